Background: an optimization exercise with open tools, aiming at small area. Do not read the settings as production practice. Only simulation tests tie the RTL to the original design; equivalence was not proved. Order is by start time. A run may have started before the one above it ended, and the first run may already hold edits. The series may have gaps, and a smaller design here may also do less where the tests do not look. Power is estimated from default activity; no workload was simulated.

[design/flow/design.v]
module usb_msc_bot #(
    parameter [31:0] T_DATA_MS = 32'd250,   
    parameter [31:0] T_CSW_MS  = 32'd100    
) (
    input  wire        clk,
    input  wire        rst,            
    input  wire [31:0] now_ms,         
    input  wire [31:0] flash_blocks,   
    input  wire        out_valid,
    input  wire [7:0]  out_data,
    output wire        out_ready,
    output reg         in_valid,
    output reg  [7:0]  in_data,
    output reg         in_csw,
    input  wire        in_ready,
    output reg         fl_cmd_valid,
    output reg         fl_cmd_write,
    output reg  [31:0] fl_cmd_addr,
    output reg  [24:0] fl_cmd_len,
    input  wire        fl_sts_valid,
    input  wire        fl_sts_ok,
    output reg         fl_abort,
    input  wire        fl_rd_valid,
    input  wire [7:0]  fl_rd_data,
    output wire        fl_rd_ready,
    output wire        fl_wr_valid,
    output wire [7:0]  fl_wr_data,
    input  wire        fl_wr_ready
);
    localparam [2:0] PH_AWAIT  = 3'd0,
                     PH_CMD    = 3'd1,
                     PH_DIN    = 3'd2,
                     PH_DOUT   = 3'd3,
                     PH_NODATA = 3'd4,
                     PH_STATUS = 3'd5;
    localparam [3:0] HK_NONE      = 4'd0,
                     HK_TUR       = 4'd1,
                     HK_REQSENSE  = 4'd2,
                     HK_INQUIRY   = 4'd3,
                     HK_MODESENSE = 4'd4,
                     HK_READCAP   = 4'd5,
                     HK_READ10    = 4'd6,
                     HK_WRITE10   = 4'd7,
                     HK_NOOP      = 4'd8,
                     HK_INVALID   = 4'd9;
    localparam [7:0] ST_PASSED = 8'h00,
                     ST_FAILED = 8'h01;
    reg  [2:0]   phase;
    reg  [7:0]   mbox [0:30];
    reg  [4:0]   mb_cnt;
    reg          new_cbw;
    reg  [31:0]  cur_tag;
    reg  [31:0]  cur_dtl;
    reg  [7:0]   cur_flags;
    reg  [7:0]   cur_lun;
    reg  [7:0]   cur_cblen;
    reg  [7:0]   cur_cb [0:15];
    reg  [3:0]   hkind;
    reg  [31:0]  xfer_len;
    reg  [31:0]  flash_off;
    reg  [31:0]  xferred;
    reg  [7:0]   csw_status;
    reg          tx_state;         
    reg          tx_kind;          
    reg  [31:0]  tx_start;
    reg          tx_done;
    reg  [31:0]  tx_idx;           
    reg          fl_rd_wait;
    reg          rx_armed;
    reg  [31:0]  rx_len;
    reg  [31:0]  rx_count;
    reg          data_done;
    reg  [31:0]  rx_start;
    reg          sense_valid;
    reg  [3:0]   sense_key;
    reg  [7:0]   sense_asc;
    reg  [7:0]   sense_ascq;
    reg  [7:0]   csw_buf [0:12];
    integer i;
    function [7:0] inquiry_byte(input [5:0] idx);
        case (idx)
            6'd0:  inquiry_byte = 8'h00;
            6'd1:  inquiry_byte = 8'h00;
            6'd2:  inquiry_byte = 8'h00;
            6'd3:  inquiry_byte = 8'h02;
            6'd4:  inquiry_byte = 8'h1F;
            6'd5:  inquiry_byte = 8'h00;
            6'd6:  inquiry_byte = 8'h00;
            6'd7:  inquiry_byte = 8'h00;
            6'd8:  inquiry_byte = 8'h55;
            6'd9:  inquiry_byte = 8'h4E;
            6'd10: inquiry_byte = 8'h49;
            6'd11: inquiry_byte = 8'h56;
            6'd12: inquiry_byte = 8'h42;
            6'd13: inquiry_byte = 8'h4F;
            6'd14: inquiry_byte = 8'h58;
            6'd15: inquiry_byte = 8'h20;
            6'd16: inquiry_byte = 8'h53;
            6'd17: inquiry_byte = 8'h50;
            6'd18: inquiry_byte = 8'h49;
            6'd19: inquiry_byte = 8'h20;
            6'd20: inquiry_byte = 8'h46;
            6'd21: inquiry_byte = 8'h4C;
            6'd22: inquiry_byte = 8'h41;
            6'd23: inquiry_byte = 8'h53;
            6'd24: inquiry_byte = 8'h48;
            6'd25: inquiry_byte = 8'h20;
            6'd26: inquiry_byte = 8'h44;
            6'd27: inquiry_byte = 8'h49;
            6'd28: inquiry_byte = 8'h53;
            6'd29: inquiry_byte = 8'h4B;
            6'd30: inquiry_byte = 8'h20;
            6'd31: inquiry_byte = 8'h20;
            6'd32: inquiry_byte = 8'h31;
            6'd33: inquiry_byte = 8'h2E;
            6'd34: inquiry_byte = 8'h30;
            6'd35: inquiry_byte = 8'h30;
            default: inquiry_byte = 8'h00;
        endcase
    endfunction
    function [7:0] modesense_byte(input [1:0] idx);
        case (idx)
            2'd0: modesense_byte = 8'h03;
            2'd1: modesense_byte = 8'h00;
            2'd2: modesense_byte = 8'h80;
            default: modesense_byte = 8'h00;
        endcase
    endfunction
    function [7:0] readcap_byte(input [2:0] idx, input [31:0] blocks);
        case (idx)
            3'd0: readcap_byte = blocks[31:24];
            3'd1: readcap_byte = blocks[23:16];
            3'd2: readcap_byte = blocks[15:8];
            3'd3: readcap_byte = blocks[7:0];
            3'd4: readcap_byte = 8'h00;
            3'd5: readcap_byte = 8'h00;
            3'd6: readcap_byte = 8'h02;    
            default: readcap_byte = 8'h00;
        endcase
    endfunction
    function [7:0] sense_byte(input [4:0] idx, input valid, input [3:0] key,
                              input [7:0] asc, input [7:0] ascq);
        case (idx)
            5'd0:  sense_byte = 8'h70;
            5'd2:  sense_byte = valid ? {4'h0, key} : 8'h00;
            5'd7:  sense_byte = 8'h0A;
            5'd12: sense_byte = valid ? asc : 8'h00;
            5'd13: sense_byte = valid ? ascq : 8'h00;
            default: sense_byte = 8'h00;
        endcase
    endfunction
    function [31:0] fixed_len(input [31:0] n, input [31:0] dtl);
        fixed_len = (dtl < n) ? dtl : n;
    endfunction
    wire [7:0]  op      = cur_cb[0];
    wire [31:0] lba     = {cur_cb[2], cur_cb[3], cur_cb[4], cur_cb[5]};
    wire [15:0] blocks  = {cur_cb[7], cur_cb[8]};
    wire [31:0] residue = (cur_dtl >= xferred) ? (cur_dtl - xferred) : 32'd0;
    wire tx_expired_data = (now_ms - tx_start) >= T_DATA_MS;
    wire tx_expired_csw  = (now_ms - tx_start) >= T_CSW_MS;
    wire din_pending  = (phase == PH_DIN) && tx_state && !tx_done;
    wire din_flash    = din_pending && (hkind == HK_READ10);
    wire sts_pending  = (phase == PH_STATUS) && tx_state && !tx_done;
    wire rx_active    = (phase == PH_DOUT) && rx_armed && !data_done;
    wire cbw_accept   = !new_cbw && !rx_active &&
                        ((phase == PH_AWAIT) ||
                         ((phase == PH_STATUS) && tx_state));
    assign out_ready   = rx_active ? fl_wr_ready : cbw_accept;
    assign fl_wr_valid = rx_active && out_valid;
    assign fl_wr_data  = out_data;
    assign fl_rd_ready = din_flash && in_ready;
    reg [7:0] din_byte;
    always @(*) begin
        case (hkind)
            HK_REQSENSE:  din_byte = sense_byte(tx_idx[4:0], sense_valid, sense_key,
                                                sense_asc, sense_ascq);
            HK_INQUIRY:   din_byte = inquiry_byte(tx_idx[5:0]);
            HK_MODESENSE: din_byte = modesense_byte(tx_idx[1:0]);
            HK_READCAP:   din_byte = readcap_byte(tx_idx[2:0], flash_blocks);
            HK_READ10:    din_byte = fl_rd_data;
            default:      din_byte = 8'h00;
        endcase
    end
    always @(*) begin
        in_valid = 1'b0;
        in_data  = 8'h00;
        in_csw   = 1'b0;
        if (din_pending) begin
            in_valid = (hkind == HK_READ10) ? fl_rd_valid : 1'b1;
            in_data  = din_byte;
        end else if (sts_pending) begin
            in_valid = 1'b1;
            in_data  = csw_buf[tx_idx[3:0]];
            in_csw   = 1'b1;
        end
    end
    wire in_fire   = in_valid && in_ready;
    wire tx_last   = din_pending ? (tx_idx == xfer_len - 32'd1)
                                 : (tx_idx == 32'd12);
    wire out_fire  = out_valid && out_ready;
    always @(posedge clk) begin
        fl_cmd_valid <= 1'b0;
        fl_abort     <= 1'b0;
        if (rst) begin
            phase       <= PH_AWAIT;
            mb_cnt      <= 5'd0;
            new_cbw     <= 1'b0;
            cur_tag     <= 32'd0;
            cur_dtl     <= 32'd0;
            cur_flags   <= 8'd0;
            cur_lun     <= 8'd0;
            cur_cblen   <= 8'd0;
            for (i = 0; i < 16; i = i + 1)
                cur_cb[i] <= 8'd0;
            hkind       <= HK_NONE;
            xfer_len    <= 32'd0;
            flash_off   <= 32'd0;
            xferred     <= 32'd0;
            csw_status  <= ST_PASSED;
            tx_state    <= 1'b0;
            tx_kind     <= 1'b0;
            tx_start    <= 32'd0;
            tx_done     <= 1'b0;
            tx_idx      <= 32'd0;
            fl_rd_wait  <= 1'b0;
            rx_armed    <= 1'b0;
            rx_len      <= 32'd0;
            rx_count    <= 32'd0;
            data_done   <= 1'b0;
            rx_start    <= 32'd0;
            sense_valid <= 1'b0;
            sense_key   <= 4'h0;
            sense_asc   <= 8'h00;
            sense_ascq  <= 8'h00;
            fl_cmd_write <= 1'b0;
            fl_cmd_addr  <= 32'd0;
            fl_cmd_len   <= 25'd0;
        end else begin
            if (out_fire && !rx_active) begin
                mbox[mb_cnt] <= out_data;
                if (mb_cnt == 5'd30) begin
                    mb_cnt <= 5'd0;
                    if (mbox[0] == 8'h55 && mbox[1] == 8'h53 &&
                        mbox[2] == 8'h42 && mbox[3] == 8'h43)
                        new_cbw <= 1'b1;
                end else begin
                    mb_cnt <= mb_cnt + 5'd1;
                end
            end
            if (out_fire && rx_active) begin
                rx_count <= rx_count + 32'd1;
                if (rx_count + 32'd1 == rx_len)
                    data_done <= 1'b1;
            end
            if (in_fire) begin
                tx_idx <= tx_idx + 32'd1;
                if (tx_last)
                    tx_done <= 1'b1;
            end
            case (phase)
            PH_AWAIT: begin
                if (new_cbw) begin
                    cur_tag   <= {mbox[7], mbox[6], mbox[5], mbox[4]};
                    cur_dtl   <= {mbox[11], mbox[10], mbox[9], mbox[8]};
                    cur_flags <= mbox[12];
                    cur_lun   <= mbox[13];
                    cur_cblen <= mbox[14];
                    for (i = 0; i < 16; i = i + 1)
                        cur_cb[i] <= mbox[15 + i];
                    new_cbw    <= 1'b0;
                    hkind      <= HK_NONE;
                    xfer_len   <= 32'd0;
                    flash_off  <= 32'd0;
                    xferred    <= 32'd0;
                    csw_status <= ST_PASSED;
                    rx_count   <= 32'd0;
                    phase      <= PH_CMD;
                end
            end
            PH_CMD: begin
                csw_status <= ST_PASSED;
                xfer_len   <= 32'd0;
                flash_off  <= 32'd0;
                case (op)
                8'h00: begin
                    hkind      <= HK_TUR;
                    csw_status <= sense_valid ? ST_FAILED : ST_PASSED;
                    phase      <= PH_NODATA;
                end
                8'h03: begin
                    hkind    <= HK_REQSENSE;
                    xfer_len <= fixed_len(32'd18, cur_dtl);
                    phase    <= PH_DIN;
                end
                8'h12: begin
                    hkind    <= HK_INQUIRY;
                    xfer_len <= fixed_len(32'd36, cur_dtl);
                    phase    <= PH_DIN;
                end
                8'h1A: begin
                    hkind    <= HK_MODESENSE;
                    xfer_len <= fixed_len(32'd4, cur_dtl);
                    phase    <= PH_DIN;
                end
                8'h25: begin
                    hkind    <= HK_READCAP;
                    xfer_len <= fixed_len(32'd8, cur_dtl);
                    phase    <= PH_DIN;
                end
                8'h28: begin
                    hkind     <= HK_READ10;
                    flash_off <= {lba[22:0], 9'd0};
                    xfer_len  <= {7'd0, blocks, 9'd0};
                    phase     <= PH_DIN;
                end
                8'h2A: begin
                    hkind     <= HK_WRITE10;
                    flash_off <= {lba[22:0], 9'd0};
                    xfer_len  <= {7'd0, blocks, 9'd0};
                    phase     <= PH_DOUT;
                end
                8'h1B, 8'h1E: begin
                    hkind <= HK_NOOP;
                    phase <= PH_NODATA;
                end
                default: begin
                    hkind       <= HK_INVALID;
                    csw_status  <= ST_FAILED;
                    sense_valid <= 1'b1;
                    sense_key   <= 4'h5;
                    sense_asc   <= 8'h20;
                    sense_ascq  <= 8'h00;
                    phase       <= PH_NODATA;
                end
                endcase
            end
            PH_NODATA: begin
                xferred <= 32'd0;
                phase   <= PH_STATUS;
            end
            PH_DIN: begin
                if (!tx_state) begin
                    if (fl_rd_wait) begin
                        if (fl_sts_valid) begin
                            fl_rd_wait <= 1'b0;
                            if (fl_sts_ok) begin
                                tx_done  <= 1'b0;
                                tx_kind  <= 1'b0;
                                tx_start <= now_ms;
                                tx_state <= 1'b1;
                                tx_idx   <= 32'd0;
                            end else begin
                                sense_valid <= 1'b1;
                                sense_key   <= 4'h3;
                                sense_asc   <= 8'h11;
                                sense_ascq  <= 8'h00;
                                csw_status  <= ST_FAILED;
                                xferred     <= 32'd0;
                                phase       <= PH_STATUS;
                            end
                        end
                    end else if (xfer_len == 32'd0) begin
                        xferred <= 32'd0;
                        if (hkind == HK_REQSENSE) begin
                            sense_valid <= 1'b0;
                            sense_key   <= 4'h0;
                            sense_asc   <= 8'h00;
                            sense_ascq  <= 8'h00;
                        end
                        phase <= PH_STATUS;
                    end else if (hkind == HK_READ10) begin
                        fl_cmd_valid <= 1'b1;
                        fl_cmd_write <= 1'b0;
                        fl_cmd_addr  <= flash_off;
                        fl_cmd_len   <= xfer_len[24:0];
                        fl_rd_wait   <= 1'b1;
                    end else begin
                        tx_done  <= 1'b0;
                        tx_kind  <= 1'b0;
                        tx_start <= now_ms;
                        tx_state <= 1'b1;
                        tx_idx   <= 32'd0;
                    end
                end else begin
                    if (tx_done || (in_fire && tx_last)) begin
                        tx_done  <= 1'b0;
                        tx_state <= 1'b0;
                        xferred  <= xfer_len;
                        if (hkind == HK_REQSENSE) begin
                            sense_valid <= 1'b0;
                            sense_key   <= 4'h0;
                            sense_asc   <= 8'h00;
                            sense_ascq  <= 8'h00;
                        end
                        phase <= PH_STATUS;
                    end else if (tx_expired_data) begin
                        if (hkind == HK_READ10)
                            fl_abort <= 1'b1;
                        tx_state   <= 1'b0;
                        xferred    <= 32'd0;
                        csw_status <= ST_FAILED;
                        if (!sense_valid) begin
                            sense_valid <= 1'b1;
                            sense_key   <= 4'hB;
                            sense_asc   <= 8'h00;
                            sense_ascq  <= 8'h00;
                        end
                        phase <= PH_STATUS;
                    end
                end
            end
            PH_DOUT: begin
                if (!rx_armed) begin
                    if (xfer_len == 32'd0) begin
                        xferred <= 32'd0;
                        phase   <= PH_STATUS;
                    end else begin
                        rx_len       <= xfer_len;
                        rx_count     <= 32'd0;
                        data_done    <= 1'b0;
                        rx_start     <= now_ms;
                        rx_armed     <= 1'b1;
                        fl_cmd_valid <= 1'b1;
                        fl_cmd_write <= 1'b1;
                        fl_cmd_addr  <= flash_off;
                        fl_cmd_len   <= xfer_len[24:0];
                    end
                end else if (data_done && fl_sts_valid) begin
                    data_done <= 1'b0;
                    rx_armed  <= 1'b0;
                    xferred   <= rx_count;
                    if (!fl_sts_ok) begin
                        sense_valid <= 1'b1;
                        sense_key   <= 4'h3;
                        sense_asc   <= 8'h0C;
                        sense_ascq  <= 8'h00;
                        csw_status  <= ST_FAILED;
                    end
                    phase <= PH_STATUS;
                end
            end
            PH_STATUS: begin
                if (!tx_state) begin
                    csw_buf[0]  <= 8'h55;
                    csw_buf[1]  <= 8'h53;
                    csw_buf[2]  <= 8'h42;
                    csw_buf[3]  <= 8'h53;
                    csw_buf[4]  <= cur_tag[7:0];
                    csw_buf[5]  <= cur_tag[15:8];
                    csw_buf[6]  <= cur_tag[23:16];
                    csw_buf[7]  <= cur_tag[31:24];
                    csw_buf[8]  <= residue[7:0];
                    csw_buf[9]  <= residue[15:8];
                    csw_buf[10] <= residue[23:16];
                    csw_buf[11] <= residue[31:24];
                    csw_buf[12] <= csw_status;
                    tx_done  <= 1'b0;
                    tx_kind  <= 1'b1;
                    tx_start <= now_ms;
                    tx_state <= 1'b1;
                    tx_idx   <= 32'd0;
                end else begin
                    if (tx_done || (in_fire && tx_last)) begin
                        tx_done  <= 1'b0;
                        tx_state <= 1'b0;
                        phase    <= PH_AWAIT;
                    end else if (tx_expired_csw) begin
                        tx_state <= 1'b0;
                        phase    <= PH_AWAIT;
                    end
                end
            end
            default: begin
            end
            endcase
        end
    end
endmodule
[design/flow/run.sh]
#!/bin/bash
# synth_recipe.tcl (not shown) runs the flow's synth.tcl, then flattens the netlist and writes it again
# the make line also repeats each setting of config.mk as NAME=value (left out here)
make -C /OpenROAD-flow-scripts/flow DESIGN_CONFIG=/design/flow/config.mk WORK_HOME=/design/flow/orfs CLKGATE_MAP_FILE= SYNTH_SCRIPT=/design/flow/synth_recipe.tcl finish
[design/flow/config.mk]
export PLATFORM = sky130hd
export DESIGN_NAME = usb_msc_bot
export DESIGN_NICKNAME = usb_msc_bot
export VERILOG_FILES = /design/flow/design.v
export SDC_FILE = /design/flow/constraint.sdc
export NUM_CORES = 4
export LEC_CHECK = 0
export CAP_MARGIN = 20
export CORE_MARGIN = 2
export CORE_UTILIZATION = 40
export PLACE_DENSITY = 0.6
export SLEW_MARGIN = 20
[design/flow/constraint.sdc]
create_clock -name core_clock -period 10.0 [get_ports {clk}]
set_input_delay 2.0000 -clock core_clock [delete_from_list [all_inputs] [get_ports {clk}]]
set_output_delay 2.0000 -clock core_clock [all_outputs]
set_load 0.01 [all_outputs]
==> impl_metrics.yaml, run 1 <==
worst_setup_path:
  endpoint_kind: "primary output"
  cp.required_ps: 8000
  path_class: "input port to primary output"
  start_kind: "input port"
  cp_data_arrival_time_ps: 4280
  reg2reg_slack_ps: 4280
  worst-path-max-fanout: 1
power_and_ir_drop:
  power.internal_mw: 5.12
  power_density_nw_per_um2: 200
  leakage_nw: 12.6
  p_switching_mw: 2.28
  power_mw: 7.41
  pwr-share-clk: 0.378
  seqPwrFrac: 0.393
  ir_worst_vdd_mv: 0.177
  combPwrFrac: 0.229
  netSwitchingFraction: 0.308
floorplanning:
  core_area_um2: 79100
  die_area_um2: 82400
  ios: 169
  floorplan.initialDensity: 0.405
  die_w_um: 287
  fp.dieH_um: 287
  core.rowCount: 103
logic_synthesis:
  postSynthCellCount: 3639
  synthFlopType: "dfxtp_1"
  syn_area_um2: 32000
  synthMostInstantiatedCell: "nand2_1"
  yosys.area.top_type_share: 0.269
  ys_ff_latch: 646
  synth_commonest_cells: "630 x nand2_1, 431 x dfxtp_1, 371 x a21oi_1, 301 x nor2_1, 215 x edfxtp_1"
  ys_seq_area_frac: 0.471
  async_flop_share: 0
  synth_area_leaders: "dfxtp_1 27%, edfxtp_1 20%, nand2_1 7.4%"
  syn_area_per_cell_um2: 8.81
  yosysUniqueCellTypes: 88
  yosys_warnings: 3
  yosys.area.top_type: "dfxtp_1"
  synth_edf_count: 215
routing:
  vias: 27100
  drc: 0
  drt_iter0_drc: 2268
  wirelength_mm: 99.1
  wl_per_cell_um: 20.7
  drtPass1Iterations: 8
  ant_nets: 0
  viasPerCell: 5.65
cts:
  holdBufCountCts: 0
  cts_tree: "built"
  cts_max_level: 3
  cts_setup_buffers: 0
  cts-root-buf: "clkbuf_16"
  clk_path_buf_depth: 3
  path_clk_slew_ps: 60
  cts-buffers-inserted: 74
  clock-sinks: 646
  cts_resized: 0
  clk_latency_ps: 660
global_route:
  grt_overflow: 0
  track_usage: 0.237
  grt_pass1_vias: 25700
  antenna_found_initial: 3
  grt_start_max_net_pins: 101
  grt_pass1_wl_mm: 154
sta:
  setup_viol: 0
  tightestPinTransition_ps: 1060
  slew_viol_final: 0
  fin_crit_sh: 0.628
  max_freq_mhz: 159
  rsz0062_at_grt: "false"
  hold_viol: 0
  period_needed_ps: 6280
  maxSlewHeadroom: 0.292
  setup_tns_ps: 0
  skew_ps: 58.7
place:
  io_buffer_count: 159
  dp_hpwl_mm: 68.6
  gp_congestion: 0.924
layout:
  regArea_um2: 15100
  drive_gt1_frac: 0.0660
  multi_input_area_um2: 15600
  nFillCells: 7705
  syn_to_final_growth_pct: 15.4
  design.final.nets: 3853
run_status:
  status: "no timing/DRC/antenna violations"
worst_hold_path:
  worstHoldPathType: "flop to flop"
flow_run:
  drv_cap: 0
[final timing paths]
check	from	to	cells past startpoint
worst max-delay path	flash_blocks[14]	in_data[6]	7
worst max register to register	tx_state	xferred[11]	13
worst min register to register	cur_tag[24]	csw_buf[7][0]	0
worst min-delay path	cur_tag[24]	csw_buf[7][0]	0
[layout by cell type (no fill, tap or decap), drive strengths merged, types with 21 or more instances in the layout]
cell / netlist / layout
nand2: 630 / 630
dfxtp: 431 / 431
a21oi: 371 / 371
nor2: 301 / 301
edfxtp: 215 / 215
clkdlybuf4s50: 0 / 158
o21ai: 128 / 128
inv: 125 / 127
clkbuf: 208 / 110
a22oi: 98 / 98
xnor2: 92 / 92
ha: 83 / 83
nand3: 76 / 76
nor3: 65 / 65
xor2: 62 / 62
a211oi: 56 / 56
buf: 44 / 51
nand4: 46 / 46
nor4: 42 / 42
and3: 40 / 40
a21o: 39 / 39
a22o: 38 / 38
or3: 38 / 38
nor3b: 27 / 27
and2: 25 / 25
o21a: 22 / 22
or4: 21 / 21
[power groups by stage]
| stage | Clock, mW | Combinational [mW] | Sequential [mW] |
|---|---|---|---|
| after CTS | 2.85 | 1.70 | 2.91 |
| after detailed placement | 0 | 1.69 | 2.97 |
| final | 2.80 | 1.70 | 2.91 |
| after global placement | 0 | 1.68 | 2.96 |
| after global routing | 2.96 | 1.83 | 2.92 |
| after floorplan | 0 | 1.20 | 2.94 |
[cell families (layout without fill, tap and decap cells)]
kind of cell,count (synthesis),count (layout),share of synthesized area
simple gates,1404,1404,0.203
compound gates,948,948,0.195
flops,646,646,0.471
buf+inv,377,471,0.0477
xor+xnor,155,155,0.0428
fa+ha+maj,85,85,0.0337
mux,23,23,0.00757
other cells,1,10,0.000117
[metal layers]
metal  vias to the layer above  routed length (um)  GRT usage
met1                     13100               44100      0.318
met2                       722               47700      0.399
li1                      13100                   -          -
met4                         4                2490     0.0645
met3                       158                4830     0.0332
met5                         -                  28          0
[worst max-delay path: stages]
cell             delay, ps
clkdlybuf4s50_1        400
a222oi_1               400
o21ai_0                170
a222oi_1               390
a21boi_0               220
o22ai_1                150
clkdlybuf4s50_1        540
[flip-flops by register name, summed over array words and instances, names as in the netlist, 25 cells and up, named ones only]
signal,flops
mbox,143
csw_buf,72
cur_cb,47
cur_dtl,32
cur_tag,32
rx_count,32
rx_len,32
tx_idx,32
tx_start,32
xfer_len,32
xferred,32
fl_cmd_len,25
[stage by stage]
stage | utilization | area [um2] | worst slack, ps | hold slack, ps | instances
floorplan | - | 32100 | 1800 | 400 | 3647
global placement | 0.435 | 34400 | 3450 | 407 | 4654
detailed placement | 0.435 | 34400 | 3490 | 408 | 4654
CTS | 0.467 | 37000 | 3710 | 417 | 4791
global route | 0.467 | 37000 | 3520 | 434 | 4792
finish | 0.467 | 37000 | 3720 | 417 | 4792
[cell type report]
| type | count | share of cell area |
|---|---|---|
| Clock buffer | 110 | 0.0578 |
| Clock inverter | 27 | 0.0119 |
| Multi-Input combinational cell | 2624 | 0.421 |
| Inverter | 125 | 0.0127 |
| Tap cell | 1050 | 0.0355 |
| Timing Repair Buffer | 209 | 0.0533 |
| Sequential cell | 646 | 0.408 |
| Antenna cell | 1 | 0.0000677 |
==> run 2, diff against run 1 <==
==> design/flow/design.v (replaced) <==
module usb_msc_bot #(
    parameter [31:0] T_DATA_MS = 32'd250,   
    parameter [31:0] T_CSW_MS  = 32'd100    
) (
    input  wire        clk,
    input  wire        rst,            
    input  wire [31:0] now_ms,         
    input  wire [31:0] flash_blocks,   
    input  wire        out_valid,
    input  wire [7:0]  out_data,
    output wire        out_ready,
    output reg         in_valid,
    output reg  [7:0]  in_data,
    output reg         in_csw,
    input  wire        in_ready,
    output wire        fl_cmd_valid,
    output wire        fl_cmd_write,
    output wire [31:0] fl_cmd_addr,
    output wire [24:0] fl_cmd_len,
    input  wire        fl_sts_valid,
    input  wire        fl_sts_ok,
    output reg         fl_abort,
    input  wire        fl_rd_valid,
    input  wire [7:0]  fl_rd_data,
    output wire        fl_rd_ready,
    output wire        fl_wr_valid,
    output wire [7:0]  fl_wr_data,
    input  wire        fl_wr_ready
);
    localparam [2:0] S_CBW   = 3'd0,    
                     S_DISP  = 3'd1,    
                     S_RWAIT = 3'd2,    
                     S_DIN   = 3'd3,    
                     S_WDATA = 3'd4,    
                     S_WSTS  = 3'd5,    
                     S_CPRE  = 3'd6,    
                     S_CSW   = 3'd7;    
    localparam [2:0] K_NODATA = 3'd0,
                     K_RS     = 3'd1,
                     K_INQ    = 3'd2,
                     K_MS     = 3'd3,
                     K_RC     = 3'd4,
                     K_RD     = 3'd5,
                     K_WR     = 3'd6;
    localparam [2:0] L_NONE  = 3'd0,
                     L_INV   = 3'd1,    
                     L_RDERR = 3'd2,    
                     L_WRERR = 3'd3,    
                     L_TMO   = 3'd4;    
    genvar gi;
    reg  [2:0]  state;
    reg  [2:0]  kind;
    reg         status;       
    reg  [2:0]  sense;
    reg         sig_ok;
    reg  [63:0] tdr;          
    reg  [38:0] lb;           
    reg  [8:0]  st_lo;        
    reg  [24:0] cnt;          
    reg  [3:0]  ci;           
    reg         bor;          
    reg         sat;          
    wire [15:0] blocks = lb[15:0];
    wire [31:0] dtl    = {tdr[7:0], tdr[15:8], tdr[23:16], tdr[31:24]};
    wire [31:0] start  = {lb[38:16], st_lo};
    assign fl_cmd_addr  = {lb[38:16], 9'd0};
    assign fl_cmd_len   = {blocks, 9'd0};
    wire st_cbw  = (state == S_CBW);
    wire st_disp = (state == S_DISP);
    wire st_din  = (state == S_DIN);
    wire st_csw  = (state == S_CSW);
    wire k_rw    = (kind == K_RD) || (kind == K_WR);
    wire blk_nz  = |blocks;
    wire dtl_small = ~|dtl[31:6];
    wire dtl_nz  = |dtl;
    assign fl_cmd_valid = st_disp && k_rw && blk_nz;
    assign fl_cmd_write = (kind == K_WR);
    wire writing = (st_disp && kind == K_WR && blk_nz) || (state == S_WDATA);
    assign out_ready   = st_cbw || (writing && fl_wr_ready);
    assign fl_wr_valid = writing && out_valid;
    assign fl_wr_data  = out_data;
    assign fl_rd_ready = st_din && (kind == K_RD) && in_ready;
    wire out_fire = out_valid && out_ready;
    wire [25:0] ic;
    wire [24:0] cnt_inc;
    assign ic[0] = 1'b1;
    generate for (gi = 0; gi < 25; gi = gi + 1) begin : g_inc
        assign cnt_inc[gi] = cnt[gi] ^ ic[gi];
        assign ic[gi+1] = cnt[gi] & ic[gi];
    end endgenerate
    wire [32:0] eb;
    wire [31:0] elapsed;
    assign eb[0] = 1'b0;
    generate for (gi = 0; gi < 32; gi = gi + 1) begin : g_sub
        assign elapsed[gi] = now_ms[gi] ^ start[gi] ^ eb[gi];
        assign eb[gi+1] = (~now_ms[gi] & start[gi]) | (~(now_ms[gi] ^ start[gi]) & eb[gi]);
    end endgenerate
    wire expired = (|elapsed[31:8]) ||
                   (st_csw ? (elapsed[7:0] >= T_CSW_MS[7:0]) : (elapsed[7:0] >= T_DATA_MS[7:0]));
    reg [7:0] inq_b;
    always @(*) begin
        case (cnt[5:0])
            6'd3:  inq_b = 8'h02;
            6'd4:  inq_b = 8'h1F;
            6'd8:  inq_b = 8'h55;
            6'd9:  inq_b = 8'h4E;
            6'd10: inq_b = 8'h49;
            6'd11: inq_b = 8'h56;
            6'd12: inq_b = 8'h42;
            6'd13: inq_b = 8'h4F;
            6'd14: inq_b = 8'h58;
            6'd15: inq_b = 8'h20;
            6'd16: inq_b = 8'h53;
            6'd17: inq_b = 8'h50;
            6'd18: inq_b = 8'h49;
            6'd19: inq_b = 8'h20;
            6'd20: inq_b = 8'h46;
            6'd21: inq_b = 8'h4C;
            6'd22: inq_b = 8'h41;
            6'd23: inq_b = 8'h53;
            6'd24: inq_b = 8'h48;
            6'd25: inq_b = 8'h20;
            6'd26: inq_b = 8'h44;
            6'd27: inq_b = 8'h49;
            6'd28: inq_b = 8'h53;
            6'd29: inq_b = 8'h4B;
            6'd30: inq_b = 8'h20;
            6'd31: inq_b = 8'h20;
            6'd32: inq_b = 8'h31;
            6'd33: inq_b = 8'h2E;
            6'd34: inq_b = 8'h30;
            6'd35: inq_b = 8'h30;
            default: inq_b = 8'h00;
        endcase
    end
    reg [3:0] s_key;
    reg [7:0] s_asc;
    always @(*) begin
        case (sense)
            L_INV:   begin s_key = 4'h5; s_asc = 8'h20; end
            L_RDERR: begin s_key = 4'h3; s_asc = 8'h11; end
            L_WRERR: begin s_key = 4'h3; s_asc = 8'h0C; end
            L_TMO:   begin s_key = 4'hB; s_asc = 8'h00; end
            default: begin s_key = 4'h0; s_asc = 8'h00; end
        endcase
    end
    reg [7:0] rs_b;
    always @(*) begin
        case (cnt[4:0])
            5'd0:  rs_b = 8'h70;
            5'd2:  rs_b = {4'h0, s_key};
            5'd7:  rs_b = 8'h0A;
            5'd12: rs_b = s_asc;
            default: rs_b = 8'h00;
        endcase
    end
    reg [7:0] ms_b;
    always @(*) begin
        case (cnt[1:0])
            2'd0: ms_b = 8'h03;
            2'd2: ms_b = 8'h80;
            default: ms_b = 8'h00;
        endcase
    end
    reg [7:0] rc_b;
    always @(*) begin
        case (cnt[2:0])
            3'd0: rc_b = flash_blocks[31:24];
            3'd1: rc_b = flash_blocks[23:16];
            3'd2: rc_b = flash_blocks[15:8];
            3'd3: rc_b = flash_blocks[7:0];
            3'd6: rc_b = 8'h02;
            default: rc_b = 8'h00;
        endcase
    end
    reg [7:0] din_b;
    always @(*) begin
        case (kind)
            K_RS:    din_b = rs_b;
            K_INQ:   din_b = inq_b;
            K_MS:    din_b = ms_b;
            K_RC:    din_b = rc_b;
            default: din_b = fl_rd_data;
        endcase
    end
    reg [5:0] fix_n;
    always @(*) begin
        case (kind)
            K_RS:    fix_n = 6'd18;
            K_INQ:   fix_n = 6'd36;
            K_MS:    fix_n = 6'd4;
            default: fix_n = 6'd8;
        endcase
    end
    wire din_last = (kind == K_RD) ? (cnt_inc == {blocks, 9'd0})
                                   : ((cnt_inc[5:0] == fix_n) ||
                                      (dtl_small && cnt_inc[5:0] == dtl[5:0]));
    wire wr_last  = (cnt_inc == {blocks, 9'd0});
    reg [7:0] x_b;
    always @(*) begin
        case (ci[1:0])
            2'd0: x_b = cnt[7:0];
            2'd1: x_b = cnt[15:8];
            2'd2: x_b = cnt[23:16];
            default: x_b = {7'd0, cnt[24]};
        endcase
    end
    wire [7:0] sub_a  = ci[3] ? tdr[63:56] : tdr[31:24];
    wire       bor_in = (ci[1:0] != 2'd0) && bor;
    wire [8:0] db;
    wire [8:0] diff;
    assign db[0] = bor_in;
    generate for (gi = 0; gi < 8; gi = gi + 1) begin : g_res
        assign diff[gi] = sub_a[gi] ^ x_b[gi] ^ db[gi];
        assign db[gi+1] = (~sub_a[gi] & x_b[gi]) | (~(sub_a[gi] ^ x_b[gi]) & db[gi]);
    end endgenerate
    assign diff[8] = db[8];
    reg [7:0] csw_b;
    always @(*) begin
        if (ci[3:2] == 2'd0) begin
            case (ci[1:0])
                2'd0: csw_b = 8'h55;
                2'd1: csw_b = 8'h53;
                2'd2: csw_b = 8'h42;
                default: csw_b = 8'h53;
            endcase
        end else if (ci[3:2] == 2'd1)
            csw_b = tdr[63:56];
        else if (ci[3:2] == 2'd2)
            csw_b = sat ? 8'h00 : diff[7:0];
        else
            csw_b = {7'd0, status};
    end
    always @(*) begin
        in_csw   = st_csw;
        in_valid = st_csw || (st_din && (kind != K_RD || fl_rd_valid));
        in_data  = st_csw ? csw_b : din_b;
    end
    wire in_fire = in_valid && in_ready;
    wire cbw_fire = st_cbw && out_fire;
    wire csw_shift = st_csw && in_fire && (ci[3:2] == 2'd1 || ci[3:2] == 2'd2);
    always @(posedge clk) begin
        if ((cbw_fire && cnt[4:0] >= 5'd4 && cnt[4:0] <= 5'd11) || csw_shift)
            tdr <= {tdr[55:0], out_data};
        if (cbw_fire && ((cnt[4:0] >= 5'd17 && cnt[4:0] <= 5'd20) ||
                         cnt[4:0] == 5'd22 || cnt[4:0] == 5'd23))
            lb <= {lb[30:0], out_data};
        else if (state == S_DISP || state == S_RWAIT || state == S_CPRE)
            {lb[38:16], st_lo} <= now_ms;
        if (cbw_fire) begin
            if (cnt[4:0] == 5'd0)
                sig_ok <= (out_data == 8'h55);
            else if (cnt[4:0] <= 5'd3)
                sig_ok <= sig_ok && (out_data == ((cnt[1:0] == 2'd3) ? 8'h43 :
                                                  (cnt[1:0] == 2'd2) ? 8'h42 : 8'h53));
        end
        if (st_csw && in_fire) begin
            ci  <= ci + 4'd1;
            bor <= diff[8];
            if (ci == 4'd7)
                sat <= diff[8];
        end else if (state == S_CPRE)
            ci <= 4'd0;
    end
    always @(posedge clk) begin
        fl_abort <= 1'b0;
        if (rst) begin
            state <= S_CBW;
            cnt   <= 25'd0;
            sense <= L_NONE;
        end else begin
            case (state)
            S_CBW: if (out_fire) begin
                cnt <= cnt_inc;
                if (cnt[4:0] == 5'd15 && sig_ok) begin
                    status <= 1'b0;
                    case (out_data)
                        8'h00: begin kind <= K_NODATA; status <= (sense != L_NONE); end
                        8'h03: kind <= K_RS;
                        8'h12: kind <= K_INQ;
                        8'h1A: kind <= K_MS;
                        8'h25: kind <= K_RC;
                        8'h28: kind <= K_RD;
                        8'h2A: kind <= K_WR;
                        8'h1B, 8'h1E: kind <= K_NODATA;
                        default: begin
                            kind   <= K_NODATA;
                            status <= 1'b1;
                            sense  <= L_INV;
                        end
                    endcase
                end
                if (cnt[4:0] == 5'd30) begin
                    cnt <= 25'd0;
                    if (sig_ok)
                        state <= S_DISP;
                end
            end
            S_DISP: begin
                if (kind == K_NODATA)
                    state <= S_CPRE;
                else if (k_rw) begin
                    if (!blk_nz)
                        state <= S_CPRE;
                    else if (kind == K_RD)
                        state <= S_RWAIT;
                    else begin
                        if (out_fire) cnt <= cnt_inc;
                        state <= S_WDATA;
                    end
                end else begin
                    if (!dtl_nz) begin
                        if (kind == K_RS) sense <= L_NONE;
                        state <= S_CPRE;
                    end else
                        state <= S_DIN;
                end
            end
            S_RWAIT: if (fl_sts_valid) begin
                if (fl_sts_ok)
                    state <= S_DIN;
                else begin
                    status <= 1'b1;
                    sense  <= L_RDERR;
                    state  <= S_CPRE;
                end
            end
            S_DIN: begin
                if (in_fire) cnt <= cnt_inc;
                if (in_fire && din_last) begin
                    if (kind == K_RS) sense <= L_NONE;
                    state <= S_CPRE;
                end else if (expired) begin
                    cnt    <= 25'd0;
                    status <= 1'b1;
                    if (sense == L_NONE) sense <= L_TMO;
                    if (kind == K_RD) fl_abort <= 1'b1;
                    state  <= S_CPRE;
                end
            end
            S_WDATA: if (out_fire) begin
                cnt <= cnt_inc;
                if (wr_last) state <= S_WSTS;
            end
            S_WSTS: if (fl_sts_valid) begin
                if (!fl_sts_ok) begin
                    status <= 1'b1;
                    sense  <= L_WRERR;
                end
                state <= S_CPRE;
            end
            S_CPRE: state <= S_CSW;
            S_CSW: begin
                if (in_fire && ci == 4'd12) begin
                    cnt   <= 25'd0;
                    state <= S_CBW;
                end else if (expired) begin
                    cnt   <= 25'd0;
                    state <= S_CBW;
                end
            end
            endcase
        end
    end
endmodule
==> run 2 against run 1 <==
Compared with the run above: the layout now fails its checks (setup timing); clock skew is 44 ps lower; register-to-register slack worse by 6800 ps; non-clock buffer count is 4 higher; wire length is 67% lower; synthesized cell count is 73% lower; critical path depth is 38 higher; power is 79% lower; via count is 68% lower; global-route usage is 1.1 points higher; die area is 68% lower; highest routed layer is now met4.
==> impl_metrics.yaml, run 2 <==
logic_synthesis:
  synth-adder-area-share: 0.126
  synth-simple-area-share: 0.157
  ys_seq_area_frac: 0.440
  syn_area_per_cell_um2: 10.3
  yosys.area.top_type_share: 0.363
  synth_comb_area_leader: "compound AO/OA/AOI/OAI gates"
  ys_ff_latch: 162
  syn_area_um2: 10200
  yosysUniqueCellTypes: 89
  synthMostInstantiatedCell: "edfxtp_1"
  synth_area_leaders: "edfxtp_1 36%, dfxtp_1 7.7%, fa_1 7.5%"
  synth-xor-area-share: 0.0312
  synth_commonest_cells: "123 x edfxtp_1, 83 x nand2_1, 71 x nor2_1, 60 x inv_1, 52 x o21ai_0"
  yosys_warnings: 1
  async_flop_share: 0
  postSynthCellCount: 992
  synthFlopType: "edfxtp_1"
  yosys.area.top_type: "edfxtp_1"
  synth-compound-area-share: 0.160
  synth_edf_count: 123
  synth_mux_area_frac: 0.0215
cts:
  clk_path_buf_depth: 2
  path_clk_slew_ps: 70
  cts-buffers-inserted: 17
  cts_max_level: 4
  holdBufCountCts: 0
  cts-root-buf: "clkbuf_16"
  cts_tree: "built"
  clk_latency_ps: 440
  clock-sinks: 162
power_and_ir_drop:
  ir_worst_vdd_mv: 0.0958
  power_density_nw_per_um2: 116
  leakage_nw: 4.79
global_route:
  grt_start_max_net_pins: 65
  grt_overflow: 0
  antenna_found_initial: 0
  grt_pass1_wl_mm: 49.5
  track_usage: 0.248
  grt_pass1_vias: 8373
place:
  dp_hpwl_mm: 25.2
  placed_cells: 1459
  io_buffer_count: 150
  place_ws_ps: -4870
  placed_area_um2: 12300
  gp_congestion: 0.968
sta:
  rsz0062_at_grt: "true"
  max_freq_mhz: 72.9
  period_needed_ps: 13720
  slew_viol_final: 0
  setup_ws_ps: -3720
  hold_viol: 0
  tightestPinTransition_ps: 912
  skew_ps: 14.4
  maxSlewHeadroom: 0.390
  setup_viol: 40
  holdWs_ps: 423
  fin_crit_sh: 1.37
worst_hold_path:
  min_from: "tdr[46]"
  holdPathEnd: "tdr[54]"
  worstHoldPathType: "flop to flop"
  worstHoldPathCells: 0
worst_setup_path:
  cp.required_ps: 10310
  r2r_end: "inq_b[5]"
  critPathBufInv: 5
  path_class: "input port to flop"
  max_stage_delay_ps: 560
  ff2ff_path_depth: 43
  crit_top_cell: "fa_2"
  cp_data_arrival_time_ps: 14030
  critPathSlowestCell: "a2111o_2"
  worst-path-max-fanout: 4
  reg2reg_slack_ps: -2490
  start_kind: "input port"
  r2r-start: "st_lo[0]"
  crit_family: "adder cells"
  endpoint_kind: "flop"
  startpoint: "now_ms[0]"
run_status:
  status: "complete, but fails checks"
  failed_checks: "setup timing"
routing:
  ant_nets: 0
  viasPerCell: 5.70
  vias: 8571
  drt_iter0_drc: 1002
  wl_per_cell_um: 21.9
  wirelength_mm: 32.9
  drtPass1Iterations: 5
  drc: 0
layout:
  nFillCells: 2324
  design.final.nets: 1328
  largest_reg_flops: 64
  antenna_cells_inserted: 0
  largestRegisters: "tdr: 64 flops, lb: 39 flops, cnt: 25 flops"
  final_area_um2: 13400
  final_common_cell: "clkdlybuf4s50_1"
  mostFrequentLayoutCells: "147 x clkdlybuf4s50_1, 123 x edfxtp_1, 78 x nand2_1"
  fin_cells: 1504
  drive_gt1_frac: 0.188
  syn_to_final_growth_pct: 31.3
  largest-register: "tdr"
floorplanning:
  die_area_um2: 26700
  core.rowCount: 58
  floorplan.initialDensity: 0.405
  die_w_um: 164
  fp.dieH_um: 164
  core_area_um2: 25100
  ios: 169
flow_run:
  drv_cap: 0
[run 2: cell count changes after synthesis, moves of 42 or more]
cell	previous run	this run
a21oi_1	371	45
a22oi_1	98	28
clkbuf_1	207	45
dfxtp_1	431	39
edfxtp_1	215	123
ha_1	83	41
inv_1	124	60
nand2_1	630	83
nand3_1	76	23
nor2_1	301	71
nor3_1	64	20
o21ai_0	125	52
xnor2_1	92	25
xor2_1	62	6
[run 2: kinds of logic (layout without fill, tap and decap cells)]
| logic type | count (synthesis) | in the layout |
|---|---|---|
| AND/OR/NAND/NOR | 316 | 316 |
| AO/OA/AOI/OAI | 236 | 236 |
| flip-flops | 162 | 162 |
| buffers and inverters | 144 | 309 |
| adder cells (fa/ha/maj) | 80 | 80 |
| XOR/XNOR | 33 | 33 |
| multiplexers | 20 | 20 |
| other | 1 | 18 |
[run 2: layer usage]
| metal | wire length, um | up-vias | global-route usage | share of wire |
|---|---|---|---|---|
| met4 | 731 | 0 | 0.0666 | 0.022 |
| met1 | 14100 | 4263 | 0.345 | 0.43 |
| met3 | 1940 | 43 | 0.0401 | 0.059 |
| li1 | - | 3962 | - | - |
| met2 | 16100 | 303 | 0.403 | 0.49 |
| met5 | 0 | - | 0 | 0 |
[run 2: layout make-up]
type / count / area (um2) / share of cell area
multi-input cells: 703 / 5580 / 0.417
flip-flops and latches: 162 / 4470 / 0.335
repair buffers: 213 / 2050 / 0.153
clock buffers: 17 / 425 / 0.0318
well taps: 330 / 413 / 0.0309
inverters: 64 / 255 / 0.0191
clock inverters: 15 / 169 / 0.0126
[run 2: where the power goes]
group	switching [mW]	internal (mW)
Sequential	0.00415	0.720
Clock	0.313	0.335
Combinational	0.0908	0.0887
Total	0.408	1.14
[run 2: what timing repair did]
| item | in CTS | in global routing |
|---|---|---|
| setup buffers | 9 | 11 |
| gates cloned | 0 | 0 |
| endpoints found under the setup margin | 40 | 40 |
| gates resized for setup | 57 | 42 |
| pin swaps | 15 | 16 |
[run 2: worst max path at each step]
stage,end,depth (start not counted)
6_report,inq_b[5],45
4_1_cts,inq_b[1],49
3_5_place_dp,inq_b[1],49
2_1_floorplan,inq_b[1],48
3_3_place_gp,inq_b[1],44
5_1_grt,inq_b[1],48
[run 2: metrics by stage]
stage | util | setup TNS, ps | power [mW]
2_1_floorplan | - | -119160 | 0.825
3_3_place_gp | 0.489 | -158710 | 0.903
3_5_place_dp | 0.489 | -171140 | 0.905
4_1_cts | 0.524 | -121150 | 1.56
5_1_grt | 0.532 | -137250 | 1.61
6_report | 0.532 | -124520 | 1.55
==> run 3, diff against run 2 <==
==> design/flow/design.v (replaced) <==
module usb_msc_bot #(
    parameter [31:0] T_DATA_MS = 32'd250,   
    parameter [31:0] T_CSW_MS  = 32'd100    
) (
    input  wire        clk,
    input  wire        rst,            
    input  wire [31:0] now_ms,         
    input  wire [31:0] flash_blocks,   
    input  wire        out_valid,
    input  wire [7:0]  out_data,
    output wire        out_ready,
    output reg         in_valid,
    output reg  [7:0]  in_data,
    output reg         in_csw,
    input  wire        in_ready,
    output wire        fl_cmd_valid,
    output wire        fl_cmd_write,
    output wire [31:0] fl_cmd_addr,
    output wire [24:0] fl_cmd_len,
    input  wire        fl_sts_valid,
    input  wire        fl_sts_ok,
    output wire        fl_abort,
    input  wire        fl_rd_valid,
    input  wire [7:0]  fl_rd_data,
    output wire        fl_rd_ready,
    output wire        fl_wr_valid,
    output wire [7:0]  fl_wr_data,
    input  wire        fl_wr_ready
);
    genvar gi;
    localparam [2:0] S_CBW   = 3'd0,    
                     S_DISP  = 3'd1,    
                     S_RWAIT = 3'd3,    
                     S_DIN   = 3'd2,    
                     S_WDATA = 3'd4,    
                     S_WSTS  = 3'd5,    
                     S_CPRE  = 3'd7,    
                     S_CSW   = 3'd6;    
    localparam [2:0] K_NODATA = 3'b000,
                     K_RD     = 3'b010,
                     K_WR     = 3'b011,
                     K_RS     = 3'b100,
                     K_INQ    = 3'b101,
                     K_MS     = 3'b110,
                     K_RC     = 3'b111;
    localparam [2:0] L_NONE  = 3'b000,
                     L_INV   = 3'b100,    
                     L_RDERR = 3'b010,    
                     L_WRERR = 3'b011,    
                     L_TMO   = 3'b001;    
    reg  [2:0]  state;
    reg  [2:0]  kind;
    reg         status;       
    reg  [2:0]  sense;
    reg         sig_ok;
    reg  [63:0] tdr;          
    reg  [38:0] lb;           
    reg  [8:0]  st_lo;        
    reg  [24:0] cnt;          
    reg  [3:0]  ci;           
    reg         bor;          
    reg         sat;          
    wire [15:0] blocks = lb[15:0];
    wire [31:0] dtl    = {tdr[7:0], tdr[15:8], tdr[23:16], tdr[31:24]};
    wire [31:0] start  = {lb[38:16], st_lo};
    assign fl_cmd_addr  = {lb[38:16], 9'd0};
    assign fl_cmd_len   = {blocks, 9'd0};
    wire st_cbw  = (state == S_CBW);
    wire st_disp = (state == S_DISP);
    wire st_din  = (state == S_DIN);
    wire st_csw  = (state == S_CSW);
    wire k_fix   = kind[2];
    wire k_rw    = (kind[2:1] == 2'b01);
    wire k_rd    = (kind == K_RD);
    wire k_wr    = (kind == K_WR);
    wire k_rs    = (kind == K_RS);
    wire blk_nz  = |blocks;
    wire dtl_small = ~|dtl[31:6];
    wire dtl_nz  = |dtl;
    assign fl_cmd_valid = st_disp && k_rw && blk_nz;
    assign fl_cmd_write = kind[0];
    assign fl_abort     = (state == S_CPRE) && k_rd && status;
    wire writing = (st_disp && k_wr && blk_nz) || (state == S_WDATA);
    assign out_ready   = st_cbw || (writing && fl_wr_ready);
    assign fl_wr_valid = writing && out_valid;
    assign fl_wr_data  = out_data;
    assign fl_rd_ready = st_din && k_rd && in_ready;
    wire out_fire = out_valid && out_ready;
    wire [25:0] ic;
    wire [24:0] cnt_inc;
    assign ic[0] = 1'b1;
    generate for (gi = 0; gi < 25; gi = gi + 1) begin : g_inc
        assign cnt_inc[gi] = cnt[gi] ^ ic[gi];
        assign ic[gi+1] = cnt[gi] & ic[gi];
    end endgenerate
    wire [8:0] lb_b;
    wire [7:0] el_lo;
    assign lb_b[0] = 1'b0;
    generate for (gi = 0; gi < 8; gi = gi + 1) begin : g_sub
        assign el_lo[gi] = now_ms[gi] ^ start[gi] ^ lb_b[gi];
        assign lb_b[gi+1] = (~now_ms[gi] & start[gi]) | (~(now_ms[gi] ^ start[gi]) & lb_b[gi]);
    end endgenerate
    wire [23:0] e_hi = now_ms[31:8] ^ start[31:8];
    wire [23:0] p_hi;                      
    assign p_hi[0] = 1'b1;
    generate for (gi = 1; gi < 24; gi = gi + 1) begin : g_pre
        assign p_hi[gi] = p_hi[gi-1] & start[8+gi-1];
    end endgenerate
    wire hi_eq0 = ~|e_hi;
    wire hi_eq1 = &(e_hi ~^ p_hi);
    wire hi_zero = lb_b[8] ? hi_eq1 : hi_eq0;
    wire expired = !hi_zero ||
                   (st_csw ? (el_lo >= T_CSW_MS[7:0]) : (el_lo >= T_DATA_MS[7:0]));
    wire [1:0] k = kind[1:0];
    wire [5:0] i = cnt[5:0];
    wire [7:0] rom;
    assign rom[0] = (i[4] & i[3] & i[2] & ~i[1]) | (i[4] & ~i[3] & i[1] & ~i[0]) | (k[0] & ~i[4] & i[3] & ~i[2] & ~i[0]) | (i[5] & ~i[1] & ~i[0]) | (k[1] & ~k[0] & ~i[1] & ~i[0]) | (i[4] & ~i[3] & i[2] & i[1]) | (k[0] & i[4] & ~i[3] & ~i[2] & ~i[0]) | (k[0] & i[3] & i[2] & ~i[1] & i[0]) | (i[4] & i[3] & ~i[2] & i[1] & i[0]) | (~k[1] & k[0] & ~i[4] & ~i[3] & i[2] & ~i[1] & ~i[0]);
    assign rom[1] = (k[0] & i[3] & i[2] & ~i[1]) | (k[0] & i[4] & ~i[3] & ~i[1] & ~i[0]) | (k[0] & ~i[4] & i[3] & ~i[2] & i[0]) | (i[5] & ~i[1] & i[0]) | (k[1] & i[2] & i[1] & ~i[0]) | (k[1] & ~k[0] & ~i[1] & ~i[0]) | (i[4] & ~i[3] & i[2] & i[1] & i[0]) | (~k[0] & ~i[3] & i[2] & i[1] & i[0]) | (~k[1] & k[0] & i[2] & ~i[1] & ~i[0]) | (~k[1] & k[0] & ~i[5] & ~i[4] & ~i[2] & i[1] & i[0]);
    assign rom[2] = (i[4] & ~i[3] & i[2] & ~i[1]) | (k[0] & ~i[4] & i[3] & ~i[1] & i[0]) | (i[5] & ~i[1] & i[0]) | (k[0] & ~i[4] & i[3] & ~i[2] & ~i[1]) | (i[4] & i[3] & ~i[2] & i[1] & ~i[0]) | (k[0] & ~i[4] & i[3] & ~i[2] & i[0]) | (~k[1] & k[0] & ~i[3] & i[2] & ~i[1] & ~i[0]);
    assign rom[3] = (i[4] & i[2] & ~i[1] & i[0]) | (k[0] & ~i[4] & i[3] & ~i[1] & i[0]) | (k[0] & ~i[4] & i[3] & i[1] & ~i[0]) | (i[5] & ~i[1] & i[0]) | (i[4] & ~i[3] & ~i[2] & i[1] & ~i[0]) | (i[4] & i[3] & ~i[2] & ~i[1] & ~i[0]) | (~k[0] & ~i[3] & i[2] & i[1] & i[0]) | (i[4] & i[3] & ~i[2] & i[1] & i[0]) | (~k[1] & k[0] & ~i[4] & ~i[3] & i[2] & ~i[1] & ~i[0]);
    assign rom[4] = (i[5] & ~i[0]) | (k[0] & i[4] & ~i[3] & ~i[2] & ~i[1]) | (i[5] & i[1]) | (i[4] & i[3] & i[2] & ~i[1] & ~i[0]) | (i[4] & ~i[3] & i[2] & i[1] & i[0]) | (k[0] & ~i[4] & i[3] & ~i[2] & i[1] & i[0]) | (k[0] & ~i[4] & i[3] & i[2] & i[1] & ~i[0]) | (k[0] & ~i[4] & i[3] & ~i[2] & ~i[1] & ~i[0]) | (~k[1] & ~k[0] & ~i[4] & ~i[3] & ~i[2] & ~i[1] & ~i[0]) | (~k[1] & k[0] & ~i[4] & ~i[3] & i[2] & ~i[1] & ~i[0]);
    assign rom[5] = (i[5]) | (i[4] & i[3] & i[2] & i[1]) | (i[4] & i[3] & ~i[2] & ~i[1] & i[0]) | (i[4] & ~i[3] & ~i[2] & i[1] & i[0]) | (k[0] & i[3] & i[2] & i[1] & i[0]) | (~k[1] & ~k[0] & ~i[4] & ~i[3] & ~i[2] & ~i[1] & ~i[0]);
    assign rom[6] = (i[4] & ~i[3] & i[2]) | (k[0] & ~i[4] & i[3] & ~i[2]) | (k[0] & i[3] & i[2] & ~i[1]) | (k[0] & i[4] & ~i[2] & ~i[0]) | (k[0] & ~i[4] & i[3] & ~i[0]) | (k[0] & i[3] & ~i[2] & i[1]) | (k[0] & i[4] & ~i[3] & ~i[1]) | (~k[1] & ~k[0] & ~i[4] & ~i[3] & ~i[2] & ~i[1] & ~i[0]);
    assign rom[7] = (k[1] & ~k[0] & i[1] & ~i[0]);
    wire [3:0] s_key = {sense == L_TMO, sense == L_INV, sense[1] | sense[0], |sense};
    wire [7:0] s_asc = {2'b00, sense == L_INV, sense == L_RDERR, {2{sense == L_WRERR}},
                        1'b0, sense == L_RDERR};
    reg [7:0] fb_b;
    always @(*) begin
        case (i[1:0])
            2'd0: fb_b = flash_blocks[31:24];
            2'd1: fb_b = flash_blocks[23:16];
            2'd2: fb_b = flash_blocks[15:8];
            default: fb_b = flash_blocks[7:0];
        endcase
    end
    wire [7:0] var_b = ((k == 2'd0 && i[4:0] == 5'd2) ? {4'h0, s_key} : 8'h00) |
                       ((k == 2'd0 && i[3:0] == 4'd12) ? s_asc : 8'h00) |
                       ((k == 2'd3 && !i[2]) ? fb_b : 8'h00);
    wire [7:0] din_b = k_fix ? (rom | var_b) : fl_rd_data;
    reg [5:0] fix_n;
    always @(*) begin
        case (k)
            2'd0:    fix_n = 6'd18;
            2'd1:    fix_n = 6'd36;
            2'd2:    fix_n = 6'd4;
            default: fix_n = 6'd8;
        endcase
    end
    wire rw_last  = (cnt_inc == {blocks, 9'd0});
    wire din_last = k_fix ? ((cnt_inc[5:0] == fix_n) ||
                             (dtl_small && cnt_inc[5:0] == dtl[5:0]))
                          : rw_last;
    reg [7:0] x_b;
    always @(*) begin
        case (ci[1:0])
            2'd0: x_b = cnt[7:0];
            2'd1: x_b = cnt[15:8];
            2'd2: x_b = cnt[23:16];
            default: x_b = {7'd0, cnt[24]};
        endcase
    end
    wire [7:0] sub_a  = ci[3] ? tdr[63:56] : tdr[31:24];
    wire       bor_in = (ci[1:0] != 2'd0) && bor;
    wire [8:0] db;
    wire [7:0] diff;
    assign db[0] = bor_in;
    generate for (gi = 0; gi < 8; gi = gi + 1) begin : g_res
        assign diff[gi] = sub_a[gi] ^ x_b[gi] ^ db[gi];
        assign db[gi+1] = (~sub_a[gi] & x_b[gi]) | (~(sub_a[gi] ^ x_b[gi]) & db[gi]);
    end endgenerate
    reg [7:0] csw_b;
    always @(*) begin
        if (ci[3:2] == 2'd0) begin
            case (ci[1:0])
                2'd0: csw_b = 8'h55;
                2'd1: csw_b = 8'h53;
                2'd2: csw_b = 8'h42;
                default: csw_b = 8'h53;
            endcase
        end else if (ci[3:2] == 2'd1)
            csw_b = tdr[63:56];
        else if (ci[3:2] == 2'd2)
            csw_b = sat ? 8'h00 : diff;
        else
            csw_b = {7'd0, status};
    end
    always @(*) begin
        in_csw   = st_csw;
        in_valid = st_csw || (st_din && (k_fix || fl_rd_valid));
        in_data  = st_csw ? csw_b : din_b;
    end
    wire in_fire = in_valid && in_ready;
    wire cbw_fire  = st_cbw && out_fire;
    wire csw_shift = st_csw && in_fire && (ci[3] ^ ci[2]);
    always @(posedge clk) begin
        if ((cbw_fire && cnt[4:0] >= 5'd4 && cnt[4:0] <= 5'd11) || csw_shift)
            tdr <= {tdr[55:0], out_data};
        if (cbw_fire && ((cnt[4:0] >= 5'd17 && cnt[4:0] <= 5'd20) ||
                         cnt[4:0] == 5'd22 || cnt[4:0] == 5'd23))
            lb <= {lb[30:0], out_data};
        else if (state == S_DISP || state == S_RWAIT || state == S_CPRE)
            {lb[38:16], st_lo} <= now_ms;
        if (cbw_fire) begin
            if (cnt[4:0] == 5'd0)
                sig_ok <= (out_data == 8'h55);
            else if (cnt[4:0] <= 5'd3)
                sig_ok <= sig_ok && (out_data == ((cnt[1:0] == 2'd3) ? 8'h43 :
                                                  (cnt[1:0] == 2'd2) ? 8'h42 : 8'h53));
        end
        if (st_csw && in_fire) begin
            ci  <= ci + 4'd1;
            bor <= db[8];
            if (ci == 4'd7)
                sat <= db[8];
        end else if (!st_csw)
            ci <= 4'd0;
    end
    always @(posedge clk) begin
        if (rst) begin
            state <= S_CBW;
            cnt   <= 25'd0;
            sense <= L_NONE;
        end else begin
            case (state)
            S_CBW: if (out_fire) begin
                cnt <= cnt_inc;
                if (cnt[4:0] == 5'd15 && sig_ok) begin
                    status <= 1'b0;
                    case (out_data)
                        8'h00: begin kind <= K_NODATA; status <= (sense != L_NONE); end
                        8'h03: kind <= K_RS;
                        8'h12: kind <= K_INQ;
                        8'h1A: kind <= K_MS;
                        8'h25: kind <= K_RC;
                        8'h28: kind <= K_RD;
                        8'h2A: kind <= K_WR;
                        8'h1B, 8'h1E: kind <= K_NODATA;
                        default: begin
                            kind   <= K_NODATA;
                            status <= 1'b1;
                            sense  <= L_INV;
                        end
                    endcase
                end
                if (cnt[4:0] == 5'd30) begin
                    cnt <= 25'd0;
                    if (sig_ok)
                        state <= S_DISP;
                end
            end
            S_DISP: begin
                if (k_fix) begin
                    if (!dtl_nz) begin
                        if (k_rs) sense <= L_NONE;
                        state <= S_CPRE;
                    end else
                        state <= S_DIN;
                end else if (k_rw && blk_nz) begin
                    if (k_rd)
                        state <= S_RWAIT;
                    else begin
                        if (out_fire) cnt <= cnt_inc;
                        state <= S_WDATA;
                    end
                end else
                    state <= S_CPRE;
            end
            S_RWAIT: if (fl_sts_valid) begin
                if (fl_sts_ok)
                    state <= S_DIN;
                else begin
                    status <= 1'b1;
                    sense  <= L_RDERR;
                    state  <= S_CSW;
                end
            end
            S_DIN: begin
                if (in_fire) cnt <= cnt_inc;
                if (in_fire && din_last) begin
                    if (k_rs) sense <= L_NONE;
                    state <= S_CPRE;
                end else if (expired) begin
                    cnt    <= 25'd0;
                    status <= 1'b1;
                    if (sense == L_NONE) sense <= L_TMO;
                    state  <= S_CPRE;
                end
            end
            S_WDATA: if (out_fire) begin
                cnt <= cnt_inc;
                if (rw_last) state <= S_WSTS;
            end
            S_WSTS: if (fl_sts_valid) begin
                if (!fl_sts_ok) begin
                    status <= 1'b1;
                    sense  <= L_WRERR;
                end
                state <= S_CPRE;
            end
            S_CPRE: state <= S_CSW;
            S_CSW: begin
                if ((in_fire && ci == 4'd12) || expired) begin
                    cnt   <= 25'd0;
                    state <= S_CBW;
                end
            end
            default: state <= S_CBW;
            endcase
        end
    end
endmodule
==> run 3 against run 2 <==
Compared with the run above: the run now finishes clean; area after synthesis is 3.9% lower; hold slack lost 2.7 ps; utilization fell by 3.5 points; cell count is 5.1% lower.
==> impl_metrics.yaml, run 3 <==
logic_synthesis:
  synth-xor-area-share: 0.0494
  synthFlopType: "edfxtp_1"
  postSynthCellCount: 966
  syn_area_um2: 9780
  synth-simple-area-share: 0.184
  synth-compound-area-share: 0.161
  syn_area_per_cell_um2: 10.1
  synth_comb_area_leader: "simple AND/OR/NAND/NOR gates"
  synth_commonest_cells: "127 x nand2_1, 123 x edfxtp_1, 48 x a21oi_1, 48 x nor2_1, 44 x o21ai_0"
  ys_seq_area_frac: 0.441
  synth_mux_area_frac: 0.0217
  ys_ff_latch: 154
  synth_area_leaders: "edfxtp_1 38%, dfxtp_1 6.3%, ha_1 5.4%"
  synth_edf_count: 123
  yosys_warnings: 1
  yosysUniqueCellTypes: 86
  synthMostInstantiatedCell: "nand2_1"
  synth-adder-area-share: 0.0844
  async_flop_share: 0
  yosys.area.top_type: "edfxtp_1"
  yosys.area.top_type_share: 0.378
worst_hold_path:
  worstHoldPathCells: 0
  min_from: "tdr[43]"
  worstHoldPathType: "flop to flop"
  holdPathEnd: "tdr[51]"
layout:
  largest_reg_flops: 64
  nFillCells: 2220
  syn_to_final_growth_pct: 22.9
  utilization: 0.497
  fin_cells: 1427
  mostFrequentLayoutCells: "150 x clkdlybuf4s50_1, 127 x nand2_1, 123 x edfxtp_1"
  design.final.nets: 1235
  largestRegisters: "tdr: 64 flops, lb: 39 flops, cnt: 25 flops"
  drive_gt1_frac: 0.0689
  final_common_cell: "clkdlybuf4s50_1"
  largest-register: "tdr"
  final_area_um2: 12000
  antenna_cells_inserted: 0
routing:
  drt_iter0_drc: 769
  wl_per_cell_um: 20.3
  drtPass1Iterations: 8
  vias: 8181
  viasPerCell: 5.73
  wirelength_mm: 28.9
  ant_nets: 0
  drc: 0
floorplanning:
  die_area_um2: 25700
  die_w_um: 160
  ios: 169
  fp.dieH_um: 160
  floorplan.initialDensity: 0.405
  core_area_um2: 24200
  core.rowCount: 57
worst_setup_path:
  reg2reg_slack_ps: 2150
  critical_path.cell_chain: "inv_1, ha_1, a222oi_1, nand2_1, o21ai_0, fa_1, fa_1, fa_1, fa_1, fa_1, fa_1, fa_1, fa_1, a22oi_1, o22ai_1, clkdlybuf4s50_1"
  crit_family: "adder cells"
  ff2ff_path_depth: 33
  max_stage_delay_ps: 570
  endpoint_kind: "primary output"
  cp.required_ps: 8000
  worst-path-max-fanout: 12
  critPathSlowestCell: "clkdlybuf4s50_1"
  cp_data_arrival_time_ps: 6000
  critPathBufInv: 2
  crit_top_cell: "fa_1"
  r2r_end: "cnt[8]"
  path_class: "flop to primary output"
  start_kind: "flop"
  r2r-start: "cnt[1]"
cts:
  cts_setup_buffers: 0
  cts_resized: 0
  cts_max_level: 4
  clk_path_buf_depth: 2
  cts-buffers-inserted: 17
  clock-sinks: 154
  cts_tree: "built"
  holdBufCountCts: 0
  cts-root-buf: "clkbuf_16"
  path_clk_slew_ps: 70
  clk_latency_ps: 430
global_route:
  grt_pass1_vias: 7976
  grt_start_max_net_pins: 65
  track_usage: 0.222
  grt_pass1_wl_mm: 44.5
  grt_overflow: 0
  antenna_found_initial: 0
power_and_ir_drop:
  leakage_nw: 4.39
  power_mw: 1.99
  power_density_nw_per_um2: 166
  ir_worst_vdd_mv: 0.0968
place:
  place_ws_ps: 2260
  placed_cells: 1395
  io_buffer_count: 150
  placed_area_um2: 11400
  dp_hpwl_mm: 21.8
  gp_congestion: 0.929
sta:
  hold_viol: 0
  fin_crit_sh: 0.800
  setup_ws_ps: 2000
  slew_viol_final: 0
  setup_tns_ps: 0
  skew_ps: 11.8
  maxSlewHeadroom: 0.326
  setup_viol: 0
  max_freq_mhz: 125
  holdWs_ps: 420
  tightestPinTransition_ps: 1010
  period_needed_ps: 8000
  rsz0062_at_grt: "false"
run_status:
  status: "no timing/DRC/antenna violations"
flow_run:
  drv_cap: 0
-- run 3: cell types whose count changed in the layout (fill, tap and decap cells not counted), sizes merged, moves of 7 or more --
cell   before  now
buf        64    9
nand2      84  127
nor2       73   48
a22o        1   24
fa         38   15
inv        68   45
a22oi      28    7
xor2        6   18
dfxtp      39   31
o21ai      53   45
xnor2      25   32
-- run 3: how the worst max path moves through the flow --
stage / start / to / slack [ps] / cells past startpoint
3_3_place_gp: cnt[1] / cnt[23] / 2220 / 31
4_1_cts: ci[0] / in_data[7] / 2010 / 16
5_1_grt: ci[0] / in_data[7] / 1750 / 16
6_report: ci[0] / in_data[7] / 2000 / 16
2_1_floorplan: ci[0] / in_data[7] / 3230 / 16
3_5_place_dp: cnt[1] / cnt[15] / 2260 / 33
-- run 3: cell type report --
| type | count | area, um2 | share of cell area |
|---|---|---|---|
| timing repair buffer | 159 | 1570 | 0.131 |
| clock inverter | 15 | 199 | 0.0165 |
| sequential | 154 | 4310 | 0.359 |
| inverter | 37 | 139 | 0.0116 |
| multi-input combinational | 721 | 4970 | 0.413 |
| tap | 324 | 405 | 0.0337 |
| clock buffer | 17 | 425 | 0.0354 |
-- run 3: routing by layer --
| metal | vias up | GRT usage | part of all wire |
|---|---|---|---|
| li1 | 3833 | - | - |
| met1 | 3912 | 0.302 | 0.45 |
| met2 | 384 | 0.359 | 0.45 |
| met3 | 52 | 0.0405 | 0.069 |
| met4 | 0 | 0.0708 | 0.024 |
| met5 | - | 0 | 0 |
-- run 3: power breakdown --
group	leakage, nW	switching (mW)	internal (mW)	total (mW)
Sequential	1.38	0.0800	0.734	0.814
Clock	0.302	0.321	0.346	0.667
Combinational	2.71	0.292	0.220	0.512
Total	4.39	0.693	1.30	1.99
-- run 3: kinds of logic after synthesis --
logic type	count (synthesis)
muxes	20
and+or+nand+nor	349
buffers and inverters	108
AOI/OAI and AO/OA	225
adders and majority gates	57
other	1
DFF	154
xor gates and xnor gates	52
-- run 3: worst reg2reg max path: cells and delay by family, from the launching register on --
| family | cells | cell delay (ps) |
|---|---|---|
| simple gates | 4 | 950 |
| fa+ha+maj | 23 | 4540 |
| compound gates | 3 | 990 |
| buf+inv | 2 | 420 |
| flops | 1 | 650 |
| xor+xnor | 1 | 280 |
==> run 4, diff against run 3 <==
==> design/flow/flow/run.sh (new file) <==
#!/bin/bash
# Own layout flow: the standard ORFS flow (standard.sh, unchanged synthesis,
# floorplan, tap cells, power grid, placement, CTS and routing), with
#  - the port buffers made with the smallest buffer cell (buf_1) instead of
#    the resizer's default pick, and
#  - the clock tree built from small clock buffers without dummy loads.
# Every port still gets its own buffer; the clock tree is balanced as usual.
set -euo pipefail
cd "$(dirname "$0")/.."
export BUFFER_PORTS_ARGS="-buffer_cell sky130_fd_sc_hd__buf_1"
export CTS_ARGS="-sink_clustering_enable -repair_clock_nets -dont_use_dummy_load -buf_list {sky130_fd_sc_hd__clkbuf_4 sky130_fd_sc_hd__clkbuf_8}"
bash standard.sh > standard_flow.log 2>&1
==> design/flow/standard.sh (new file) <==
#!/bin/bash
# synth_recipe.tcl (not shown) runs the flow's synth.tcl, then flattens the netlist and writes it again
# the make line also repeats each setting of config.mk as NAME=value (left out here)
make -C /OpenROAD-flow-scripts/flow DESIGN_CONFIG=/design/flow/config.mk WORK_HOME=/design/flow/orfs CLKGATE_MAP_FILE= SYNTH_SCRIPT=/design/flow/synth_recipe.tcl "${@:-finish}"
removed: design/flow/run.sh
==> run 4 against run 3 <==
Compared with the run above: design area is 11% lower; worst setup slack better by 330 ps; area after synthesis stayed put; sequential cell count stayed put; power is 19% lower; utilization is 5.5 points lower; first-iteration DRC count is 5.1% lower; hold slack worse by 18 ps; clock skew is 41 ps higher; clock power is 47% lower; largest cell class unchanged; highest routed layer is now met5.
==> impl_metrics.yaml, run 4 <==
run_status:
  status: "no timing/DRC/antenna violations"
power_and_ir_drop:
  power_density_nw_per_um2: 151
  leakage_nw: 3.80
  ir_worst_vdd_mv: 0.0849
  power_mw: 1.62
global_route:
  grt_pass1_vias: 7690
  grt_pass1_wl_mm: 42.9
  grt_overflow: 0
  grt_start_max_net_pins: 65
  track_usage: 0.214
  antenna_found_initial: 1
sta:
  skew_ps: 52.7
  rsz0062_at_grt: "false"
  slew_viol_final: 0
  setup_tns_ps: 0
  setup_viol: 0
  setup_ws_ps: 2340
  tightestPinTransition_ps: 901
  maxSlewHeadroom: 0.399
  fin_crit_sh: 0.766
  hold_viol: 0
  max_freq_mhz: 130
  period_needed_ps: 7660
layout:
  syn_to_final_growth_pct: 9.21
  largestRegisters: "tdr: 64 flops, lb: 39 flops, cnt: 25 flops"
  final_common_cell: "buf_1"
  mostFrequentLayoutCells: "150 x buf_1, 127 x nand2_1, 123 x edfxtp_1"
  antenna_cells_inserted: 0
  design.final.nets: 1234
  largest_reg_flops: 64
  largest-register: "tdr"
  drive_gt1_frac: 0.0552
place:
  gp_congestion: 0.920
  dp_hpwl_mm: 21.0
  io_buffer_count: 150
  place_ws_ps: 2470
floorplanning:
  floorplan.initialDensity: 0.405
  core_area_um2: 24200
  die_area_um2: 25700
  core.rowCount: 57
  die_w_um: 160
  ios: 169
  fp.dieH_um: 160
cts:
  path_clk_slew_ps: 120
  cts_resized: 0
  cts-root-buf: "clkbuf_8"
  cts_setup_buffers: 0
  cts_tree: "built"
  holdBufCountCts: 0
  cts_max_level: 4
  cts-buffers-inserted: 17
  clock-sinks: 154
  clk_latency_ps: 470
  clk_path_buf_depth: 2
worst_setup_path:
  start_kind: "flop"
  endpoint_kind: "primary output"
  critPathSlowestCell: "fa_1"
  worst-path-max-fanout: 12
  crit_top_cell: "fa_1"
  startpoint: "ci[0]"
  endpoint: "in_data[7]"
  r2r-start: "cnt[0]"
  max_stage_delay_ps: 490
  path_class: "flop to primary output"
  reg2reg_slack_ps: 2450
  r2r_end: "cnt[2]"
  critical_path.cell_chain: "inv_1, ha_1, a222oi_1, nand2_1, o21ai_0, fa_1, fa_1, fa_1, fa_1, fa_1, fa_1, fa_1, fa_1, a22oi_1, o22ai_1, buf_1"
  cp.required_ps: 8000
  ff2ff_path_depth: 32
  cp_data_arrival_time_ps: 5660
routing:
  ant_nets: 0
  drt_iter0_drc: 730
  vias: 8057
  viasPerCell: 5.71
  drc: 0
  wl_per_cell_um: 19.7
  drtPass1Iterations: 6
  wirelength_mm: 27.7
logic_synthesis:
  ys_ff_latch: 154
  yosys.area.top_type_share: 0.378
  synth_commonest_cells: "127 x nand2_1, 123 x edfxtp_1, 48 x a21oi_1, 48 x nor2_1, 44 x o21ai_0"
  synth-adder-area-share: 0.0844
  yosys_warnings: 1
  synth_comb_area_leader: "simple AND/OR/NAND/NOR gates"
  synth-simple-area-share: 0.184
  synthFlopType: "edfxtp_1"
  syn_area_um2: 9780
  yosys.area.top_type: "edfxtp_1"
  ys_seq_area_frac: 0.441
  synth-compound-area-share: 0.161
  synth_area_leaders: "edfxtp_1 38%, dfxtp_1 6.3%, ha_1 5.4%"
  async_flop_share: 0
  synth-xor-area-share: 0.0494
  synthMostInstantiatedCell: "nand2_1"
  synth_edf_count: 123
  synth_mux_area_frac: 0.0217
  postSynthCellCount: 966
  yosysUniqueCellTypes: 86
  syn_area_per_cell_um2: 10.1
flow_run:
  drv_cap: 0
worst_hold_path:
  worstHoldPathType: "flop to flop"
==> run 4: cell counts after synthesis <==
No cell type changed its count.
==> run 4: metal layers <==
layer	track usage	up-vias	part of all wire
met5	0	-	0.00047
met4	0.0557	2	0.019
met3	0.0359	43	0.077
met2	0.343	374	0.46
met1	0.302	3825	0.45
li1	-	3813	-
==> run 4: cells by family after synthesis <==
| family | Yosys count |
|---|---|
| muxes | 20 |
| xor gates and xnor gates | 52 |
| and+or+nand+nor | 349 |
| AOI/OAI and AO/OA | 225 |
| adders and majority gates | 57 |
| DFF | 154 |
| other | 1 |
| buffers and inverters | 108 |
==> run 4: where the power goes <==
part | switching, mW | internal [mW] | leakage [nW]
logic | 0.296 | 0.171 | 2.30
clock network | 0.201 | 0.150 | 0.122
registers | 0.0661 | 0.734 | 1.38
total | 0.563 | 1.05 | 3.80
==> run 4: how the worst min path moves through the flow <==
stage,startpoint,endpoint,slack [ps],cells past startpoint
3_5_place_dp,tdr[32],tdr[40],400,0
2_1_floorplan,tdr[32],tdr[40],400,0
5_1_grt,tdr[38],tdr[46],410,0
4_1_cts,tdr[38],tdr[46],400,0
6_report,tdr[54],tdr[62],400,0
3_3_place_gp,tdr[46],tdr[54],400,0
==> run 4: critical path: cells and delay by family (launching register included) <==
kind	cells	cell delay, ps
adders and majority gates	9	3720
AOI/OAI and AO/OA	4	630
and+or+nand+nor	1	110
DFF	1	460
buffers and inverters	2	310
==> run 4: area by class of cell <==
cell class,instances,area (um2)
Timing Repair Buffer,158,623
Clock buffer,17,234
Multi-Input combinational cell,721,4970
Sequential cell,154,4310
Fill cell,2376,13500
Tap cell,324,405
Inverter,37,139
==> run 4: per-stage QoR <==
step	util	instance area, um2	cells	hold slack (ps)
floorplan	-	9850	983	400
global placement	0.432	10400	1393	401
detailed placement	0.432	10400	1394	405
CTS	0.442	10700	1411	403
global route	0.442	10700	1411	413
finish	0.442	10700	1411	403
==> run 5, diff against run 4 <==
--- a/design/flow/design.v
+++ b/design/flow/design.v
@@ -59,3 +59,2 @@
     reg  [24:0] cnt;          
-    reg  [3:0]  ci;           
     reg         bor;          
@@ -88,5 +87,7 @@
     wire out_fire = out_valid && out_ready;
+    wire cnt_clr;
+    wire cnt_en;
     wire [25:0] ic;
     wire [24:0] cnt_inc;
-    assign ic[0] = 1'b1;
+    assign ic[0] = cnt_en;
     generate for (gi = 0; gi < 25; gi = gi + 1) begin : g_inc
@@ -102,11 +103,5 @@
     end endgenerate
-    wire [23:0] e_hi = now_ms[31:8] ^ start[31:8];
-    wire [23:0] p_hi;                      
-    assign p_hi[0] = 1'b1;
-    generate for (gi = 1; gi < 24; gi = gi + 1) begin : g_pre
-        assign p_hi[gi] = p_hi[gi-1] & start[8+gi-1];
-    end endgenerate
-    wire hi_eq0 = ~|e_hi;
-    wire hi_eq1 = &(e_hi ~^ p_hi);
-    wire hi_zero = lb_b[8] ? hi_eq1 : hi_eq0;
+    wire [23:0] hz = now_ms[31:8] ~^ start[31:8];
+    wire [23:0] ho = now_ms[31:8] | ~start[31:8];
+    wire hi_zero = (hz[0] == ~lb_b[8]) && ((ho[22:0] ~^ hz[23:1]) == 23'h7FFFFF);
     wire expired = !hi_zero ||
@@ -114,2 +109,3 @@
     wire [1:0] k = kind[1:0];
+    wire [3:0] ci = cnt[3:0];      
     wire [5:0] i = cnt[5:0];
@@ -150,5 +146,6 @@
     wire rw_last  = (cnt_inc == {blocks, 9'd0});
-    wire din_last = k_fix ? ((cnt_inc[5:0] == fix_n) ||
-                             (dtl_small && cnt_inc[5:0] == dtl[5:0]))
-                          : rw_last;
+    wire [5:0] fix_x = (dtl_small && dtl[5:0] < fix_n) ? dtl[5:0] : fix_n;
+    wire din_last = k_fix ? (cnt_inc[5:0] == fix_x) : rw_last;
+    wire       x_rw  = k_wr || (k_rd && !status);
+    wire       x_fix = k_fix && !status;
     reg [7:0] x_b;
@@ -156,6 +153,6 @@
         case (ci[1:0])
-            2'd0: x_b = cnt[7:0];
-            2'd1: x_b = cnt[15:8];
-            2'd2: x_b = cnt[23:16];
-            default: x_b = {7'd0, cnt[24]};
+            2'd0: x_b = x_fix ? {2'b00, fix_n} : 8'h00;
+            2'd1: x_b = x_rw ? {blocks[6:0], 1'b0} : 8'h00;
+            2'd2: x_b = x_rw ? blocks[14:7] : 8'h00;
+            default: x_b = {7'd0, x_rw && blocks[15]};
         endcase
@@ -194,2 +191,5 @@
     wire cbw_fire  = st_cbw && out_fire;
+    assign cnt_en  = (st_csw || st_din) ? in_fire : out_fire;
+    assign cnt_clr = (cbw_fire && cnt[4:0] == 5'd30) || (state == S_CPRE) ||
+                     (st_csw && ((in_fire && ci == 4'd12) || expired));
     wire csw_shift = st_csw && in_fire && (ci[3] ^ ci[2]);
@@ -211,3 +211,2 @@
         if (st_csw && in_fire) begin
-            ci  <= ci + 4'd1;
             bor <= db[8];
@@ -215,4 +214,9 @@
                 sat <= db[8];
-        end else if (!st_csw)
-            ci <= 4'd0;
+        end
+    end
+    always @(posedge clk) begin
+        if (rst || cnt_clr)
+            cnt <= 25'd0;
+        else
+            cnt <= cnt_inc;
     end
@@ -221,3 +225,2 @@
             state <= S_CBW;
-            cnt   <= 25'd0;
             sense <= L_NONE;
@@ -226,3 +229,2 @@
             S_CBW: if (out_fire) begin
-                cnt <= cnt_inc;
                 if (cnt[4:0] == 5'd15 && sig_ok) begin
@@ -246,3 +248,2 @@
                 if (cnt[4:0] == 5'd30) begin
-                    cnt <= 25'd0;
                     if (sig_ok)
@@ -253,6 +254,5 @@
                 if (k_fix) begin
-                    if (!dtl_nz) begin
-                        if (k_rs) sense <= L_NONE;
+                    if (!dtl_nz)
                         state <= S_CPRE;
-                    end else
+                    else
                         state <= S_DIN;
@@ -261,6 +261,4 @@
                         state <= S_RWAIT;
-                    else begin
-                        if (out_fire) cnt <= cnt_inc;
+                    else
                         state <= S_WDATA;
-                    end
                 end else
@@ -278,10 +276,6 @@
             S_DIN: begin
-                if (in_fire) cnt <= cnt_inc;
-                if (in_fire && din_last) begin
-                    if (k_rs) sense <= L_NONE;
+                if (in_fire && din_last)
                     state <= S_CPRE;
-                end else if (expired) begin
-                    cnt    <= 25'd0;
+                else if (expired) begin
                     status <= 1'b1;
-                    if (sense == L_NONE) sense <= L_TMO;
                     state  <= S_CPRE;
@@ -289,6 +283,3 @@
             end
-            S_WDATA: if (out_fire) begin
-                cnt <= cnt_inc;
-                if (rw_last) state <= S_WSTS;
-            end
+            S_WDATA: if (out_fire && rw_last) state <= S_WSTS;
             S_WSTS: if (fl_sts_valid) begin
@@ -300,8 +291,12 @@
             end
-            S_CPRE: state <= S_CSW;
+            S_CPRE: begin
+                if (k_rs && !status)
+                    sense <= L_NONE;
+                else if ((k_fix || k_rd) && status && sense == L_NONE)
+                    sense <= L_TMO;
+                state <= S_CSW;
+            end
             S_CSW: begin
-                if ((in_fire && ci == 4'd12) || expired) begin
-                    cnt   <= 25'd0;
+                if ((in_fire && ci == 4'd12) || expired)
                     state <= S_CBW;
-                end
             end
--- a/design/flow/flow/run.sh
+++ b/design/flow/flow/run.sh
@@ -10,3 +10,3 @@
 export BUFFER_PORTS_ARGS="-buffer_cell sky130_fd_sc_hd__buf_1"
-export CTS_ARGS="-sink_clustering_enable -repair_clock_nets -dont_use_dummy_load -buf_list {sky130_fd_sc_hd__clkbuf_4 sky130_fd_sc_hd__clkbuf_8}"
+export CTS_ARGS="-sink_clustering_enable -repair_clock_nets -dont_use_dummy_load -sink_clustering_size 12 -buf_list {sky130_fd_sc_hd__clkbuf_4 sky130_fd_sc_hd__clkbuf_8}"
 bash standard.sh > standard_flow.log 2>&1
==> run 5 against run 4 <==
Compared with the run above: cell count shrank 8.9%; worst setup slack lost 990 ps; largest cell class unchanged; non-clock buffer count grew 3.
==> impl_metrics.yaml, run 5 <==
worst_setup_path:
  critPathSlowestCell: "or4_1"
  crit_top_cell: "ha_1"
  worst-path-max-fanout: 3
  max_stage_delay_ps: 520
  endpoint_kind: "flop"
  critPathBufInv: 1
  path_class: "input port to flop"
  cp.required_ps: 10310
  start_kind: "input port"
  cp_data_arrival_time_ps: 8970
  crit_family: "adder cells"
layout:
  largestRegisters: "tdr: 64 flops, lb: 39 flops, cnt: 25 flops"
  antenna_cells_inserted: 0
  drive_gt1_frac: 0.0519
  mostFrequentLayoutCells: "150 x buf_1, 119 x edfxtp_1, 80 x nand2_1"
  fin_cells: 1286
  regArea_um2: 4190
  nFillCells: 2200
  design.final.nets: 1169
  syn_to_final_growth_pct: 10.1
  final_common_cell: "buf_1"
  largest_reg_flops: 64
  largest-register: "tdr"
  multi_input_area_um2: 4550
cts:
  cts_resized: 0
  cts_max_level: 4
  clk_path_buf_depth: 2
  cts-root-buf: "clkbuf_8"
  cts-buffers-inserted: 17
  holdBufCountCts: 0
  path_clk_slew_ps: 80
  cts_setup_buffers: 0
  cts_tree: "built"
  clk_latency_ps: 450
  clock-sinks: 150
logic_synthesis:
  ys_ff_latch: 150
  synthFlopType: "edfxtp_1"
  yosysUniqueCellTypes: 74
  yosys_warnings: 1
  yosys.area.top_type_share: 0.386
  synth_area_leaders: "edfxtp_1 39%, ha_1 8.5%, dfxtp_1 6.7%"
  syn_area_um2: 9250
  synthMostInstantiatedCell: "edfxtp_1"
  postSynthCellCount: 873
  synth_edf_count: 119
  syn_area_per_cell_um2: 10.6
  yosys.area.top_type: "edfxtp_1"
  async_flop_share: 0
  synth_commonest_cells: "119 x edfxtp_1, 80 x nand2_1, 63 x ha_1, 53 x inv_1, 47 x nor2_1"
  ys_seq_area_frac: 0.454
flow_run:
  drv_cap: 0
power_and_ir_drop:
  combPwrFrac: 0.299
  power.internal_mw: 1.07
  seqPwrFrac: 0.487
  netSwitchingFraction: 0.339
  leakage_nw: 3.70
  power_density_nw_per_um2: 159
  ir_worst_vdd_mv: 0.0805
  p_switching_uw: 549
  pwr-share-clk: 0.214
routing:
  wl_per_cell_um: 19.4
  vias: 7207
  viasPerCell: 5.60
  drt_iter0_drc: 611
  wirelength_mm: 25.0
  drc: 0
  ant_nets: 0
  drtPass1Iterations: 7
floorplanning:
  core_area_um2: 22600
  ios: 169
  core.rowCount: 55
  fp.dieH_um: 156
  die_area_um2: 24300
  die_w_um: 156
  floorplan.initialDensity: 0.408
sta:
  hold_viol: 0
  period_needed_ps: 8660
  maxSlewHeadroom: 0.300
  tightestPinTransition_ps: 1050
  setup_viol: 0
  rsz0062_at_grt: "false"
  skew_ps: 20.6
  fin_crit_sh: 0.866
  setup_ws_ps: 1340
  slew_viol_final: 0
  setup_tns_ps: 0
  max_freq_mhz: 115
global_route:
  grt_start_max_net_pins: 65
  grt_pass1_vias: 6847
  grt_overflow: 0
  grt_pass1_wl_mm: 38.1
  antenna_found_initial: 0
  track_usage: 0.205
place:
  dp_hpwl_mm: 18.8
  io_buffer_count: 150
  place_ws_ps: 933
  placed_cells: 1269
  gp_congestion: 0.926
run_status:
  status: "no timing/DRC/antenna violations"
worst_hold_path:
  worstHoldPathType: "flop to flop"
## run 5: cell count changes after synthesis, sizes merged, moves of 10 or more
cell	previous run	this run
nand3	26	13
a222oi	16	0
nand2	127	80
nand2b	15	5
inv	36	53
a22o	24	9
ha	42	63
xnor2	32	16
and2	5	27
or2	14	4
xor2	18	33
a21oi	48	25
## run 5: cell families (layout without fill, tap and decap cells)
kind of cell | after synthesis | after routing | synth area share
AOI/OAI and AO/OA | 175 | 175 | 0.131
xor gates and xnor gates | 49 | 49 | 0.0472
adders and majority gates | 78 | 78 | 0.118
buffers and inverters | 120 | 231 | 0.0618
DFF | 150 | 150 | 0.454
muxes | 25 | 25 | 0.0365
other | 1 | 18 | 0.000406
and+or+nand+nor | 275 | 275 | 0.152
## run 5: power by group through the flow
stage	Combinational (mW)	Sequential, mW	Clock, mW
floorplan	0.342	0.787	0
global placement	0.478	0.797	0
detailed placement	0.483	0.799	0
CTS	0.485	0.786	0.356
global route	0.539	0.793	0.379
finish	0.484	0.787	0.346
## run 5: stage by stage
step | total power [mW] | cell area (um2) | util | hold WS (ps)
after floorplan | 1.13 | 9310 | - | 400
after global placement | 1.28 | 9950 | 0.439 | 401
after detailed placement | 1.28 | 9950 | 0.439 | 405
after CTS | 1.63 | 10200 | 0.450 | 417
after global routing | 1.71 | 10200 | 0.450 | 426
final | 1.62 | 10200 | 0.450 | 414
## run 5: routing by layer
layer / routed length, um / GRT usage / vias to the layer above
li1: - / - / 3442
met1: 11600 / 0.295 / 3406
met2: 10900 / 0.306 / 324
met3: 2020 / 0.0444 / 35
met4: 388 / 0.0695 / 0
met5: 0 / 0 / -
## run 5: path summary, 6_finish.rpt
kind                            slack, ps  endpoint   startpoint  cells past startpoint
worst max-delay path                 1340  state[0]  fl_wr_ready                     35
worst min-delay path                  410   tdr[46]      tdr[38]                      0
worst max register to register       1830  state[0]     state[0]                     35
worst min register to register        410   tdr[46]      tdr[38]                      0
## run 5: final cells by class
| class | count | area share |
|---|---|---|
| well taps | 285 | 0.0350 |
| clock buffers | 17 | 0.0230 |
| inverters | 53 | 0.0195 |
| flip-flops and latches | 150 | 0.412 |
| repair buffers | 161 | 0.0634 |
| multi-input cells | 620 | 0.447 |
==> run 6, diff against run 5 <==
==> design/flow/run.sh (new file) <==
#!/bin/bash
# synth_recipe.tcl (not shown) runs the flow's synth.tcl, then flattens the netlist and writes it again
# the make line also repeats each setting of config.mk as NAME=value (left out here)
make -C /OpenROAD-flow-scripts/flow DESIGN_CONFIG=/design/flow/config.mk WORK_HOME=/design/flow/orfs CLKGATE_MAP_FILE= SYNTH_SCRIPT=/design/flow/synth_recipe.tcl finish
removed: design/flow/flow/run.sh
removed: design/flow/standard.sh
==> run 6 against run 5 <==
Compared with the run above: still clean on timing, DRC and antenna; clock power grew 84%; power grew 22%; count of clock-buffer cells in the layout grew 4; combinational power grew 12%; sequential power is essentially flat; clock skew shrank 5.5 ps; fmax shrank 3.9%; register-to-register slack is essentially flat; critical path type unchanged; largest power group unchanged; highest routed layer unchanged.
==> impl_metrics.yaml, run 6 <==
worst_setup_path:
  max_stage_delay_ps: 510
  cp_data_arrival_time_ps: 9310
  worst-path-max-fanout: 3
  path_class: "input port to flop"
  ff2ff_path_depth: 35
  crit_family: "adder cells"
  cp.required_ps: 10300
  path_depth: 35
  r2r-start: "state[2]"
  reg2reg_slack_ps: 1830
  start_kind: "input port"
  r2r_end: "state[0]"
  endpoint_kind: "flop"
  startpoint: "fl_wr_ready"
  critPathSlowestCell: "or4_1"
  crit_top_cell: "ha_1"
  critPathBufInv: 1
power_and_ir_drop:
  power_density_nw_per_um2: 172
  ir_worst_vdd_mv: 0.111
  leakage_nw: 4.27
  power_mw: 1.97
place:
  gp_congestion: 0.921
  io_buffer_count: 150
  dp_hpwl_mm: 19.5
cts:
  clk_latency_ps: 430
  clk_path_buf_depth: 2
  path_clk_slew_ps: 70
  cts-buffers-inserted: 17
  cts-root-buf: "clkbuf_16"
  cts_tree: "built"
  clock-sinks: 150
  cts_resized: 0
  cts_setup_buffers: 0
  holdBufCountCts: 0
  cts_max_level: 4
sta:
  maxSlewHeadroom: 0.272
  hold_viol: 0
  max_freq_mhz: 111
  holdWs_ps: 412
  tightestPinTransition_ps: 1090
  skew_ps: 15.1
  period_needed_ps: 9010
  setup_viol: 0
  rsz0062_at_grt: "false"
  setup_tns_ps: 0
  fin_crit_sh: 0.901
  slew_viol_final: 0
logic_synthesis:
  synthFlopType: "edfxtp_1"
  synth_area_leaders: "edfxtp_1 39%, ha_1 8.5%, dfxtp_1 6.7%"
  synth_edf_count: 119
  syn_area_per_cell_um2: 10.6
  yosysUniqueCellTypes: 74
  ys_ff_latch: 150
  yosys_warnings: 1
  synth_commonest_cells: "119 x edfxtp_1, 80 x nand2_1, 63 x ha_1, 53 x inv_1, 47 x nor2_1"
  syn_area_um2: 9250
  yosys.area.top_type_share: 0.386
  postSynthCellCount: 873
  yosys.area.top_type: "edfxtp_1"
  ys_seq_area_frac: 0.454
  synthMostInstantiatedCell: "edfxtp_1"
  async_flop_share: 0
layout:
  syn_to_final_growth_pct: 23.9
  final_common_cell: "clkdlybuf4s50_1"
  largest_reg_flops: 64
  multi_input_area_um2: 4560
  mostFrequentLayoutCells: "150 x clkdlybuf4s50_1, 119 x edfxtp_1, 80 x nand2_1"
  utilization: 0.506
  regArea_um2: 4190
  nFillCells: 2085
  drive_gt1_frac: 0.0642
  largest-register: "tdr"
  antenna_cells_inserted: 0
  largestRegisters: "tdr: 64 flops, lb: 39 flops, cnt: 25 flops"
  design.final.nets: 1166
floorplanning:
  ios: 169
  die_w_um: 156
  fp.dieH_um: 156
  die_area_um2: 24300
  floorplan.initialDensity: 0.408
  core_area_um2: 22600
  core.rowCount: 55
routing:
  drt_iter0_drc: 599
  drtPass1Iterations: 5
  vias: 7278
  wirelength_mm: 26.3
  wl_per_cell_um: 20.3
  drc: 0
  viasPerCell: 5.61
  ant_nets: 0
worst_hold_path:
  worstHoldPathType: "flop to flop"
  min_from: "tdr[51]"
  holdPathEnd: "tdr[59]"
  worstHoldPathCells: 0
global_route:
  track_usage: 0.218
  grt_overflow: 0
  grt_pass1_wl_mm: 40.4
  grt_pass1_vias: 7076
  grt_start_max_net_pins: 65
  antenna_found_initial: 0
run_status:
  status: "no timing/DRC/antenna violations"
flow_run:
  drv_cap: 0
-- run 6: changes by cell type in the layout (fill, tap and decap cells not counted), sizes merged --
| cell | delta |
|---|---|
| inv | +6 |
| clkbuf | +4 |
| buf | -153 |
| clkinvlp | +1 |
| clkdlybuf4s50 | +150 |
| clkinv | +4 |
-- run 6: power by group --
group / total (mW) / internal [mW] / leakage [nW] / switching (mW)
clock: 0.635 / 0.364 / 0.292 / 0.271
combinational: 0.544 / 0.243 / 2.64 / 0.301
sequential: 0.790 / 0.734 / 1.33 / 0.0561
total: 1.97 / 1.34 / 4.27 / 0.628
-- run 6: final cells by class --
class	instances	area share
multi-input cells	620	0.398
clock buffers	21	0.0439
repair buffers	158	0.136
well taps	285	0.0311
inverters	53	0.0174
flip-flops and latches	150	0.366
clock inverters	11	0.00732
-- run 6: worst max path at each step --
stage                     to  slack, ps
CTS                 state[0]        980
finish              state[0]        990
floorplan           state[0]       1680
detailed placement  state[0]        560
global placement    state[0]        670
global route        state[2]        530
-- run 6: cells by family (layout without fill, tap and decap cells) --
logic type / after synthesis / count (layout) / synth area share
AOI/OAI and AO/OA: 175 / 175 / 0.131
xor gates and xnor gates: 49 / 49 / 0.0472
adders and majority gates: 78 / 78 / 0.118
buffers and inverters: 120 / 243 / 0.0618
DFF: 150 / 150 / 0.454
muxes: 25 / 25 / 0.0365
other: 1 / 18 / 0.000406
and+or+nand+nor: 275 / 275 / 0.152
-- run 6: through the flow --
| stage | worst slack, ps | instance area, um2 | std cells |
|---|---|---|---|
| floorplan | 1680 | 9310 | 890 |
| global placement | 667 | 10900 | 1266 |
| detailed placement | 564 | 10900 | 1266 |
| CTS | 981 | 11500 | 1298 |
| global route | 531 | 11500 | 1298 |
| finish | 991 | 11500 | 1298 |
-- run 6: worst reg2reg max path, delay by kind of cell (launching register included) --
family,cells,cell delay (ps)
AOI/OAI and AO/OA,6,1190
xor gates and xnor gates,1,140
adders and majority gates,24,4460
DFF,1,810
and+or+nand+nor,4,1420
-- run 6: per-layer routing --
| metal | vias to the layer above | global-route usage | part of all wire | routed length [um] |
|---|---|---|---|---|
| li1 | 3448 | - | - | - |
| met1 | 3474 | 0.306 | 0.46 | 12200 |
| met2 | 310 | 0.330 | 0.44 | 11700 |
| met3 | 46 | 0.0522 | 0.074 | 1940 |
| met4 | 0 | 0.0751 | 0.022 | 574 |
| met5 | - | 0 | 0 | 0 |
==> run 7, diff against run 6 <==
--- a/design/flow/design.v
+++ b/design/flow/design.v
@@ -54,3 +54,2 @@
     reg  [2:0]  sense;
-    reg         sig_ok;
     reg  [63:0] tdr;          
@@ -191,2 +190,6 @@
     wire cbw_fire  = st_cbw && out_fire;
+    wire lb_shift  = cbw_fire && ((cnt[4:0] >= 5'd17 && cnt[4:0] <= 5'd20) ||
+                                  cnt[4:0] == 5'd22 || cnt[4:0] == 5'd23);
+    wire lb_take   = (state == S_DISP || state == S_RWAIT || state == S_CPRE);
+    wire lb_hold   = !lb_shift && !lb_take;
     assign cnt_en  = (st_csw || st_din) ? in_fire : out_fire;
@@ -198,14 +201,9 @@
             tdr <= {tdr[55:0], out_data};
-        if (cbw_fire && ((cnt[4:0] >= 5'd17 && cnt[4:0] <= 5'd20) ||
-                         cnt[4:0] == 5'd22 || cnt[4:0] == 5'd23))
-            lb <= {lb[30:0], out_data};
-        else if (state == S_DISP || state == S_RWAIT || state == S_CPRE)
-            {lb[38:16], st_lo} <= now_ms;
-        if (cbw_fire) begin
-            if (cnt[4:0] == 5'd0)
-                sig_ok <= (out_data == 8'h55);
-            else if (cnt[4:0] <= 5'd3)
-                sig_ok <= sig_ok && (out_data == ((cnt[1:0] == 2'd3) ? 8'h43 :
-                                                  (cnt[1:0] == 2'd2) ? 8'h42 : 8'h53));
-        end
+        lb[38:16] <= ({23{lb_shift}} & lb[30:8]) |
+                     ({23{lb_take}}  & now_ms[31:9]) |
+                     ({23{lb_hold}}  & lb[38:16]);
+        if (lb_shift)
+            lb[15:0] <= {lb[7:0], out_data};
+        if (lb_take)
+            st_lo <= now_ms[8:0];
         if (st_csw && in_fire) begin
@@ -216,2 +214,7 @@
     end
+    wire sig_bad = cbw_fire && (cnt[4:2] == 3'd0) &&
+                   (out_data != ((cnt[1:0] == 2'd3) ? 8'h43 :
+                                 (cnt[1:0] == 2'd2) ? 8'h42 :
+                                 (cnt[1:0] == 2'd1) ? 8'h53 : 8'h55));
+    wire sig_ok = !cnt[5];
     always @(posedge clk) begin
@@ -220,3 +223,3 @@
         else
-            cnt <= cnt_inc;
+            cnt <= {cnt_inc[24:6], cnt_inc[5] | sig_bad, cnt_inc[4:0]};
     end
==> design/flow/flow/run.sh (new file) <==
#!/bin/bash
# Own layout flow: the standard ORFS flow (standard.sh, unchanged synthesis,
# floorplan, tap cells, power grid, placement, CTS and routing), with
#  - the port buffers made with the smallest buffer cell (buf_1) instead of
#    the resizer's default pick, and
#  - the clock tree built from small clock buffers without dummy loads.
# Every port still gets its own buffer; the clock tree is balanced as usual.
set -euo pipefail
cd "$(dirname "$0")/.."
export BUFFER_PORTS_ARGS="-buffer_cell sky130_fd_sc_hd__buf_1"
export CTS_ARGS="-sink_clustering_enable -repair_clock_nets -dont_use_dummy_load -sink_clustering_size 12 -buf_list {sky130_fd_sc_hd__clkbuf_4 sky130_fd_sc_hd__clkbuf_8}"
bash standard.sh > standard_flow.log 2>&1
==> design/flow/standard.sh (new file) <==
#!/bin/bash
# synth_recipe.tcl (not shown) runs the flow's synth.tcl, then flattens the netlist and writes it again
# the make line also repeats each setting of config.mk as NAME=value (left out here)
make -C /OpenROAD-flow-scripts/flow DESIGN_CONFIG=/design/flow/config.mk WORK_HOME=/design/flow/orfs CLKGATE_MAP_FILE= SYNTH_SCRIPT=/design/flow/synth_recipe.tcl "${@:-finish}"
removed: design/flow/run.sh
==> run 7 against run 6 <==
Compared with the run above: still clean; power shrank 25%; wire length fell by 8.1%; via count is 3.0% lower; critical path depth fell by 19; cell count decreased by 0.92%; non-clock buffer count grew 4; register-to-register slack better by 360 ps; first-iteration DRC count is 2.0% lower; fmax is 5.5% higher; sequential share of layout area is 2.7 points higher; sequential cell count down 1; critical path type is now flop to primary output; critical endpoint is now in_data[7].
==> impl_metrics.yaml, run 7 <==
sta:
  slew_viol_final: 0
  period_needed_ps: 8540
  hold_viol: 0
  setup_viol: 0
  fin_crit_sh: 0.854
  tightestPinTransition_ps: 791
  setup_tns_ps: 0
  max_freq_mhz: 117
  maxSlewHeadroom: 0.471
  skew_ps: 28.2
  rsz0062_at_grt: "false"
global_route:
  grt_pass1_wl_mm: 36.9
  antenna_found_initial: 0
  track_usage: 0.200
  grt_start_max_net_pins: 65
  grt_overflow: 0
  grt_pass1_vias: 6556
worst_setup_path:
  ff2ff_path_depth: 38
  r2r_end: "state[2]"
  endpoint_kind: "primary output"
  reg2reg_slack_ps: 2190
  cp.required_ps: 8000
  r2r-start: "lb[11]"
  path_class: "flop to primary output"
  start_kind: "flop"
  cp_data_arrival_time_ps: 6540
  worst-path-max-fanout: 13
cts:
  cts_max_level: 4
  cts_resized: 0
  clk_latency_ps: 450
  clk_path_buf_depth: 2
  cts-root-buf: "clkbuf_8"
  cts-buffers-inserted: 17
  holdBufCountCts: 0
  cts_tree: "built"
  path_clk_slew_ps: 90
  clock-sinks: 149
  cts_setup_buffers: 0
routing:
  drt_iter0_drc: 587
  wl_per_cell_um: 18.8
  drtPass1Iterations: 5
  wirelength_mm: 24.2
  drc: 0
  viasPerCell: 5.49
  vias: 7063
  ant_nets: 0
logic_synthesis:
  synth_edf_count: 95
  synth_area_leaders: "edfxtp_1 32%, dfxtp_1 12%, ha_1 8.6%"
  syn_area_per_cell_um2: 10.4
  postSynthCellCount: 871
  synth_commonest_cells: "95 x edfxtp_1, 91 x nand2_1, 62 x ha_1, 54 x dfxtp_1, 54 x inv_1"
  async_flop_share: 0
  yosys.area.top_type: "edfxtp_1"
  syn_area_um2: 9040
  yosys.area.top_type_share: 0.315
  yosysUniqueCellTypes: 72
  yosys_warnings: 1
  synthFlopType: "edfxtp_1"
  synthMostInstantiatedCell: "edfxtp_1"
  ys_ff_latch: 149
  ys_seq_area_frac: 0.435
worst_hold_path:
  worstHoldPathType: "flop to flop"
  worstHoldPathCells: 0
  min_from: "tdr[32]"
  holdPathEnd: "tdr[40]"
layout:
  final_area_um2: 10000
  largest-register: "tdr"
  antenna_cells_inserted: 0
  final_common_cell: "buf_1"
  design.final.nets: 1168
  nFillCells: 2209
  syn_to_final_growth_pct: 10.6
  mostFrequentLayoutCells: "150 x buf_1, 95 x edfxtp_1, 91 x nand2_1"
  utilization: 0.446
  largest_reg_flops: 64
  drive_gt1_frac: 0.0609
  fin_cells: 1286
  largestRegisters: "tdr: 64 flops, lb: 39 flops, cnt: 25 flops"
place:
  dp_hpwl_mm: 18.1
  io_buffer_count: 150
  gp_congestion: 0.895
  placed_area_um2: 9760
  placed_cells: 1268
power_and_ir_drop:
  ir_worst_vdd_mv: 0.102
  leakage_nw: 3.70
  power_density_nw_per_um2: 147
floorplanning:
  fp.dieH_um: 154
  core_area_um2: 22400
  die_area_um2: 23800
  floorplan.initialDensity: 0.403
  ios: 169
  die_w_um: 154
  core.rowCount: 55
run_status:
  status: "no timing/DRC/antenna violations"
flow_run:
  drv_cap: 0
run 7: cell count changes in the layout (fill, tap and decap cells not counted), moves of 8 or more:
cell,before,now
xnor2_1,15,47
edfxtp_1,119,95
dfxtp_1,31,54
a22oi_1,11,34
clkdlybuf4s50_1,150,0
xor2_1,33,10
nand2_1,80,91
clkbuf_8,2,17
buf_1,0,150
o21ai_1,12,0
o21ai_0,37,29
clkbuf_16,19,0
nor2_1,47,37
run 7: cell families after synthesis:
logic type                 after synthesis  share of synthesized area
xor gates and xnor gates                57                     0.0552
muxes                                   23                     0.0368
buffers and inverters                  121                     0.0630
DFF                                    149                      0.435
and+or+nand+nor                        275                      0.156
adders and majority gates               77                      0.119
AOI/OAI and AO/OA                      168                      0.134
other                                    1                   0.000415
run 7: critical path: stages, from the launching register on:
cell and delay (ps):
edfxtp_1 580, inv_1 250, ha_1 440, a21oi_1 120
nor2_1 360, nand3_1 170, fa_1 450, fa_1 470
fa_1 470, fa_1 460, fa_1 490, fa_1 470
fa_1 440, fa_1 480, a22oi_1 70, o22ai_1 210
buf_1 180
run 7: power by group:
part           leakage [nW]  switching, mW  total, mW  internal [mW]
clock network         0.122          0.197      0.347          0.150
logic                  2.27          0.212      0.369          0.157
registers              1.30         0.0530      0.754          0.701
run 7: how the worst max path moves through the flow:
stage / startpoint / to / slack (ps) / depth (start not counted)
2_1_floorplan: fl_rd_valid / status / 2170 / 32
3_3_place_gp: fl_rd_valid / status / 1620 / 33
3_5_place_dp: fl_rd_valid / state[2] / 1490 / 34
4_1_cts: kind[0] / in_data[7] / 1440 / 16
5_1_grt: kind[0] / in_data[7] / 1100 / 16
6_report: kind[0] / in_data[7] / 1460 / 16
run 7: per-layer routing:
layer	global-route usage	vias to the layer above	wire [um]
li1	-	3402	-
met1	0.276	3392	10900
met2	0.317	241	11200
met3	0.0426	28	1530
met4	0.0648	0	502
met5	0	-	0
run 7: layout make-up:
cell class                 instances  area (um2)  area share
timing repair buffer             162         657      0.0657
inverter                          55         206      0.0206
tap                              285         357      0.0357
sequential                       149        3930       0.393
multi-input combinational        618        4610       0.461
clock buffer                      17         234      0.0234
run 7: metrics by stage:
step / total power [mW] / setup WS, ps / hold slack (ps)
final: 1.47 / 1460 / 409
after global routing: 1.55 / 1100 / 413
after CTS: 1.48 / 1440 / 404
after detailed placement: 1.14 / 1490 / 405
after global placement: 1.13 / 1620 / 401
after floorplan: 1.02 / 2170 / 400
==> run 8, diff against run 7 <==
--- a/design/flow/design.v
+++ b/design/flow/design.v
@@ -34,4 +34,4 @@
                      S_DIN   = 3'd2,    
-                     S_WDATA = 3'd4,    
-                     S_WSTS  = 3'd5,    
+                     S_WDATA = 3'd5,    
+                     S_WSTS  = 3'd4,    
                      S_CPRE  = 3'd7,    
@@ -145,4 +145,5 @@
     wire rw_last  = (cnt_inc == {blocks, 9'd0});
-    wire [5:0] fix_x = (dtl_small && dtl[5:0] < fix_n) ? dtl[5:0] : fix_n;
-    wire din_last = k_fix ? (cnt_inc[5:0] == fix_x) : rw_last;
+    wire din_last = k_fix ? ((cnt_inc[5:0] == fix_n) ||
+                             (dtl_small && cnt_inc[5:0] == dtl[5:0]))
+                          : rw_last;
     wire       x_rw  = k_wr || (k_rd && !status);
@@ -192,3 +193,3 @@
                                   cnt[4:0] == 5'd22 || cnt[4:0] == 5'd23);
-    wire lb_take   = (state == S_DISP || state == S_RWAIT || state == S_CPRE);
+    wire lb_take   = state[0];
     wire lb_hold   = !lb_shift && !lb_take;
==> run 8 against run 7 <==
Compared with the run above: cell count down 3.7%; sequential share of layout area up 1.1 points; synthesized cell count down 5.1%; hold slack better by 2.8 ps; sequential power up 8.0%; critical path depth unchanged; count of clock-buffer cells in the layout unchanged; critical endpoint unchanged.
==> impl_metrics.yaml, run 8 <==
layout:
  design.final.nets: 1121
  final_area_um2: 9720
  utilization: 0.448
  drive_gt1_frac: 0.0636
  largestRegisters: "tdr: 64 flops, lb: 39 flops, cnt: 25 flops"
  mostFrequentLayoutCells: "150 x buf_1, 95 x nand2_1, 95 x edfxtp_1"
  largest_reg_flops: 64
  final_common_cell: "buf_1"
  largest-register: "tdr"
  antenna_cells_inserted: 0
  syn_to_final_growth_pct: 10.9
place:
  io_buffer_count: 150
  dp_hpwl_mm: 18.1
  placed_area_um2: 9490
  gp_congestion: 0.924
sta:
  fin_crit_sh: 0.853
  tightestPinTransition_ps: 814
  skew_ps: 46.2
  maxSlewHeadroom: 0.456
  max_freq_mhz: 117
  slew_viol_final: 0
  setup_tns_ps: 0
  rsz0062_at_grt: "false"
  period_needed_ps: 8530
  hold_viol: 0
  setup_viol: 0
global_route:
  grt_pass1_wl_mm: 37.9
  track_usage: 0.211
  antenna_found_initial: 0
  grt_overflow: 0
  grt_pass1_vias: 6635
  grt_start_max_net_pins: 65
cts:
  cts_resized: 0
  cts_max_level: 4
  path_clk_slew_ps: 70
  cts-buffers-inserted: 17
  cts_setup_buffers: 0
  clk_latency_ps: 460
  cts-root-buf: "clkbuf_8"
  holdBufCountCts: 0
  clock-sinks: 149
  cts_tree: "built"
  clk_path_buf_depth: 2
logic_synthesis:
  yosys_warnings: 1
  synth_area_leaders: "edfxtp_1 33%, dfxtp_1 12%, ha_1 8.1%"
  syn_area_um2: 8770
  synth_edf_count: 95
  ys_seq_area_frac: 0.449
  ys_ff_latch: 149
  yosysUniqueCellTypes: 77
  async_flop_share: 0
  yosys.area.top_type: "edfxtp_1"
  syn_area_per_cell_um2: 10.6
  yosys.area.top_type_share: 0.325
  synth_commonest_cells: "95 x edfxtp_1, 95 x nand2_1, 57 x ha_1, 54 x dfxtp_1, 47 x inv_1"
  postSynthCellCount: 827
  synthFlopType: "edfxtp_1"
routing:
  drc: 0
  wl_per_cell_um: 19.5
  wirelength_mm: 24.2
  ant_nets: 0
  drtPass1Iterations: 7
  vias: 6851
  drt_iter0_drc: 602
  viasPerCell: 5.53
worst_setup_path:
  cp.required_ps: 8000
  reg2reg_slack_ps: 2070
  r2r-start: "lb[1]"
  start_kind: "flop"
  cp_data_arrival_time_ps: 6530
  endpoint_kind: "primary output"
  critPathBufInv: 2
  crit_family: "adder cells"
  critPathSlowestCell: "edfxtp_1"
  r2r_end: "status"
  ff2ff_path_depth: 38
  crit_top_cell: "fa_1"
  path_class: "flop to primary output"
  worst-path-max-fanout: 12
  max_stage_delay_ps: 570
  critical_path.cell_chain: "inv_1, ha_1, a21oi_1, nor2_1, nand3_1, fa_1, fa_1, fa_1, fa_1, fa_1, fa_1, fa_1, fa_1, a22oi_1, o22ai_1, buf_1"
floorplanning:
  core.rowCount: 54
  ios: 169
  die_area_um2: 23100
  die_w_um: 152
  fp.dieH_um: 152
  core_area_um2: 21700
  floorplan.initialDensity: 0.404
power_and_ir_drop:
  ir_worst_vdd_mv: 0.0792
  power_mw: 1.81
  leakage_nw: 3.74
  power_density_nw_per_um2: 186
worst_hold_path:
  worstHoldPathCells: 0
  holdPathEnd: "tdr[56]"
  min_from: "tdr[48]"
  worstHoldPathType: "flop to flop"
flow_run:
  drv_cap: 0
run_status:
  status: "no timing/DRC/antenna violations"
==> run 8: changes by cell type in the layout (fill, tap and decap cells not counted), sizes merged, moves of 4 or more <==
| cell | delta |
|---|---|
| a31oi | +5 |
| ha | -5 |
| inv | -8 |
| nand3 | +7 |
| nor2 | -8 |
| nor3 | -4 |
| nor4 | -10 |
| o21ai | -12 |
| xnor2 | -32 |
| xor2 | +29 |
==> run 8: worst max-delay path by stage <==
stage	cells past startpoint	slack (ps)	end	start
after detailed placement	36	1340	status	fl_rd_valid
after CTS	16	1540	in_data[7]	kind[0]
after floorplan	35	1890	status	fl_rd_valid
after global routing	16	1100	in_data[7]	kind[0]
final	16	1470	in_data[7]	kind[0]
after global placement	36	1480	status	fl_rd_valid
==> run 8: metrics by stage <==
stage                     hold slack [ps]  setup WS, ps  cells
after floorplan                       400          1890    844
after global placement                401          1480   1222
after detailed placement              405          1340   1222
after CTS                             410          1540   1239
after global routing                  427          1100   1239
final                                 411          1470   1239
==> run 8: layout make-up <==
| type | instances | area (um2) |
|---|---|---|
| Clock buffer | 17 | 234 |
| Fill cell | 2131 | 12000 |
| Inverter | 47 | 176 |
| Multi-Input combinational cell | 585 | 4380 |
| Sequential cell | 149 | 3930 |
| Tap cell | 280 | 350 |
| Timing Repair Buffer | 161 | 646 |
==> run 8: cell families after synthesis <==
logic type      synth area share
flops                      0.449
fa+ha+maj                  0.116
xor+xnor                  0.0539
other cells             0.000428
buf+inv                   0.0595
compound gates             0.134
mux                       0.0357
simple gates               0.153
==> run 8: power breakdown <==
part           internal [mW]  switching (mW)  leakage, nW
Combinational          0.269           0.383         2.31
Sequential             0.725          0.0889         1.30
Clock                  0.150           0.196        0.122
Total                   1.14           0.668         3.74
==> run 8: layer usage <==
| metal | GRT usage | wire length [um] | part of all wire | vias to the layer above |
|---|---|---|---|---|
| li1 | - | - | - | 3251 |
| met3 | 0.0445 | 1970 | 0.082 | 28 |
| met4 | 0.0596 | 428 | 0.018 | 0 |
| met5 | 0 | 0 | 0 | - |
| met2 | 0.331 | 11000 | 0.46 | 336 |
| met1 | 0.296 | 10700 | 0.44 | 3236 |
==> run 9, diff against run 8 <==
==> design/flow/flow/run.sh (replaced) <==
#!/bin/bash
# Own layout flow: the standard ORFS flow (standard.sh), with three changes.
#  - Synthesis is ORFS's synthesis exactly as synth_recipe.tcl runs it, except
#    that ABC maps the logic with an area-oriented script (flow/area.abc)
#    instead of ORFS's speed script. Registers are mapped before ABC runs,
#    so they are the standard synthesis's registers, names and cell types.
#  - The port buffers are made with the smallest buffer cell (buf_1).
#  - The clock tree is built from clkbuf_4/clkbuf_8 without dummy loads.
# Floorplan, tap cells, power grid, placement, CTS and routing are ORFS's.
set -euo pipefail
cd "$(dirname "$0")/.."
W=$PWD
mkdir -p "$W/own"
# ORFS synth.tcl, with the ABC script swapped right after the preamble sets it
sed -e "s#^source \$::env(SCRIPTS_DIR)/synth_preamble.tcl\$#&\nset abc_args [lreplace \$abc_args 1 1 $W/flow/area.abc]#" \
    "$FLOW_HOME/scripts/synth.tcl" > "$W/own/synth_area.tcl"
grep -q "flow/area.abc" "$W/own/synth_area.tcl"
sed -e "s#^source \$::env(SCRIPTS_DIR)/synth.tcl\$#source $W/own/synth_area.tcl#" \
    "$W/synth_recipe.tcl" > "$W/own/synth_recipe_area.tcl"
grep -q "own/synth_area.tcl" "$W/own/synth_recipe_area.tcl"
sed -e "s#SYNTH_SCRIPT=[^ ]*#SYNTH_SCRIPT=$W/own/synth_recipe_area.tcl#" \
    "$W/standard.sh" > "$W/own/standard_area.sh"
grep -q "own/synth_recipe_area.tcl" "$W/own/standard_area.sh"
export BUFFER_PORTS_ARGS="-buffer_cell sky130_fd_sc_hd__buf_1"
export CTS_ARGS="-sink_clustering_enable -repair_clock_nets -dont_use_dummy_load -sink_clustering_size 12 -buf_list {sky130_fd_sc_hd__clkbuf_4 sky130_fd_sc_hd__clkbuf_8}"
bash "$W/own/standard_area.sh" > "$W/standard_flow.log" 2>&1
==> design/flow/flow/area.abc (new file) <==
strash; dch -f; map -a; strash; dch -f; map -a; strash; dch -f; map -a; topo; buffer -c; upsize -c; dnsize -c
==> run 9 against run 8 <==
Compared with the run above: critical path depth unchanged; worst setup slack lost 110 ps; utilization is 0.48 points higher; clock skew is 24 ps lower; critical path type unchanged; critical endpoint unchanged.
==> impl_metrics.yaml, run 9 <==
cts:
  holdBufCountCts: 0
  clk_path_buf_depth: 2
  clock-sinks: 149
  cts-buffers-inserted: 17
  cts-root-buf: "clkbuf_8"
  path_clk_slew_ps: 80
  clk_latency_ps: 440
  cts_resized: 0
  cts_setup_buffers: 0
  cts_max_level: 4
  cts_tree: "built"
sta:
  skew_ps: 22.1
  setup_viol: 0
  period_needed_ps: 8640
  setup_tns_ps: 0
  fin_crit_sh: 0.864
  hold_viol: 0
  maxSlewHeadroom: 0.336
  slew_viol_final: 0
  tightestPinTransition_ps: 993
  rsz0062_at_grt: "false"
  max_freq_mhz: 116
routing:
  wl_per_cell_um: 18.9
  ant_nets: 0
  drt_iter0_drc: 631
  drtPass1Iterations: 5
  viasPerCell: 5.53
  vias: 7264
  wirelength_mm: 24.8
  drc: 0
floorplanning:
  core.rowCount: 53
  ios: 169
  die_area_um2: 22600
  floorplan.initialDensity: 0.408
  die_w_um: 150
  core_area_um2: 21000
  fp.dieH_um: 150
worst_hold_path:
  worstHoldPathType: "flop to flop"
logic_synthesis:
  async_flop_share: 0
  yosys.area.top_type_share: 0.333
  syn_area_per_cell_um2: 9.54
  postSynthCellCount: 899
  syn_area_um2: 8580
  synthMostInstantiatedCell: "inv_1"
  synth_commonest_cells: "122 x inv_1, 95 x edfxtp_1, 86 x nand2_1, 79 x nor2_1, 57 x ha_1"
  yosys_warnings: 1
  synthFlopType: "edfxtp_1"
  ys_seq_area_frac: 0.459
  ys_ff_latch: 149
  yosys.area.top_type: "edfxtp_1"
  synth_edf_count: 95
  synth_area_leaders: "edfxtp_1 33%, dfxtp_1 13%, ha_1 8.3%"
  yosysUniqueCellTypes: 55
flow_run:
  drv_cap: 0
global_route:
  track_usage: 0.216
  grt_pass1_vias: 6769
  grt_pass1_wl_mm: 37.0
  grt_start_max_net_pins: 65
  use_met3: 0.0421
  use_met2: 0.315
  busiest_layer: "met1"
  grt_use_met1: 0.320
  antenna_found_initial: 0
  grt_overflow: 0
worst_setup_path:
  crit_top_cell: "fa_1"
  start_kind: "flop"
  path_class: "flop to primary output"
  critPathBufInv: 2
  cp.required_ps: 8000
  crit_family: "adder cells"
  critical_path.cell_chain: "inv_1, ha_1, nand2_1, o22ai_1, nand2_1, fa_1, fa_1, fa_1, fa_1, fa_1, fa_1, fa_1, fa_1, a21oi_1, o32ai_1, buf_1"
  max_stage_delay_ps: 510
  worst-path-max-fanout: 8
  critPathSlowestCell: "edfxtp_1"
  endpoint_kind: "primary output"
  cp_data_arrival_time_ps: 6640
layout:
  design.final.nets: 1201
  largest-register: "tdr"
  largestRegisters: "tdr: 64 flops, lb: 39 flops, cnt: 25 flops"
  syn_to_final_growth_pct: 11.1
  fin_cells: 1314
  largest_reg_flops: 64
  antenna_cells_inserted: 0
  drive_gt1_frac: 0.0491
  final_common_cell: "buf_1"
  mostFrequentLayoutCells: "150 x buf_1, 122 x inv_1, 95 x edfxtp_1"
power_and_ir_drop:
  ir_worst_vdd_mv: 0.0876
  power_density_nw_per_um2: 188
  leakage_nw: 3.65
place:
  dp_hpwl_mm: 19.1
  placed_cells: 1297
  io_buffer_count: 150
  gp_congestion: 0.955
run_status:
  status: "no timing/DRC/antenna violations"
==> run 9: cell count changes in the layout (fill, tap and decap cells not counted), sizes merged, moves of 14 or more <==
cell,delta
xor2,-25
nor3,+16
inv,+85
nor2,+56
a21oi,+14
o21ai,+30
and2,-26
==> run 9: area by class of cell <==
cell class,instances,area (um2)
sequential,149,3930
timing repair buffer,155,601
fill,2095,11500
multi-input combinational,582,3900
inverter,136,512
clock buffer,17,234
tap,275,344
==> run 9: routing by layer <==
layer | wire [um] | vias up
met4 | 524 | 0
li1 | - | 3444
met3 | 2190 | 37
met5 | 0 | -
met2 | 10800 | 364
met1 | 11200 | 3419
==> run 9: kinds of logic after synthesis <==
group	count (synthesis)	share of synthesized area
compound gates	204	0.162
xor+xnor	25	0.0255
fa+ha+maj	72	0.118
buf+inv	185	0.0942
flops	149	0.459
other cells	1	0.000437
simple gates	263	0.141
==> run 9: worst paths after layout <==
kind	startpoint	endpoint	slack [ps]	cells past startpoint
max	kind[0]	in_data[7]	1360	16
min	tdr[53]	tdr[61]	410	0
max reg2reg	lb[1]	state[0]	1900	41
min reg2reg	tdr[53]	tdr[61]	410	0
==> run 9: through the flow <==
step	hold WS (ps)	utilization	area, um2	power, mW	setup WS, ps
CTS	408	0.453	9530	1.80	1390
finish	406	0.453	9530	1.79	1360
global placement	400	0.442	9290	1.45	1260
global route	408	0.453	9530	1.90	1030
detailed placement	405	0.442	9290	1.45	1040
floorplan	400	-	8640	1.25	1940
==> run 9: where the power goes <==
group	internal, mW	switching (mW)
sequential	0.726	0.0762
combinational	0.238	0.407
clock	0.150	0.191
==> run 9: worst register-to-register path, delay by kind of cell, from the launching register on <==
family,cells,cell delay (ps)
adder cells (fa/ha/maj),23,4310
AO/OA/AOI/OAI,8,1700
AND/OR/NAND/NOR,9,1340
buffers and inverters,1,60
flip-flops,1,550
==> run 10, diff against run 9 <==
==> design/flow/flow/run.sh (replaced) <==
#!/bin/bash
# Own layout flow: the standard ORFS flow (standard.sh, unchanged synthesis,
# floorplan, tap cells, power grid, placement, CTS and routing), with
#  - the port buffers made with the smallest buffer cell (buf_1) instead of
#    the resizer's default pick, and
#  - the clock tree built from small clock buffers without dummy loads.
# Every port still gets its own buffer; the clock tree is balanced as usual.
set -euo pipefail
cd "$(dirname "$0")/.."
export BUFFER_PORTS_ARGS="-buffer_cell sky130_fd_sc_hd__buf_1"
export CTS_ARGS="-sink_clustering_enable -repair_clock_nets -dont_use_dummy_load -sink_clustering_size 20 -buf_list {sky130_fd_sc_hd__clkbuf_16}"
bash standard.sh > standard_flow.log 2>&1
removed: design/flow/flow/area.abc
==> run 10 against run 9 <==
Compared with the run above: still clean; area after synthesis grew 2.2%; sequential power rose by 2%; fmax rose by 2.3%; wire length fell by 2.3%; combinational power increased by 0.8%; sequential share of layout area is 1.6 points lower; die area is 2.2% higher; hold slack improved by 2.9 ps; worst setup slack better by 200 ps; register-to-register slack improved by 150 ps; clock skew increased by 11 ps; sequential cell count did not move; critical path type unchanged.
==> impl_metrics.yaml, run 10 <==
run_status:
  status: "no timing/DRC/antenna violations"
power_and_ir_drop:
  combPwrFrac: 0.330
  leakage_nw: 3.82
  seqPwrFrac: 0.412
  power_density_nw_per_um2: 199
  p_switching_uw: 688
  power.internal_mw: 1.29
  pwr-share-clk: 0.258
  ir_worst_vdd_mv: 0.113
  netSwitchingFraction: 0.348
layout:
  mostFrequentLayoutCells: "150 x buf_1, 95 x nand2_1, 95 x edfxtp_1"
  syn_to_final_growth_pct: 13.1
  drive_gt1_frac: 0.0636
  largestRegisters: "tdr: 64 flops, lb: 39 flops, cnt: 25 flops"
  largest-register: "tdr"
  largest_reg_flops: 64
  final_common_cell: "buf_1"
  nFillCells: 2103
  antenna_cells_inserted: 0
  design.final.nets: 1121
sta:
  fin_crit_sh: 0.845
  tightestPinTransition_ps: 820
  setup_tns_ps: 0
  maxSlewHeadroom: 0.452
  hold_viol: 0
  period_needed_ps: 8450
  setup_ws_ps: 1550
  rsz0062_at_grt: "false"
  slew_viol_final: 0
  skew_ps: 33.0
  setup_viol: 0
  max_freq_mhz: 118
worst_hold_path:
  min_from: "tdr[48]"
  worstHoldPathType: "flop to flop"
  holdPathEnd: "tdr[56]"
  worstHoldPathCells: 0
logic_synthesis:
  ys_ff_latch: 149
  synth_commonest_cells: "95 x edfxtp_1, 95 x nand2_1, 57 x ha_1, 54 x dfxtp_1, 47 x inv_1"
  yosys.area.top_type: "edfxtp_1"
  syn_area_per_cell_um2: 10.6
  synthFlopType: "edfxtp_1"
  synth_edf_count: 95
  async_flop_share: 0
  synth_area_leaders: "edfxtp_1 33%, dfxtp_1 12%, ha_1 8.1%"
  postSynthCellCount: 827
  yosysUniqueCellTypes: 77
  syn_area_um2: 8770
  yosys_warnings: 1
  ys_seq_area_frac: 0.449
  yosys.area.top_type_share: 0.325
place:
  io_buffer_count: 150
  dp_hpwl_mm: 18.1
  gp_congestion: 0.924
  place_ws_ps: 1340
floorplanning:
  core_area_um2: 21700
  ios: 169
  die_w_um: 152
  core.rowCount: 54
  floorplan.initialDensity: 0.404
  fp.dieH_um: 152
  die_area_um2: 23100
flow_run:
  drv_cap: 0
cts:
  cts_setup_buffers: 0
  clk_latency_ps: 430
  cts_resized: 0
  path_clk_slew_ps: 50
  cts-root-buf: "clkbuf_16"
  clock-sinks: 149
  cts-buffers-inserted: 17
  holdBufCountCts: 0
  cts_max_level: 4
  cts_tree: "built"
  clk_path_buf_depth: 2
routing:
  drc: 0
  drtPass1Iterations: 7
  vias: 6905
  drt_iter0_drc: 581
  viasPerCell: 5.57
  ant_nets: 0
  wirelength_mm: 24.2
  wl_per_cell_um: 19.5
global_route:
  grt_pass1_wl_mm: 38.0
  antenna_found_initial: 0
  track_usage: 0.212
  grt_pass1_vias: 6646
  grt_overflow: 0
  grt_start_max_net_pins: 65
worst_setup_path:
  endpoint_kind: "primary output"
  ff2ff_path_depth: 38
  r2r-start: "lb[1]"
  path_class: "flop to primary output"
  r2r_end: "status"
  worst-path-max-fanout: 12
  reg2reg_slack_ps: 2050
  start_kind: "flop"
  cp_data_arrival_time_ps: 6450
  cp.required_ps: 8000
==> run 10: cell count changes in the layout (fill, tap and decap cells not counted), sizes merged, moves of 12 or more <==
| cell | delta |
|---|---|
| a21oi | -14 |
| and2 | +26 |
| inv | -85 |
| mux2 | +12 |
| nor2 | -56 |
| nor2b | +13 |
| nor3 | -16 |
| o21ai | -30 |
| o221ai | -13 |
| xor2 | +25 |
==> run 10: per-layer routing <==
metal	up-vias	wire length, um	track usage
li1	3263	-	-
met1	3290	10900	0.297
met2	322	11100	0.329
met3	30	1750	0.0465
met4	0	461	0.0645
met5	-	0	0
==> run 10: cells by family after synthesis <==
group	share of synthesized area
adders and majority gates	0.116
xor gates and xnor gates	0.0539
and+or+nand+nor	0.153
AOI/OAI and AO/OA	0.134
DFF	0.449
muxes	0.0357
buffers and inverters	0.0595
other	0.000428
==> run 10: how the worst max path moves through the flow <==
stage	to	start	slack, ps
after floorplan	status	fl_rd_valid	1890
after global placement	status	fl_rd_valid	1480
after detailed placement	status	fl_rd_valid	1340
after CTS	in_data[7]	kind[0]	1570
after global routing	in_data[7]	kind[0]	1120
final	in_data[7]	kind[0]	1550
==> run 10: stage by stage <==
step | cell area, um2 | hold slack, ps | total power, mW | utilization | cells
after global routing | 9920 | 425 | 2.10 | 0.457 | 1239
after floorplan | 8830 | 400 | 1.27 | - | 844
after detailed placement | 9490 | 405 | 1.47 | 0.438 | 1222
after CTS | 9920 | 410 | 1.99 | 0.457 | 1239
final | 9920 | 409 | 1.98 | 0.457 | 1239
after global placement | 9490 | 401 | 1.47 | 0.438 | 1222
==> run 10: critical path, cell delays in order (launching register included) <==
cell and delay [ps]:
edfxtp_1 560, inv_1 180, ha_1 440, a21oi_1 130, nor2_1 360, nand3_1 170, fa_1 440, fa_1 460
fa_1 460, fa_1 460, fa_1 460, fa_1 470, fa_1 440, fa_1 490, a22oi_1 70, o22ai_1 250
buf_1 190
==> run 10: area by class of cell <==
| class | instances | area, um2 | share of cell area |
|---|---|---|---|
| multi-input cells | 585 | 4380 | 0.442 |
| flip-flops and latches | 149 | 3930 | 0.397 |
| repair buffers | 161 | 646 | 0.0651 |
| clock buffers | 17 | 425 | 0.0429 |
| well taps | 280 | 350 | 0.0353 |
| inverters | 47 | 176 | 0.0178 |
==> run 10: power by group through the flow <==
stage          combinational [mW]  clock (mW)  sequential, mW
2_1_floorplan               0.461           0           0.813
3_3_place_gp                0.645           0           0.827
3_5_place_dp                0.647           0           0.828
4_1_cts                     0.652       0.522           0.816
5_1_grt                     0.725       0.546           0.828
6_report                    0.651       0.510           0.815
==> run 11, diff against run 10 <==
==> design/flow/flow/run.sh (replaced) <==
#!/bin/bash
# Own layout flow: the standard ORFS flow (standard.sh), with three changes.
#  - Synthesis is ORFS's synthesis exactly as synth_recipe.tcl runs it, except
#    that ABC maps the logic with an area-oriented script (flow/area.abc)
#    instead of ORFS's speed script. Registers are mapped before ABC runs,
#    so they are the standard synthesis's registers, names and cell types.
#  - The port buffers are made with the smallest buffer cell (buf_1).
#  - The clock tree is built from clkbuf_4/clkbuf_8 without dummy loads.
# Floorplan, tap cells, power grid, placement, CTS and routing are ORFS's.
set -euo pipefail
cd "$(dirname "$0")/.."
W=$PWD
mkdir -p "$W/own"
# ORFS synth.tcl, with the ABC script swapped right after the preamble sets it
sed -e "s#^source \$::env(SCRIPTS_DIR)/synth_preamble.tcl\$#&\nset abc_args [lreplace \$abc_args 1 1 $W/flow/area.abc]#" \
    "$FLOW_HOME/scripts/synth.tcl" > "$W/own/synth_area.tcl"
grep -q "flow/area.abc" "$W/own/synth_area.tcl"
sed -e "s#^source \$::env(SCRIPTS_DIR)/synth.tcl\$#source $W/own/synth_area.tcl#" \
    "$W/synth_recipe.tcl" > "$W/own/synth_recipe_area.tcl"
grep -q "own/synth_area.tcl" "$W/own/synth_recipe_area.tcl"
sed -e "s#SYNTH_SCRIPT=[^ ]*#SYNTH_SCRIPT=$W/own/synth_recipe_area.tcl#" \
    "$W/standard.sh" > "$W/own/standard_area.sh"
grep -q "own/synth_recipe_area.tcl" "$W/own/standard_area.sh"
export BUFFER_PORTS_ARGS="-buffer_cell sky130_fd_sc_hd__buf_1"
export CTS_ARGS="-sink_clustering_enable -repair_clock_nets -dont_use_dummy_load -sink_clustering_size 12 -buf_list {sky130_fd_sc_hd__clkbuf_4 sky130_fd_sc_hd__clkbuf_8}"
bash "$W/own/standard_area.sh" > "$W/standard_flow.log" 2>&1
==> design/flow/flow/area.abc (new file) <==
strash; dch -f; map -a; strash; dch -f; map -a; strash; dch -f; map -a; topo
==> run 11 against run 10 <==
Compared with the run above: still clean; first-iteration DRC count down 2.4%; utilization up 0.58 points; cell count up 6.0%; register-to-register slack worse by 650 ps; sequential power down 0.6%; global-route usage up 1.2 points; via count up 5.5%; die area down 4.3%; highest routed layer unchanged.
==> impl_metrics.yaml, run 11 <==
run_status:
  status: "no timing/DRC/antenna violations"
cts:
  cts-buffers-inserted: 17
  cts_tree: "built"
  path_clk_slew_ps: 90
  cts_max_level: 4
  cts_setup_buffers: 0
  clk_path_buf_depth: 2
  cts-root-buf: "clkbuf_8"
  clock-sinks: 149
  clk_latency_ps: 450
  holdBufCountCts: 0
  cts_resized: 0
logic_synthesis:
  yosys.area.top_type: "edfxtp_1"
  synth-xor-area-share: 0.0261
  ys_seq_area_frac: 0.469
  synth-adder-area-share: 0.121
  synth_commonest_cells: "136 x clkinv_1, 95 x edfxtp_1, 87 x nand2_1, 85 x nor2_1, 57 x ha_1"
  synth_area_leaders: "edfxtp_1 34%, dfxtp_1 13%, ha_1 8.5%"
  synthMostInstantiatedCell: "clkinv_1"
  synth-simple-area-share: 0.138
  yosysUniqueCellTypes: 39
  synth_edf_count: 95
  synth_mux_area_frac: 0
  syn_area_um2: 8390
  synthFlopType: "edfxtp_1"
  synth-compound-area-share: 0.161
  postSynthCellCount: 876
  synth_comb_area_leader: "compound AO/OA/AOI/OAI gates"
  yosys.area.top_type_share: 0.340
  syn_area_per_cell_um2: 9.57
  yosys_warnings: 1
  async_flop_share: 0
  ys_ff_latch: 149
place:
  placed_area_um2: 9230
  gp_congestion: 0.910
  dp_hpwl_mm: 19.4
  io_buffer_count: 150
routing:
  m1WireLength_mm: 11.8
  ant_nets: 0
  viasPerCell: 5.55
  vias: 7287
  drc: 0
  wl_per_cell_um: 18.9
  wl_met3_mm: 1.54
  drt_iter0_drc: 567
  dr_wl_met2_mm: 11.0
  drtPass1Iterations: 5
  wirelength_mm: 24.9
  highest_layer: "met4"
power_and_ir_drop:
  combPwrFrac: 0.351
  pwr-share-clk: 0.192
  leakage_nw: 3.31
  power.internal_mw: 1.11
  power_density_nw_per_um2: 187
  p_switching_uw: 665
  ir_worst_vdd_mv: 0.0773
  seqPwrFrac: 0.457
  netSwitchingFraction: 0.375
worst_setup_path:
  crit_family: "adder cells"
  worst-path-max-fanout: 3
  critPathSlowestCell: "a2111oi_0"
  max_stage_delay_ps: 570
  cp.required_ps: 10360
  cp_data_arrival_time_ps: 9330
  critPathBufInv: 3
  path_class: "input port to flop"
  start_kind: "input port"
  endpoint_kind: "flop"
  crit_top_cell: "ha_1"
floorplanning:
  core_area_um2: 20400
  floorplan.initialDensity: 0.410
  core.rowCount: 52
  die_area_um2: 22100
  die_w_um: 149
  ios: 169
  fp.dieH_um: 149
sta:
  setup_viol: 0
  hold_viol: 0
  maxSlewHeadroom: 0.279
  rsz0062_at_grt: "false"
  max_freq_mhz: 112
  setup_tns_ps: 0
  tightestPinTransition_ps: 1080
  skew_ps: 26.9
  holdWs_ps: 405
  period_needed_ps: 8970
  slew_viol_final: 0
  fin_crit_sh: 0.897
worst_hold_path:
  worstHoldPathType: "flop to flop"
global_route:
  antenna_found_initial: 0
  track_usage: 0.224
  grt_pass1_vias: 6749
  grt_overflow: 0
  grt_pass1_wl_mm: 37.8
  grt_start_max_net_pins: 65
layout:
  largest-register: "tdr"
  antenna_cells_inserted: 0
  final_common_cell: "buf_1"
  syn_to_final_growth_pct: 12.8
  largestRegisters: "tdr: 64 flops, lb: 39 flops, cnt: 25 flops"
  final_area_um2: 9460
  design.final.nets: 1205
  largest_reg_flops: 64
  mostFrequentLayoutCells: "150 x buf_1, 136 x clkinv_1, 95 x edfxtp_1"
  drive_gt1_frac: 0.0307
flow_run:
  drv_cap: 0
## run 11: area by class of cell
cell class,count,area [um2]
timing repair buffer,159,631
multi-input combinational,582,3810
sequential,149,3930
tap,270,338
fill,2052,11000
inverter,136,510
clock buffer,17,234
## run 11: cell families (layout without fill, tap and decap cells)
group,Yosys count,count (layout)
compound gates,204,204
xor+xnor,25,25
fa+ha+maj,72,72
buf+inv,162,312
flops,149,149
other cells,1,18
simple gates,263,263
## run 11: worst paths after layout
check / from / endpoint / slack [ps] / cells past startpoint
setup / recovery: fl_rd_valid / state[1] / 1030 / 38
hold / removal: tdr[49] / tdr[57] / 410 / 0
setup reg to reg: state[0] / state[1] / 1400 / 44
hold reg to reg: tdr[49] / tdr[57] / 410 / 0
## run 11: stage by stage
stage	total power, mW	worst slack, ps	utilization	instances
floorplan	1.22	1750	-	893
global placement	1.43	970	0.452	1296
detailed placement	1.44	733	0.452	1296
CTS	1.78	1150	0.463	1313
global route	1.89	531	0.463	1313
finish	1.77	1030	0.463	1313
## run 11: metal layers
layer,vias up,track usage
li1,3468,-
met4,0,0.0729
met2,280,0.335
met5,-,0
met3,29,0.0413
met1,3510,0.327
## run 11: power groups by stage
| stage | clock, mW | combinational, mW | sequential [mW] |
|---|---|---|---|
| final | 0.340 | 0.623 | 0.810 |
| after global routing | 0.374 | 0.691 | 0.822 |
| after global placement | 0 | 0.611 | 0.821 |
| after CTS | 0.353 | 0.619 | 0.809 |
| after detailed placement | 0 | 0.616 | 0.823 |
| after floorplan | 0 | 0.398 | 0.821 |
==> run 12, diff against run 11 <==
--- a/design/flow/design.v
+++ b/design/flow/design.v
@@ -144,3 +144,3 @@
     end
-    wire rw_last  = (cnt_inc == {blocks, 9'd0});
+    wire rw_last  = (&cnt_inc[24:9]) && !(|cnt_inc[8:0]);
     wire din_last = k_fix ? ((cnt_inc[5:0] == fix_n) ||
@@ -223,2 +223,4 @@
             cnt <= 25'd0;
+        else if (st_disp)
+            cnt <= {~blocks, cnt_inc[8:0]};
         else
==> run 12 against run 11 <==
Compared with the run above: still clean; hold slack got worse by 2.8 ps; worst setup slack improved by 620 ps; sequential share of layout area up 0.15 points; combinational power increased by 22%; first-iteration DRC count decreased by 14%; critical path depth shrank 23; fmax is 7.4% higher; global-route usage down 0.16 points; design area shrank 0.36%; synthesized cell count shrank 0.57%; clock skew is 0.78 ps higher; power up 9.4%; highest routed layer unchanged.
==> impl_metrics.yaml, run 12 <==
layout:
  largest_reg_flops: 64
  final_area_um2: 9430
  largestRegisters: "tdr: 64 flops, lb: 39 flops, cnt: 25 flops"
  final_common_cell: "buf_1"
  fin_cells: 1309
  multi_input_area_um2: 3830
  mostFrequentLayoutCells: "150 x buf_1, 121 x clkinv_1, 95 x edfxtp_1"
  utilization: 0.463
  drive_gt1_frac: 0.0356
  antenna_cells_inserted: 0
  regArea_um2: 3930
  design.final.nets: 1201
  syn_to_final_growth_pct: 13.0
  largest-register: "tdr"
  nFillCells: 1992
logic_synthesis:
  ys_seq_area_frac: 0.472
  yosys.area.top_type: "edfxtp_1"
  ys_ff_latch: 149
  synthFlopType: "edfxtp_1"
  postSynthCellCount: 871
  yosysUniqueCellTypes: 41
  syn_area_um2: 8340
  syn_area_per_cell_um2: 9.58
  async_flop_share: 0
  synthMostInstantiatedCell: "clkinv_1"
  synth_commonest_cells: "121 x clkinv_1, 95 x edfxtp_1, 93 x nor2_1, 89 x nand2_1, 57 x ha_1"
  synth_area_leaders: "edfxtp_1 34%, dfxtp_1 13%, ha_1 8.5%"
  yosys.area.top_type_share: 0.342
  yosys_warnings: 1
  synth_edf_count: 95
worst_setup_path:
  start_kind: "flop"
  cp_data_arrival_time_ps: 6350
  path_class: "flop to primary output"
  endpoint_kind: "primary output"
  worst-path-max-fanout: 15
  cp.required_ps: 8000
sta:
  rsz0062_at_grt: "false"
  fin_crit_sh: 0.835
  period_needed_ps: 8350
  setup_viol: 0
  skew_ps: 27.7
  tightestPinTransition_ps: 881
  slew_viol_final: 0
  maxSlewHeadroom: 0.397
  max_freq_mhz: 120
  setup_tns_ps: 0
  hold_viol: 0
floorplanning:
  floorplan.initialDensity: 0.410
  die_w_um: 148
  core_area_um2: 20400
  ios: 169
  fp.dieH_um: 148
  die_area_um2: 22000
  core.rowCount: 52
routing:
  drtPass1Iterations: 5
  highest_layer: "met4"
  ant_nets: 0
  drt_iter0_drc: 487
  drc: 0
  wl_per_cell_um: 18.5
  wl_met3_mm: 1.78
  dr_wl_met2_mm: 10.9
  viasPerCell: 5.45
  m1WireLength_mm: 10.8
  wirelength_mm: 24.2
  vias: 7128
place:
  io_buffer_count: 150
  dp_hpwl_mm: 18.9
  placed_cells: 1292
  placed_area_um2: 9190
  gp_congestion: 0.931
cts:
  clock-sinks: 149
  cts_tree: "built"
  cts_max_level: 4
  cts_setup_buffers: 0
  holdBufCountCts: 0
  cts-root-buf: "clkbuf_8"
  clk_path_buf_depth: 2
  path_clk_slew_ps: 90
  cts_resized: 0
  clk_latency_ps: 440
  cts-buffers-inserted: 17
global_route:
  grt_overflow: 0
  track_usage: 0.222
  grt_pass1_wl_mm: 37.3
  grt_start_max_net_pins: 65
  grt_pass1_vias: 6817
  antenna_found_initial: 0
power_and_ir_drop:
  power_density_nw_per_um2: 206
  power_mw: 1.94
  leakage_nw: 3.31
  ir_worst_vdd_mv: 0.115
flow_run:
  drv_cap: 0
worst_hold_path:
  worstHoldPathType: "flop to flop"
run_status:
  status: "no timing/DRC/antenna violations"
[run 12: path summary, 6_finish.rpt]
path | start | end | slack [ps] | cells past startpoint
setup / recovery | kind[2] | in_data[7] | 1650 | 15
hold / removal | tdr[55] | tdr[63] | 400 | 0
setup reg to reg | kind[2] | state[1] | 2190 | 40
hold reg to reg | tdr[55] | tdr[63] | 400 | 0
[run 12: area by class of cell]
| class | count | area share |
|---|---|---|
| Clock buffer | 17 | 0.0248 |
| Multi-Input combinational cell | 592 | 0.406 |
| Sequential cell | 149 | 0.417 |
| Tap cell | 270 | 0.0358 |
| Inverter | 121 | 0.0482 |
| Timing Repair Buffer | 160 | 0.0677 |
[run 12: kinds of logic (layout without fill, tap and decap cells)]
kind of cell    after synthesis  after routing  share of synthesized area
compound gates              204            204                      0.161
xor+xnor                     17             17                     0.0178
fa+ha+maj                    72             72                      0.121
buf+inv                     147            298                     0.0778
flops                       149            149                      0.472
other cells                   1             18                   0.000449
simple gates                281            281                      0.150
[run 12: power by group]
group	switching (mW)	total, mW	internal [mW]
Clock	0.188	0.338	0.150
Sequential	0.0896	0.841	0.751
Combinational	0.483	0.761	0.279
Total	0.760	1.94	1.18
[run 12: through the flow]
| stage | hold WS [ps] | setup WS, ps |
|---|---|---|
| global route | 412 | 1380 |
| finish | 403 | 1650 |
| detailed placement | 405 | 1610 |
| floorplan | 400 | 2190 |
| CTS | 405 | 1650 |
| global placement | 401 | 1740 |
[run 12: worst max-delay path: stages (launching register included)]
cell and delay (ps):
edfxtp_1 660, clkinv_1 290, nand2_1 130, o22ai_1 510, nand2_1 160, fa_1 450, fa_1 460, fa_1 460
fa_1 460, fa_1 460, fa_1 470, fa_1 450, fa_1 490, a31oi_1 110, o22ai_1 190, buf_1 170
[run 12: per-layer routing]
metal	vias to the layer above	global-route usage
li1	3467	-
met1	3282	0.306
met2	330	0.351
met3	49	0.0390
met4	0	0.0848
met5	-	0
==> run 13, diff against run 12 <==
--- a/design/flow/flow/run.sh
+++ b/design/flow/flow/run.sh
@@ -3,5 +3,7 @@
 #  - Synthesis is ORFS's synthesis exactly as synth_recipe.tcl runs it, except
-#    that ABC maps the logic with an area-oriented script (flow/area.abc)
-#    instead of ORFS's speed script. Registers are mapped before ABC runs,
-#    so they are the standard synthesis's registers, names and cell types.
+#    that full/half adders are not extracted into adder cells (ADDER_MAP_FILE
+#    empty) and ABC maps all the logic with an area-oriented script
+#    (flow/area.abc, ABC's area mapper amap) instead of ORFS's speed script.
+#    Registers are mapped before ABC runs and neither change touches them, so
+#    they are the standard synthesis's registers, names and cell types.
 #  - The port buffers are made with the smallest buffer cell (buf_1).
@@ -23,2 +25,3 @@
 grep -q "own/synth_recipe_area.tcl" "$W/own/standard_area.sh"
+export ADDER_MAP_FILE=
 export BUFFER_PORTS_ARGS="-buffer_cell sky130_fd_sc_hd__buf_1"
==> design/flow/flow/area.abc (replaced) <==
strash; dch -f; amap; strash; dch -f; amap; strash; dch -f; amap; topo
==> run 13 against run 12 <==
Compared with the run above: cell count grew 2.7%; power shrank 2.5%; global-route usage grew 1.2 points; critical path type is now input port to flop; critical endpoint is now state[2]; largest cell class unchanged; largest power group unchanged.
==> impl_metrics.yaml, run 13 <==
place:
  gp_congestion: 0.932
  dp_hpwl_mm: 18.8
  io_buffer_count: 150
  placed_area_um2: 8800
  place_ws_ps: 1950
  placed_cells: 1326
global_route:
  grt_start_max_net_pins: 65
  grt_overflow: 0
  grt_pass1_vias: 6898
  antenna_found_initial: 0
  track_usage: 0.234
  grt_pass1_wl_mm: 38.5
routing:
  drtPass1Iterations: 6
  drt_iter0_drc: 691
  wirelength_mm: 25.1
  wl_per_cell_um: 18.7
  drc: 0
  ant_nets: 0
  viasPerCell: 5.69
  vias: 7653
worst_setup_path:
  endpoint_kind: "flop"
  path_class: "input port to flop"
  cp_data_arrival_time_ps: 8060
  worst-path-max-fanout: 6
  crit_family: "simple AND/OR/NAND/NOR gates"
  startpoint: "fl_wr_ready"
  max_stage_delay_ps: 600
  critPathSlowestCell: "or4b_1"
  critPathBufInv: 9
  start_kind: "input port"
  r2r-start: "kind[2]"
  crit_top_cell: "nand2_1"
  cp.required_ps: 10310
sta:
  fin_crit_sh: 0.775
  tightestPinTransition_ps: 917
  max_freq_mhz: 129
  maxSlewHeadroom: 0.373
  setup_viol: 0
  hold_viol: 0
  setup_tns_ps: 0
  holdWs_ps: 393
  rsz0062_at_grt: "false"
  setup_ws_ps: 2250
  slew_viol_final: 0
  period_needed_ps: 7750
  skew_ps: 31.1
cts:
  cts_max_level: 4
  cts_resized: 0
  cts_setup_buffers: 0
  cts_tree: "built"
  path_clk_slew_ps: 90
  clock-sinks: 149
  clk_path_buf_depth: 2
  cts-root-buf: "clkbuf_8"
  clk_latency_ps: 460
  cts-buffers-inserted: 17
  holdBufCountCts: 0
floorplanning:
  die_area_um2: 21000
  ios: 169
  core.rowCount: 51
  floorplan.initialDensity: 0.409
  core_area_um2: 19500
  die_w_um: 145
  fp.dieH_um: 145
layout:
  fin_cells: 1344
  final_area_um2: 9060
  largestRegisters: "tdr: 64 flops, lb: 39 flops, cnt: 25 flops"
  drive_gt1_frac: 0.0269
  largest-register: "tdr"
  largest_reg_flops: 64
  design.final.nets: 1169
  nFillCells: 1977
  final_common_cell: "buf_1"
  syn_to_final_growth_pct: 13.9
  utilization: 0.465
  antenna_cells_inserted: 0
  mostFrequentLayoutCells: "150 x buf_1, 131 x nor2_1, 115 x clkinv_1"
logic_synthesis:
  synthFlopType: "edfxtp_1"
  synthMostInstantiatedCell: "nor2_1"
  async_flop_share: 0
  ys_ff_latch: 149
  yosys.area.top_type: "edfxtp_1"
  synth_area_leaders: "edfxtp_1 36%, dfxtp_1 14%, nor2_1 6.3%"
  syn_area_per_cell_um2: 8.73
  yosys_warnings: 1
  yosysUniqueCellTypes: 48
  syn_area_um2: 7950
  synth_commonest_cells: "133 x nor2_1, 115 x clkinv_1, 95 x edfxtp_1, 86 x nand2_1, 78 x o21ai_0"
  ys_seq_area_frac: 0.495
  postSynthCellCount: 911
  synth_edf_count: 95
  yosys.area.top_type_share: 0.359
worst_hold_path:
  min_from: "tdr[46]"
  worstHoldPathType: "flop to flop"
power_and_ir_drop:
  leakage_nw: 2.80
  power_mw: 1.89
  power_density_nw_per_um2: 209
  ir_worst_vdd_mv: 0.102
run_status:
  status: "no timing/DRC/antenna violations"
flow_run:
  drv_cap: 0
[run 13: changes by cell type in the layout (fill, tap and decap cells not counted), sizes merged, moves of 10 or more]
cell / delta
a22oi: -14
a21oi: +25
fa: -15
ha: -57
nand4: -10
a211oi: -11
xor2: -13
o21a: +16
o21ai: +30
nand3: -14
nor2: +40
a222oi: +15
o22ai: +14
[run 13: path summary, 6_finish.rpt]
kind / to / depth (start not counted) / slack [ps]
worst max-delay path: state[2] / 42 / 2250
worst min-delay path: tdr[54] / 0 / 390
worst max register to register: state[2] / 44 / 2440
worst min register to register: tdr[54] / 0 / 390
[run 13: report_power, final]
part           switching (mW)  internal (mW)  total (mW)
clock                   0.194          0.150       0.344
sequential             0.0852          0.744       0.829
combinational           0.465          0.254       0.719
[run 13: per-layer routing]
metal / GRT usage / vias to the layer above / wire, um
met1: 0.331 / 3564 / 11500
met5: 0 / - / 0
met3: 0.0453 / 39 / 1940
met2: 0.360 / 347 / 11100
met4: 0.0812 / 0 / 535
li1: - / 3703 / -
[run 13: worst register-to-register path, delay by kind of cell, from the launching register on]
family | cells | cell delay, ps
AO/OA/AOI/OAI | 7 | 1750
buffers and inverters | 8 | 720
AND/OR/NAND/NOR | 29 | 4290
flip-flops | 1 | 680
[run 13: layout make-up]
class                      count  area (um2)  area share
multi-input combinational    638        3470       0.383
sequential                   149        3930       0.434
timing repair buffer         160         658      0.0727
tap                          265         332      0.0366
inverter                     115         432      0.0477
clock buffer                  17         234      0.0258
[run 13: cell families after synthesis]
group                  after synthesis  synth area share
AO/OA/AOI/OAI                      301             0.247
buffers and inverters              141            0.0788
flip-flops                         149             0.495
other                                1          0.000472
AND/OR/NAND/NOR                    319             0.179
==> run 14, diff against run 13 <==
--- a/design/flow/config.mk
+++ b/design/flow/config.mk
@@ -7,3 +7,3 @@
 export LEC_CHECK = 0
-export CAP_MARGIN = 20
+export CAP_MARGIN = 0
 export CORE_MARGIN = 2
@@ -11,2 +11,2 @@
 export PLACE_DENSITY = 0.6
-export SLEW_MARGIN = 20
+export SLEW_MARGIN = 0
==> run 14 against run 13 <==
Compared with the run above: first-iteration DRC count is 1.0% higher; critical path depth stayed put; sequential cell count stayed put; register-to-register slack worse by 80 ps; clock skew hardly changed; clock power hardly changed; synthesized cell count stayed put; non-clock buffer count is 1 lower; largest power group unchanged.
==> impl_metrics.yaml, run 14 <==
run_status:
  status: "no timing/DRC/antenna violations"
worst_hold_path:
  holdPathEnd: "tdr[54]"
  worstHoldPathType: "flop to flop"
  min_from: "tdr[46]"
  worstHoldPathCells: 0
sta:
  slew_viol_final: 0
  maxSlewHeadroom: 0.265
  rsz0062_at_grt: "false"
  setup_viol: 0
  max_freq_mhz: 128
  skew_ps: 30.9
  hold_viol: 0
  tightestPinTransition_ps: 1100
  fin_crit_sh: 0.782
  setup_ws_ps: 2180
  setup_tns_ps: 0
  period_needed_ps: 7820
floorplanning:
  core.rowCount: 51
  die_w_um: 145
  fp.dieH_um: 145
  die_area_um2: 21000
  core_area_um2: 19500
  ios: 169
  floorplan.initialDensity: 0.409
global_route:
  grt_pass1_vias: 6898
  grt_overflow: 0
  antenna_found_initial: 0
  track_usage: 0.234
  grt_pass1_wl_mm: 38.5
  grt_start_max_net_pins: 65
routing:
  drc: 0
  vias: 7654
  wl_per_cell_um: 18.7
  wirelength_mm: 25.1
  viasPerCell: 5.70
  drtPass1Iterations: 6
  drt_iter0_drc: 698
  ant_nets: 0
place:
  dp_hpwl_mm: 18.8
  io_buffer_count: 150
  gp_congestion: 0.932
  place_ws_ps: 1950
worst_setup_path:
  cp_data_arrival_time_ps: 8130
  cp.required_ps: 10310
  max_stage_delay_ps: 600
  r2r_end: "state[2]"
  endpoint_kind: "flop"
  start_kind: "input port"
  worst-path-max-fanout: 6
  r2r-start: "kind[2]"
  reg2reg_slack_ps: 2360
  ff2ff_path_depth: 44
  crit_top_cell: "nand2_1"
  critPathSlowestCell: "or4b_1"
  path_class: "input port to flop"
  startpoint: "fl_wr_ready"
logic_synthesis:
  synth_edf_count: 95
  yosys.area.top_type_share: 0.359
  yosys.area.top_type: "edfxtp_1"
  synth_commonest_cells: "133 x nor2_1, 115 x clkinv_1, 95 x edfxtp_1, 86 x nand2_1, 78 x o21ai_0"
  synth-compound-area-share: 0.247
  ys_ff_latch: 149
  synth_area_leaders: "edfxtp_1 36%, dfxtp_1 14%, nor2_1 6.3%"
  synth-simple-area-share: 0.179
  yosysUniqueCellTypes: 48
  synth_mux_area_frac: 0
  synthFlopType: "edfxtp_1"
  ys_seq_area_frac: 0.495
  postSynthCellCount: 911
  async_flop_share: 0
  synth-adder-area-share: 0
  syn_area_um2: 7950
  yosys_warnings: 1
  synth_comb_area_leader: "compound AO/OA/AOI/OAI gates"
  synthMostInstantiatedCell: "nor2_1"
  synth-xor-area-share: 0
  syn_area_per_cell_um2: 8.73
cts:
  cts_resized: 0
  cts_tree: "built"
  clk_latency_ps: 450
  clk_path_buf_depth: 2
  cts-buffers-inserted: 17
  cts_max_level: 4
  path_clk_slew_ps: 90
  clock-sinks: 149
  cts_setup_buffers: 0
  cts-root-buf: "clkbuf_8"
  holdBufCountCts: 0
power_and_ir_drop:
  ir_worst_vdd_mv: 0.103
  pwr-share-clk: 0.183
  combPwrFrac: 0.380
  seqPwrFrac: 0.437
  power.internal_mw: 1.15
  netSwitchingFraction: 0.394
  p_switching_uw: 747
  leakage_nw: 2.79
  power_density_nw_per_um2: 210
layout:
  largest_reg_flops: 64
  largest-register: "tdr"
  largestRegisters: "tdr: 64 flops, lb: 39 flops, cnt: 25 flops"
  mostFrequentLayoutCells: "150 x buf_1, 131 x nor2_1, 115 x clkinv_1"
  design.final.nets: 1168
  syn_to_final_growth_pct: 13.6
  final_common_cell: "buf_1"
  antenna_cells_inserted: 0
  drive_gt1_frac: 0.0260
flow_run:
  drv_cap: 0
run 14: cell counts after synthesis:
No cell type changed its count.
run 14: logic make-up (layout without fill, tap and decap cells):
| kind of cell | Yosys count | in the layout |
|---|---|---|
| and+or+nand+nor | 319 | 319 |
| buffers and inverters | 141 | 291 |
| DFF | 149 | 149 |
| AOI/OAI and AO/OA | 301 | 301 |
| other | 1 | 18 |
run 14: per-layer routing:
metal  part of all wire  vias to the layer above  wire length [um]  GRT usage
met4              0.024                        0               595     0.0812
met3              0.083                       45              2070     0.0453
met2               0.44                      363             11100      0.360
met5                  0                        -                 0          0
met1               0.45                     3547             11300      0.331
li1                   -                     3699                 -          -
run 14: area by class of cell:
cell class,count,area [um2]
fill,1980,10400
sequential,149,3930
multi-input combinational,638,3470
timing repair buffer,159,631
inverter,115,432
tap,265,332
clock buffer,17,234
run 14: how the worst max path moves through the flow:
stage / end / slack (ps)
after floorplan: state[2] / 2720
after global placement: state[2] / 2220
after detailed placement: state[2] / 1950
after CTS: state[2] / 2410
after global routing: state[2] / 1440
final: state[2] / 2180
run 14: power by group through the flow:
stage | combinational (mW) | sequential (mW) | clock [mW]
after floorplan | 0.461 | 0.849 | 0
after CTS | 0.713 | 0.826 | 0.354
after detailed placement | 0.710 | 0.838 | 0
after global placement | 0.707 | 0.839 | 0
final | 0.719 | 0.829 | 0.347
after global routing | 0.798 | 0.841 | 0.374
run 14: critical path, delay by kind of cell:
kind	cells	cell delay (ps)
AOI/OAI and AO/OA	5	1390
buffers and inverters	9	590
and+or+nand+nor	28	4130
run 14: through the flow:
| step | hold WS, ps | util | power (mW) | cell area, um2 | cells |
|---|---|---|---|---|---|
| 4_1_cts | 394 | 0.464 | 1.89 | 9030 | 1343 |
| 3_3_place_gp | 401 | 0.452 | 1.55 | 8800 | 1326 |
| 2_1_floorplan | 400 | - | 1.31 | 8020 | 928 |
| 6_report | 391 | 0.464 | 1.89 | 9030 | 1343 |
| 5_1_grt | 398 | 0.464 | 2.01 | 9030 | 1343 |
| 3_5_place_dp | 405 | 0.452 | 1.55 | 8800 | 1326 |
==> run 15, diff against run 14 <==
--- a/design/flow/design.v
+++ b/design/flow/design.v
@@ -58,4 +58,2 @@
     reg  [24:0] cnt;          
-    reg         bor;          
-    reg         sat;          
     wire [15:0] blocks = lb[15:0];
@@ -134,3 +132,2 @@
                        ((k == 2'd3 && !i[2]) ? fb_b : 8'h00);
-    wire [7:0] din_b = k_fix ? (rom | var_b) : fl_rd_data;
     reg [5:0] fix_n;
@@ -160,2 +157,4 @@
     wire [7:0] sub_a  = ci[3] ? tdr[63:56] : tdr[31:24];
+    wire       bor = cnt[7];
+    wire       sat = cnt[8];
     wire       bor_in = (ci[1:0] != 2'd0) && bor;
@@ -168,18 +167,10 @@
     end endgenerate
-    reg [7:0] csw_b;
-    always @(*) begin
-        if (ci[3:2] == 2'd0) begin
-            case (ci[1:0])
-                2'd0: csw_b = 8'h55;
-                2'd1: csw_b = 8'h53;
-                2'd2: csw_b = 8'h42;
-                default: csw_b = 8'h53;
-            endcase
-        end else if (ci[3:2] == 2'd1)
-            csw_b = tdr[63:56];
-        else if (ci[3:2] == 2'd2)
-            csw_b = sat ? 8'h00 : diff;
-        else
-            csw_b = {7'd0, status};
-    end
+    wire sel_sig = st_csw && ci[3:2] == 2'd0;
+    wire sel_tag = st_csw && ci[3:2] == 2'd1;
+    wire sel_res = st_csw && ci[3:2] == 2'd2 && !sat;
+    wire sel_sts = st_csw && ci[3:2] == 2'd3;
+    wire sel_fix = !st_csw && k_fix;
+    wire sel_rd  = !st_csw && !k_fix;
+    wire [7:0] sig_b = {1'b0, 1'b1, 1'b0, ci[1:0] != 2'd2, 1'b0, ci[1:0] == 2'd0,
+                        ci[1:0] != 2'd0, ci[1:0] != 2'd2};
     always @(*) begin
@@ -187,3 +178,8 @@
         in_valid = st_csw || (st_din && (k_fix || fl_rd_valid));
-        in_data  = st_csw ? csw_b : din_b;
+        in_data  = ({8{sel_sig}} & sig_b) |
+                   ({8{sel_tag}} & tdr[63:56]) |
+                   ({8{sel_res}} & diff) |
+                   {7'd0, sel_sts & status} |
+                   ({8{sel_fix}} & (rom | var_b)) |
+                   ({8{sel_rd}}  & fl_rd_data);
     end
@@ -209,7 +205,2 @@
             st_lo <= now_ms[8:0];
-        if (st_csw && in_fire) begin
-            bor <= db[8];
-            if (ci == 4'd7)
-                sat <= db[8];
-        end
     end
@@ -220,2 +211,3 @@
     wire sig_ok = !cnt[5];
+    wire csw_fire = st_csw && in_fire;
     always @(posedge clk) begin
@@ -226,3 +218,6 @@
         else
-            cnt <= {cnt_inc[24:6], cnt_inc[5] | sig_bad, cnt_inc[4:0]};
+            cnt <= {cnt_inc[24:9],
+                    csw_fire ? (ci == 4'd7 ? db[8] : cnt[8]) : cnt_inc[8],
+                    csw_fire ? db[8] : cnt_inc[7],
+                    cnt_inc[6], cnt_inc[5] | sig_bad, cnt_inc[4:0]};
     end
--- a/design/flow/config.mk
+++ b/design/flow/config.mk
@@ -7,3 +7,3 @@
 export LEC_CHECK = 0
-export CAP_MARGIN = 0
+export CAP_MARGIN = 20
 export CORE_MARGIN = 2
@@ -11,2 +11,2 @@
 export PLACE_DENSITY = 0.6
-export SLEW_MARGIN = 0
+export SLEW_MARGIN = 20
==> run 15 against run 14 <==
Compared with the run above: cell count increased by 0.22%; largest power group unchanged; utilization decreased by 0.14 points; area after synthesis decreased by 0.65%; sequential share of layout area decreased by 0.39 points; count of clock-buffer cells in the layout unchanged; global-route usage increased by 0.47 points; critical path depth decreased by 1; clock skew decreased by 1.9 ps; sequential power increased by 0.7%; critical path type is now flop to flop; via count decreased by 2.1%; sequential cell count decreased by 2.
==> impl_metrics.yaml, run 15 <==
worst_setup_path:
  max_stage_delay_ps: 540
  cp.required_ps: 10290
  cp_data_arrival_time_ps: 8390
  endpoint_kind: "flop"
  path_class: "flop to flop"
  start_kind: "flop"
  worst-path-max-fanout: 11
  critPathSlowestCell: "nor2_1"
  crit_top_cell: "nor2_1"
layout:
  drive_gt1_frac: 0.0259
  largestRegisters: "tdr: 64 flops, lb: 39 flops, cnt: 25 flops"
  final_common_cell: "buf_1"
  mostFrequentLayoutCells: "150 x buf_1, 144 x nor2_1, 108 x clkinv_1"
  largest-register: "tdr"
  design.final.nets: 1171
  syn_to_final_growth_pct: 13.6
  antenna_cells_inserted: 0
  largest_reg_flops: 64
  nFillCells: 2013
routing:
  ant_nets: 0
  vias: 7495
  wirelength_mm: 24.8
  wl_per_cell_um: 18.4
  viasPerCell: 5.57
  drc: 0
  drtPass1Iterations: 8
  drt_iter0_drc: 811
cts:
  cts_tree: "built"
  path_clk_slew_ps: 70
  clk_path_buf_depth: 2
  cts_max_level: 4
  cts-buffers-inserted: 17
  clk_latency_ps: 450
  holdBufCountCts: 0
  cts-root-buf: "clkbuf_8"
  cts_setup_buffers: 0
  cts_resized: 0
  clock-sinks: 147
floorplanning:
  core.rowCount: 51
  core_area_um2: 19400
  fp.dieH_um: 145
  floorplan.initialDensity: 0.407
  ios: 169
  die_area_um2: 20900
  die_w_um: 145
worst_hold_path:
  worstHoldPathType: "flop to flop"
place:
  io_buffer_count: 150
  dp_hpwl_mm: 18.8
  gp_congestion: 0.999
power_and_ir_drop:
  p_switching_uw: 729
  ir_worst_vdd_mv: 0.0936
  pwr-share-clk: 0.181
  leakage_nw: 2.78
  netSwitchingFraction: 0.393
  power.internal_mw: 1.13
  power_density_nw_per_um2: 207
  seqPwrFrac: 0.450
  combPwrFrac: 0.370
sta:
  skew_ps: 29.0
  tightestPinTransition_ps: 996
  hold_viol: 0
  maxSlewHeadroom: 0.335
  period_needed_ps: 8100
  fin_crit_sh: 0.810
  max_freq_mhz: 123
  setup_tns_ps: 0
  setup_viol: 0
  slew_viol_final: 0
  holdWs_ps: 400
  rsz0062_at_grt: "false"
logic_synthesis:
  async_flop_share: 0
  ys_ff_latch: 147
  synthFlopType: "edfxtp_1"
  syn_area_per_cell_um2: 8.64
  ys_seq_area_frac: 0.490
  synth_commonest_cells: "144 x nor2_1, 108 x clkinv_1, 93 x edfxtp_1, 84 x o21ai_0, 78 x nand2_1"
  syn_area_um2: 7900
  synth_edf_count: 93
  yosys_warnings: 1
  yosys.area.top_type: "edfxtp_1"
  synthMostInstantiatedCell: "nor2_1"
  yosys.area.top_type_share: 0.354
  synth_area_leaders: "edfxtp_1 35%, dfxtp_1 14%, nor2_1 6.8%"
  yosysUniqueCellTypes: 50
  postSynthCellCount: 914
flow_run:
  drv_cap: 0
global_route:
  grt_overflow: 0
  antenna_found_initial: 0
  grt_pass1_wl_mm: 37.4
  grt_pass1_vias: 6726
  grt_start_max_net_pins: 65
  track_usage: 0.239
run_status:
  status: "no timing/DRC/antenna violations"
## run 15: cell types whose count changed in the layout (fill, tap and decap cells not counted), moves of 5 or more
cell / before / now
nand2_1: 86 / 78
nand3_1: 7 / 13
o21ai_0: 78 / 84
clkinv_1: 115 / 108
a21oi_1: 64 / 69
nor2_1: 131 / 144
o22a_1: 6 / 1
## run 15: worst paths after layout
kind         cells after the start     start        to  slack [ps]
max                             41  state[2]  state[2]        1900
min reg2reg                      0   tdr[54]   tdr[62]         400
min                              0   tdr[54]   tdr[62]         400
max reg2reg                     41  state[2]  state[2]        1900
## run 15: kinds of logic (layout without fill, tap and decap cells)
group	count (synthesis)	count (layout)	synth area share
simple gates	325	325	0.184
flops	147	147	0.490
buf+inv	134	284	0.0760
compound gates	307	307	0.249
other cells	1	18	0.000475
## run 15: routing by layer
layer,share of wire,GRT usage
met5,0,0
met4,0.024,0.0731
met3,0.072,0.0447
met2,0.43,0.351
met1,0.47,0.356
## run 15: through the flow
stage | instance area [um2] | utilization | cells | setup WS (ps) | power (mW)
after floorplan | 7970 | - | 931 | 1920 | 1.29
after global placement | 8740 | 0.451 | 1329 | 2320 | 1.53
after detailed placement | 8740 | 0.451 | 1329 | 2070 | 1.52
after CTS | 8970 | 0.463 | 1346 | 1990 | 1.86
after global routing | 8970 | 0.463 | 1346 | 752 | 1.99
final | 8970 | 0.463 | 1346 | 1900 | 1.86
## run 15: area by class of cell
| cell class | instances | area [um2] | share of cell area |
|---|---|---|---|
| multi-input cells | 650 | 3500 | 0.390 |
| repair buffers | 159 | 631 | 0.0703 |
| well taps | 265 | 332 | 0.0369 |
| inverters | 108 | 405 | 0.0452 |
| flip-flops and latches | 147 | 3870 | 0.432 |
| clock buffers | 17 | 234 | 0.0261 |
## run 15: power by group through the flow
| stage | logic (mW) | clock network [mW] | registers, mW |
|---|---|---|---|
| after floorplan | 0.452 | 0 | 0.840 |
| after global placement | 0.681 | 0 | 0.846 |
| after detailed placement | 0.678 | 0 | 0.847 |
| after CTS | 0.681 | 0.349 | 0.834 |
| after global routing | 0.767 | 0.374 | 0.851 |
| final | 0.687 | 0.336 | 0.835 |
## run 15: worst max-delay path: cells and delay by family (launching register included)
family / cells / cell delay, ps
DFF: 1 / 390
and+or+nand+nor: 28 / 4570
AOI/OAI and AO/OA: 7 / 1830
buffers and inverters: 6 / 1180
==> run 16, diff against run 15 <==
--- a/design/flow/design.v
+++ b/design/flow/design.v
@@ -109,10 +109,96 @@
     wire [7:0] rom;
-    assign rom[0] = (i[4] & i[3] & i[2] & ~i[1]) | (i[4] & ~i[3] & i[1] & ~i[0]) | (k[0] & ~i[4] & i[3] & ~i[2] & ~i[0]) | (i[5] & ~i[1] & ~i[0]) | (k[1] & ~k[0] & ~i[1] & ~i[0]) | (i[4] & ~i[3] & i[2] & i[1]) | (k[0] & i[4] & ~i[3] & ~i[2] & ~i[0]) | (k[0] & i[3] & i[2] & ~i[1] & i[0]) | (i[4] & i[3] & ~i[2] & i[1] & i[0]) | (~k[1] & k[0] & ~i[4] & ~i[3] & i[2] & ~i[1] & ~i[0]);
-    assign rom[1] = (k[0] & i[3] & i[2] & ~i[1]) | (k[0] & i[4] & ~i[3] & ~i[1] & ~i[0]) | (k[0] & ~i[4] & i[3] & ~i[2] & i[0]) | (i[5] & ~i[1] & i[0]) | (k[1] & i[2] & i[1] & ~i[0]) | (k[1] & ~k[0] & ~i[1] & ~i[0]) | (i[4] & ~i[3] & i[2] & i[1] & i[0]) | (~k[0] & ~i[3] & i[2] & i[1] & i[0]) | (~k[1] & k[0] & i[2] & ~i[1] & ~i[0]) | (~k[1] & k[0] & ~i[5] & ~i[4] & ~i[2] & i[1] & i[0]);
-    assign rom[2] = (i[4] & ~i[3] & i[2] & ~i[1]) | (k[0] & ~i[4] & i[3] & ~i[1] & i[0]) | (i[5] & ~i[1] & i[0]) | (k[0] & ~i[4] & i[3] & ~i[2] & ~i[1]) | (i[4] & i[3] & ~i[2] & i[1] & ~i[0]) | (k[0] & ~i[4] & i[3] & ~i[2] & i[0]) | (~k[1] & k[0] & ~i[3] & i[2] & ~i[1] & ~i[0]);
-    assign rom[3] = (i[4] & i[2] & ~i[1] & i[0]) | (k[0] & ~i[4] & i[3] & ~i[1] & i[0]) | (k[0] & ~i[4] & i[3] & i[1] & ~i[0]) | (i[5] & ~i[1] & i[0]) | (i[4] & ~i[3] & ~i[2] & i[1] & ~i[0]) | (i[4] & i[3] & ~i[2] & ~i[1] & ~i[0]) | (~k[0] & ~i[3] & i[2] & i[1] & i[0]) | (i[4] & i[3] & ~i[2] & i[1] & i[0]) | (~k[1] & k[0] & ~i[4] & ~i[3] & i[2] & ~i[1] & ~i[0]);
-    assign rom[4] = (i[5] & ~i[0]) | (k[0] & i[4] & ~i[3] & ~i[2] & ~i[1]) | (i[5] & i[1]) | (i[4] & i[3] & i[2] & ~i[1] & ~i[0]) | (i[4] & ~i[3] & i[2] & i[1] & i[0]) | (k[0] & ~i[4] & i[3] & ~i[2] & i[1] & i[0]) | (k[0] & ~i[4] & i[3] & i[2] & i[1] & ~i[0]) | (k[0] & ~i[4] & i[3] & ~i[2] & ~i[1] & ~i[0]) | (~k[1] & ~k[0] & ~i[4] & ~i[3] & ~i[2] & ~i[1] & ~i[0]) | (~k[1] & k[0] & ~i[4] & ~i[3] & i[2] & ~i[1] & ~i[0]);
-    assign rom[5] = (i[5]) | (i[4] & i[3] & i[2] & i[1]) | (i[4] & i[3] & ~i[2] & ~i[1] & i[0]) | (i[4] & ~i[3] & ~i[2] & i[1] & i[0]) | (k[0] & i[3] & i[2] & i[1] & i[0]) | (~k[1] & ~k[0] & ~i[4] & ~i[3] & ~i[2] & ~i[1] & ~i[0]);
-    assign rom[6] = (i[4] & ~i[3] & i[2]) | (k[0] & ~i[4] & i[3] & ~i[2]) | (k[0] & i[3] & i[2] & ~i[1]) | (k[0] & i[4] & ~i[2] & ~i[0]) | (k[0] & ~i[4] & i[3] & ~i[0]) | (k[0] & i[3] & ~i[2] & i[1]) | (k[0] & i[4] & ~i[3] & ~i[1]) | (~k[1] & ~k[0] & ~i[4] & ~i[3] & ~i[2] & ~i[1] & ~i[0]);
-    assign rom[7] = (k[1] & ~k[0] & i[1] & ~i[0]);
+    wire rom_n000, rom_n001, rom_n002, rom_n003, rom_n004, rom_n005, rom_n006, rom_n007, rom_n008, rom_n009, rom_n010, rom_n011, rom_n012, rom_n013, rom_n014, rom_n015, rom_n016, rom_n017, rom_n018, rom_n019, rom_n020, rom_n021, rom_n022, rom_n023, rom_n024, rom_n025, rom_n026, rom_n027, rom_n028, rom_n029, rom_n030, rom_n031, rom_n032, rom_n033, rom_n034, rom_n035, rom_n036, rom_n037, rom_n038, rom_n039, rom_n040, rom_n041, rom_n042, rom_n043, rom_n044, rom_n045, rom_n046, rom_n047, rom_n048, rom_n049, rom_n050, rom_n051, rom_n052, rom_n053, rom_n054, rom_n055, rom_n056, rom_n057, rom_n058, rom_n059, rom_n060, rom_n061, rom_n062, rom_n063, rom_n064, rom_n065, rom_n066, rom_n067, rom_n068, rom_n069, rom_n070, rom_n071, rom_n072, rom_n073, rom_n074, rom_n075, rom_n076, rom_n077, rom_n078, rom_n079, rom_n080, rom_n081, rom_n082, rom_n083, rom_n084;
+    assign rom_n008 = i[4] | ~(i[3]);
+    assign rom_n009 = i[1] & ~(i[0]);
+    assign rom_n010 = rom_n008 | ~(rom_n009);
+    assign rom_n011 = ~(k[1] | i[4]);
+    assign rom_n012 = ~i[0];
+    assign rom_n013 = ~(i[3] | i[1]);
+    assign rom_n014 = ~(rom_n013 & rom_n012);
+    assign rom_n015 = rom_n011 & ~(rom_n014);
+    assign rom_n016 = rom_n015 | ~(rom_n010);
+    assign rom_n017 = ~(rom_n016 & i[2]);
+    assign rom_n018 = i[4] & ~(i[2]);
+    assign rom_n019 = rom_n018 & rom_n013;
+    assign rom_n020 = rom_n017 & ~(rom_n019);
+    assign rom_n021 = k[0] & ~(rom_n020);
+    assign rom_n022 = i[0] & ~(i[1]);
+    assign rom_n023 = i[3] & i[1];
+    assign rom_n024 = rom_n023 | rom_n013;
+    assign rom_n025 = rom_n018 & ~(rom_n024);
+    assign rom_n026 = ~k[0];
+    assign rom_n027 = ~(i[3] & i[2]);
+    assign rom_n028 = rom_n027 | rom_n026;
+    assign rom_n029 = i[1] & ~(rom_n028);
+    assign rom_n030 = ~(rom_n029 | rom_n025);
+    assign rom_n031 = rom_n030 | rom_n012;
+    assign rom_n032 = ~(i[4] & i[2]);
+    assign rom_n033 = rom_n023 & ~(rom_n032);
+    assign rom_n034 = rom_n031 & ~(rom_n033);
+    assign rom_n035 = i[2] & ~(i[3]);
+    assign rom_n036 = rom_n026 & ~(rom_n035);
+    assign rom_n037 = rom_n034 & ~(rom_n036);
+    assign rom_n038 = rom_n015 & ~(rom_n037);
+    assign rom_n039 = rom_n038 | i[5];
+    assign rom_n040 = rom_n008 | rom_n026;
+    assign rom_n041 = rom_n040 | i[2];
+    assign rom_n042 = ~(rom_n032 | rom_n024);
+    assign rom_n043 = rom_n041 & ~(rom_n042);
+    assign rom_n044 = rom_n043 | rom_n009;
+    assign rom_n045 = rom_n044 & ~(rom_n039);
+    assign rom_n046 = ~(rom_n045 | rom_n022);
+    assign rom[4] = rom_n046 | rom_n021;
+    assign rom_n047 = rom_n040 & ~(i[5]);
+    assign rom_n048 = rom_n022 & ~(rom_n047);
+    assign rom_n049 = rom_n035 & rom_n021;
+    assign rom_n050 = rom_n049 | rom_n048;
+    assign rom_n051 = k[0] | ~(i[1]);
+    assign rom_n052 = rom_n051 | rom_n012;
+    assign rom_n053 = rom_n035 & ~(rom_n052);
+    assign rom_n054 = rom_n053 | rom_n050;
+    assign rom_n055 = i[5] | i[2];
+    assign rom_n056 = rom_n055 | rom_n026;
+    assign rom_n057 = rom_n011 & ~(rom_n056);
+    assign rom_n058 = rom_n057 | rom_n012;
+    assign rom_n059 = rom_n058 | ~(rom_n043);
+    assign rom_n060 = k[1] & i[2];
+    assign rom_n061 = rom_n009 & ~(rom_n060);
+    assign rom_n062 = i[3] & ~(i[2]);
+    assign rom_n063 = ~(i[3] | i[4]);
+    assign rom_n064 = rom_n063 | rom_n026;
+    assign rom_n065 = rom_n064 | rom_n062;
+    assign rom_n066 = k[1] & ~(k[0]);
+    assign rom_n067 = rom_n066 & ~(i[0]);
+    assign rom_n068 = rom_n067 | i[1];
+    assign rom_n069 = rom_n065 & ~(rom_n068);
+    assign rom_n070 = rom_n069 | rom_n061;
+    assign rom_n071 = rom_n059 & ~(rom_n070);
+    assign rom[1] = rom_n071 | rom_n054;
+    assign rom_n072 = rom_n037 & ~(rom_n063);
+    assign rom[6] = rom_n072 | rom_n038;
+    assign rom[5] = rom_n039 | ~(rom_n034);
+    assign rom_n073 = rom_n040 | ~(rom_n009);
+    assign rom_n074 = rom_n012 & ~(rom_n025);
+    assign rom_n075 = rom_n023 & rom_n018;
+    assign rom_n076 = ~i[1];
+    assign rom_n077 = rom_n076 & ~(rom_n032);
+    assign rom_n078 = rom_n077 | rom_n075;
+    assign rom_n079 = i[0] & ~(rom_n078);
+    assign rom_n080 = rom_n079 | rom_n074;
+    assign rom_n081 = ~(rom_n080 & rom_n073);
+    assign rom[3] = rom_n081 | rom_n054;
+    assign rom[7] = rom_n067 & ~(rom_n076);
+    assign rom_n082 = rom_n066 | i[5];
+    assign rom_n083 = ~(rom_n082 | rom_n021);
+    assign rom_n084 = rom_n076 & ~(rom_n083);
+    assign rom_n000 = rom_n041 & ~(rom_n084);
+    assign rom_n001 = rom_n012 & ~(rom_n000);
+    assign rom_n002 = rom_n028 | ~(rom_n022);
+    assign rom_n003 = i[1] & ~(rom_n080);
+    assign rom_n004 = ~(rom_n003 | rom_n042);
+    assign rom_n005 = ~(rom_n004 & rom_n002);
+    assign rom[0] = rom_n005 | rom_n001;
+    assign rom_n006 = rom_n044 & ~(rom_n078);
+    assign rom_n007 = rom_n004 & ~(rom_n006);
+    assign rom[2] = rom_n007 | rom_n050;
     wire [3:0] s_key = {sense == L_TMO, sense == L_INV, sense[1] | sense[0], |sense};
==> run 16 against run 15 <==
Compared with the run above: critical path depth fell by 21; wire length fell by 4.0%; power rose by 0.94%; clock skew fell by 2.7 ps; die area fell by 1.0%; area after synthesis fell by 1.1%; sequential cell count did not move; global-route usage fell by 0.53 points; cell count fell by 0.89%.
==> impl_metrics.yaml, run 16 <==
run_status:
  status: "no timing/DRC/antenna violations"
sta:
  setup_tns_ps: 0
  tightestPinTransition_ps: 857
  fin_crit_sh: 0.699
  skew_ps: 26.3
  rsz0062_at_grt: "false"
  slew_viol_final: 0
  setup_viol: 0
  period_needed_ps: 6990
  hold_viol: 0
  max_freq_mhz: 143
  maxSlewHeadroom: 0.427
global_route:
  track_usage: 0.234
  antenna_found_initial: 0
  grt_start_max_net_pins: 65
  grt_overflow: 0
  grt_pass1_vias: 6719
  grt_pass1_wl_mm: 36.7
worst_setup_path:
  path_class: "flop to primary output"
  cp.required_ps: 8000
  worst-path-max-fanout: 10
  start_kind: "flop"
  cp_data_arrival_time_ps: 4990
  endpoint_kind: "primary output"
cts:
  cts_max_level: 4
  clk_latency_ps: 460
  holdBufCountCts: 0
  clk_path_buf_depth: 2
  clock-sinks: 147
  cts_resized: 0
  cts_setup_buffers: 0
  cts_tree: "built"
  path_clk_slew_ps: 60
  cts-buffers-inserted: 17
  cts-root-buf: "clkbuf_8"
layout:
  syn_to_final_growth_pct: 13.8
  largestRegisters: "tdr: 64 flops, lb: 39 flops, cnt: 25 flops"
  fin_cells: 1334
  mostFrequentLayoutCells: "150 x buf_1, 143 x nor2_1, 102 x clkinv_1"
  design.final.nets: 1159
  largest_reg_flops: 64
  drive_gt1_frac: 0.0271
  final_common_cell: "buf_1"
  antenna_cells_inserted: 0
  largest-register: "tdr"
floorplanning:
  die_w_um: 144
  floorplan.initialDensity: 0.404
  fp.dieH_um: 144
  core_area_um2: 19300
  ios: 169
  die_area_um2: 20700
  core.rowCount: 51
routing:
  viasPerCell: 5.55
  ant_nets: 0
  drc: 0
  drt_iter0_drc: 549
  wirelength_mm: 23.8
  vias: 7409
  drtPass1Iterations: 7
  wl_per_cell_um: 17.8
logic_synthesis:
  synth-compound-area-share: 0.254
  synth-simple-area-share: 0.175
  yosys.area.top_type_share: 0.357
  postSynthCellCount: 902
  async_flop_share: 0
  yosys_warnings: 1
  syn_area_um2: 7810
  synth_mux_area_frac: 0
  synth_edf_count: 93
  yosysUniqueCellTypes: 48
  synth-xor-area-share: 0.00112
  synth-adder-area-share: 0
  synth_commonest_cells: "144 x nor2_1, 102 x clkinv_1, 97 x o21ai_0, 93 x edfxtp_1, 79 x nand2_1"
  synthMostInstantiatedCell: "nor2_1"
  ys_seq_area_frac: 0.496
  synth_comb_area_leader: "compound AO/OA/AOI/OAI gates"
  yosys.area.top_type: "edfxtp_1"
  syn_area_per_cell_um2: 8.66
  synthFlopType: "edfxtp_1"
  synth_area_leaders: "edfxtp_1 36%, dfxtp_1 14%, nor2_1 6.9%"
  ys_ff_latch: 147
place:
  gp_congestion: 0.966
  io_buffer_count: 150
  placed_cells: 1317
  dp_hpwl_mm: 17.9
power_and_ir_drop:
  power_density_nw_per_um2: 211
  ir_worst_vdd_mv: 0.101
  leakage_nw: 2.81
flow_run:
  drv_cap: 0
worst_hold_path:
  worstHoldPathType: "flop to flop"
==> run 16: logic make-up after synthesis <==
| logic type | Yosys count |
|---|---|
| and+or+nand+nor | 312 |
| AOI/OAI and AO/OA | 313 |
| buffers and inverters | 128 |
| DFF | 147 |
| xor gates and xnor gates | 1 |
| other | 1 |
==> run 16: routing by layer <==
layer / vias up / part of all wire / track usage
met5: - / 0 / 0
met4: 0 / 0.021 / 0.0774
met3: 34 / 0.072 / 0.0493
met2: 292 / 0.45 / 0.360
met1: 3431 / 0.45 / 0.328
li1: 3652 / - / -
==> run 16: layout make-up <==
class | count | area [um2]
fill | 1935 | 10400
inverter | 102 | 383
clock buffer | 17 | 234
multi-input combinational | 644 | 3440
timing repair buffer | 159 | 631
sequential | 147 | 3870
tap | 265 | 332
==> run 16: critical path, stage by stage (launching register included) <==
cell and delay (ps):
dfxtp_1 560, clkinv_1 360, nor2_1 740, a22oi_1 220, nor2_1 220, o21ai_0 180, o31ai_1 290, nand2_1 100
and2_0 180, nor2_1 140, nor2_1 70, nor2_1 140, a21oi_1 80, nor2_1 170, a21oi_1 90, o21ai_0 260
nand2_1 130, a21oi_1 210, a31oi_1 80, o221ai_1 170, buf_1 180
==> run 16: worst paths after layout <==
check,start,to,slack (ps),depth (start not counted)
max,cnt[1],in_data[7],3010,20
min,tdr[51],tdr[59],420,0
max reg2reg,kind[0],state[1],3040,41
min reg2reg,tdr[51],tdr[59],420,0
==> run 16: stage by stage <==
step	util	hold WS (ps)	area, um2	power (mW)	setup WS [ps]
finish	0.460	421	8890	1.88	3010
global route	0.460	423	8890	2.01	2160
CTS	0.460	419	8890	1.88	3070
detailed placement	0.448	405	8660	1.54	2760
global placement	0.448	401	8660	1.53	2950
floorplan	-	400	7880	1.30	2740
==> run 16: report_power, final <==
group          total [mW]  switching (mW)  internal (mW)
combinational       0.700           0.450          0.250
clock               0.342           0.192          0.150
sequential          0.834          0.0967          0.737
total                1.88           0.738           1.14

==> what the ideal ports hide <==
The flow's constraints put no driver on any port. The routed layouts listed below were extracted and timed again, unchanged, in two steps.
Step 1: set_driving_cell puts a clkbuf_16 on clk and a buf_2 on each other input, an assumption about the parent block.
Step 2, shift: input delay + t, output delay - t, t = (earliest + latest rising clock arrival at the registers) / 2. This alone moves slack from input paths to output paths.
a / b / c = ideal ports / drivers / drivers and shift; a / b = the first two.
run	t (ns)	setup WS [ns]	worst setup path after step 2	latest minus earliest clock arrival (ns)	cell pins on the clock port's net
run 1	0.693	3.717 / 3.694 / 3.326	input to register	0.060 / 0.060	1
run 2	0.480	-3.721 / -3.738 / -4.218	input to register	0.014 / 0.014	1
run 3	0.473	2.003 / 1.957 / 2.153	register to register	0.013 / 0.014	1
run 4	0.479	2.336 / 2.299 / 2.446	register to register	0.055 / 0.055	1
run 5	0.482	1.341 / 1.361 / 0.879	input to register	0.021 / 0.020	1
run 6	0.470	0.991 / 1.013 / 0.543	input to register	0.016 / 0.016	1
run 7	0.475	1.458 / 1.417 / 1.481	input to register	0.034 / 0.034	1
run 8	0.478	1.469 / 1.425 / 1.298	input to register	0.047 / 0.046	1
run 9	0.465	1.356 / 1.318 / 0.980	input to register	0.022 / 0.022	1
run 10	0.457	1.554 / 1.507 / 1.291	input to register	0.034 / 0.034	1
run 11	0.472	1.032 / 1.031 / 0.560	input to register	0.027 / 0.027	1
run 12	0.469	1.653 / 1.613 / 1.540	input to register	0.028 / 0.028	1
run 13	0.481	2.254 / 2.269 / 1.788	input to register	0.034 / 0.034	1
run 14	0.482	2.176 / 2.191 / 1.709	input to register	0.034 / 0.035	1
run 15	0.482	1.903 / 1.903 / 1.903	register to register	0.032 / 0.032	1
run 16	0.490	3.006 / 2.965 / 2.583	input to register	0.027 / 0.026	1
For run 2, which loses most, drivers alone change the setup slack by -0.017 ns; drivers and shift together by -0.497 ns.
